Background: an optimization exercise with open tools, aiming at small area. Do not read the settings as production practice. At most, simulation tests tie the RTL to the original design; equivalence was not proved. The runs stand in the order in which they began. Some may have run side by side, so a run need not build on the results above it, and the first need not be the original design. Some runs may be left out. An edit can pass the tests and still lose a function that they never use. Function not checked in runs 1, 4 and 5: the RTL went through the layout flow alone. No activity file was given, so power comes from the tool's default toggle rates.

`design.v`:
```
module fanctl (
    input  wire        clk,
    input  wire        rst,           
    input  wire        bus_wr,
    input  wire [2:0]  bus_addr,
    input  wire [31:0] bus_wdata,
    output reg  [31:0] bus_rdata,
    input  wire [7:0]  ticks,
    output wire        act_req,
    output reg  [2:0]  act_op,
    output wire [5:0]  act_pin,
    output reg         act_val,
    input  wire        act_ack,
    input  wire        act_ok,
    input  wire [31:0] act_rdata,
    output reg         tr_set_valid,
    output reg  [5:0]  tr_set_pin,
    output reg         tr_set_val,
    output reg         tr_dec_valid,
    output reg  [3:0]  tr_dec_op,
    output reg  [31:0] tr_dec_t,
    output reg  [3:0]  tr_dec_outcome,
    output reg  [6:0]  tr_dec_perc,
    output reg         tr_dec_sleep
);
    localparam [2:0] ST_IDLE = 3'd0, ST_BUSY = 3'd1, ST_DONE = 3'd2,
                     ST_STOPPED = 3'd3, ST_FAULT = 3'd4;
    localparam [3:0] OP_FIXED = 4'h1, OP_HYST = 4'h2, OP_THERMO = 4'h3,
                     OP_RPIN = 4'h4, OP_RTEMP = 4'h5, OP_PULSE = 4'h6,
                     OP_STOP = 4'h7;
    localparam [3:0] F_NONE = 4'd0, F_SENSOR = 4'd1, F_OPEN = 4'd2,
                     F_CFG = 4'd3, F_IO = 4'd4, F_USAGE = 4'd5;
    localparam [2:0] A_OPEN = 3'd0, A_CFG = 3'd1, A_SET = 3'd2, A_GET = 3'd3,
                     A_CLOSE = 3'd4, A_BIND = 3'd5, A_TREAD = 3'd6;
    localparam [3:0] O_SKIP = 4'd0, O_NONE = 4'd1, O_ON = 4'd2, O_OFF = 4'd3,
                     O_SLEEP = 4'd4, O_WAKE = 4'd5, O_INC = 4'd6,
                     O_DEC = 4'd7, O_HOLD = 4'd8;
    localparam [4:0] S_IDLE     = 5'd0,
                     S_P_OPEN   = 5'd1,
                     S_P_CFG    = 5'd2,
                     S_PU_SETH  = 5'd3,
                     S_PU_WAITH = 5'd4,
                     S_PU_SETL  = 5'd5,
                     S_PU_WAITL = 5'd6,
                     S_FX_SET   = 5'd7,
                     S_HY_BIND  = 5'd8,
                     S_HY_TREAD = 5'd9,
                     S_HY_GET   = 5'd10,
                     S_HY_SET   = 5'd11,
                     S_HY_WAIT  = 5'd12,
                     S_TH_GET   = 5'd13,
                     S_TH_SET   = 5'd14,
                     S_TH_WAIT  = 5'd15,
                     S_TH_BIND  = 5'd16,
                     S_TH_TREAD = 5'd17,
                     S_RP_GET   = 5'd18,
                     S_RT_BIND  = 5'd19,
                     S_RT_TREAD = 5'd20,
                     S_CLOSE    = 5'd21;
    localparam signed [31:0] INVALID = -32'sd999;
    localparam [20:0] ONE_SEC = 21'd1000000;
    reg [31:0] cmdlat;
    reg [2:0]  ctrl;              
    reg [31:0] temp;
    reg [20:0] usec;
    reg [2:0]  state;
    reg        held, sbound, line, lvalid, sleep, rej;
    reg [3:0]  fcode;
    reg [6:0]  perc;
    reg [4:0]  seq;
    reg [3:0]  l_op;
    reg [5:0]  l_pin;
    reg [5:0]  l_freq;
    reg [15:0] l_arg;
    reg [1:0]  l_verb;
    reg        l_sfilt;
    reg [20:0] wrem;
    reg        stopreq;
    reg        setv;              
    reg [2:0]  pend_state;
    reg [3:0]  pend_code;
    wire [31:0] status = {9'd0, perc, 3'd0, rej, fcode, sleep, lvalid, line,
                          sbound, held, state};
    always @(*) begin
        case (bus_addr)
            3'd0:    bus_rdata = cmdlat;
            3'd1:    bus_rdata = status;
            3'd2:    bus_rdata = {29'd0, ctrl};
            3'd3:    bus_rdata = temp;
            3'd4:    bus_rdata = {11'd0, usec};
            default: bus_rdata = 32'd0;
        endcase
    end
    wire cmd_wr   = bus_wr && (bus_addr == 3'd0);
    wire ctrl_wr  = bus_wr && (bus_addr == 3'd2);
    wire busy     = (state == ST_BUSY);
    wire stop_wr  = cmd_wr && (bus_wdata[3:0] == OP_STOP);
    wire stop_now = stopreq | stop_wr;
    wire [3:0]  w_op   = bus_wdata[3:0];
    wire [5:0]  w_pin  = bus_wdata[9:4];
    wire [5:0]  w_freq = bus_wdata[15:10];
    wire [15:0] w_arg  = bus_wdata[31:16];
    reg w_valid;
    always @(*) begin
        case (w_op)
            OP_FIXED, OP_PULSE: w_valid = (w_pin <= 6'd53) && (w_freq <= 6'd50) && (w_arg <= 16'd100);
            OP_HYST:            w_valid = (w_pin <= 6'd53);
            OP_THERMO:          w_valid = (w_pin <= 6'd53) && (w_freq <= 6'd50);
            OP_RPIN:            w_valid = (w_pin <= 6'd53);
            OP_RTEMP:           w_valid = 1'b1;
            default:            w_valid = 1'b0;
        endcase
    end
    wire [13:0] q      = 14'd10000 / {8'd0, l_freq};
    wire [6:0]  duty   = (l_op == OP_THERMO) ? perc : l_arg[6:0];
    wire [20:0] t_high = duty * q;
    wire [6:0]  duty_n = 7'd100 - duty;
    wire [20:0] t_low  = duty_n * q;
    wire [20:0] period = 7'd100 * q;
    wire [21:0] usec_pulse = usec + period;
    wire [20:0] usec_full  = usec + ONE_SEC;
    wire signed [15:0] tgt   = l_arg;
    wire signed [33:0] hi_th = tgt * 34'sd1000;
    wire signed [33:0] lo_th = hi_th - 34'sd5000;
    wire signed [33:0] temp_x   = {{2{temp[31]}}, temp};
    wire               hy_above = temp_x > hi_th;
    wire               hy_below = temp_x < lo_th;
    wire signed [31:0] rd       = act_rdata;
    wire signed [33:0] rd_x     = {{2{rd[31]}}, rd};
    wire               th_skip  = l_sfilt && (rd == INVALID);
    wire [32:0]        rd_abs   = rd[31] ? (33'd0 - {1'b1, rd}) : {1'b0, rd};
    wire [32:0]        rd_rmag  = (rd_abs + 33'd500) / 33'd1000;
    wire signed [33:0] rd_round = rd[31] ? -$signed({1'b0, rd_rmag}) : $signed({1'b0, rd_rmag});
    wire signed [33:0] tgt_x    = {{18{tgt[15]}}, tgt};
    reg [3:0] ev_out;
    reg       ev_sleep;
    reg [6:0] ev_perc;
    always @(*) begin
        ev_sleep = sleep;
        ev_perc  = perc;
        if (th_skip) begin
            ev_out = O_SKIP;
        end else if ((rd_x < lo_th) && !sleep) begin
            ev_sleep = 1'b1;
            ev_out   = O_SLEEP;
        end else if ((rd_x >= hi_th) && sleep) begin
            ev_sleep = 1'b0;
            ev_out   = O_WAKE;
        end else if (!sleep) begin
            if ((rd_round > tgt_x) && (perc < 7'd100)) begin
                ev_perc = perc + 7'd1;
                ev_out  = O_INC;
            end else if ((rd_round < tgt_x) && (perc > 7'd0)) begin
                ev_perc = perc - 7'd1;
                ev_out  = O_DEC;
            end else begin
                ev_out  = O_HOLD;
            end
        end else begin
            ev_out = O_NONE;
        end
    end
    function [4:0] th_dispatch(input s, input [6:0] p);
        if (s || p == 7'd100) th_dispatch = S_TH_GET;
        else if (p == 7'd0)   th_dispatch = S_PU_SETL;
        else                  th_dispatch = S_PU_SETH;
    endfunction
    wire in_wait = (seq == S_PU_WAITH) || (seq == S_PU_WAITL) ||
                   (seq == S_HY_WAIT) || (seq == S_TH_WAIT);
    assign act_req = (seq != S_IDLE) && !in_wait;
    assign act_pin = l_pin;
    always @(*) begin
        act_val = 1'b0;
        case (seq)
            S_P_OPEN:                          act_op = A_OPEN;
            S_P_CFG:                           act_op = A_CFG;
            S_PU_SETH:  begin act_op = A_SET;  act_val = 1'b1; end
            S_PU_SETL:  begin act_op = A_SET;  act_val = 1'b0; end
            S_FX_SET, S_HY_SET, S_TH_SET:
                        begin act_op = A_SET;  act_val = setv; end
            S_HY_GET, S_TH_GET, S_RP_GET:      act_op = A_GET;
            S_HY_BIND, S_TH_BIND, S_RT_BIND:   act_op = A_BIND;
            S_HY_TREAD, S_TH_TREAD, S_RT_TREAD: act_op = A_TREAD;
            S_CLOSE:                           act_op = A_CLOSE;
            default:                           act_op = A_OPEN;
        endcase
    end
    task term(input [2:0] e, input [3:0] code, input h);
        begin
            wrem <= 21'd0;
            if (h) begin
                seq        <= S_CLOSE;
                pend_state <= e;
                pend_code  <= code;
            end else begin
                seq     <= S_IDLE;
                state   <= e;
                fcode   <= code;
                stopreq <= 1'b0;
            end
        end
    endtask
    task go_next(input [4:0] lbl, input [20:0] n, input h);
        begin
            if (stop_now) term(ST_STOPPED, F_NONE, h);
            else begin
                seq  <= lbl;
                wrem <= n;
            end
        end
    endtask
    task decide(input [3:0] outc, input [31:0] t, input [6:0] p, input s);
        begin
            tr_dec_valid   <= (l_verb != 2'd0);
            tr_dec_op      <= l_op;
            tr_dec_t       <= t;
            tr_dec_outcome <= outc;
            tr_dec_perc    <= p;
            tr_dec_sleep   <= s;
        end
    endtask
    task setlog(input v);
        begin
            tr_set_valid <= l_verb[1];
            tr_set_pin   <= l_pin;
            tr_set_val   <= v;
        end
    endtask
    task pulse_end;
        begin
            if (l_op == OP_FIXED) begin
                go_next(S_PU_SETH, 21'd0, held);
            end else if (l_op == OP_PULSE) begin
                term(ST_DONE, F_NONE, held);
            end else begin
                usec <= usec_pulse[20:0];
                if (usec_pulse >= {1'b0, ONE_SEC})
                    go_next(sbound ? S_TH_TREAD : S_TH_BIND, 21'd0, held);
                else
                    go_next(th_dispatch(sleep, perc), 21'd0, held);
            end
        end
    endtask
    wire g = act_rdata[0];
    always @(posedge clk) begin
        tr_set_valid <= 1'b0;
        tr_dec_valid <= 1'b0;
        if (rst) begin
            cmdlat     <= 32'd0;
            ctrl       <= 3'b100;
            temp       <= INVALID;
            usec       <= 21'd0;
            state      <= ST_IDLE;
            held       <= 1'b0;
            sbound     <= 1'b0;
            line       <= 1'b0;
            lvalid     <= 1'b0;
            sleep      <= 1'b0;
            rej        <= 1'b0;
            fcode      <= F_NONE;
            perc       <= 7'd0;
            seq        <= S_IDLE;
            l_op       <= 4'd0;
            l_pin      <= 6'd0;
            l_freq     <= 6'd0;
            l_arg      <= 16'd0;
            l_verb     <= 2'd0;
            l_sfilt    <= 1'b0;
            wrem       <= 21'd0;
            stopreq    <= 1'b0;
            setv       <= 1'b0;
            pend_state <= ST_IDLE;
            pend_code  <= F_NONE;
            tr_set_pin     <= 6'd0;
            tr_set_val     <= 1'b0;
            tr_dec_op      <= 4'd0;
            tr_dec_t       <= 32'd0;
            tr_dec_outcome <= 4'd0;
            tr_dec_perc    <= 7'd0;
            tr_dec_sleep   <= 1'b0;
        end else begin
            if (ctrl_wr)
                ctrl <= bus_wdata[2:0];
            if (cmd_wr) begin
                if (busy) begin
                    if (w_op == OP_STOP) stopreq <= 1'b1;
                    else                 rej     <= 1'b1;
                end else if (w_op != OP_STOP) begin
                    cmdlat  <= bus_wdata;
                    l_op    <= w_op;
                    l_pin   <= w_pin;
                    l_freq  <= (w_freq == 6'd0) ? 6'd25 : w_freq;
                    l_arg   <= w_arg;
                    l_verb  <= ctrl[1:0];
                    l_sfilt <= ctrl[2];
                    fcode   <= F_NONE;
                    rej     <= 1'b0;
                    sbound  <= 1'b0;
                    held    <= 1'b0;
                    line    <= 1'b0;
                    lvalid  <= 1'b0;
                    sleep   <= 1'b0;
                    perc    <= (w_op == OP_THERMO) ? 7'd50 : 7'd0;
                    usec    <= 21'd0;
                    temp    <= INVALID;
                    stopreq <= 1'b0;
                    wrem    <= 21'd0;
                    if (w_valid) begin
                        state <= ST_BUSY;
                        seq   <= (w_op == OP_RTEMP) ? S_RT_BIND : S_P_OPEN;
                    end else begin
                        state <= ST_FAULT;
                        fcode <= F_USAGE;
                        seq   <= S_IDLE;
                    end
                end
            end
            if (busy && in_wait) begin
                if (ticks != 8'd0) begin
                    if (stop_now) begin
                        term(ST_STOPPED, F_NONE, held);
                    end else if (wrem > {13'd0, ticks}) begin
                        wrem <= wrem - {13'd0, ticks};
                    end else begin
                        wrem <= 21'd0;
                        case (seq)
                            S_PU_WAITH: go_next(S_PU_SETL, 21'd0, held);
                            S_PU_WAITL: pulse_end;
                            S_HY_WAIT:  go_next(S_HY_TREAD, 21'd0, held);
                            default: begin  
                                usec <= usec_full;
                                go_next(sbound ? S_TH_TREAD : S_TH_BIND, 21'd0, held);
                            end
                        endcase
                    end
                end
            end else if (busy && act_req && act_ack) begin
                case (seq)
                    S_P_OPEN: begin
                        if (!act_ok) term(ST_FAULT, F_OPEN, 1'b0);
                        else begin
                            held <= 1'b1;
                            go_next((l_op == OP_RPIN) ? S_RP_GET : S_P_CFG, 21'd0, 1'b1);
                        end
                    end
                    S_P_CFG: begin
                        if (!act_ok) term(ST_FAULT, F_CFG, held);
                        else case (l_op)
                            OP_FIXED: begin
                                if (l_arg == 16'd0 || l_arg == 16'd100) begin
                                    setv <= (l_arg == 16'd100);
                                    go_next(S_FX_SET, 21'd0, held);
                                end else
                                    go_next(S_PU_SETH, 21'd0, held);
                            end
                            OP_PULSE:  go_next((l_arg != 16'd0) ? S_PU_SETH : S_PU_SETL, 21'd0, held);
                            OP_HYST:   go_next(sbound ? S_HY_TREAD : S_HY_BIND, 21'd0, held);
                            default:   go_next(th_dispatch(sleep, perc), 21'd0, held);
                        endcase
                    end
                    S_PU_SETH: begin
                        if (!act_ok) begin
                            line <= 1'b0; lvalid <= 1'b0;
                            term(ST_FAULT, F_IO, held);
                        end else begin
                            line <= 1'b1; lvalid <= 1'b1;
                            setlog(1'b1);
                            go_next(S_PU_WAITH, t_high, held);
                        end
                    end
                    S_PU_SETL: begin
                        if (!act_ok) begin
                            line <= 1'b0; lvalid <= 1'b0;
                            term(ST_FAULT, F_IO, held);
                        end else begin
                            line <= 1'b0; lvalid <= 1'b1;
                            setlog(1'b0);
                            if (t_low == 21'd0) pulse_end;
                            else                go_next(S_PU_WAITL, t_low, held);
                        end
                    end
                    S_FX_SET: begin
                        if (!act_ok) begin
                            line <= 1'b0; lvalid <= 1'b0;
                            term(ST_FAULT, F_IO, held);
                        end else begin
                            line <= setv; lvalid <= 1'b1;
                            setlog(setv);
                            term(ST_DONE, F_NONE, held);
                        end
                    end
                    S_HY_BIND, S_TH_BIND, S_RT_BIND: begin
                        if (!act_ok) term(ST_FAULT, F_SENSOR, held);
                        else begin
                            sbound <= 1'b1;
                            go_next((seq == S_HY_BIND) ? S_HY_TREAD :
                                 (seq == S_TH_BIND) ? S_TH_TREAD : S_RT_TREAD,
                                 21'd0, held);
                        end
                    end
                    S_HY_TREAD: begin
                        temp <= act_rdata;
                        if (l_sfilt && act_rdata == INVALID) begin
                            decide(O_SKIP, act_rdata, 7'd0, 1'b0);
                            go_next(S_HY_WAIT, ONE_SEC, held);
                        end else
                            go_next(S_HY_GET, 21'd0, held);
                    end
                    S_HY_GET: begin
                        if (!act_ok) begin
                            line <= 1'b0; lvalid <= 1'b0;
                            term(ST_FAULT, F_IO, held);
                        end else begin
                            line <= g; lvalid <= 1'b1;
                            if (hy_above && !g) begin
                                setv <= 1'b1;
                                go_next(S_HY_SET, 21'd0, held);
                            end else if (hy_below && g) begin
                                setv <= 1'b0;
                                go_next(S_HY_SET, 21'd0, held);
                            end else begin
                                decide(O_NONE, temp, 7'd0, 1'b0);
                                go_next(S_HY_WAIT, ONE_SEC, held);
                            end
                        end
                    end
                    S_HY_SET: begin
                        if (!act_ok) begin
                            line <= 1'b0; lvalid <= 1'b0;
                            term(ST_FAULT, F_IO, held);
                        end else begin
                            line <= setv; lvalid <= 1'b1;
                            setlog(setv);
                            decide(setv ? O_ON : O_OFF, temp, 7'd0, 1'b0);
                            go_next(S_HY_WAIT, ONE_SEC, held);
                        end
                    end
                    S_TH_GET: begin
                        if (!act_ok) begin
                            line <= 1'b0; lvalid <= 1'b0;
                            term(ST_FAULT, F_IO, held);
                        end else begin
                            line <= g; lvalid <= 1'b1;
                            if (g != !sleep) begin
                                setv <= !sleep;
                                go_next(S_TH_SET, 21'd0, held);
                            end else
                                go_next(S_TH_WAIT, ONE_SEC, held);
                        end
                    end
                    S_TH_SET: begin
                        if (!act_ok) begin
                            line <= 1'b0; lvalid <= 1'b0;
                            term(ST_FAULT, F_IO, held);
                        end else begin
                            line <= setv; lvalid <= 1'b1;
                            setlog(setv);
                            go_next(S_TH_WAIT, ONE_SEC, held);
                        end
                    end
                    S_TH_TREAD: begin
                        temp  <= act_rdata;
                        usec  <= 21'd0;
                        sleep <= ev_sleep;
                        perc  <= ev_perc;
                        decide(ev_out, act_rdata, ev_perc, ev_sleep);
                        go_next(th_dispatch(ev_sleep, ev_perc), 21'd0, held);
                    end
                    S_RP_GET: begin
                        if (!act_ok) begin
                            line <= 1'b0; lvalid <= 1'b0;
                            term(ST_FAULT, F_IO, held);
                        end else begin
                            line <= g; lvalid <= 1'b1;
                            term(ST_DONE, F_NONE, held);
                        end
                    end
                    S_RT_TREAD: begin
                        temp <= act_rdata;
                        term(ST_DONE, F_NONE, held);
                    end
                    S_CLOSE: begin
                        held    <= 1'b0;
                        seq     <= S_IDLE;
                        state   <= pend_state;
                        fcode   <= pend_code;
                        stopreq <= 1'b0;
                    end
                    default: ;
                endcase
            end
        end
    end
endmodule
```
`run.sh`:
```
#!/bin/bash
# synth_recipe.tcl (not shown) runs the flow's synth.tcl, then flattens the netlist and writes it again
# the make line also repeats each setting of config.mk as NAME=value (left out here)
make -C /OpenROAD-flow-scripts/flow DESIGN_CONFIG=/design/flow/config.mk WORK_HOME=/design/flow/orfs CLKGATE_MAP_FILE= SYNTH_SCRIPT=/design/flow/synth_recipe.tcl finish
```
`config.mk`:
```
export PLATFORM = sky130hd
export DESIGN_NAME = fanctl
export DESIGN_NICKNAME = fanctl
export VERILOG_FILES = /design/flow/design.v
export SDC_FILE = /design/flow/constraint.sdc
export NUM_CORES = 4
export LEC_CHECK = 0
export CAP_MARGIN = 20
export CORE_MARGIN = 2
export CORE_UTILIZATION = 30
export PLACE_DENSITY = 0.5
export SLEW_MARGIN = 20
```
`constraint.sdc`:
```
create_clock -name core_clock -period 50.0 [get_ports {clk}]
set_input_delay 10.0000 -clock core_clock [delete_from_list [all_inputs] [get_ports {clk}]]
set_output_delay 10.0000 -clock core_clock [all_outputs]
set_load 0.01 [all_outputs]
```
==> flow_summary.ini, run 1 <==
[die]
die_area_sq_um = 135000
rows = 133
start_util = 0.3017
io_pins = 180
die_h_um = 367.4
die_w_um = 367.4
coreArea_sq_um = 131300

[job]
drv_cap = 0

[finish]
fillers = 14060
drive_gt1_frac = 0.05907
area_delta_synth_final_pct = 11.36
nNetsFinal = 6071
final_cell_mix = 568 x nand2_1, 549 x nor2_1, 441 x ha_1
final_common_cell = nand2_1
fin_area_sq_um = 44110

[placement]
pre_cts_slack_ns = 8.982
gp_congestion = 0.9437
dp_hpwl_mm = 122.1
placed_area_sq_um = 43100
io_buffers = 179

[min_path]
hold_depth = 2
hold_path_end = cmdlat[14]
min_path_type = flop to flop
hold_start = cmdlat[14]

[clocking]
cts_max_level = 1
cts.sinks = 209
holdBufCountCts = 0
cts_root_buf = clkbuf_16
path_clk_slew_ns = 0.06
cts_resized = 0
cts_made_buffers = 29
clock_path_buffers = 3
clk-insertion-delay-late_ns = 0.63
cts_tree = done
postCtsSetupBuffers = 0

[worst_setup_path]
cp.required_ns = 50.46
cp_slowest_cell = nor2b_1
rr_startpoint = l_freq[0]
start_kind = flop
r2r_end = usec[2]
critPathMaxFanout = 25
critPathBufInv = 19
rrSetupSlack_ns = 9.23
critPathMostFrequentCell = ha_1
cp.arrival_ns = 41.23
rr_worst_depth = 144
path_depth = 144
crit_path_end_kind = flop
critPathKind = flop to flop
crit_family = compound AO/OA/AOI/OAI gates
worst_path_largest_cell_delay_ns = 0.83

[sta]
finalWorstPathRequiredPeriod_ns = 40.77
fin_skew_ns = 0.03389
final_max_slew_viol_count = 0
relSlewSlack = 0.2870
max_clock_freq_mhz = 24.53
tightest_slew_ns = 1.066
whs_ns = 0.4577
fin_setup_tns_ns = 0
hold_viol_final = 0
setup_viol = 0
fin_crit_sh = 0.8154
fin_ws_ns = 9.229
rsz0062_at_grt = false

[synth]
yosysTopAreaCell = ha_1
yosys_warnings = 1
netlist_area_sq_um = 39610
ys_ff_latch = 209
ys.flop_type = dfxtp_1
async_flop_share = 0
synth_area_leaders = ha_1 14%, dfxtp_1 11%, fa_1 9.5%
synth_edf_count = 0
syn_area_per_cell_sq_um = 7.420
ys_seq_area_frac = 0.1056
yosysTopAreaCellShare = 0.1393
syn_nets = 6047
netlist-cell-type-count = 150
syn_inst = 5338

[routing]
drtPass1Iterations = 6
vias = 40590
postRouteAntennaNets = 0
drt_iter0_markers = 3564
drcViolationCount = 0
avgRoutedWirePerCell_um = 21.67
vias_per_cell = 5.686
drt_wl_total_mm = 154.7

[global_route]
grt_antenna_before_repair = 5
grt_max_degree = 85
grt_pass1_wl_mm = 238.0
grt_use_total = 0.2210
first_global_vias = 38780
grt_overflow = 0

[outcome]
outcome = finished clean
==> registers in the layout (all words and copies together) (netlist names), 4 cells and up, named ones only <==
signal	flops
pend_code	4
cmdlat	8
tr_dec_outcome	4
fcode	4
l_freq	6
usec	21
tr_dec_perc	7
perc	7
l_pin	5
tr_set_pin	6
tr_dec_op	4
tr_dec_t	32
seq	5
l_arg	16
wrem	21
temp	32
==> cells by family (layout without fill, tap and decap cells) <==
logic type | count (synthesis) | count (layout) | synth area share
XOR/XNOR | 305 | 305 | 0.06763
adder cells (fa/ha/maj) | 633 | 633 | 0.2354
AO/OA/AOI/OAI | 1567 | 1567 | 0.2708
other | 0 | 1 | 0
buffers and inverters | 581 | 626 | 0.05955
multiplexers | 91 | 91 | 0.02442
flip-flops | 209 | 209 | 0.1056
AND/OR/NAND/NOR | 1952 | 1952 | 0.2366
==> synthesized netlist by cell type, drive strengths merged, types with 54 or more instances <==
master  count
mux2i      65
o21ai     302
nand4      66
xor2      109
nor3      177
inv       316
a211oi     54
buf        59
ha        441
a22oi      61
nand2b     76
a31oi      57
fa        188
o21bai     87
nand3     136
dfxtp     209
a21oi     437
nand2     569
a21o       87
nor2      557
clkbuf    203
nor2b      77
xnor2     196
==> through the flow <==
stage	utilization	instances
after floorplan	-	5338
after global placement	0.3281	7085
after detailed placement	0.3282	7085
after CTS	0.3358	7137
after global routing	0.3359	7138
final	0.3359	7139
==> routing by layer <==
metal	up-vias	wire, um	track usage
li1	19410	-	-
met1	19660	71690	0.3121
met2	1332	70180	0.3597
met3	184	9316	0.02441
met4	6	3491	0.04816
met5	-	41	0
==> area by class of cell <==
| type | instances | area (sq um) | area share |
|---|---|---|---|
| flip-flops and latches | 209 | 4184 | 0.09486 |
| clock inverters | 17 | 198.9 | 0.004510 |
| multi-input cells | 4548 | 33180 | 0.7523 |
| clock buffers | 35 | 788.3 | 0.01787 |
| inverters | 319 | 1197 | 0.02715 |
| diodes | 1 | 2.502 | 0.00005673 |
| well taps | 1755 | 2196 | 0.04978 |
| repair buffers | 255 | 2359 | 0.05347 |
==> worst register-to-register path: cells and delay by family, from the launching register on <==
kind,cells,cell delay [ns]
AO/OA/AOI/OAI,58,12.62
XOR/XNOR,1,0.11
flip-flops,1,0.30
multiplexers,3,1.11
adder cells (fa/ha/maj),19,6.70
buffers and inverters,19,7.42
AND/OR/NAND/NOR,44,12.39
==> how the worst max path moves through the flow <==
stage | startpoint | endpoint | slack, ns
6_report | l_freq[0] | usec[2] | 9.23
5_1_grt | l_freq[0] | usec[2] | 5.65
4_1_cts | l_freq[0] | usec[2] | 8.78
3_5_place_dp | l_freq[0] | usec[2] | 8.98
3_3_place_gp | l_freq[0] | usec[2] | 8.04
2_1_floorplan | l_freq[0] | pend_state[2] | 17.57
Power of run 1 is not shown: default switching activity piles up to over one toggle a cycle in this logic, so the estimate is an artifact.
==> inputs of run 2 (changes only) <==
==> design.v (replaced) <==
module fanctl_add #(parameter W = 8) (
    input  wire [W-1:0] a,
    input  wire [W-1:0] b,
    input  wire         ci,
    output wire [W-1:0] s
);
    wire [W:0] c;
    assign c[0] = ci;
    genvar i;
    generate for (i = 0; i < W; i = i + 1) begin : g
        assign s[i]   = a[i] ^ b[i] ^ c[i];
        assign c[i+1] = (a[i] & b[i]) | (c[i] & (a[i] ^ b[i]));
    end endgenerate
endmodule
module fanctl (
    input  wire        clk,
    input  wire        rst,           
    input  wire        bus_wr,
    input  wire [2:0]  bus_addr,
    input  wire [31:0] bus_wdata,
    output reg  [31:0] bus_rdata,
    input  wire [7:0]  ticks,
    output wire        act_req,
    output reg  [2:0]  act_op,
    output wire [5:0]  act_pin,
    output wire        act_val,
    input  wire        act_ack,
    input  wire        act_ok,
    input  wire [31:0] act_rdata,
    output reg         tr_set_valid,
    output wire [5:0]  tr_set_pin,
    output wire        tr_set_val,
    output reg         tr_dec_valid,
    output wire [3:0]  tr_dec_op,
    output wire [31:0] tr_dec_t,
    output reg  [3:0]  tr_dec_outcome,
    output wire [6:0]  tr_dec_perc,
    output wire        tr_dec_sleep
);
    localparam [2:0] ST_IDLE = 3'd0, ST_BUSY = 3'd1, ST_DONE = 3'd2,
                     ST_STOPPED = 3'd3, ST_FAULT = 3'd4;
    localparam [3:0] OP_FIXED = 4'h1, OP_HYST = 4'h2, OP_THERMO = 4'h3,
                     OP_RPIN = 4'h4, OP_RTEMP = 4'h5, OP_PULSE = 4'h6,
                     OP_STOP = 4'h7;
    localparam [3:0] F_NONE = 4'd0, F_SENSOR = 4'd1, F_OPEN = 4'd2,
                     F_CFG = 4'd3, F_IO = 4'd4, F_USAGE = 4'd5;
    localparam [2:0] A_OPEN = 3'd0, A_CFG = 3'd1, A_SET = 3'd2, A_GET = 3'd3,
                     A_CLOSE = 3'd4, A_BIND = 3'd5, A_TREAD = 3'd6;
    localparam [3:0] O_SKIP = 4'd0, O_NONE = 4'd1, O_ON = 4'd2, O_OFF = 4'd3,
                     O_SLEEP = 4'd4, O_WAKE = 4'd5, O_INC = 4'd6,
                     O_DEC = 4'd7, O_HOLD = 4'd8;
    localparam [3:0] S_IDLE  = 4'd15,
                     S_OPEN  = 4'd0,
                     S_CFG   = 4'd1,
                     S_SETH  = 4'd2,     
                     S_GET   = 4'd3,
                     S_CLOSE = 4'd4,
                     S_BIND  = 4'd5,
                     S_TREAD = 4'd6,
                     S_SETL  = 4'd10,    
                     S_SETV  = 4'd14,    
                     S_WAITH = 4'd8,
                     S_WAITL = 4'd9,
                     S_WAITS = 4'd11;    
    localparam signed [31:0] INVALID = -32'sd999;
    reg [31:0] cmdlat;            
    reg [2:0]  ctrl;              
    reg [31:0] temp;
    reg [20:0] usec;
    reg [2:0]  state;
    reg        held, sbound, line, lvalid, sleep, rej;
    reg [3:0]  fcode;
    reg [6:0]  perc;
    reg [3:0]  seq;
    reg [1:0]  l_verb;
    reg        l_sfilt;
    reg        stopreq;
    reg [14:0] wr;
    reg [5:0]  wc;
    wire [3:0]  l_op   = cmdlat[3:0];
    wire [5:0]  l_pin  = cmdlat[9:4];
    wire [5:0]  f_fld  = cmdlat[15:10];
    wire [15:0] l_arg  = cmdlat[31:16];
    wire        setv   = wr[0];
    wire op_fixed  = (l_op[2:0] == 3'd1);
    wire op_hyst   = (l_op[2:0] == 3'd2);
    wire op_thermo = (l_op[2:0] == 3'd3);
    wire op_rpin   = (l_op[2:0] == 3'd4);
    wire op_pulse  = (l_op[2:0] == 3'd6);
    wire [31:0] status = {9'd0, perc, 3'd0, rej, fcode, sleep, lvalid, line,
                          sbound, held, state};
    always @(*) begin
        case (bus_addr)
            3'd0:    bus_rdata = cmdlat;
            3'd1:    bus_rdata = status;
            3'd2:    bus_rdata = {29'd0, ctrl};
            3'd3:    bus_rdata = temp;
            3'd4:    bus_rdata = {11'd0, usec};
            default: bus_rdata = 32'd0;
        endcase
    end
    wire busy     = (seq != S_IDLE);
    wire cmd_wr   = bus_wr && (bus_addr == 3'd0);
    wire ctrl_wr  = bus_wr && (bus_addr == 3'd2);
    wire stop_wr  = cmd_wr && (bus_wdata[3:0] == OP_STOP);
    wire stop_now = stopreq | stop_wr;
    wire [3:0]  w_op   = bus_wdata[3:0];
    wire [5:0]  w_pin  = bus_wdata[9:4];
    wire [5:0]  w_freq = bus_wdata[15:10];
    wire [15:0] w_arg  = bus_wdata[31:16];
    reg w_valid;
    always @(*) begin
        case (w_op)
            OP_FIXED, OP_PULSE: w_valid = (w_pin <= 6'd53) && (w_freq <= 6'd50) && (w_arg <= 16'd100);
            OP_HYST:            w_valid = (w_pin <= 6'd53);
            OP_THERMO:          w_valid = (w_pin <= 6'd53) && (w_freq <= 6'd50);
            OP_RPIN:            w_valid = (w_pin <= 6'd53);
            OP_RTEMP:           w_valid = 1'b1;
            default:            w_valid = 1'b0;
        endcase
    end
    reg [13:0] q;
    always @(*) begin
        case (f_fld)
            6'd0:  q = 14'd400;
            6'd1:  q = 14'd10000; 6'd2:  q = 14'd5000; 6'd3:  q = 14'd3333;
            6'd4:  q = 14'd2500;  6'd5:  q = 14'd2000; 6'd6:  q = 14'd1666;
            6'd7:  q = 14'd1428;  6'd8:  q = 14'd1250; 6'd9:  q = 14'd1111;
            6'd10: q = 14'd1000;  6'd11: q = 14'd909;  6'd12: q = 14'd833;
            6'd13: q = 14'd769;   6'd14: q = 14'd714;  6'd15: q = 14'd666;
            6'd16: q = 14'd625;   6'd17: q = 14'd588;  6'd18: q = 14'd555;
            6'd19: q = 14'd526;   6'd20: q = 14'd500;  6'd21: q = 14'd476;
            6'd22: q = 14'd454;   6'd23: q = 14'd434;  6'd24: q = 14'd416;
            6'd25: q = 14'd400;   6'd26: q = 14'd384;  6'd27: q = 14'd370;
            6'd28: q = 14'd357;   6'd29: q = 14'd344;  6'd30: q = 14'd333;
            6'd31: q = 14'd322;   6'd32: q = 14'd312;  6'd33: q = 14'd303;
            6'd34: q = 14'd294;   6'd35: q = 14'd285;  6'd36: q = 14'd277;
            6'd37: q = 14'd270;   6'd38: q = 14'd263;  6'd39: q = 14'd256;
            6'd40: q = 14'd250;   6'd41: q = 14'd243;  6'd42: q = 14'd238;
            6'd43: q = 14'd232;   6'd44: q = 14'd227;  6'd45: q = 14'd222;
            6'd46: q = 14'd217;   6'd47: q = 14'd212;  6'd48: q = 14'd208;
            6'd49: q = 14'd204;   6'd50: q = 14'd200;
            default: q = 14'bx;
        endcase
    end
    wire [6:0]  duty    = op_thermo ? perc : l_arg[6:0];
    wire [16:0] q9;
    fanctl_add #(14) a_q9 (.a({3'd0, q[13:3]}), .b(q), .ci(1'b0), .s(q9[16:3]));
    assign q9[2:0] = q[2:0];
    wire [17:0] q25;
    fanctl_add #(14) a_q25 (.a({1'b0, q9[16:4]}), .b(q), .ci(1'b0), .s(q25[17:4]));
    assign q25[3:0] = q9[3:0];
    wire [18:0] u_hi;
    fanctl_add #(19) a_us (.a(usec[20:2]), .b({1'b0, q25}), .ci(1'b0), .s(u_hi));
    wire [20:0] usec_pulse = {u_hi, usec[1:0]};
    wire        usec_ovf   = (usec_pulse >= 21'd1000000);
    wire        in_wait = (seq == S_WAITH) || (seq == S_WAITL) || (seq == S_WAITS);
    wire [14:0] wq      = (seq == S_WAITS) ? 15'd20000 : {q, 1'b0};
    wire [15:0] wx;
    fanctl_add #(16) a_wx (.a({1'b0, wr}), .b(~{8'd0, ticks}), .ci(1'b1), .s(wx));
    wire        t_ge_r  = wx[15] || (wx == 16'd0);
    wire        wdone   = t_ge_r && (wc == 6'd0);
    wire [14:0] wr_wrap;
    fanctl_add #(15) a_ww (.a(wq), .b(wx[14:0]), .ci(1'b0), .s(wr_wrap));
    wire [14:0] wr_pulse = duty[0] ? {1'b0, q} : {q, 1'b0};
    wire [6:0]  dm1      = duty - 7'd1;
    wire [6:0]  d99      = 7'd99 - duty;
    wire [31:0] rd   = act_rdata;
    wire [15:0] tgt  = l_arg;
    wire        d_sat = !((rd[31:26] == 6'b000000) || (rd[31:26] == 6'b111111));
    wire [17:0] dx;
    fanctl_add #(18) a_dx (.a(rd[27:10]), .b(~{{2{tgt[15]}}, tgt}), .ci(1'b1), .s(dx));
    wire [17:0] z3;
    assign z3[0] = tgt[0];
    fanctl_add #(17) a_z3 (.a({tgt[15], tgt}), .b({{2{tgt[15]}}, tgt[15:1]}), .ci(1'b0), .s(z3[17:1]));
    wire [24:0] da;
    fanctl_add #(25) a_da (.a({dx, rd[9:3]}), .b({{7{z3[17]}}, z3}), .ci(1'b0), .s(da));
    wire signed [24:0] sda = da;
    wire [2:0]  dr   = rd[2:0];
    wire        tneg = tgt[15];
    wire        tz   = (tgt == 16'd0);
    wire        c_lo    = d_sat ? rd[31]  : (sda < -25'sd625);                        
    wire        c_hi    = d_sat ? !rd[31] : !da[24];                                   
    wire        c_above = d_sat ? !rd[31] : (!da[24] && (da != 25'd0 || dr != 3'd0));  
    wire        c_inc   = d_sat ? !rd[31] : ((sda > 25'sd62) ||
                          (sda == 25'sd62 && dr >= (tneg ? 3'd5 : 3'd4)));            
    wire        c_dec   = d_sat ? rd[31]  : ((sda < -25'sd63) ||
                          (sda == -25'sd63 && dr < ((tneg | tz) ? 3'd5 : 3'd4)));     
    wire        th_skip = l_sfilt && (rd == INVALID);
    reg [3:0] ev_out;
    reg       ev_sleep;
    reg [6:0] ev_perc;
    always @(*) begin
        ev_sleep = sleep;
        ev_perc  = perc;
        if (th_skip) begin
            ev_out = O_SKIP;
        end else if (c_lo && !sleep) begin
            ev_sleep = 1'b1;
            ev_out   = O_SLEEP;
        end else if (c_hi && sleep) begin
            ev_sleep = 1'b0;
            ev_out   = O_WAKE;
        end else if (!sleep) begin
            if (c_inc && (perc != 7'd100)) begin
                ev_perc = perc + 7'd1;
                ev_out  = O_INC;
            end else if (c_dec && (perc != 7'd0)) begin
                ev_perc = perc - 7'd1;
                ev_out  = O_DEC;
            end else begin
                ev_out  = O_HOLD;
            end
        end else begin
            ev_out = O_NONE;
        end
    end
    function [3:0] th_dispatch(input s, input [6:0] p);
        if (s || p == 7'd100) th_dispatch = S_GET;
        else if (p == 7'd0)   th_dispatch = S_SETL;
        else                  th_dispatch = S_SETH;
    endfunction
    assign act_req = busy && !in_wait;
    assign act_pin = l_pin;
    assign act_val = (seq == S_SETH) || ((seq == S_SETV) && setv);
    always @(*) begin
        case (seq)
            S_SETH, S_SETL, S_SETV: act_op = A_SET;
            default:                act_op = seq[2:0];
        endcase
    end
    assign tr_set_pin   = l_pin;
    assign tr_set_val   = line;
    assign tr_dec_op    = l_op;
    assign tr_dec_t     = temp;
    assign tr_dec_perc  = perc;
    assign tr_dec_sleep = sleep;
    task term(input [2:0] e, input [3:0] code, input h);
        begin
            if (h) begin
                seq      <= S_CLOSE;
                wr[2:0]  <= e;
                wr[6:3]  <= code;
            end else begin
                seq   <= S_IDLE;
                state <= e;
                fcode <= code;
            end
        end
    endtask
    task go_next(input [3:0] lbl, input h);
        begin
            if (stop_now) term(ST_STOPPED, F_NONE, h);
            else          seq <= lbl;
        end
    endtask
    task decide(input [3:0] outc);
        begin
            tr_dec_valid   <= (l_verb != 2'd0);
            tr_dec_outcome <= outc;
        end
    endtask
    task setlog;
        tr_set_valid <= l_verb[1];
    endtask
    task pulse_end;
        begin
            if (op_fixed) begin
                go_next(S_SETH, held);
            end else if (op_pulse) begin
                term(ST_DONE, F_NONE, held);
            end else begin
                usec <= usec_pulse;
                if (usec_ovf)
                    go_next(sbound ? S_TREAD : S_BIND, held);
                else
                    go_next(th_dispatch(sleep, perc), held);
            end
        end
    endtask
    task io_fail;
        begin
            line <= 1'b0; lvalid <= 1'b0;
            term(ST_FAULT, F_IO, held);
        end
    endtask
    wire g = act_rdata[0];
    always @(posedge clk) begin
        tr_set_valid <= 1'b0;
        tr_dec_valid <= 1'b0;
        if (rst) begin
            cmdlat     <= 32'd0;
            ctrl       <= 3'b100;
            temp       <= INVALID;
            usec       <= 21'd0;
            state      <= ST_IDLE;
            held       <= 1'b0;
            sbound     <= 1'b0;
            line       <= 1'b0;
            lvalid     <= 1'b0;
            sleep      <= 1'b0;
            rej        <= 1'b0;
            fcode      <= F_NONE;
            perc       <= 7'd0;
            seq        <= S_IDLE;
        end else begin
            if (ctrl_wr)
                ctrl <= bus_wdata[2:0];
            if (cmd_wr) begin
                if (busy) begin
                    if (w_op == OP_STOP) stopreq <= 1'b1;
                    else                 rej     <= 1'b1;
                end else if (w_op != OP_STOP) begin
                    cmdlat  <= bus_wdata;
                    l_verb  <= ctrl[1:0];
                    l_sfilt <= ctrl[2];
                    fcode   <= F_NONE;
                    rej     <= 1'b0;
                    sbound  <= 1'b0;
                    held    <= 1'b0;
                    line    <= 1'b0;
                    lvalid  <= 1'b0;
                    sleep   <= 1'b0;
                    perc    <= (w_op == OP_THERMO) ? 7'd50 : 7'd0;
                    usec    <= 21'd0;
                    temp    <= INVALID;
                    stopreq <= 1'b0;
                    if (w_valid) begin
                        state <= ST_BUSY;
                        seq   <= (w_op == OP_RTEMP) ? S_BIND : S_OPEN;
                    end else begin
                        state <= ST_FAULT;
                        fcode <= F_USAGE;
                    end
                end
            end
            if (in_wait) begin
                if (ticks != 8'd0) begin
                    if (stop_now) begin
                        term(ST_STOPPED, F_NONE, held);
                    end else if (!wdone) begin
                        if (t_ge_r) begin
                            wc <= wc - 6'd1;
                            wr <= wr_wrap;
                        end else
                            wr <= wx[14:0];
                    end else begin
                        case (seq)
                            S_WAITH: seq <= S_SETL;
                            S_WAITL: pulse_end;
                            default: begin  
                                if (op_thermo) usec <= 21'd1000000;
                                seq <= sbound ? S_TREAD : S_BIND;
                            end
                        endcase
                    end
                end
            end else if (busy && act_ack) begin
                case (seq)
                    S_OPEN: begin
                        if (!act_ok) term(ST_FAULT, F_OPEN, 1'b0);
                        else begin
                            held <= 1'b1;
                            go_next(op_rpin ? S_GET : S_CFG, 1'b1);
                        end
                    end
                    S_CFG: begin
                        if (!act_ok) term(ST_FAULT, F_CFG, held);
                        else if (op_fixed) begin
                            if (l_arg[6:0] == 7'd0 || l_arg[6:0] == 7'd100) begin
                                wr[0] <= l_arg[2];
                                go_next(S_SETV, held);
                            end else
                                go_next(S_SETH, held);
                        end else if (op_pulse)
                            go_next((l_arg[6:0] != 7'd0) ? S_SETH : S_SETL, held);
                        else if (op_hyst)
                            go_next(sbound ? S_TREAD : S_BIND, held);
                        else
                            go_next(th_dispatch(sleep, perc), held);
                    end
                    S_SETH: begin
                        if (!act_ok) io_fail;
                        else begin
                            line <= 1'b1; lvalid <= 1'b1;
                            setlog;
                            wc <= dm1[6:1];
                            wr <= wr_pulse;
                            go_next(S_WAITH, held);
                        end
                    end
                    S_SETL: begin
                        if (!act_ok) io_fail;
                        else begin
                            line <= 1'b0; lvalid <= 1'b1;
                            setlog;
                            if (duty == 7'd100) pulse_end;
                            else begin
                                wc <= d99[6:1];
                                wr <= wr_pulse;
                                go_next(S_WAITL, held);
                            end
                        end
                    end
                    S_SETV: begin
                        if (!act_ok) io_fail;
                        else begin
                            line <= setv; lvalid <= 1'b1;
                            setlog;
                            if (op_fixed)
                                term(ST_DONE, F_NONE, held);
                            else begin
                                if (op_hyst) decide(setv ? O_ON : O_OFF);
                                wc <= 6'd49;
                                wr <= 15'd20000;
                                go_next(S_WAITS, held);
                            end
                        end
                    end
                    S_GET: begin
                        if (!act_ok) io_fail;
                        else begin
                            line <= g; lvalid <= 1'b1;
                            if (op_rpin)
                                term(ST_DONE, F_NONE, held);
                            else if (op_hyst) begin
                                if (wr[1] && !g) begin
                                    wr[0] <= 1'b1;
                                    go_next(S_SETV, held);
                                end else if (wr[2] && g) begin
                                    wr[0] <= 1'b0;
                                    go_next(S_SETV, held);
                                end else begin
                                    decide(O_NONE);
                                    wc <= 6'd49;
                                    wr <= 15'd20000;
                                    go_next(S_WAITS, held);
                                end
                            end else begin
                                if (g == sleep) begin
                                    wr[0] <= !sleep;
                                    go_next(S_SETV, held);
                                end else begin
                                    wc <= 6'd49;
                                    wr <= 15'd20000;
                                    go_next(S_WAITS, held);
                                end
                            end
                        end
                    end
                    S_BIND: begin
                        if (!act_ok) term(ST_FAULT, F_SENSOR, held);
                        else begin
                            sbound <= 1'b1;
                            go_next(S_TREAD, held);
                        end
                    end
                    S_TREAD: begin
                        temp <= act_rdata;
                        if (op_hyst) begin
                            if (th_skip) begin
                                decide(O_SKIP);
                                wc <= 6'd49;
                                wr <= 15'd20000;
                                go_next(S_WAITS, held);
                            end else begin
                                wr[1] <= c_above;
                                wr[2] <= c_lo;
                                go_next(S_GET, held);
                            end
                        end else if (op_thermo) begin
                            usec  <= 21'd0;
                            sleep <= ev_sleep;
                            perc  <= ev_perc;
                            decide(ev_out);
                            go_next(th_dispatch(ev_sleep, ev_perc), held);
                        end else
                            term(ST_DONE, F_NONE, held);
                    end
                    S_CLOSE: begin
                        held  <= 1'b0;
                        seq   <= S_IDLE;
                        state <= wr[2:0];
                        fcode <= wr[6:3];
                    end
                    default: ;
                endcase
            end
        end
    end
endmodule
==> run 2 against run 1 <==
Compared with the run above: critical path depth decreased by 138; first-iteration DRC count decreased by 51%; cell count down 62%; worst hold slack got worse by 0.019 ns; largest cell class unchanged; global-route usage up 4.6 points.
==> flow_summary.ini, run 2 <==
[clocking]
cts_resized = 0
cts_tree = done
clk-insertion-delay-late_ns = 0.48
cts_root_buf = clkbuf_16
clock_path_buffers = 2
cts.sinks = 157
cts_made_buffers = 17
cts_max_level = 4
path_clk_slew_ns = 0.07
holdBufCountCts = 0
postCtsSetupBuffers = 0

[worst_setup_path]
r2r_end = seq[0]
critPathKind = input port to output pin
cp.required_ns = 40.00
crit_path_end_kind = output pin
cp.arrival_ns = 13.27
critPathLaunch = bus_addr[2]
critPathMaxFanout = 27
rr_startpoint = cmdlat[16]
start_kind = input port
rrSetupSlack_ns = 35.92
rr_worst_depth = 37

[job]
drv_cap = 0

[global_route]
grt_antenna_before_repair = 2
first_global_vias = 14790
grt_use_total = 0.2672
grt_max_degree = 76
grt_overflow = 0
grt_pass1_wl_mm = 100.5

[placement]
dp_hpwl_mm = 53.11
io_buffers = 179
pre_cts_slack_ns = 26.87
gp_congestion = 0.9603

[synth]
syn_nets = 2149
ys_ff_latch = 157
async_flop_share = 0
synth_edf_count = 29
syn_area_per_cell_sq_um = 7.768
synth_area_leaders = dfxtp_1 17%, fa_1 15%, edfxtp_1 5.9%
yosys_warnings = 1
ys_seq_area_frac = 0.2312
netlist_area_sq_um = 14850
ys.flop_type = dfxtp_1
yosys.cell_count.top_type = nand2_1
synth_common_cells = 222 x nand2_1, 197 x nor2_1, 163 x a21oi_1
yosysTopAreaCellShare = 0.1725
netlist-cell-type-count = 89
syn_inst = 1912
yosysTopAreaCell = dfxtp_1

[power_and_ir_drop]
ir_drop_uv = 20.85
p_int_mw = 0.2834
swShare = 0.4329
pwr-share-clk = 0.273
combPwrFrac = 0.424
power_switching_mw = 0.2163
powerDensity_nw_per_um2 = 28.11
p_seq_frac = 0.303
power.leakage_nw = 6.780

[sta]
finalWorstPathRequiredPeriod_ns = 23.27
hold_viol_final = 0
fin_setup_tns_ns = 0
tightest_slew_ns = 1.189
setup_viol = 0
fin_ws_ns = 26.73
final_max_slew_viol_count = 0
rsz0062_at_grt = false
relSlewSlack = 0.2070
fin_crit_sh = 0.4655
fin_skew_ns = 0.01858
max_clock_freq_mhz = 42.97

[die]
die_area_sq_um = 51300
start_util = 0.3034
io_pins = 180
rows = 81
die_w_um = 226.5
die_h_um = 226.5
coreArea_sq_um = 48950

[routing]
drtPass1Iterations = 7
met3RoutedLength_mm = 4.957
wl_met1_mm = 29.96
drt_iter0_markers = 1737
avgRoutedWirePerCell_um = 25.57
postRouteAntennaNets = 0
vias_per_cell = 5.820
vias = 15600
route.met2.wl_mm = 31.35
drt_wl_total_mm = 68.53
top_layer = met4
drcViolationCount = 0

[finish]
final_common_cell = nand2_1
area_delta_synth_final_pct = 19.68
reg.largest.list = cmdlat: 32 flops, temp: 32 flops, usec: 21 flops
nNetsFinal = 2239
final_cell_mix = 222 x nand2_1, 194 x nor2_1, 178 x clkdlybuf4s50_1
drive_gt1_frac = 0.05409

[min_path]
hold_start = usec[0]
hold_path_end = usec[0]
min_path_type = flop to flop
hold_depth = 2

[outcome]
outcome = finished clean
[run 2: changes by cell type in the layout (fill, tap and decap cells not counted), sizes merged, moves of 168 or more]
cell / change
a21oi: -274
o21ai: -171
nand2: -347
nor2: -360
xnor2: -183
ha: -395
inv: -168
[run 2: how the worst max path moves through the flow]
stage / endpoint / slack (ns) / cells past startpoint
final: bus_rdata[18] / 26.73 / 6
after global placement: bus_rdata[18] / 27.00 / 6
after global routing: bus_rdata[19] / 26.61 / 6
after detailed placement: bus_rdata[18] / 26.87 / 6
after CTS: bus_rdata[18] / 26.87 / 6
after floorplan: seq[0] / 28.66 / 35
[run 2: kinds of logic after synthesis]
| family | count (synthesis) | share of synthesized area |
|---|---|---|
| AO/OA/AOI/OAI | 587 | 0.2559 |
| flip-flops | 157 | 0.2312 |
| XOR/XNOR | 18 | 0.01112 |
| adder cells (fa/ha/maj) | 157 | 0.1884 |
| multiplexers | 34 | 0.02350 |
| buffers and inverters | 285 | 0.07725 |
| AND/OR/NAND/NOR | 674 | 0.2127 |
[run 2: stage by stage]
step / hold slack [ns] / area, sq um / utilization / std cells / power (mW)
final: 0.4392 / 17770 / 0.3631 / 2680 / 0.4997
after global routing: 0.4565 / 17770 / 0.3631 / 2680 / 0.5269
after CTS: 0.4372 / 17760 / 0.3627 / 2679 / 0.4996
after detailed placement: 0.4262 / 17160 / 0.3506 / 2647 / 0.3636
after global placement: 0.4204 / 17160 / 0.3506 / 2647 / 0.3620
after floorplan: 0.4080 / 14850 / - / 1912 / 0.2814
[run 2: power groups by stage]
stage               registers [mW]  clock network, mW  logic (mW)
floorplan                    0.146                  0       0.135
global placement             0.154                  0       0.208
detailed placement           0.154                  0       0.209
CTS                          0.151              0.138       0.210
global route                 0.152              0.143       0.232
finish                       0.152              0.136       0.212
[run 2: area by class of cell]
class	instances	area, sq um
Fill cell	5139	31180
Multi-Input combinational cell	1470	10330
Sequential cell	157	3433
Timing Repair Buffer	213	2044
Tap cell	664	830.8
Inverter	143	536.8
Clock buffer	17	425.4
Clock inverter	15	170.2
Antenna cell	1	2.502
[run 2: critical path: stages]
cell             delay, ns
clkdlybuf4s50_1       0.84
nor2b_1               0.44
and2_1                0.97
a22oi_1               0.29
nand2_1               0.17
clkdlybuf4s50_1       0.55
[run 2: layer usage]
layer / vias up / track usage
met5: - / 0
met4: 0 / 0.08956
met3: 119 / 0.03849
met2: 739 / 0.4285
met1: 7751 / 0.3676
li1: 6988 / -
==> inputs of run 3 (changes only) <==
==> design.v (replaced) <==
module fanctl_add #(parameter W = 8) (
    input  wire [W-1:0] a,
    input  wire [W-1:0] b,
    input  wire         ci,
    output wire [W-1:0] s
);
    wire [W:0] c;
    assign c[0] = ci;
    genvar i;
    generate for (i = 0; i < W; i = i + 1) begin : g
        assign s[i]   = a[i] ^ b[i] ^ c[i];
        assign c[i+1] = (a[i] & b[i]) | (c[i] & (a[i] ^ b[i]));
    end endgenerate
endmodule
module fanctl (
    input  wire        clk,
    input  wire        rst,           
    input  wire        bus_wr,
    input  wire [2:0]  bus_addr,
    input  wire [31:0] bus_wdata,
    output reg  [31:0] bus_rdata,
    input  wire [7:0]  ticks,
    output wire        act_req,
    output wire [2:0]  act_op,
    output wire [5:0]  act_pin,
    output wire        act_val,
    input  wire        act_ack,
    input  wire        act_ok,
    input  wire [31:0] act_rdata,
    output reg         tr_set_valid,
    output wire [5:0]  tr_set_pin,
    output wire        tr_set_val,
    output reg         tr_dec_valid,
    output wire [3:0]  tr_dec_op,
    output wire [31:0] tr_dec_t,
    output reg  [3:0]  tr_dec_outcome,
    output wire [6:0]  tr_dec_perc,
    output wire        tr_dec_sleep
);
    localparam [2:0] ST_IDLE = 3'd0, ST_BUSY = 3'd1, ST_DONE = 3'd2,
                     ST_STOPPED = 3'd3, ST_FAULT = 3'd4;
    localparam [3:0] OP_FIXED = 4'h1, OP_HYST = 4'h2, OP_THERMO = 4'h3,
                     OP_RPIN = 4'h4, OP_RTEMP = 4'h5, OP_PULSE = 4'h6,
                     OP_STOP = 4'h7;
    localparam [3:0] F_NONE = 4'd0, F_SENSOR = 4'd1, F_OPEN = 4'd2,
                     F_CFG = 4'd3, F_IO = 4'd4, F_USAGE = 4'd5;
    localparam [3:0] O_SKIP = 4'd0, O_NONE = 4'd1, O_ON = 4'd2, O_OFF = 4'd3,
                     O_SLEEP = 4'd4, O_WAKE = 4'd5, O_INC = 4'd6,
                     O_DEC = 4'd7, O_HOLD = 4'd8;
    localparam [3:0] S_OPEN  = 4'b0000,
                     S_CFG   = 4'b0001,
                     S_SETH  = 4'b0010,    
                     S_GET   = 4'b0011,
                     S_CLOSE = 4'b0100,
                     S_BIND  = 4'b0101,
                     S_TREAD = 4'b0110,
                     S_SETL  = 4'b1010,    
                     S_SETV  = 4'b1011,    
                     S_WAITH = 4'b1000,
                     S_WAITL = 4'b1001,
                     S_WAITS = 4'b1100,    
                     S_IDLE  = 4'b1111;
    localparam [2:0] E_IDLE = 3'd0, E_SENSOR = 3'd1, E_OPEN = 3'd2, E_CFG = 3'd3,
                     E_IO = 3'd4, E_USAGE = 3'd5, E_DONE = 3'd6, E_STOPPED = 3'd7;
    localparam [2:0] WL_NONE = 3'd0, WL_STEP = 3'd1, WL_PH = 3'd2,
                     WL_PL = 3'd3, WL_SEC = 3'd4;
    localparam [31:0] INVALID = 32'hFFFFFC19;    
    reg [31:0] cmdlat;            
    reg        cv;                
    reg [2:0]  ctrl;              
    reg [31:0] temp;
    reg        tv;                
    reg [14:0] usec_c;            
    reg [2:0]  ecode;
    wire       e_ds  = ecode[2] & ecode[1];
    wire [2:0] state = busy ? ST_BUSY : (ecode == 3'd0) ? ST_IDLE :
                       e_ds ? {2'b01, ecode[0]} : ST_FAULT;
    wire [3:0] fcode = {1'b0, ecode & {3{!e_ds}}};
    reg        held, sbound, line, lvalid, sleep, rej;
    reg [6:0]  perc;
    reg [3:0]  seq;
    reg [1:0]  l_verb;
    reg        l_sfilt;
    reg        stopreq;
    reg [14:0] wr;
    reg [5:0]  wc;
    wire        busy   = (seq != S_IDLE);
    wire [3:0]  l_op   = cmdlat[3:0];
    wire [5:0]  l_pin  = cmdlat[9:4];
    wire [5:0]  f_fld  = cmdlat[15:10];
    wire [15:0] l_arg  = cmdlat[31:16];
    wire        setv   = wr[0];
    wire op_fixed  = (l_op[2:0] == 3'd1);
    wire op_hyst   = (l_op[2:0] == 3'd2);
    wire op_thermo = (l_op[2:0] == 3'd3);
    wire op_rpin   = (l_op[2:0] == 3'd4);
    wire op_pulse  = (l_op[2:0] == 3'd6);
    wire [17:0] u9;
    fanctl_add #(15) a_u9 (.a({3'd0, usec_c[14:3]}), .b(usec_c), .ci(1'b0), .s(u9[17:3]));
    assign u9[2:0] = usec_c[2:0];
    wire [18:0] u25;
    fanctl_add #(15) a_u25 (.a({1'b0, u9[17:4]}), .b(usec_c), .ci(1'b0), .s(u25[18:4]));
    assign u25[3:0] = u9[3:0];
    wire [20:0] usec = {u25, 2'b00};
    wire [31:0] status = {9'd0, perc, 3'd0, rej, fcode, sleep, lvalid, line,
                          sbound, held, state};
    always @(*) begin
        case (bus_addr)
            3'd0:    bus_rdata = cmdlat & {32{cv}};
            3'd1:    bus_rdata = status;
            3'd2:    bus_rdata = {29'd0, ctrl};
            3'd3:    bus_rdata = tv ? temp : INVALID;
            3'd4:    bus_rdata = {11'd0, usec};
            default: bus_rdata = 32'd0;
        endcase
    end
    wire cmd_wr   = bus_wr && (bus_addr == 3'd0);
    wire ctrl_wr  = bus_wr && (bus_addr == 3'd2);
    wire w_stop   = (bus_wdata[3:0] == OP_STOP);
    wire stop_now = stopreq | (cmd_wr && w_stop);
    wire acc      = cmd_wr && !busy && !w_stop;
    wire [3:0]  w_op   = bus_wdata[3:0];
    wire [5:0]  w_pin  = bus_wdata[9:4];
    wire [5:0]  w_freq = bus_wdata[15:10];
    wire [15:0] w_arg  = bus_wdata[31:16];
    reg w_valid;
    always @(*) begin
        case (w_op)
            OP_FIXED, OP_PULSE: w_valid = (w_pin <= 6'd53) && (w_freq <= 6'd50) && (w_arg <= 16'd100);
            OP_HYST:            w_valid = (w_pin <= 6'd53);
            OP_THERMO:          w_valid = (w_pin <= 6'd53) && (w_freq <= 6'd50);
            OP_RPIN:            w_valid = (w_pin <= 6'd53);
            OP_RTEMP:           w_valid = 1'b1;
            default:            w_valid = 1'b0;
        endcase
    end
    wire [13:0] q =
        (f_fld == 6'd0) ? 14'd400 :
        (f_fld == 6'd1) ? 14'd10000 :
        (f_fld == 6'd2) ? 14'd5000 :
        (f_fld == 6'd3) ? 14'd3333 :
        (f_fld == 6'd4) ? 14'd2500 :
        (f_fld == 6'd5) ? 14'd2000 :
        (f_fld == 6'd6) ? 14'd1666 :
        (f_fld == 6'd7) ? 14'd1428 :
        (f_fld == 6'd8) ? 14'd1250 :
        (f_fld == 6'd9) ? 14'd1111 :
        (f_fld == 6'd10) ? 14'd1000 :
        (f_fld == 6'd11) ? 14'd909 :
        (f_fld == 6'd12) ? 14'd833 :
        (f_fld == 6'd13) ? 14'd769 :
        (f_fld == 6'd14) ? 14'd714 :
        (f_fld == 6'd15) ? 14'd666 :
        (f_fld == 6'd16) ? 14'd625 :
        (f_fld == 6'd17) ? 14'd588 :
        (f_fld == 6'd18) ? 14'd555 :
        (f_fld == 6'd19) ? 14'd526 :
        (f_fld == 6'd20) ? 14'd500 :
        (f_fld == 6'd21) ? 14'd476 :
        (f_fld == 6'd22) ? 14'd454 :
        (f_fld == 6'd23) ? 14'd434 :
        (f_fld == 6'd24) ? 14'd416 :
        (f_fld == 6'd25) ? 14'd400 :
        (f_fld == 6'd26) ? 14'd384 :
        (f_fld == 6'd27) ? 14'd370 :
        (f_fld == 6'd28) ? 14'd357 :
        (f_fld == 6'd29) ? 14'd344 :
        (f_fld == 6'd30) ? 14'd333 :
        (f_fld == 6'd31) ? 14'd322 :
        (f_fld == 6'd32) ? 14'd312 :
        (f_fld == 6'd33) ? 14'd303 :
        (f_fld == 6'd34) ? 14'd294 :
        (f_fld == 6'd35) ? 14'd285 :
        (f_fld == 6'd36) ? 14'd277 :
        (f_fld == 6'd37) ? 14'd270 :
        (f_fld == 6'd38) ? 14'd263 :
        (f_fld == 6'd39) ? 14'd256 :
        (f_fld == 6'd40) ? 14'd250 :
        (f_fld == 6'd41) ? 14'd243 :
        (f_fld == 6'd42) ? 14'd238 :
        (f_fld == 6'd43) ? 14'd232 :
        (f_fld == 6'd44) ? 14'd227 :
        (f_fld == 6'd45) ? 14'd222 :
        (f_fld == 6'd46) ? 14'd217 :
        (f_fld == 6'd47) ? 14'd212 :
        (f_fld == 6'd48) ? 14'd208 :
        (f_fld == 6'd49) ? 14'd204 :
        14'd200;
    wire [6:0]  duty = op_thermo ? perc : l_arg[6:0];
    wire [14:0] usec_pulse;
    fanctl_add #(15) a_us (.a(usec_c), .b({1'b0, q}), .ci(1'b0), .s(usec_pulse));
    wire        usec_ovf = (usec_pulse >= 15'd10000);        
    wire        in_wait = (seq[3:2] == 2'b10 && !seq[1]) || (seq == S_WAITS);
    wire [14:0] wq      = (seq == S_WAITS) ? 15'd20000 : {q, 1'b0};
    wire [15:0] wx;
    fanctl_add #(16) a_wx (.a({1'b0, wr}), .b(~{8'd0, ticks}), .ci(1'b1), .s(wx));
    wire        t_ge_r  = wx[15] || (wx == 16'd0);
    wire        wdone   = t_ge_r && (wc == 6'd0);
    wire [14:0] wr_wrap;
    fanctl_add #(15) a_ww (.a(wq), .b(wx[14:0]), .ci(1'b0), .s(wr_wrap));
    wire [31:0] rd   = act_rdata;
    wire [15:0] tgt  = l_arg;
    wire        d_sat = !((rd[31:26] == 6'b000000) || (rd[31:26] == 6'b111111));
    wire [17:0] dx;
    fanctl_add #(18) a_dx (.a(rd[27:10]), .b(~{{2{tgt[15]}}, tgt}), .ci(1'b1), .s(dx));
    wire [17:0] z3;
    assign z3[0] = tgt[0];
    fanctl_add #(17) a_z3 (.a({tgt[15], tgt}), .b({{2{tgt[15]}}, tgt[15:1]}), .ci(1'b0), .s(z3[17:1]));
    wire [24:0] da;
    fanctl_add #(25) a_da (.a({dx, rd[9:3]}), .b({{7{z3[17]}}, z3}), .ci(1'b0), .s(da));
    wire signed [24:0] sda = da;
    wire [2:0]  dr   = rd[2:0];
    wire        tneg = tgt[15];
    wire        tz   = (tgt == 16'd0);
    wire        c_lo    = d_sat ? rd[31]  : (sda < -25'sd625);                        
    wire        c_hi    = d_sat ? !rd[31] : !da[24];                                   
    wire        c_above = d_sat ? !rd[31] : (!da[24] && (da != 25'd0 || dr != 3'd0));  
    wire        c_inc   = d_sat ? !rd[31] : ((sda > 25'sd62) ||
                          (sda == 25'sd62 && dr >= (tneg ? 3'd5 : 3'd4)));            
    wire        c_dec   = d_sat ? rd[31]  : ((sda < -25'sd63) ||
                          (sda == -25'sd63 && dr < ((tneg | tz) ? 3'd5 : 3'd4)));     
    wire        th_skip = l_sfilt && (rd == INVALID);
    reg [3:0] ev_out;
    reg       ev_sleep;
    reg [6:0] ev_perc;
    always @(*) begin
        ev_sleep = sleep;
        ev_perc  = perc;
        if (th_skip) begin
            ev_out = O_SKIP;
        end else if (c_lo && !sleep) begin
            ev_sleep = 1'b1;
            ev_out   = O_SLEEP;
        end else if (c_hi && sleep) begin
            ev_sleep = 1'b0;
            ev_out   = O_WAKE;
        end else if (!sleep) begin
            if (c_inc && (perc != 7'd100)) begin
                ev_perc = perc + 7'd1;
                ev_out  = O_INC;
            end else if (c_dec && (perc != 7'd0)) begin
                ev_perc = perc - 7'd1;
                ev_out  = O_DEC;
            end else begin
                ev_out  = O_HOLD;
            end
        end else begin
            ev_out = O_NONE;
        end
    end
    function [3:0] th_dispatch(input s, input [6:0] p);
        if (s || p == 7'd100) th_dispatch = S_GET;
        else if (p == 7'd0)   th_dispatch = S_SETL;
        else                  th_dispatch = S_SETH;
    endfunction
    assign act_req = !seq[3] || (seq[3:1] == 3'b101);
    assign act_op  = seq[3] ? 3'd2 : seq[2:0];
    assign act_pin = l_pin;
    assign act_val = (seq == S_SETH) || ((seq == S_SETV) && setv);
    assign tr_set_pin   = l_pin;
    assign tr_set_val   = line;
    assign tr_dec_op    = l_op;
    assign tr_dec_t     = temp;
    assign tr_dec_perc  = perc;
    assign tr_dec_sleep = sleep;
    wire g = act_rdata[0];
    wire ack = act_req && act_ack;
    reg  [3:0] n_seq;
    reg        t_do, t_h;
    reg  [2:0] t_e;
    reg        g_do;
    reg  [3:0] g_lbl;
    reg        pe;
    reg        line_we, line_v, lvalid_v;
    reg        held_set, close_ack, sbound_set;
    reg        setv_we, setv_v, hyf_we;
    reg  [2:0] wl;
    reg        u_zero, u_sec, u_pulse;
    reg        temp_ld, th_ld;
    reg        dec_do, set_do;
    reg  [3:0] dec_out;
    always @(*) begin
        n_seq = seq;
        t_do = 1'b0; t_h = held; t_e = E_STOPPED;
        g_do = 1'b0; g_lbl = seq;
        pe = 1'b0;
        line_we = 1'b0; line_v = 1'b0; lvalid_v = 1'b0;
        held_set = 1'b0; close_ack = 1'b0; sbound_set = 1'b0;
        setv_we = 1'b0; setv_v = 1'b0; hyf_we = 1'b0;
        wl = WL_NONE;
        u_zero = 1'b0; u_sec = 1'b0; u_pulse = 1'b0;
        temp_ld = 1'b0; th_ld = 1'b0;
        dec_do = 1'b0; set_do = 1'b0; dec_out = ev_out;
        if (in_wait) begin
            if (ticks != 8'd0) begin
                if (stop_now)
                    t_do = 1'b1;
                else if (!wdone)
                    wl = WL_STEP;
                else case (seq)
                    S_WAITH: n_seq = S_SETL;
                    S_WAITL: pe = 1'b1;
                    default: begin
                        u_sec = op_thermo;
                        n_seq = sbound ? S_TREAD : S_BIND;
                    end
                endcase
            end
        end else if (ack) begin
            case (seq)
                S_OPEN: begin
                    if (!act_ok) begin
                        t_do = 1'b1; t_h = 1'b0; t_e = E_OPEN;
                    end else begin
                        held_set = 1'b1; t_h = 1'b1;
                        g_do = 1'b1; g_lbl = op_rpin ? S_GET : S_CFG;
                    end
                end
                S_CFG: begin
                    if (!act_ok) begin
                        t_do = 1'b1; t_e = E_CFG;
                    end else begin
                        g_do = 1'b1;
                        if (op_fixed) begin
                            if (l_arg[6:0] == 7'd0 || l_arg[6:0] == 7'd100) begin
                                setv_we = 1'b1; setv_v = l_arg[2];
                                g_lbl = S_SETV;
                            end else
                                g_lbl = S_SETH;
                        end else if (op_pulse)
                            g_lbl = (l_arg[6:0] != 7'd0) ? S_SETH : S_SETL;
                        else if (op_hyst)
                            g_lbl = sbound ? S_TREAD : S_BIND;
                        else
                            g_lbl = th_dispatch(sleep, perc);
                    end
                end
                S_SETH, S_SETL, S_SETV: begin
                    line_we = 1'b1;
                    if (!act_ok) begin
                        t_do = 1'b1; t_e = E_IO;
                    end else begin
                        lvalid_v = 1'b1;
                        set_do = 1'b1;
                        if (seq == S_SETH) begin
                            line_v = 1'b1;
                            wl = WL_PH;
                            g_do = 1'b1; g_lbl = S_WAITH;
                        end else if (seq == S_SETL) begin
                            if (duty == 7'd100) pe = 1'b1;
                            else begin
                                wl = WL_PL;
                                g_do = 1'b1; g_lbl = S_WAITL;
                            end
                        end else begin
                            line_v = setv;
                            if (op_fixed) begin
                                t_do = 1'b1; t_e = E_DONE;
                            end else begin
                                dec_do = op_hyst;
                                dec_out = setv ? O_ON : O_OFF;
                                wl = WL_SEC;
                                g_do = 1'b1; g_lbl = S_WAITS;
                            end
                        end
                    end
                end
                S_GET: begin
                    line_we = 1'b1;
                    if (!act_ok) begin
                        t_do = 1'b1; t_e = E_IO;
                    end else begin
                        line_v = g; lvalid_v = 1'b1;
                        g_do = 1'b1;
                        if (op_rpin) begin
                            g_do = 1'b0;
                            t_do = 1'b1; t_e = E_DONE;
                        end else if (op_hyst) begin
                            if (wr[1] && !g) begin
                                setv_we = 1'b1; setv_v = 1'b1;
                                g_lbl = S_SETV;
                            end else if (wr[2] && g) begin
                                setv_we = 1'b1; setv_v = 1'b0;
                                g_lbl = S_SETV;
                            end else begin
                                dec_do = 1'b1; dec_out = O_NONE;
                                wl = WL_SEC;
                                g_lbl = S_WAITS;
                            end
                        end else begin
                            if (g == sleep) begin
                                setv_we = 1'b1; setv_v = !sleep;
                                g_lbl = S_SETV;
                            end else begin
                                wl = WL_SEC;
                                g_lbl = S_WAITS;
                            end
                        end
                    end
                end
                S_BIND: begin
                    if (!act_ok) begin
                        t_do = 1'b1; t_e = E_SENSOR;
                    end else begin
                        sbound_set = 1'b1;
                        g_do = 1'b1; g_lbl = S_TREAD;
                    end
                end
                S_TREAD: begin
                    temp_ld = 1'b1;
                    if (op_hyst) begin
                        g_do = 1'b1;
                        if (th_skip) begin
                            dec_do = 1'b1; dec_out = O_SKIP;
                            wl = WL_SEC;
                            g_lbl = S_WAITS;
                        end else begin
                            hyf_we = 1'b1;
                            g_lbl = S_GET;
                        end
                    end else if (op_thermo) begin
                        u_zero = 1'b1;
                        th_ld = 1'b1;
                        dec_do = 1'b1;
                        g_do = 1'b1; g_lbl = th_dispatch(ev_sleep, ev_perc);
                    end else begin
                        t_do = 1'b1; t_e = E_DONE;
                    end
                end
                default: begin  
                    close_ack = 1'b1;
                    n_seq = S_IDLE;
                end
            endcase
        end
        if (pe) begin
            if (op_fixed) begin
                g_do = 1'b1; g_lbl = S_SETH;
            end else if (op_pulse) begin
                t_do = 1'b1; t_e = E_DONE;
            end else begin
                u_pulse = 1'b1;
                g_do = 1'b1;
                g_lbl = usec_ovf ? (sbound ? S_TREAD : S_BIND) : th_dispatch(sleep, perc);
            end
        end
        if (g_do) begin
            if (stop_now) begin
                t_do = 1'b1; t_e = E_STOPPED;
            end else
                n_seq = g_lbl;
        end
        if (t_do)
            n_seq = t_h ? S_CLOSE : S_IDLE;
    end
    wire pend_we = t_do && t_h;
    wire st_we   = t_do && !t_h;
    wire clr = rst || acc;
    always @(posedge clk) begin
        if (rst)          ctrl <= 3'b100;
        else if (ctrl_wr) ctrl <= bus_wdata[2:0];
        if (acc) cmdlat <= bus_wdata;
        if (rst)      cv <= 1'b0;
        else if (acc) cv <= 1'b1;
        if (acc) begin
            l_verb  <= ctrl[1:0];
            l_sfilt <= ctrl[2];
        end
        if (temp_ld) temp <= act_rdata;
        if (clr)          tv <= 1'b0;
        else if (temp_ld) tv <= 1'b1;
        if (clr || u_zero) usec_c <= 15'd0;
        else if (u_sec)    usec_c <= 15'd10000;
        else if (u_pulse)  usec_c <= usec_pulse;
        if (rst)            ecode <= E_IDLE;
        else if (acc)       ecode <= w_valid ? E_IDLE : E_USAGE;
        else if (st_we)     ecode <= t_e;
        else if (close_ack) ecode <= wr[2:0];
        if (rst)           seq <= S_IDLE;
        else if (acc)      seq <= !w_valid ? S_IDLE : (w_op == OP_RTEMP) ? S_BIND : S_OPEN;
        else               seq <= n_seq;
        if (clr || close_ack) held <= 1'b0;
        else if (held_set)    held <= 1'b1;
        if (clr)             sbound <= 1'b0;
        else if (sbound_set) sbound <= 1'b1;
        if (clr) begin
            line   <= 1'b0;
            lvalid <= 1'b0;
        end else if (line_we) begin
            line   <= line_v;
            lvalid <= lvalid_v;
        end
        if (clr) begin
            sleep <= 1'b0;
            perc  <= (rst || w_op != OP_THERMO) ? 7'd0 : 7'd50;
        end else if (th_ld) begin
            sleep <= ev_sleep;
            perc  <= ev_perc;
        end
        if (clr)                     rej <= 1'b0;
        else if (cmd_wr && !w_stop)  rej <= 1'b1;
        if (acc)                     stopreq <= 1'b0;
        else if (cmd_wr && w_stop)   stopreq <= 1'b1;
        if (pend_we)
            wr[2:0] <= t_e;
        else begin
            case (wl)
                WL_STEP: wr <= t_ge_r ? wr_wrap : wx[14:0];
                WL_PH, WL_PL: wr <= duty[0] ? {1'b0, q} : {q, 1'b0};
                WL_SEC:  wr <= 15'd20000;
                default: ;
            endcase
            if (setv_we) wr[0] <= setv_v;
            if (hyf_we)  wr[2:1] <= {c_lo, c_above};
        end
        case (wl)
            WL_STEP: if (t_ge_r) wc <= wc - 6'd1;
            WL_PH:   wc <= duty[6:1] - {5'd0, !duty[0]};
            WL_PL:   wc <= 6'd49 - duty[6:1];
            WL_SEC:  wc <= 6'd49;
            default: ;
        endcase
        tr_set_valid   <= !rst && set_do && l_verb[1];
        tr_dec_valid   <= !rst && dec_do && (l_verb != 2'd0);
        tr_dec_outcome <= dec_out;
    end
endmodule
==> flow/run.sh (new file) <==
#!/bin/bash
# Own layout flow: the standard flow (standard.sh) with two changes:
#  - ABC maps the synthesised logic with an area-oriented script (flow/abc_area.script)
#    in place of ORFS's abc_area.script; everything else in synthesis is unchanged;
#  - the port buffers that placement inserts are the smallest buffer (buf_1).
# Each tool's output is kept in the ORFS logs under orfs/logs; standard.sh's own output
# goes to standard.log in this folder.
set -euo pipefail
W=$(pwd)
rm -rf "$W/scripts_own"
cp -r "$FLOW_HOME/scripts" "$W/scripts_own"
cp "$W/flow/abc_area.script" "$W/scripts_own/abc_area.script"
export SCRIPTS_DIR="$W/scripts_own"
export BUFFER_PORTS_ARGS="-buffer_cell sky130_fd_sc_hd__buf_1"
bash "$W/standard.sh" > "$W/standard.log" 2>&1
==> flow/abc_area.script (new file) <==
strash
&get -n
&st
&dch
&nf -R 1000
&put
strash
&get -n
&st
&dch
&nf -R 1000
&put
topo
==> standard.sh (new file) <==
#!/bin/bash
# synth_recipe.tcl (not shown) runs the flow's synth.tcl, then flattens the netlist and writes it again
# the make line also repeats each setting of config.mk as NAME=value (left out here)
make -C /OpenROAD-flow-scripts/flow DESIGN_CONFIG=/design/flow/config.mk WORK_HOME=/design/flow/orfs CLKGATE_MAP_FILE= SYNTH_SCRIPT=/design/flow/synth_recipe.tcl "${@:-finish}"
--- a/config.mk
+++ b/config.mk
@@ -5,6 +5,7 @@
 export SDC_FILE = /design/flow/constraint.sdc
 export NUM_CORES = 4
 export LEC_CHECK = 0
+export ABC_AREA = 1
 export CAP_MARGIN = 20
 export CORE_MARGIN = 2
 export CORE_UTILIZATION = 30
removed: run.sh
==> run 3 against run 2 <==
Compared with the run above: global-route usage fell by 3.7 points; worst setup slack improved by 0.31 ns; clock-buffer cell count is 1 higher; routed wire length shrank 34%; synthesized cell count fell by 34%; clock skew shrank 0.010 ns; highest routed layer unchanged; clock power decreased by about 10%; combinational power shrank 73%; critical path type is now input port to flop; register-to-register slack got worse by 0.94 ns.
==> flow_summary.ini, run 3 <==
[placement]
io_buffers = 179
placed_area_sq_um = 12810
gp_congestion = 0.9665
dp_hpwl_mm = 36.42
post-place-cells = 1944

[routing]
drtPass1Iterations = 5
avgRoutedWirePerCell_um = 22.78
vias = 10710
drt_wl_total_mm = 45.04
vias_per_cell = 5.416
drcViolationCount = 0
postRouteAntennaNets = 0
drt_iter0_markers = 992

[synth]
async_flop_share = 0
yosys_warnings = 1
syn_inst = 1253
yosysTopAreaCellShare = 0.2486
netlist_area_sq_um = 11480
synth_area_leaders = edfxtp_1 25%, fa_1 19%, dfxtp_1 7.0%
yosysTopAreaCell = edfxtp_1
netlist-cell-type-count = 56
syn_area_per_cell_sq_um = 9.159
ys.flop_type = edfxtp_1
ys_seq_area_frac = 0.3184
synth_common_cells = 160 x nor2_1, 144 x clkinv_1, 117 x nand2_1
synth_edf_count = 95
yosys.cell_count.top_type = nor2_1
syn_nets = 1478
ys_ff_latch = 135

[worst_setup_path]
critPathMaxFanout = 8
crit_path_end_kind = flop
critPathKind = input port to flop
cp_slowest_cell = or4_1
cp.arrival_ns = 23.26
rrSetupSlack_ns = 34.98
start_kind = input port
cp.required_ns = 50.30
worst_path_largest_cell_delay_ns = 0.52
critPathMostFrequentCell = fa_1

[sta]
setup_viol = 0
fin_crit_sh = 0.4593
final_max_slew_viol_count = 0
hold_viol_final = 0
fin_skew_ns = 0.008288
relSlewSlack = 0.2780
rsz0062_at_grt = false
tightest_slew_ns = 1.078
max_clock_freq_mhz = 43.54
finalWorstPathRequiredPeriod_ns = 22.97
fin_setup_tns_ns = 0

[finish]
reg.largest.list = cmdlat: 32 flops, temp: 32 flops
nNetsFinal = 1678
fin_area_sq_um = 13370
regArea_sq_um = 3654
final_common_cell = buf_1
final_cell_mix = 179 x buf_1, 159 x nor2_1, 145 x clkinv_1
area_delta_synth_final_pct = 16.46
num_antenna_cells = 0
final_cells = 1977
drive_gt1_frac = 0.03342
multi_input_area_sq_um = 7174
fillers = 3976

[global_route]
first_global_vias = 10730
use_met2 = 0.3841
grt_overflow = 0
busiest_layer = met2
grt_use_total = 0.2303
grt_pass1_wl_mm = 67.13
grt_use_met1 = 0.3051
grt_max_degree = 47
grt_util_met3 = 0.03274
grt_antenna_before_repair = 1

[clocking]
cts_max_level = 4
cts_tree = done
cts_made_buffers = 17
path_clk_slew_ns = 0.06
cts_root_buf = clkbuf_16
clock_path_buffers = 2
holdBufCountCts = 0
cts_resized = 0
clk-insertion-delay-late_ns = 0.44
cts.sinks = 135
postCtsSetupBuffers = 0

[power_and_ir_drop]
ir_drop_uv = 18.10
powerDensity_nw_per_um2 = 22.95
power.leakage_nw = 4.531

[die]
die_w_um = 199.6
die_area_sq_um = 39830
coreArea_sq_um = 37670
io_pins = 180
die_h_um = 199.6
start_util = 0.3047
rows = 71

[outcome]
outcome = finished clean

[job]
drv_cap = 0

[min_path]
min_path_type = flop to flop
[run 3: power breakdown]
group | switching, mW | internal [mW]
Sequential | 0.00374 | 0.122
Combinational | 0.0364 | 0.0218
Clock | 0.0577 | 0.0647
[run 3: stage by stage]
| stage | hold WS, ns | util | worst slack [ns] | total power [mW] |
|---|---|---|---|---|
| global placement | 0.4467 | 0.3400 | 26.96 | 0.1859 |
| global route | 0.5015 | 0.3548 | 26.43 | 0.3191 |
| finish | 0.4775 | 0.3548 | 27.03 | 0.3067 |
| CTS | 0.4821 | 0.3545 | 27.21 | 0.3077 |
| floorplan | 0.4303 | - | 27.80 | 0.1642 |
| detailed placement | 0.4657 | 0.3400 | 26.80 | 0.1861 |
[run 3: final cells by class]
class                   instances  area share
well taps                     511     0.04784
flip-flops and latches        135      0.2734
clock inverters                14    0.008706
repair buffers                197     0.06076
clock buffers                  18     0.03211
multi-input cells             958      0.5368
inverters                     144     0.04044
[run 3: critical path: cells and delay by family]
family          cells  cell delay [ns]
compound gates      9             1.70
xor+xnor            1             0.21
fa+ha+maj          24             9.41
buf+inv             2             0.18
simple gates        8             1.79
[run 3: metal layers]
metal  vias to the layer above  share of wire  wire [um]
li1                       4895              -          -
met1                      5285           0.43      19210
met2                       474           0.48      21780
met3                        53          0.061       2726
met4                         0          0.030       1333
met5                         -              0          0
[run 3: final timing paths]
path                 from     end  cells after the start
max          act_rdata[3]  seq[3]                     44
min reg2reg            cv      cv                      2
max reg2reg    cmdlat[18]  seq[3]                     44
min                    cv      cv                      2
[run 3: kinds of logic (layout without fill, tap and decap cells)]
kind of cell,after synthesis,after routing,synth area share
AND/OR/NAND/NOR,501,501,0.2069
adder cells (fa/ha/maj),145,145,0.2294
multiplexers,21,21,0.01897
buffers and inverters,160,373,0.05757
AO/OA/AOI/OAI,269,269,0.1520
flip-flops,135,135,0.3184
XOR/XNOR,22,22,0.01679
==> inputs of run 4 (changes only) <==
--- a/design.v
+++ b/design.v
@@ -220,6 +220,9 @@
     wire        c_dec   = d_sat ? rd[31]  : ((sda < -25'sd63) ||
                           (sda == -25'sd63 && dr < ((tneg | tz) ? 3'd5 : 3'd4)));     
     wire        th_skip = l_sfilt && (rd == INVALID);
+    wire       ev_down = !c_inc || (perc == 7'd100);
+    wire [6:0] perc_pm;
+    fanctl_add #(7) a_pm (.a(perc), .b({{6{ev_down}}, 1'b1}), .ci(1'b0), .s(perc_pm));
     reg [3:0] ev_out;
     reg       ev_sleep;
     reg [6:0] ev_perc;
@@ -236,10 +239,10 @@
             ev_out   = O_WAKE;
         end else if (!sleep) begin
             if (c_inc && (perc != 7'd100)) begin
-                ev_perc = perc + 7'd1;
+                ev_perc = perc_pm;
                 ev_out  = O_INC;
             end else if (c_dec && (perc != 7'd0)) begin
-                ev_perc = perc - 7'd1;
+                ev_perc = perc_pm;
                 ev_out  = O_DEC;
             end else begin
                 ev_out  = O_HOLD;
@@ -302,7 +305,7 @@
                     S_WAITL: pe = 1'b1;
                     default: begin
                         u_sec = op_thermo;
-                        n_seq = sbound ? S_TREAD : S_BIND;
+                        n_seq = S_TREAD;              
                     end
                 endcase
             end
@@ -330,9 +333,9 @@
                         end else if (op_pulse)
                             g_lbl = (l_arg[6:0] != 7'd0) ? S_SETH : S_SETL;
                         else if (op_hyst)
-                            g_lbl = sbound ? S_TREAD : S_BIND;
+                            g_lbl = S_BIND;           
                         else
-                            g_lbl = th_dispatch(sleep, perc);
+                            g_lbl = S_SETH;           
                     end
                 end
                 S_SETH, S_SETL, S_SETV: begin
@@ -441,7 +444,7 @@
             end else begin
                 u_pulse = 1'b1;
                 g_do = 1'b1;
-                g_lbl = usec_ovf ? (sbound ? S_TREAD : S_BIND) : th_dispatch(sleep, perc);
+                g_lbl = usec_ovf ? (sbound ? S_TREAD : S_BIND) : (perc == 7'd0) ? S_SETL : S_SETH;
             end
         end
         if (g_do) begin
==> flow/run.sh (replaced) <==
#!/bin/bash
# Own layout flow: the standard flow (standard.sh) with two changes:
#  - ABC maps the synthesised logic with an area-oriented script (flow/abc_area.script)
#    in place of ORFS's abc_area.script; everything else in synthesis is unchanged;
#  - the port buffers that placement inserts are the smallest buffer (buf_1), and
#    synthesis adds no buffers of its own between registers and ports (placement buffers
#    every port anyway).
# Each tool's output is kept in the ORFS logs under orfs/logs; standard.sh's own output
# goes to standard.log in this folder.
set -euo pipefail
W=$(pwd)
rm -rf "$W/scripts_own"
cp -r "$FLOW_HOME/scripts" "$W/scripts_own"
cp "$W/flow/abc_area.script" "$W/scripts_own/abc_area.script"
export SCRIPTS_DIR="$W/scripts_own"
export BUFFER_PORTS_ARGS="-buffer_cell sky130_fd_sc_hd__buf_1"
export SYNTH_INSBUF=0
bash "$W/standard.sh" > "$W/standard.log" 2>&1
==> flow/abc_area.script (replaced) <==
strash
&get -n
&st
&dch
&nf -R 1000
&put
strash
&get -n
&st
&dch
&nf -R 1000
&put
strash
&get -n
&st
&dch
&nf -R 1000
&put
topo
--- a/config.mk
+++ b/config.mk
@@ -8,6 +8,7 @@
 export ABC_AREA = 1
 export CAP_MARGIN = 20
 export CORE_MARGIN = 2
-export CORE_UTILIZATION = 30
-export PLACE_DENSITY = 0.5
+export CORE_UTILIZATION = 50
+export CTS_BUF_LIST = sky130_fd_sc_hd__clkbuf_8
+export PLACE_DENSITY = 0.6
 export SLEW_MARGIN = 20
==> run 4 against run 3 <==
Compared with the run above: still clean; die area down 41%; cell count down 13%; total power down 9.3%; combinational power down 9.1%; critical path depth up 2; worst hold slack better by 0.0070 ns; design area down 4.1%; register-to-register slack worse by 0.02 ns; first-iteration DRC count up 16%; largest power group unchanged; sequential share of layout area up 1.2 points.
==> flow_summary.ini, run 4 <==
[outcome]
outcome = finished clean

[routing]
vias_per_cell = 6.108
drt_wl_total_mm = 39.91
vias = 10560
drcViolationCount = 0
drtPass1Iterations = 6
avgRoutedWirePerCell_um = 23.08
postRouteAntennaNets = 0
drt_iter0_markers = 1152

[placement]
pre_cts_slack_ns = 26.59
gp_congestion = 1.013
post-place-cells = 1696
io_buffers = 179
dp_hpwl_mm = 31.79

[finish]
drive_gt1_frac = 0.03658
final_cell_mix = 179 x buf_1, 149 x nand2_1, 139 x clkinv_1
num_antenna_cells = 0
area_delta_synth_final_pct = 14.34
final_cells = 1729
nNetsFinal = 1664
reg.largest.list = cmdlat: 32 flops, temp: 32 flops
final_common_cell = buf_1

[synth]
syn_nets = 1449
netlist_area_sq_um = 11210
muxShareOfSynthArea = 0.01295
async_flop_share = 0
yosys.cell_count.top_type = nand2_1
netlist-cell-type-count = 56
synth_fa_ha_area_frac = 0.2416
yosysTopAreaCellShare = 0.2545
synth-xor-area-share = 0.01485
syn_area_per_cell_sq_um = 9.180
ys_ff_latch = 135
yosysTopAreaCell = edfxtp_1
yosys.area_share.simple = 0.2047
synth_edf_count = 95
ys.flop_type = edfxtp_1
synth_common_cells = 149 x nand2_1, 139 x clkinv_1, 134 x nor2_1
syn_inst = 1221
synth_comb_area_leader = adder cells
yosys_warnings = 1
synth_compound_area_frac = 0.1534
synth_area_leaders = edfxtp_1 25%, fa_1 20%, dfxtp_1 7.1%
ys_seq_area_frac = 0.3260

[clocking]
cts.sinks = 135
clock_path_buffers = 2
cts_max_level = 4
cts_resized = 0
path_clk_slew_ns = 0.09
postCtsSetupBuffers = 0
clk-insertion-delay-late_ns = 0.45
holdBufCountCts = 0
cts_made_buffers = 17
cts_tree = done
cts_root_buf = clkbuf_8

[worst_setup_path]
cp.arrival_ns = 23.41
cp_slowest_cell = fa_1
crit_path_end_kind = flop
worst_path_largest_cell_delay_ns = 0.46
cp.required_ns = 50.32
critPathKind = input port to flop
critPathMostFrequentCell = fa_1
start_kind = input port
critPathMaxFanout = 7

[global_route]
first_global_vias = 10510
grt_antenna_before_repair = 0
grt_max_degree = 47
grt_use_total = 0.3403
grt_pass1_wl_mm = 61.15
grt_overflow = 0

[sta]
final_max_slew_viol_count = 0
relSlewSlack = 0.2640
setup_viol = 0
fin_ws_ns = 26.90
fin_crit_sh = 0.4620
fin_skew_ns = 0.01968
hold_viol_final = 0
rsz0062_at_grt = false
finalWorstPathRequiredPeriod_ns = 23.10
tightest_slew_ns = 1.096
max_clock_freq_mhz = 43.29
fin_setup_tns_ns = 0

[die]
coreArea_sq_um = 21890
start_util = 0.5120
io_pins = 180
die_area_sq_um = 23630
rows = 54
die_h_um = 153.7
die_w_um = 153.7

[power_and_ir_drop]
power.leakage_nw = 4.612
ir_drop_uv = 17.89
powerDensity_nw_per_um2 = 21.69
finalPower_mw = 0.2780

[job]
drv_cap = 0

[min_path]
min_path_type = flop to flop
## run 4: per-layer routing
layer  part of all wire  track usage
met3               0.10      0.06201
met4              0.032       0.1232
met2               0.46       0.5335
met1               0.41       0.4768
met5                  0            0
## run 4: final cells by class
class | instances | area, sq um
clock buffers | 19 | 261.5
clock inverters | 13 | 153.9
fillers | 2039 | 9075
inverters | 139 | 521.8
multi-input cells | 947 | 7059
flip-flops and latches | 135 | 3654
well taps | 280 | 350.3
repair buffers | 196 | 815.8
## run 4: cells by family (layout without fill, tap and decap cells)
| family | count (synthesis) | count (layout) |
|---|---|---|
| buf+inv | 139 | 367 |
| flops | 135 | 135 |
| fa+ha+maj | 148 | 148 |
| simple gates | 493 | 493 |
| mux | 14 | 14 |
| xor+xnor | 19 | 19 |
| compound gates | 273 | 273 |
## run 4: per-stage QoR
stage,utilization,cell area [sq um],hold WS [ns]
5_1_grt,0.5854,12820,0.5011
6_report,0.5854,12820,0.4845
4_1_cts,0.5844,12790,0.4804
3_5_place_dp,0.5654,12380,0.4627
2_1_floorplan,-,11210,0.4278
3_3_place_gp,0.5649,12370,0.4537
## run 4: final timing paths
path / cells past startpoint / to / slack [ns] / startpoint
max: 46 / seq[0] / 26.90 / act_rdata[3]
max reg2reg: 46 / seq[0] / 34.96 / cmdlat[18]
min: 2 / cv / 0.48 / cv
min reg2reg: 2 / cv / 0.48 / cv
## run 4: report_power, final
part	internal (mW)	switching, mW	leakage, nW
clock network	0.0518	0.0479	0.217
registers	0.122	0.00382	1.19
logic	0.0199	0.0329	3.21
## run 4: worst max-delay path: cells and delay by family
family,cells,cell delay [ns]
fa+ha+maj,28,10.63
simple gates,6,1.14
compound gates,6,0.85
buf+inv,5,0.52
mux,1,0.26
==> inputs of run 5 (changes only) <==
--- a/design.v
+++ b/design.v
@@ -134,91 +134,91 @@
             default:            w_valid = 1'b0;
         endcase
     end
-    wire [13:0] q =
-        (f_fld == 6'd0) ? 14'd400 :
-        (f_fld == 6'd1) ? 14'd10000 :
-        (f_fld == 6'd2) ? 14'd5000 :
-        (f_fld == 6'd3) ? 14'd3333 :
-        (f_fld == 6'd4) ? 14'd2500 :
-        (f_fld == 6'd5) ? 14'd2000 :
-        (f_fld == 6'd6) ? 14'd1666 :
-        (f_fld == 6'd7) ? 14'd1428 :
-        (f_fld == 6'd8) ? 14'd1250 :
-        (f_fld == 6'd9) ? 14'd1111 :
-        (f_fld == 6'd10) ? 14'd1000 :
-        (f_fld == 6'd11) ? 14'd909 :
-        (f_fld == 6'd12) ? 14'd833 :
-        (f_fld == 6'd13) ? 14'd769 :
-        (f_fld == 6'd14) ? 14'd714 :
-        (f_fld == 6'd15) ? 14'd666 :
-        (f_fld == 6'd16) ? 14'd625 :
-        (f_fld == 6'd17) ? 14'd588 :
-        (f_fld == 6'd18) ? 14'd555 :
-        (f_fld == 6'd19) ? 14'd526 :
-        (f_fld == 6'd20) ? 14'd500 :
-        (f_fld == 6'd21) ? 14'd476 :
-        (f_fld == 6'd22) ? 14'd454 :
-        (f_fld == 6'd23) ? 14'd434 :
-        (f_fld == 6'd24) ? 14'd416 :
-        (f_fld == 6'd25) ? 14'd400 :
-        (f_fld == 6'd26) ? 14'd384 :
-        (f_fld == 6'd27) ? 14'd370 :
-        (f_fld == 6'd28) ? 14'd357 :
-        (f_fld == 6'd29) ? 14'd344 :
-        (f_fld == 6'd30) ? 14'd333 :
-        (f_fld == 6'd31) ? 14'd322 :
-        (f_fld == 6'd32) ? 14'd312 :
-        (f_fld == 6'd33) ? 14'd303 :
-        (f_fld == 6'd34) ? 14'd294 :
-        (f_fld == 6'd35) ? 14'd285 :
-        (f_fld == 6'd36) ? 14'd277 :
-        (f_fld == 6'd37) ? 14'd270 :
-        (f_fld == 6'd38) ? 14'd263 :
-        (f_fld == 6'd39) ? 14'd256 :
-        (f_fld == 6'd40) ? 14'd250 :
-        (f_fld == 6'd41) ? 14'd243 :
-        (f_fld == 6'd42) ? 14'd238 :
-        (f_fld == 6'd43) ? 14'd232 :
-        (f_fld == 6'd44) ? 14'd227 :
-        (f_fld == 6'd45) ? 14'd222 :
-        (f_fld == 6'd46) ? 14'd217 :
-        (f_fld == 6'd47) ? 14'd212 :
-        (f_fld == 6'd48) ? 14'd208 :
-        (f_fld == 6'd49) ? 14'd204 :
-        14'd200;
+    wire [13:0] qm =
+        (f_fld == 6'd0) ? 14'd399 :
+        (f_fld == 6'd1) ? 14'd9999 :
+        (f_fld == 6'd2) ? 14'd4999 :
+        (f_fld == 6'd3) ? 14'd3332 :
+        (f_fld == 6'd4) ? 14'd2499 :
+        (f_fld == 6'd5) ? 14'd1999 :
+        (f_fld == 6'd6) ? 14'd1665 :
+        (f_fld == 6'd7) ? 14'd1427 :
+        (f_fld == 6'd8) ? 14'd1249 :
+        (f_fld == 6'd9) ? 14'd1110 :
+        (f_fld == 6'd10) ? 14'd999 :
+        (f_fld == 6'd11) ? 14'd908 :
+        (f_fld == 6'd12) ? 14'd832 :
+        (f_fld == 6'd13) ? 14'd768 :
+        (f_fld == 6'd14) ? 14'd713 :
+        (f_fld == 6'd15) ? 14'd665 :
+        (f_fld == 6'd16) ? 14'd624 :
+        (f_fld == 6'd17) ? 14'd587 :
+        (f_fld == 6'd18) ? 14'd554 :
+        (f_fld == 6'd19) ? 14'd525 :
+        (f_fld == 6'd20) ? 14'd499 :
+        (f_fld == 6'd21) ? 14'd475 :
+        (f_fld == 6'd22) ? 14'd453 :
+        (f_fld == 6'd23) ? 14'd433 :
+        (f_fld == 6'd24) ? 14'd415 :
+        (f_fld == 6'd25) ? 14'd399 :
+        (f_fld == 6'd26) ? 14'd383 :
+        (f_fld == 6'd27) ? 14'd369 :
+        (f_fld == 6'd28) ? 14'd356 :
+        (f_fld == 6'd29) ? 14'd343 :
+        (f_fld == 6'd30) ? 14'd332 :
+        (f_fld == 6'd31) ? 14'd321 :
+        (f_fld == 6'd32) ? 14'd311 :
+        (f_fld == 6'd33) ? 14'd302 :
+        (f_fld == 6'd34) ? 14'd293 :
+        (f_fld == 6'd35) ? 14'd284 :
+        (f_fld == 6'd36) ? 14'd276 :
+        (f_fld == 6'd37) ? 14'd269 :
+        (f_fld == 6'd38) ? 14'd262 :
+        (f_fld == 6'd39) ? 14'd255 :
+        (f_fld == 6'd40) ? 14'd249 :
+        (f_fld == 6'd41) ? 14'd242 :
+        (f_fld == 6'd42) ? 14'd237 :
+        (f_fld == 6'd43) ? 14'd231 :
+        (f_fld == 6'd44) ? 14'd226 :
+        (f_fld == 6'd45) ? 14'd221 :
+        (f_fld == 6'd46) ? 14'd216 :
+        (f_fld == 6'd47) ? 14'd211 :
+        (f_fld == 6'd48) ? 14'd207 :
+        (f_fld == 6'd49) ? 14'd203 :
+        14'd199;
     wire [6:0]  duty = op_thermo ? perc : l_arg[6:0];
     wire [14:0] usec_pulse;
-    fanctl_add #(15) a_us (.a(usec_c), .b({1'b0, q}), .ci(1'b0), .s(usec_pulse));
+    fanctl_add #(15) a_us (.a(usec_c), .b({1'b0, qm}), .ci(1'b1), .s(usec_pulse));
     wire        usec_ovf = (usec_pulse >= 15'd10000);        
     wire        in_wait = (seq[3:2] == 2'b10 && !seq[1]) || (seq == S_WAITS);
-    wire [14:0] wq      = (seq == S_WAITS) ? 15'd20000 : {q, 1'b0};
-    wire [15:0] wx;
+    wire [14:0] wq1     = (seq == S_WAITS) ? 15'd19999 : {qm, 1'b1};
+    wire [15:0] wx;      
     fanctl_add #(16) a_wx (.a({1'b0, wr}), .b(~{8'd0, ticks}), .ci(1'b1), .s(wx));
-    wire        t_ge_r  = wx[15] || (wx == 16'd0);
+    wire        t_ge_r  = wx[15];                   
     wire        wdone   = t_ge_r && (wc == 6'd0);
     wire [14:0] wr_wrap;
-    fanctl_add #(15) a_ww (.a(wq), .b(wx[14:0]), .ci(1'b0), .s(wr_wrap));
+    fanctl_add #(15) a_ww (.a(wq1), .b(wx[14:0]), .ci(1'b1), .s(wr_wrap));
     wire [31:0] rd   = act_rdata;
     wire [15:0] tgt  = l_arg;
-    wire        d_sat = !((rd[31:26] == 6'b000000) || (rd[31:26] == 6'b111111));
-    wire [17:0] dx;
-    fanctl_add #(18) a_dx (.a(rd[27:10]), .b(~{{2{tgt[15]}}, tgt}), .ci(1'b1), .s(dx));
+    wire        d_sat = !((rd[31:25] == 7'b0000000) || (rd[31:25] == 7'b1111111));
+    wire [16:0] dx;
+    fanctl_add #(17) a_dx (.a(rd[26:10]), .b(~{tgt[15], tgt}), .ci(1'b1), .s(dx));
     wire [17:0] z3;
     assign z3[0] = tgt[0];
     fanctl_add #(17) a_z3 (.a({tgt[15], tgt}), .b({{2{tgt[15]}}, tgt[15:1]}), .ci(1'b0), .s(z3[17:1]));
-    wire [24:0] da;
-    fanctl_add #(25) a_da (.a({dx, rd[9:3]}), .b({{7{z3[17]}}, z3}), .ci(1'b0), .s(da));
-    wire signed [24:0] sda = da;
+    wire [23:0] da;
+    fanctl_add #(24) a_da (.a({dx, rd[9:3]}), .b({{6{z3[17]}}, z3}), .ci(1'b0), .s(da));
+    wire signed [23:0] sda = da;
     wire [2:0]  dr   = rd[2:0];
     wire        tneg = tgt[15];
     wire        tz   = (tgt == 16'd0);
-    wire        c_lo    = d_sat ? rd[31]  : (sda < -25'sd625);                        
-    wire        c_hi    = d_sat ? !rd[31] : !da[24];                                   
-    wire        c_above = d_sat ? !rd[31] : (!da[24] && (da != 25'd0 || dr != 3'd0));  
-    wire        c_inc   = d_sat ? !rd[31] : ((sda > 25'sd62) ||
-                          (sda == 25'sd62 && dr >= (tneg ? 3'd5 : 3'd4)));            
-    wire        c_dec   = d_sat ? rd[31]  : ((sda < -25'sd63) ||
-                          (sda == -25'sd63 && dr < ((tneg | tz) ? 3'd5 : 3'd4)));     
+    wire        c_lo    = d_sat ? rd[31]  : (sda < -24'sd625);                        
+    wire        c_hi    = d_sat ? !rd[31] : !da[23];                                   
+    wire        c_above = d_sat ? !rd[31] : (!da[23] && (da != 24'd0 || dr != 3'd0));  
+    wire        c_inc   = d_sat ? !rd[31] : ((sda > 24'sd62) ||
+                          (sda == 24'sd62 && dr >= (tneg ? 3'd5 : 3'd4)));            
+    wire        c_dec   = d_sat ? rd[31]  : ((sda < -24'sd63) ||
+                          (sda == -24'sd63 && dr < ((tneg | tz) ? 3'd5 : 3'd4)));     
     wire        th_skip = l_sfilt && (rd == INVALID);
     wire       ev_down = !c_inc || (perc == 7'd100);
     wire [6:0] perc_pm;
@@ -509,8 +509,8 @@
         else begin
             case (wl)
                 WL_STEP: wr <= t_ge_r ? wr_wrap : wx[14:0];
-                WL_PH, WL_PL: wr <= duty[0] ? {1'b0, q} : {q, 1'b0};
-                WL_SEC:  wr <= 15'd20000;
+                WL_PH, WL_PL: wr <= duty[0] ? {1'b0, qm} : {qm, 1'b1};
+                WL_SEC:  wr <= 15'd19999;
                 default: ;
             endcase
             if (setv_we) wr[0] <= setv_v;
--- a/config.mk
+++ b/config.mk
@@ -6,9 +6,12 @@
 export NUM_CORES = 4
 export LEC_CHECK = 0
 export ABC_AREA = 1
-export CAP_MARGIN = 20
+export CAP_MARGIN = 0
 export CORE_MARGIN = 2
-export CORE_UTILIZATION = 50
+export CORE_UTILIZATION = 55
 export CTS_BUF_LIST = sky130_fd_sc_hd__clkbuf_8
-export PLACE_DENSITY = 0.6
-export SLEW_MARGIN = 20
+export CTS_CLUSTER_DIAMETER = 100
+export CTS_CLUSTER_SIZE = 30
+export GPL_TIMING_DRIVEN = 0
+export PLACE_DENSITY = 0.65
+export SLEW_MARGIN = 0
==> run 5 against run 4 <==
Compared with the run above: combinational power decreased by 4.7%; core utilization rose by 5.1 points; worst hold slack got worse by 0.020 ns; clock power up 6%; design area barely moved; sequential cell count is the same; synthesized cell count up 0.49%; die area down 8.4%; area after synthesis is 0.50% higher; critical path type unchanged; highest routed layer unchanged.
==> flow_summary.ini, run 5 <==
[synth]
netlist_area_sq_um = 11260
synth_area_leaders = edfxtp_1 25%, fa_1 20%, dfxtp_1 7.1%
syn_area_per_cell_sq_um = 9.181
netlist-cell-type-count = 59
ys_seq_area_frac = 0.3243
yosys.cell_count.top_type = clkinv_1
synth_fa_ha_area_frac = 0.2379
synth_edf_count = 95
muxShareOfSynthArea = 0.01222
synth-xor-area-share = 0.01244
async_flop_share = 0
yosys.area_share.simple = 0.1927
synth_compound_area_frac = 0.1661
yosysTopAreaCell = edfxtp_1
ys.flop_type = edfxtp_1
yosysTopAreaCellShare = 0.2532
synth_comb_area_leader = adder cells
synth_common_cells = 163 x clkinv_1, 131 x nor2_1, 114 x nand2_1
syn_nets = 1454
yosys_warnings = 1
syn_inst = 1227
ys_ff_latch = 135

[placement]
dp_hpwl_mm = 29.80
io_buffers = 179
gp_congestion = 0.9755
pre_cts_slack_ns = 25.72

[global_route]
grt_antenna_before_repair = 0
grt_use_total = 0.3497
grt_pass1_wl_mm = 57.70
first_global_vias = 10360
grt_overflow = 0
grt_max_degree = 36

[routing]
drcViolationCount = 0
drt_wl_total_mm = 37.26
drt_iter0_markers = 1020
avgRoutedWirePerCell_um = 21.74
vias = 10640
postRouteAntennaNets = 0
vias_per_cell = 6.208
drtPass1Iterations = 5

[clocking]
clk-insertion-delay-late_ns = 0.47
path_clk_slew_ns = 0.09
cts.sinks = 135
cts_root_buf = clkbuf_8
holdBufCountCts = 0
clock_path_buffers = 2
cts_tree = done
cts_max_level = 4
postCtsSetupBuffers = 0
cts_resized = 0
cts_made_buffers = 17

[finish]
num_antenna_cells = 0
regArea_sq_um = 3654
reg.largest.list = cmdlat: 32 flops, temp: 32 flops
final_cell_mix = 179 x buf_1, 163 x clkinv_1, 131 x nor2_1
drive_gt1_frac = 0.02770
final_common_cell = buf_1
fillers = 1801
multi_input_area_sq_um = 7009
nNetsFinal = 1659
fin_util = 0.6360
area_delta_synth_final_pct = 13.88

[sta]
fin_crit_sh = 0.4834
finalWorstPathRequiredPeriod_ns = 24.17
fin_ws_ns = 25.83
fin_skew_ns = 0.01840
tightest_slew_ns = 1.373
rsz0062_at_grt = false
fin_setup_tns_ns = 0
hold_viol_final = 0
relSlewSlack = 0.07621
max_clock_freq_mhz = 41.38
setup_viol = 0
final_max_slew_viol_count = 0

[die]
die_w_um = 147.1
start_util = 0.5585
die_h_um = 147.1
coreArea_sq_um = 20170
rows = 52
die_area_sq_um = 21640
io_pins = 180

[worst_setup_path]
critPathBufInv = 4
crit_path_end_kind = flop
cp_slowest_cell = o41ai_1
critPathMaxFanout = 6
critPathKind = input port to flop
worst_path_largest_cell_delay_ns = 0.80
start_kind = input port
crit_family = adder cells
cp.required_ns = 50.31
critPathMostFrequentCell = fa_1
cp.arrival_ns = 24.48

[power_and_ir_drop]
powerDensity_nw_per_um2 = 21.95
ir_drop_uv = 16.30
power.leakage_nw = 4.414

[job]
drv_cap = 0

[outcome]
outcome = finished clean

[min_path]
min_path_type = flop to flop
-- run 5: cell count changes in the layout (fill, tap and decap cells not counted), sizes merged, moves of 6 or more --
cell    before  now
nor2b       12   28
nor4        22   16
a22oi       34   10
nand2      149  114
xnor2       14    8
a221o        0    7
clkinv     145  165
o211ai       6   15
buf        196  186
a21oi       54   77
-- run 5: where the power goes --
group	total [mW]	leakage (nW)	internal [mW]	switching, mW
combinational	0.0503	3.00	0.0190	0.0314
sequential	0.125	1.19	0.122	0.00375
clock	0.106	0.226	0.0559	0.0499
total	0.282	4.41	0.197	0.0850
-- run 5: final timing paths --
check,startpoint,end,slack (ns),cells after the start
worst max-delay path,act_rdata[3],seq[3],25.83,49
worst min-delay path,cv,cv,0.46,2
worst max register to register,cmdlat[18],seq[3],33.83,49
worst min register to register,cv,cv,0.46,2
-- run 5: logic make-up (layout without fill, tap and decap cells) --
family	Yosys count	after routing
adder cells (fa/ha/maj)	147	147
flip-flops	135	135
AO/OA/AOI/OAI	297	297
XOR/XNOR	16	16
buffers and inverters	163	380
AND/OR/NAND/NOR	456	456
multiplexers	13	13
-- run 5: stage by stage --
| step | total power [mW] | cells | instance area, sq um | hold WS, ns |
|---|---|---|---|---|
| floorplan | 0.1588 | 1227 | 11260 | 0.4285 |
| CTS | 0.2808 | 1713 | 12810 | 0.4698 |
| finish | 0.2815 | 1714 | 12830 | 0.4643 |
| global placement | 0.1761 | 1676 | 12270 | 0.4459 |
| detailed placement | 0.1772 | 1682 | 12360 | 0.4520 |
| global route | 0.2930 | 1714 | 12830 | 0.5041 |
-- run 5: metal layers --
layer  global-route usage  vias up  part of all wire
met3              0.06242       87             0.091
li1                     -     4809                 -
met2               0.5682      553              0.47
met1               0.4712     5191              0.40
met4               0.1356        0             0.035
met5                    0        -                 0
-- run 5: cell type report --
cell class              count  share of cell area
multi-input cells         929              0.5464
repair buffers            186             0.05998
clock buffers              17             0.01824
inverters                 163             0.04769
clock inverters            14             0.01658
flip-flops and latches    135              0.2848
well taps                 270             0.02633
-- run 5: tightest hold or removal path, stage by stage, from the launching register on --
cell     delay, ns
dfxtp_1       0.32
nor2_1        0.04
nor2_1        0.07
==> inputs of run 6 (changes only) <==
--- a/design.v
+++ b/design.v
@@ -62,8 +62,6 @@
                      S_IDLE  = 4'b1111;
     localparam [2:0] E_IDLE = 3'd0, E_SENSOR = 3'd1, E_OPEN = 3'd2, E_CFG = 3'd3,
                      E_IO = 3'd4, E_USAGE = 3'd5, E_DONE = 3'd6, E_STOPPED = 3'd7;
-    localparam [2:0] WL_NONE = 3'd0, WL_STEP = 3'd1, WL_PH = 3'd2,
-                     WL_PL = 3'd3, WL_SEC = 3'd4;
     localparam [31:0] INVALID = 32'hFFFFFC19;    
     reg [31:0] cmdlat;            
     reg        cv;                
@@ -190,7 +188,7 @@
     wire [14:0] usec_pulse;
     fanctl_add #(15) a_us (.a(usec_c), .b({1'b0, qm}), .ci(1'b1), .s(usec_pulse));
     wire        usec_ovf = (usec_pulse >= 15'd10000);        
-    wire        in_wait = (seq[3:2] == 2'b10 && !seq[1]) || (seq == S_WAITS);
+    wire        in_wait = seq[3] && !seq[1];
     wire [14:0] wq1     = (seq == S_WAITS) ? 15'd19999 : {qm, 1'b1};
     wire [15:0] wx;      
     fanctl_add #(16) a_wx (.a({1'b0, wr}), .b(~{8'd0, ticks}), .ci(1'b1), .s(wx));
@@ -251,12 +249,7 @@
             ev_out = O_NONE;
         end
     end
-    function [3:0] th_dispatch(input s, input [6:0] p);
-        if (s || p == 7'd100) th_dispatch = S_GET;
-        else if (p == 7'd0)   th_dispatch = S_SETL;
-        else                  th_dispatch = S_SETH;
-    endfunction
-    assign act_req = !seq[3] || (seq[3:1] == 3'b101);
+    assign act_req = !seq[3] || (seq[1] && !seq[2]);
     assign act_op  = seq[3] ? 3'd2 : seq[2:0];
     assign act_pin = l_pin;
     assign act_val = (seq == S_SETH) || ((seq == S_SETV) && setv);
@@ -267,195 +260,98 @@
     assign tr_dec_perc  = perc;
     assign tr_dec_sleep = sleep;
     wire g = act_rdata[0];
-    wire ack = act_req && act_ack;
-    reg  [3:0] n_seq;
-    reg        t_do, t_h;
-    reg  [2:0] t_e;
-    reg        g_do;
-    reg  [3:0] g_lbl;
-    reg        pe;
-    reg        line_we, line_v, lvalid_v;
-    reg        held_set, close_ack, sbound_set;
-    reg        setv_we, setv_v, hyf_we;
-    reg  [2:0] wl;
-    reg        u_zero, u_sec, u_pulse;
-    reg        temp_ld, th_ld;
-    reg        dec_do, set_do;
-    reg  [3:0] dec_out;
+    wire s_open  = (seq == S_OPEN);
+    wire s_cfg   = (seq == S_CFG);
+    wire s_seth  = (seq == S_SETH);
+    wire s_get   = (seq == S_GET);
+    wire s_close = (seq == S_CLOSE);
+    wire s_bind  = (seq == S_BIND);
+    wire s_tread = !seq[3] && seq[2] && seq[1];
+    wire s_setl  = seq[3] && !seq[2] && seq[1] && !seq[0];
+    wire s_setv  = seq[3] && !seq[2] && seq[1] && seq[0];
+    wire s_waith = seq[3] && !seq[2] && !seq[1] && !seq[0];
+    wire s_waitl = seq[3] && !seq[2] && !seq[1] && seq[0];
+    wire s_waits = seq[3] && seq[2] && !seq[1];
+    wire s_io    = s_seth || s_setl || s_setv || s_get;
+    wire op_rtemp = (l_op[2:0] == 3'd5);
+    wire ack  = act_req && act_ack;
+    wire okk  = ack && act_ok;
+    wire nok  = ack && !act_ok;
+    wire tk   = in_wait && (ticks != 8'd0);
+    wire wfin = tk && !stop_now && wdone;        
+    wire wstep = tk && !stop_now && !wdone;      
+    wire a0   = (l_arg[6:0] == 7'd0);
+    wire a100 = (l_arg[6:0] == 7'd100);
+    wire p0   = (perc == 7'd0);
+    wire pe_s = okk && s_setl && op_pulse && a100;
+    wire pe   = (wfin && s_waitl) || pe_s;
+    wire get_set = op_hyst ? ((wr[1] && !g) || (wr[2] && g)) : (g == sleep);
+    wire       evp100 = (ev_perc == 7'd100);
+    wire       evp0   = (ev_perc == 7'd0);
+    wire [3:0] th_next = (ev_sleep || evp100) ? S_GET : evp0 ? S_SETL : S_SETH;
+    reg [3:0] g_lbl;
     always @(*) begin
-        n_seq = seq;
-        t_do = 1'b0; t_h = held; t_e = E_STOPPED;
-        g_do = 1'b0; g_lbl = seq;
-        pe = 1'b0;
-        line_we = 1'b0; line_v = 1'b0; lvalid_v = 1'b0;
-        held_set = 1'b0; close_ack = 1'b0; sbound_set = 1'b0;
-        setv_we = 1'b0; setv_v = 1'b0; hyf_we = 1'b0;
-        wl = WL_NONE;
-        u_zero = 1'b0; u_sec = 1'b0; u_pulse = 1'b0;
-        temp_ld = 1'b0; th_ld = 1'b0;
-        dec_do = 1'b0; set_do = 1'b0; dec_out = ev_out;
-        if (in_wait) begin
-            if (ticks != 8'd0) begin
-                if (stop_now)
-                    t_do = 1'b1;
-                else if (!wdone)
-                    wl = WL_STEP;
-                else case (seq)
-                    S_WAITH: n_seq = S_SETL;
-                    S_WAITL: pe = 1'b1;
-                    default: begin
-                        u_sec = op_thermo;
-                        n_seq = S_TREAD;              
-                    end
-                endcase
-            end
-        end else if (ack) begin
-            case (seq)
-                S_OPEN: begin
-                    if (!act_ok) begin
-                        t_do = 1'b1; t_h = 1'b0; t_e = E_OPEN;
-                    end else begin
-                        held_set = 1'b1; t_h = 1'b1;
-                        g_do = 1'b1; g_lbl = op_rpin ? S_GET : S_CFG;
-                    end
-                end
-                S_CFG: begin
-                    if (!act_ok) begin
-                        t_do = 1'b1; t_e = E_CFG;
-                    end else begin
-                        g_do = 1'b1;
-                        if (op_fixed) begin
-                            if (l_arg[6:0] == 7'd0 || l_arg[6:0] == 7'd100) begin
-                                setv_we = 1'b1; setv_v = l_arg[2];
-                                g_lbl = S_SETV;
-                            end else
-                                g_lbl = S_SETH;
-                        end else if (op_pulse)
-                            g_lbl = (l_arg[6:0] != 7'd0) ? S_SETH : S_SETL;
-                        else if (op_hyst)
-                            g_lbl = S_BIND;           
-                        else
-                            g_lbl = S_SETH;           
-                    end
-                end
-                S_SETH, S_SETL, S_SETV: begin
-                    line_we = 1'b1;
-                    if (!act_ok) begin
-                        t_do = 1'b1; t_e = E_IO;
-                    end else begin
-                        lvalid_v = 1'b1;
-                        set_do = 1'b1;
-                        if (seq == S_SETH) begin
-                            line_v = 1'b1;
-                            wl = WL_PH;
-                            g_do = 1'b1; g_lbl = S_WAITH;
-                        end else if (seq == S_SETL) begin
-                            if (duty == 7'd100) pe = 1'b1;
-                            else begin
-                                wl = WL_PL;
-                                g_do = 1'b1; g_lbl = S_WAITL;
-                            end
-                        end else begin
-                            line_v = setv;
-                            if (op_fixed) begin
-                                t_do = 1'b1; t_e = E_DONE;
-                            end else begin
-                                dec_do = op_hyst;
-                                dec_out = setv ? O_ON : O_OFF;
-                                wl = WL_SEC;
-                                g_do = 1'b1; g_lbl = S_WAITS;
-                            end
-                        end
-                    end
-                end
-                S_GET: begin
-                    line_we = 1'b1;
-                    if (!act_ok) begin
-                        t_do = 1'b1; t_e = E_IO;
-                    end else begin
-                        line_v = g; lvalid_v = 1'b1;
-                        g_do = 1'b1;
-                        if (op_rpin) begin
-                            g_do = 1'b0;
-                            t_do = 1'b1; t_e = E_DONE;
-                        end else if (op_hyst) begin
-                            if (wr[1] && !g) begin
-                                setv_we = 1'b1; setv_v = 1'b1;
-                                g_lbl = S_SETV;
-                            end else if (wr[2] && g) begin
-                                setv_we = 1'b1; setv_v = 1'b0;
-                                g_lbl = S_SETV;
-                            end else begin
-                                dec_do = 1'b1; dec_out = O_NONE;
-                                wl = WL_SEC;
-                                g_lbl = S_WAITS;
-                            end
-                        end else begin
-                            if (g == sleep) begin
-                                setv_we = 1'b1; setv_v = !sleep;
-                                g_lbl = S_SETV;
-                            end else begin
-                                wl = WL_SEC;
-                                g_lbl = S_WAITS;
-                            end
-                        end
-                    end
-                end
-                S_BIND: begin
-                    if (!act_ok) begin
-                        t_do = 1'b1; t_e = E_SENSOR;
-                    end else begin
-                        sbound_set = 1'b1;
-                        g_do = 1'b1; g_lbl = S_TREAD;
-                    end
-                end
-                S_TREAD: begin
-                    temp_ld = 1'b1;
-                    if (op_hyst) begin
-                        g_do = 1'b1;
-                        if (th_skip) begin
-                            dec_do = 1'b1; dec_out = O_SKIP;
-                            wl = WL_SEC;
-                            g_lbl = S_WAITS;
-                        end else begin
-                            hyf_we = 1'b1;
-                            g_lbl = S_GET;
-                        end
-                    end else if (op_thermo) begin
-                        u_zero = 1'b1;
-                        th_ld = 1'b1;
-                        dec_do = 1'b1;
-                        g_do = 1'b1; g_lbl = th_dispatch(ev_sleep, ev_perc);
-                    end else begin
-                        t_do = 1'b1; t_e = E_DONE;
-                    end
-                end
-                default: begin  
-                    close_ack = 1'b1;
-                    n_seq = S_IDLE;
-                end
-            endcase
-        end
-        if (pe) begin
-            if (op_fixed) begin
-                g_do = 1'b1; g_lbl = S_SETH;
-            end else if (op_pulse) begin
-                t_do = 1'b1; t_e = E_DONE;
-            end else begin
-                u_pulse = 1'b1;
-                g_do = 1'b1;
-                g_lbl = usec_ovf ? (sbound ? S_TREAD : S_BIND) : (perc == 7'd0) ? S_SETL : S_SETH;
-            end
-        end
-        if (g_do) begin
-            if (stop_now) begin
-                t_do = 1'b1; t_e = E_STOPPED;
-            end else
-                n_seq = g_lbl;
-        end
-        if (t_do)
-            n_seq = t_h ? S_CLOSE : S_IDLE;
+        case (seq)
+            S_OPEN:  g_lbl = op_rpin ? S_GET : S_CFG;
+            S_CFG:   g_lbl = op_fixed ? ((a0 || a100) ? S_SETV : S_SETH) :
+                             op_pulse ? (a0 ? S_SETL : S_SETH) :
+                             op_hyst  ? S_BIND :       
+                                        S_SETH;        
+            S_SETH:  g_lbl = S_WAITH;
+            S_SETL:  g_lbl = S_WAITL;
+            S_SETV:  g_lbl = S_WAITS;
+            S_GET:   g_lbl = get_set ? S_SETV : S_WAITS;
+            S_BIND:  g_lbl = S_TREAD;
+            S_TREAD: g_lbl = op_hyst ? (th_skip ? S_WAITS : S_GET) : th_next;
+            S_WAITH: g_lbl = S_SETL;
+            S_WAITS: g_lbl = S_TREAD;                  
+            default: g_lbl = op_fixed ? S_SETH :
+                             usec_ovf ? (sbound ? S_TREAD : S_BIND) :
+                             p0 ? S_SETL : S_SETH;
+        endcase
     end
+    wire go = (okk && (s_open || s_cfg || s_seth || s_bind || (s_setl && !pe_s) ||
+                       (s_setv && !op_fixed) || (s_get && !op_rpin))) ||
+              (ack && s_tread && !op_rtemp) ||
+              (pe && !op_pulse) ||
+              (wfin && (s_waith || s_waits));
+    wire t_done = (okk && ((s_setv && op_fixed) || (s_get && op_rpin))) ||
+                  (ack && s_tread && op_rtemp) || (pe && op_pulse);
+    wire t_io   = nok && s_io;
+    wire t_sen  = nok && s_bind;
+    wire t_cfg  = nok && s_cfg;
+    wire t_opn  = nok && s_open;
+    wire t_stop = (tk && stop_now) || (go && stop_now);
+    wire t_do   = t_done || t_io || t_sen || t_cfg || t_opn || t_stop;
+    wire t_h    = s_open ? act_ok : held;
+    wire [2:0] t_e = {t_stop || t_done || t_io,
+                      t_stop || t_done || t_cfg || t_opn,
+                      t_stop || t_sen || t_cfg};
+    wire [3:0] n_seq = t_do ? (t_h ? S_CLOSE : S_IDLE) :
+                       go ? g_lbl :
+                       (ack && s_close) ? S_IDLE : seq;
+    wire go_on  = go && !stop_now;
+    wire ld_h   = go_on && (g_lbl == S_WAITH);
+    wire ld_l   = go_on && (g_lbl == S_WAITL);
+    wire ld_s   = go_on && (g_lbl == S_WAITS);
+    wire line_we   = ack && s_io;
+    wire line_v    = act_ok && (s_seth || (s_setv && setv) || (s_get && g));
+    wire lvalid_v  = act_ok;
+    wire held_set  = okk && s_open;
+    wire close_ack = ack && s_close;
+    wire sbound_set = okk && s_bind;
+    wire setv_v    = s_cfg ? l_arg[2] : op_hyst ? !g : !sleep;
+    wire setv_we   = okk && (s_cfg || s_get);
+    wire hyf_we    = ack && s_tread;
+    wire temp_ld   = ack && s_tread;
+    wire th_ld     = ack && s_tread && op_thermo;
+    wire u_zero    = th_ld;
+    wire u_sec     = wfin && s_waits && op_thermo;
+    wire u_pulse   = pe && op_thermo;
+    wire set_do    = okk && (s_seth || s_setl || s_setv);
+    wire dec_do    = (ack && s_tread && (op_thermo || (op_hyst && th_skip))) ||
+                     (okk && op_hyst && (s_setv || (s_get && !get_set)));
+    wire [3:0] dec_out = s_tread ? ev_out : s_get ? O_NONE : {3'b001, !setv};
     wire pend_we = t_do && t_h;
     wire st_we   = t_do && !t_h;
     wire clr = rst || acc;
@@ -506,23 +402,24 @@
         else if (cmd_wr && w_stop)   stopreq <= 1'b1;
         if (pend_we)
             wr[2:0] <= t_e;
+        else if (wstep)
+            wr <= t_ge_r ? wr_wrap : wx[14:0];
+        else if (ld_h || ld_l)
+            wr <= duty[0] ? {1'b0, qm} : {qm, 1'b1};
+        else if (ld_s)
+            wr <= 15'd19999;
         else begin
-            case (wl)
-                WL_STEP: wr <= t_ge_r ? wr_wrap : wx[14:0];
-                WL_PH, WL_PL: wr <= duty[0] ? {1'b0, qm} : {qm, 1'b1};
-                WL_SEC:  wr <= 15'd19999;
-                default: ;
-            endcase
             if (setv_we) wr[0] <= setv_v;
             if (hyf_we)  wr[2:1] <= {c_lo, c_above};
         end
-        case (wl)
-            WL_STEP: if (t_ge_r) wc <= wc - 6'd1;
-            WL_PH:   wc <= duty[6:1] - {5'd0, !duty[0]};
-            WL_PL:   wc <= 6'd49 - duty[6:1];
-            WL_SEC:  wc <= 6'd49;
-            default: ;
-        endcase
+        if (wstep) begin
+            if (t_ge_r) wc <= wc - 6'd1;
+        end else if (ld_h)
+            wc <= duty[6:1] - {5'd0, !duty[0]};
+        else if (ld_l)
+            wc <= 6'd49 - duty[6:1];
+        else if (ld_s)
+            wc <= 6'd49;
         tr_set_valid   <= !rst && set_do && l_verb[1];
         tr_dec_valid   <= !rst && dec_do && (l_verb != 2'd0);
         tr_dec_outcome <= dec_out;
--- a/flow/run.sh
+++ b/flow/run.sh
@@ -4,7 +4,8 @@
 #    in place of ORFS's abc_area.script; everything else in synthesis is unchanged;
 #  - the port buffers that placement inserts are the smallest buffer (buf_1), and
 #    synthesis adds no buffers of its own between registers and ports (placement buffers
-#    every port anyway).
+#    every port anyway);
+#  - the resizer may not use the largest buffers and inverters.
 # Each tool's output is kept in the ORFS logs under orfs/logs; standard.sh's own output
 # goes to standard.log in this folder.
 set -euo pipefail
@@ -15,4 +16,6 @@
 export SCRIPTS_DIR="$W/scripts_own"
 export BUFFER_PORTS_ARGS="-buffer_cell sky130_fd_sc_hd__buf_1"
 export SYNTH_INSBUF=0
+# keep the resizer's repairs to small buffers and inverters
+export DONT_USE_CELLS="sky130_fd_sc_hd__bufinv_8 sky130_fd_sc_hd__bufinv_16 sky130_fd_sc_hd__buf_8 sky130_fd_sc_hd__buf_12 sky130_fd_sc_hd__buf_16 sky130_fd_sc_hd__inv_8 sky130_fd_sc_hd__inv_12 sky130_fd_sc_hd__inv_16 sky130_fd_sc_hd__clkinv_8 sky130_fd_sc_hd__clkinv_16 sky130_fd_sc_hd__clkbuf_16"
 bash "$W/standard.sh" > "$W/standard.log" 2>&1
==> config.mk (replaced) <==
export PLATFORM = sky130hd
export DESIGN_NAME = fanctl
export DESIGN_NICKNAME = fanctl
export VERILOG_FILES = /design/flow/design.v
export SDC_FILE = /design/flow/constraint.sdc
export NUM_CORES = 4
export LEC_CHECK = 0
export ABC_AREA = 1
export CAP_MARGIN = 20
export CORE_MARGIN = 2
export CORE_UTILIZATION = 50
export CTS_BUF_LIST = sky130_fd_sc_hd__clkbuf_8
export PLACE_DENSITY = 0.6
export SLEW_MARGIN = 20
==> run 6 against run 5 <==
Compared with the run above: clock skew is 0.0040 ns higher; area after synthesis is 2.8% lower; maximum frequency grew 6.2%; sequential cell count unchanged; worst hold slack improved by 0.0019 ns; clock power fell by 8%; via count down 4.4%; worst setup slack better by 1.4 ns; core utilization fell by 5.9 points; cell count down 2.3%; critical path type unchanged; critical endpoint is now seq[0].
==> flow_summary.ini, run 6 <==
[die]
coreArea_sq_um = 21690
io_pins = 180
start_util = 0.5050
die_h_um = 152
die_area_sq_um = 23100
rows = 54
die_w_um = 152

[finish]
drive_gt1_frac = 0.03656
num_antenna_cells = 0
final_cell_mix = 179 x buf_1, 152 x clkinv_1, 131 x nand2_1
final_common_cell = buf_1
fin_area_sq_um = 12510
area_delta_synth_final_pct = 14.25
fillers = 2021
nNetsFinal = 1606
reg.largest.list = cmdlat: 32 flops, temp: 32 flops

[global_route]
first_global_vias = 9922
grt_use_met1 = 0.4602
grt_max_degree = 39
use_met2 = 0.5264
grt_overflow = 0
grt_use_total = 0.3341
grt_util_met3 = 0.06731
grt_pass1_wl_mm = 58.73
grt_antenna_before_repair = 0
busiest_layer = met2

[worst_setup_path]
cp.arrival_ns = 23.09
crit_family = adder cells
cp_slowest_cell = a31oi_1
critPathBufInv = 5
worst_path_largest_cell_delay_ns = 0.70
crit_path_end_kind = flop
critPathMaxFanout = 6
cp.required_ns = 50.33
critPathLaunch = act_rdata[3]
start_kind = input port
critPathMostFrequentCell = fa_1
critPathKind = input port to flop
rr_startpoint = cmdlat[18]

[synth]
syn_nets = 1393
ys_ff_latch = 135
synth_area_leaders = edfxtp_1 26%, fa_1 20%, dfxtp_1 7.3%
ys.flop_type = edfxtp_1
ys_seq_area_frac = 0.3336
async_flop_share = 0
synth_edf_count = 95
yosys.cell_count.top_type = clkinv_1
yosysTopAreaCell = edfxtp_1
yosys_warnings = 1
netlist_area_sq_um = 10950
syn_area_per_cell_sq_um = 9.368
syn_inst = 1169
netlist-cell-type-count = 55
synth_common_cells = 152 x clkinv_1, 131 x nand2_1, 112 x fa_1
yosysTopAreaCellShare = 0.2605

[power_and_ir_drop]
power.leakage_nw = 4.305
finalPower_mw = 0.2919
ir_drop_uv = 21.65
powerDensity_nw_per_um2 = 23.33

[outcome]
outcome = finished clean

[clocking]
clk-insertion-delay-late_ns = 0.48
cts.sinks = 135
cts_max_level = 4
holdBufCountCts = 0
cts_made_buffers = 17
cts_tree = done
cts_resized = 0
clock_path_buffers = 2
postCtsSetupBuffers = 0
cts_root_buf = clkbuf_8
path_clk_slew_ns = 0.09

[job]
drv_cap = 0

[min_path]
min_path_type = flop to flop
hold_start = ctrl[0]

[sta]
rsz0062_at_grt = false
relSlewSlack = 0.2267
setup_viol = 0
fin_skew_ns = 0.02236
finalWorstPathRequiredPeriod_ns = 22.76
max_clock_freq_mhz = 43.94
final_max_slew_viol_count = 0
whs_ns = 0.4661
tightest_slew_ns = 1.149
hold_viol_final = 0
fin_crit_sh = 0.4551
fin_setup_tns_ns = 0

[routing]
avgRoutedWirePerCell_um = 22.79
vias_per_cell = 6.074
drt_wl_total_mm = 38.17
drt_iter0_markers = 1210
drtPass1Iterations = 6
postRouteAntennaNets = 0
drcViolationCount = 0
vias = 10170

[placement]
dp_hpwl_mm = 30.13
gp_congestion = 0.9667
placed_area_sq_um = 12100
io_buffers = 179
run 6: layout make-up:
cell class	count	area [sq um]	area share
clock buffer	17	234.0	0.01870
clock inverter	15	165.2	0.01320
inverter	152	570.5	0.04560
multi-input combinational	882	6754	0.5398
sequential	135	3654	0.2920
tap	280	350.3	0.02800
timing repair buffer	194	784.5	0.06270
run 6: worst paths after layout:
check / depth (start not counted) / to / slack (ns)
max: 45 / seq[0] / 27.24
min: 0 / l_verb[0] / 0.47
max reg2reg: 45 / seq[0] / 35.04
min reg2reg: 0 / l_verb[0] / 0.47
run 6: per-layer routing:
layer / up-vias / part of all wire
met5: - / 0
met4: 0 / 0.038
met3: 92 / 0.097
met2: 566 / 0.46
met1: 4913 / 0.40
li1: 4603 / -
run 6: metrics by stage:
step / worst slack (ns) / instances / util
2_1_floorplan: 27.93 / 1169 / -
3_3_place_gp: 27.14 / 1643 / 0.5579
3_5_place_dp: 26.88 / 1643 / 0.5579
4_1_cts: 27.36 / 1675 / 0.5763
5_1_grt: 26.61 / 1675 / 0.5769
6_report: 27.24 / 1675 / 0.5769
run 6: kinds of logic (layout without fill, tap and decap cells):
family                   Yosys count  after routing  synth area share
AO/OA/AOI/OAI                    259            259            0.1498
XOR/XNOR                          17             17           0.01360
adder cells (fa/ha/maj)          144            144            0.2413
buffers and inverters            152            378           0.05210
flip-flops                       135            135            0.3336
multiplexers                      19             19           0.01794
AND/OR/NAND/NOR                  443            443            0.1917
run 6: where the power goes:
part,leakage [nW],switching [mW],total [mW],internal [mW]
logic,2.94,0.0412,0.0645,0.0233
registers,1.17,0.00590,0.130,0.124
clock network,0.196,0.0524,0.0978,0.0453
total,4.30,0.0995,0.292,0.192
==> inputs of run 7 (changes only) <==
==> flow/run.sh (replaced) <==
#!/bin/bash
# Own layout flow: the standard flow (standard.sh) with two changes:
#  - ABC maps the synthesised logic with an area-oriented script (flow/abc_area.script)
#    in place of ORFS's abc_area.script; everything else in synthesis is unchanged;
#  - the port buffers that placement inserts are the smallest buffer (buf_1), and
#    synthesis adds no buffers of its own between registers and ports (placement buffers
#    every port anyway).
# Each tool's output is kept in the ORFS logs under orfs/logs; standard.sh's own output
# goes to standard.log in this folder.
set -euo pipefail
W=$(pwd)
rm -rf "$W/scripts_own"
cp -r "$FLOW_HOME/scripts" "$W/scripts_own"
cp "$W/flow/abc_area.script" "$W/scripts_own/abc_area.script"
export SCRIPTS_DIR="$W/scripts_own"
export BUFFER_PORTS_ARGS="-buffer_cell sky130_fd_sc_hd__buf_1"
export SYNTH_INSBUF=0
bash "$W/standard.sh" > "$W/standard.log" 2>&1
==> run 7 against run 6 <==
Compared with the run above: global-route usage stayed put; combinational power hardly changed; area after synthesis stayed put; total power stayed put; critical path type unchanged; largest power group unchanged; highest routed layer unchanged.
==> flow_summary.ini, run 7 <==
[synth]
yosys_warnings = 1
ys_seq_area_frac = 0.3336
yosys.cell_count.top_type = clkinv_1
netlist_area_sq_um = 10950
ys.flop_type = edfxtp_1
synth_area_leaders = edfxtp_1 26%, fa_1 20%, dfxtp_1 7.3%
netlist-cell-type-count = 55
synth_edf_count = 95
synth_common_cells = 152 x clkinv_1, 131 x nand2_1, 112 x fa_1
syn_nets = 1393
async_flop_share = 0
yosysTopAreaCell = edfxtp_1
yosysTopAreaCellShare = 0.2605
syn_inst = 1169
syn_area_per_cell_sq_um = 9.368
ys_ff_latch = 135

[die]
start_util = 0.5050
rows = 54
io_pins = 180
die_area_sq_um = 23100
coreArea_sq_um = 21690
die_h_um = 152
die_w_um = 152

[outcome]
outcome = finished clean

[finish]
drive_gt1_frac = 0.03656
fin_util = 0.5769
final_cell_mix = 179 x buf_1, 152 x clkinv_1, 131 x nand2_1
final_common_cell = buf_1
fillers = 2021
fin_area_sq_um = 12510
nNetsFinal = 1606
reg.largest.list = cmdlat: 32 flops, temp: 32 flops
area_delta_synth_final_pct = 14.25
num_antenna_cells = 0

[worst_setup_path]
crit_path_end_kind = flop
r2r_end = seq[0]
critPathKind = input port to flop
rr_worst_depth = 45
cp_slowest_cell = a31oi_1
critPathLaunch = act_rdata[3]
cp.arrival_ns = 23.09
start_kind = input port
critPathMaxFanout = 6
rr_startpoint = cmdlat[18]
rrSetupSlack_ns = 35.04
worst_path_largest_cell_delay_ns = 0.70
critPathMostFrequentCell = fa_1
cp-endpoint = seq[0]
cp.required_ns = 50.33

[global_route]
grt_max_degree = 39
grt_overflow = 0
first_global_vias = 9922
grt_use_total = 0.3341
grt_pass1_wl_mm = 58.73
grt_antenna_before_repair = 0

[sta]
finalWorstPathRequiredPeriod_ns = 22.76
fin_skew_ns = 0.02236
tightest_slew_ns = 1.149
final_max_slew_viol_count = 0
hold_viol_final = 0
rsz0062_at_grt = false
max_clock_freq_mhz = 43.94
setup_viol = 0
fin_crit_sh = 0.4551
fin_setup_tns_ns = 0
relSlewSlack = 0.2267

[power_and_ir_drop]
p_int_mw = 0.1924
powerDensity_nw_per_um2 = 23.33
power_switching_mw = 0.09951
p_seq_frac = 0.444
pwr-share-clk = 0.335
finalPower_mw = 0.2919
combPwrFrac = 0.221
swShare = 0.3409
ir_drop_uv = 21.65
power.leakage_nw = 4.305

[clocking]
cts.sinks = 135
cts_made_buffers = 17
cts_max_level = 4
postCtsSetupBuffers = 0
path_clk_slew_ns = 0.09
clock_path_buffers = 2
cts_tree = done
cts_resized = 0
cts_root_buf = clkbuf_8
holdBufCountCts = 0
clk-insertion-delay-late_ns = 0.48

[routing]
postRouteAntennaNets = 0
drtPass1Iterations = 6
drt_iter0_markers = 1210
avgRoutedWirePerCell_um = 22.79
vias = 10170
drt_wl_total_mm = 38.17
vias_per_cell = 6.074
drcViolationCount = 0

[min_path]
hold_start = ctrl[0]
min_path_type = flop to flop

[placement]
dp_hpwl_mm = 30.13
gp_congestion = 0.9667
io_buffers = 179
placed_area_sq_um = 12100

[job]
drv_cap = 0
==> run 7: cell counts in the layout (fill, tap and decap cells not counted) <==
No cell type changed its count.
==> run 7: per-stage QoR <==
step | cells | hold slack [ns] | worst slack (ns)
after floorplan | 1169 | 0.4277 | 27.93
after CTS | 1675 | 0.4637 | 27.36
after global routing | 1675 | 0.4810 | 26.61
after detailed placement | 1643 | 0.4419 | 26.88
final | 1675 | 0.4661 | 27.24
after global placement | 1643 | 0.4469 | 27.14
==> run 7: area by class of cell <==
cell class	count	area (sq um)	share of cell area
multi-input cells	882	6754	0.5398
flip-flops and latches	135	3654	0.2920
repair buffers	194	784.5	0.06270
inverters	152	570.5	0.04560
well taps	280	350.3	0.02800
clock buffers	17	234.0	0.01870
clock inverters	15	165.2	0.01320
==> run 7: power groups by stage <==
stage,Clock (mW),Combinational [mW],Sequential [mW]
after floorplan,0,0.0398,0.130
after global placement,0,0.0632,0.132
after detailed placement,0,0.0634,0.132
final,0.0978,0.0645,0.130
after CTS,0.0990,0.0638,0.129
after global routing,0.103,0.0719,0.130
==> run 7: per-layer routing <==
metal	GRT usage	up-vias	wire, um
met1	0.4602	4913	15310
li1	-	4603	-
met4	0.1264	0	1443
met3	0.06731	92	3720
met2	0.5264	566	17690
met5	0	-	0
==> run 7: how the worst min path moves through the flow <==
stage | endpoint | slack [ns] | cells past startpoint
4_1_cts | l_verb[0] | 0.46 | 0
3_3_place_gp | l_verb[0] | 0.45 | 0
6_report | l_verb[0] | 0.47 | 0
2_1_floorplan | ctrl[2] | 0.43 | 2
3_5_place_dp | l_verb[0] | 0.44 | 0
5_1_grt | l_verb[0] | 0.48 | 0
==> run 7: kinds of logic (layout without fill, tap and decap cells) <==
kind of cell,after synthesis,after routing,share of synthesized area
mux,19,19,0.01794
compound gates,259,259,0.1498
xor+xnor,17,17,0.01360
flops,135,135,0.3336
buf+inv,152,378,0.05210
simple gates,443,443,0.1917
fa+ha+maj,144,144,0.2413
==> run 7: worst max-delay path: cells and delay by family <==
| kind | cells | cell delay [ns] |
|---|---|---|
| simple gates | 3 | 0.28 |
| compound gates | 6 | 1.45 |
| buf+inv | 5 | 0.66 |
| fa+ha+maj | 28 | 10.11 |
| xor+xnor | 3 | 0.55 |
==> inputs of run 8 (changes only) <==
--- a/flow/run.sh
+++ b/flow/run.sh
@@ -4,7 +4,8 @@
 #    in place of ORFS's abc_area.script; everything else in synthesis is unchanged;
 #  - the port buffers that placement inserts are the smallest buffer (buf_1), and
 #    synthesis adds no buffers of its own between registers and ports (placement buffers
-#    every port anyway).
+#    every port anyway);
+#  - clock tree synthesis builds fewer, larger leaf clusters and adds no dummy loads.
 # Each tool's output is kept in the ORFS logs under orfs/logs; standard.sh's own output
 # goes to standard.log in this folder.
 set -euo pipefail
@@ -15,4 +16,6 @@
 export SCRIPTS_DIR="$W/scripts_own"
 export BUFFER_PORTS_ARGS="-buffer_cell sky130_fd_sc_hd__buf_1"
 export SYNTH_INSBUF=0
+# clock tree: clkbuf_8 clusters of up to 30 registers, no dummy balancing loads
+export CTS_ARGS="-sink_clustering_enable -repair_clock_nets -dont_use_dummy_load -buf_list sky130_fd_sc_hd__clkbuf_8 -sink_clustering_size 30 -sink_clustering_max_diameter 150"
 bash "$W/standard.sh" > "$W/standard.log" 2>&1
==> run 8 against run 7 <==
Compared with the run above: still clean on timing, DRC and antenna; combinational power hardly changed; die area stayed put; global-route usage is 0.060 points lower; routed wire length is 0.22% higher; sequential power hardly changed; first-iteration DRC count is 4.3% lower; clock-buffer cell count stayed put; critical endpoint unchanged; largest power group unchanged.
==> flow_summary.ini, run 8 <==
[outcome]
outcome = finished clean

[power_and_ir_drop]
combPwrFrac = 0.243
power_switching_mw = 0.08852
power.leakage_nw = 4.231
powerDensity_nw_per_um2 = 21.51
p_seq_frac = 0.488
p_int_mw = 0.1771
ir_drop_uv = 17.25
swShare = 0.3333
pwr-share-clk = 0.269

[die]
die_w_um = 152
rows = 54
die_area_sq_um = 23100
io_pins = 180
coreArea_sq_um = 21690
die_h_um = 152
start_util = 0.5050

[finish]
nNetsFinal = 1606
regArea_sq_um = 3654
multi_input_area_sq_um = 6754
area_delta_synth_final_pct = 12.74
drive_gt1_frac = 0.02609
final_cell_mix = 179 x buf_1, 152 x clkinv_1, 131 x nand2_1
final_common_cell = buf_1
fillers = 2035
reg.largest.list = cmdlat: 32 flops, temp: 32 flops
num_antenna_cells = 0

[worst_setup_path]
crit_path_end_kind = flop
rr_startpoint = cmdlat[18]
cp.required_ns = 50.31
start_kind = input port
worst_path_largest_cell_delay_ns = 0.72
cp_slowest_cell = a31oi_1
critPathKind = input port to flop
rr_worst_depth = 45
rrSetupSlack_ns = 34.97
cp.arrival_ns = 23.16
critPathMostFrequentCell = fa_1
critPathMaxFanout = 6
r2r_end = seq[0]

[synth]
netlist-cell-type-count = 55
syn_nets = 1393
syn_area_per_cell_sq_um = 9.368
yosysTopAreaCellShare = 0.2605
ys.flop_type = edfxtp_1
synth_compound_area_frac = 0.1498
ys_ff_latch = 135
yosys_warnings = 1
muxShareOfSynthArea = 0.01794
yosysTopAreaCell = edfxtp_1
synth_common_cells = 152 x clkinv_1, 131 x nand2_1, 112 x fa_1
synth_edf_count = 95
yosys.area_share.simple = 0.1917
synth-xor-area-share = 0.01360
async_flop_share = 0
syn_inst = 1169
synth_comb_area_leader = adder cells
netlist_area_sq_um = 10950
ys_seq_area_frac = 0.3336
synth_area_leaders = edfxtp_1 26%, fa_1 20%, dfxtp_1 7.3%
synth_fa_ha_area_frac = 0.2413
yosys.cell_count.top_type = clkinv_1

[sta]
fin_setup_tns_ns = 0
tightest_slew_ns = 1.175
hold_viol_final = 0
relSlewSlack = 0.2096
fin_crit_sh = 0.4570
max_clock_freq_mhz = 43.77
finalWorstPathRequiredPeriod_ns = 22.85
setup_viol = 0
fin_skew_ns = 0.03531
fin_ws_ns = 27.15
final_max_slew_viol_count = 0
rsz0062_at_grt = false

[global_route]
grt_pass1_wl_mm = 58.60
grt_antenna_before_repair = 0
grt_use_total = 0.3335
first_global_vias = 9903
grt_overflow = 0
grt_max_degree = 39

[routing]
vias = 10160
drtPass1Iterations = 8
avgRoutedWirePerCell_um = 23.04
postRouteAntennaNets = 0
vias_per_cell = 6.120
drt_wl_total_mm = 38.25
drcViolationCount = 0
drt_iter0_markers = 1158

[min_path]
hold_path_end = l_verb[0]
hold_depth = 0
hold_start = ctrl[0]
min_path_type = flop to flop

[clocking]
cts_resized = 0
cts_tree = done
clock_path_buffers = 2
path_clk_slew_ns = 0.08
holdBufCountCts = 0
clk-insertion-delay-late_ns = 0.47
cts_max_level = 4
postCtsSetupBuffers = 0
cts.sinks = 135
cts_root_buf = clkbuf_8
cts_made_buffers = 17

[placement]
dp_hpwl_mm = 30.13
io_buffers = 179
gp_congestion = 0.9667
pre_cts_slack_ns = 26.88

[job]
drv_cap = 0
## run 8: cell types whose count changed in the layout (fill, tap and decap cells not counted), sizes merged
cell and delta:
inv -6, clkinv -4, bufinv -2, clkinvlp -3
## run 8: routing by layer
metal / vias to the layer above / share of wire / global-route usage
met1: 4897 / 0.40 / 0.4618
met2: 595 / 0.47 / 0.5275
met3: 81 / 0.095 / 0.06532
met4: 0 / 0.036 / 0.1193
li1: 4586 / - / -
met5: - / 0 / 0
## run 8: worst max-delay path by stage
stage	startpoint	to	slack (ns)
after detailed placement	act_rdata[3]	seq[0]	26.88
after global placement	act_rdata[3]	seq[0]	27.14
after global routing	act_rdata[3]	seq[0]	26.59
final	act_rdata[3]	seq[0]	27.15
after floorplan	act_rdata[3]	seq[0]	27.93
after CTS	act_rdata[3]	seq[0]	27.33
## run 8: cell families (layout without fill, tap and decap cells)
family,Yosys count,after routing
xor+xnor,17,17
buf+inv,152,363
simple gates,443,443
compound gates,259,259
flops,135,135
fa+ha+maj,144,144
mux,19,19
## run 8: critical path: cells and delay by family
kind,cells,cell delay [ns]
fa+ha+maj,28,10.11
compound gates,6,1.48
buf+inv,5,0.67
xor+xnor,3,0.57
simple gates,3,0.28
## run 8: layout make-up
cell class              count  area share
flip-flops and latches    135      0.2959
well taps                 280     0.02837
multi-input cells         882      0.5470
inverters                 152     0.04621
clock buffers              17     0.01895
repair buffers            194     0.06354
## run 8: through the flow
stage / hold WS (ns) / instance area (sq um) / power [mW] / utilization / cells
2_1_floorplan: 0.4277 / 10950 / 0.1703 / - / 1169
3_3_place_gp: 0.4469 / 12100 / 0.1952 / 0.5579 / 1643
3_5_place_dp: 0.4419 / 12100 / 0.1953 / 0.5579 / 1643
4_1_cts: 0.4614 / 12330 / 0.2654 / 0.5687 / 1660
5_1_grt: 0.4780 / 12350 / 0.2782 / 0.5693 / 1660
6_report: 0.4633 / 12350 / 0.2656 / 0.5693 / 1660
## run 8: power groups by stage
stage / clock (mW) / sequential, mW / combinational [mW]
after detailed placement: 0 / 0.132 / 0.0634
after global placement: 0 / 0.132 / 0.0632
after global routing: 0.0761 / 0.130 / 0.0720
final: 0.0714 / 0.130 / 0.0645
after CTS: 0.0721 / 0.129 / 0.0638
after floorplan: 0 / 0.130 / 0.0398
==> inputs of run 9 (changes only) <==
--- a/flow/run.sh
+++ b/flow/run.sh
@@ -17,5 +17,5 @@
 export BUFFER_PORTS_ARGS="-buffer_cell sky130_fd_sc_hd__buf_1"
 export SYNTH_INSBUF=0
 # clock tree: clkbuf_8 clusters of up to 30 registers, no dummy balancing loads
-export CTS_ARGS="-sink_clustering_enable -repair_clock_nets -dont_use_dummy_load -buf_list sky130_fd_sc_hd__clkbuf_8 -sink_clustering_size 30 -sink_clustering_max_diameter 150"
+export CTS_ARGS="-sink_clustering_enable -repair_clock_nets -dont_use_dummy_load -buf_list sky130_fd_sc_hd__clkbuf_16 -sink_clustering_size 50 -sink_clustering_max_diameter 400"
 bash "$W/standard.sh" > "$W/standard.log" 2>&1
--- a/flow/abc_area.script
+++ b/flow/abc_area.script
@@ -1,3 +1,15 @@
+strash
+&get -n
+&st
+&dch
+&nf -R 1000
+&put
+strash
+&get -n
+&st
+&dch
+&nf -R 1000
+&put
 strash
 &get -n
 &st
==> run 9 against run 8 <==
Compared with the run above: combinational power decreased by 1%; sequential cell count stayed put; critical endpoint is now seq[3]; sequential share of layout area shrank 0.25 points; global-route usage up 0.16 points; non-clock buffer count is the same; critical path type unchanged; core utilization rose by 1.9 points; first-iteration DRC count shrank 12%; synthesized cell count fell by 0.34%; still clean on timing, DRC and antenna.
==> flow_summary.ini, run 9 <==
[outcome]
outcome = finished clean

[sta]
tightest_slew_ns = 0.9775
hold_viol_final = 0
rsz0062_at_grt = false
fin_setup_tns_ns = 0
relSlewSlack = 0.3414
final_max_slew_viol_count = 0
fin_skew_ns = 0.02184
fin_crit_sh = 0.4498
fin_ws_ns = 27.51
whs_ns = 0.4638
setup_viol = 0
finalWorstPathRequiredPeriod_ns = 22.49
max_clock_freq_mhz = 44.46

[synth]
yosysTopAreaCellShare = 0.2623
synth_area_leaders = edfxtp_1 26%, fa_1 21%, dfxtp_1 7.4%
ys_ff_latch = 135
syn_nets = 1389
yosys_warnings = 1
yosys.cell_count.top_type = nand2_1
syn_inst = 1165
yosys.area_share.simple = 0.1941
muxShareOfSynthArea = 0.01358
synth_compound_area_frac = 0.1517
synth_edf_count = 95
ys.flop_type = edfxtp_1
synth_common_cells = 158 x nand2_1, 139 x clkinv_1, 112 x fa_1
synth_comb_area_leader = adder cells
netlist_area_sq_um = 10870
netlist-cell-type-count = 57
ys_seq_area_frac = 0.3360
yosysTopAreaCell = edfxtp_1
async_flop_share = 0
synth-xor-area-share = 0.01369
syn_area_per_cell_sq_um = 9.334
synth_fa_ha_area_frac = 0.2430

[die]
start_util = 0.5140
io_pins = 180
coreArea_sq_um = 21150
die_h_um = 151.5
die_w_um = 151.5
rows = 53
die_area_sq_um = 22940

[min_path]
hold_path_end = cv
hold_depth = 2
hold_start = cv
min_path_type = flop to flop

[global_route]
grt_antenna_before_repair = 3
grt_util_met3 = 0.09102
use_met2 = 0.5027
first_global_vias = 9596
grt_use_met1 = 0.4791
grt_overflow = 0
busiest_layer = met2
grt_use_total = 0.3351
grt_pass1_wl_mm = 56.41
grt_max_degree = 36

[clocking]
cts_root_buf = clkbuf_16
clock_path_buffers = 2
cts_made_buffers = 17
path_clk_slew_ns = 0.07
postCtsSetupBuffers = 0
cts_resized = 0
cts_max_level = 4
cts.sinks = 135
cts_tree = done
holdBufCountCts = 0
clk-insertion-delay-late_ns = 0.43

[power_and_ir_drop]
finalPower_mw = 0.2968
pwr-share-clk = 0.349
p_seq_frac = 0.436
power_switching_mw = 0.09078
p_int_mw = 0.2060
ir_drop_uv = 19.38
power.leakage_nw = 4.411
combPwrFrac = 0.214
swShare = 0.3059
powerDensity_nw_per_um2 = 23.83

[placement]
io_buffers = 179
gp_congestion = 1.006
pre_cts_slack_ns = 27.20
dp_hpwl_mm = 29.72
post-place-cells = 1634
placed_area_sq_um = 12020

[finish]
fillers = 1986
fin_util = 0.5886
final_cell_mix = 179 x buf_1, 158 x nand2_1, 139 x clkinv_1
nNetsFinal = 1602
drive_gt1_frac = 0.02616
area_delta_synth_final_pct = 14.51
final_common_cell = buf_1
fin_area_sq_um = 12450
final_cells = 1653
reg.largest.list = cmdlat: 32 flops, temp: 32 flops
multi_input_area_sq_um = 6718
regArea_sq_um = 3654

[routing]
vias_per_cell = 6.118
drt_wl_total_mm = 37.47
vias = 10110
postRouteAntennaNets = 0
avgRoutedWirePerCell_um = 22.67
drcViolationCount = 0
drtPass1Iterations = 6
drt_iter0_markers = 1014

[worst_setup_path]
rr_worst_depth = 45
critPathMostFrequentCell = fa_1
start_kind = input port
cp_slowest_cell = fa_1
critPathMaxFanout = 6
cp.arrival_ns = 22.85
crit_path_end_kind = flop
r2r_end = seq[3]
cp.required_ns = 50.36
worst_path_largest_cell_delay_ns = 0.47
rrSetupSlack_ns = 35.44
rr_startpoint = cmdlat[16]
critPathKind = input port to flop

[job]
drv_cap = 0
==> run 9: cell count changes after synthesis, moves of 7 or more <==
cell      change
nand2_1      +27
clkinv_1     -13
a22oi_1      +10
a221o_1       -7
nor2b_1      -14
==> run 9: critical path: cells and delay by family <==
| family | cells | cell delay [ns] |
|---|---|---|
| mux | 1 | 0.35 |
| fa+ha+maj | 27 | 10.22 |
| buf+inv | 4 | 0.51 |
| compound gates | 6 | 0.94 |
| simple gates | 6 | 0.82 |
==> run 9: worst max-delay path by stage <==
stage                      start     end  slack (ns)
floorplan           act_rdata[3]  seq[3]       28.00
global placement    act_rdata[3]  seq[3]       27.43
detailed placement  act_rdata[3]  seq[3]       27.20
CTS                 act_rdata[3]  seq[3]       27.61
global route        act_rdata[3]  seq[3]       26.82
finish              act_rdata[3]  seq[3]       27.51
==> run 9: logic make-up after synthesis <==
family	after synthesis
fa+ha+maj	144
xor+xnor	17
flops	135
mux	14
buf+inv	139
compound gates	262
simple gates	454
==> run 9: layout make-up <==
cell class	count	share of cell area
Sequential cell	135	0.2934
Antenna cell	2	0.0004019
Multi-Input combinational cell	891	0.5395
Tap cell	275	0.02763
Inverter	139	0.04190
Clock buffer	17	0.03416
Timing Repair Buffer	194	0.06300
==> run 9: power by group through the flow <==
stage               combinational, mW  sequential (mW)  clock [mW]
detailed placement             0.0625            0.131           0
finish                         0.0636            0.130       0.104
CTS                            0.0629            0.129       0.104
global route                   0.0712            0.130       0.107
floorplan                      0.0397            0.130           0
global placement               0.0617            0.132           0
==> run 9: per-layer routing <==
metal  up-vias  routed length, um  share of wire
met5         -                 13        0.00035
met4         2                931          0.025
met3        67               4071           0.11
met2       584              16510           0.44
met1      4867              15940           0.43
li1       4593                  -              -
==> inputs of run 10 (changes only) <==
--- a/flow/run.sh
+++ b/flow/run.sh
@@ -17,5 +17,5 @@
 export BUFFER_PORTS_ARGS="-buffer_cell sky130_fd_sc_hd__buf_1"
 export SYNTH_INSBUF=0
 # clock tree: clkbuf_8 clusters of up to 30 registers, no dummy balancing loads
-export CTS_ARGS="-sink_clustering_enable -repair_clock_nets -dont_use_dummy_load -buf_list sky130_fd_sc_hd__clkbuf_16 -sink_clustering_size 50 -sink_clustering_max_diameter 400"
+export CTS_ARGS="-repair_clock_nets -dont_use_dummy_load -buf_list sky130_fd_sc_hd__clkbuf_8"
 bash "$W/standard.sh" > "$W/standard.log" 2>&1
==> run 10 against run 9 <==
Compared with the run above: still clean; sequential cell count unchanged; largest cell class unchanged; clock skew increased by 0.012 ns; combinational power about the same; clock-buffer cell count unchanged.
==> flow_summary.ini, run 10 <==
[global_route]
grt_pass1_wl_mm = 56.34
grt_overflow = 0
grt_use_total = 0.3343
grt_antenna_before_repair = 2
grt_max_degree = 36
first_global_vias = 9576

[sta]
fin_setup_tns_ns = 0
whs_ns = 0.4647
fin_crit_sh = 0.4488
tightest_slew_ns = 0.9693
final_max_slew_viol_count = 0
finalWorstPathRequiredPeriod_ns = 22.44
fin_skew_ns = 0.03401
setup_viol = 0
relSlewSlack = 0.3470
max_clock_freq_mhz = 44.57
hold_viol_final = 0
rsz0062_at_grt = false

[finish]
final_common_cell = buf_1
final_cell_mix = 179 x buf_1, 158 x nand2_1, 139 x clkinv_1
nNetsFinal = 1602
area_delta_synth_final_pct = 12.77
reg.largest.list = cmdlat: 32 flops, temp: 32 flops
drive_gt1_frac = 0.02616
fillers = 1998

[routing]
drcViolationCount = 0
vias = 10150
vias_per_cell = 6.134
postRouteAntennaNets = 0
drtPass1Iterations = 9
avgRoutedWirePerCell_um = 22.53
drt_wl_total_mm = 37.27
drt_iter0_markers = 1109

[worst_setup_path]
rr_startpoint = cmdlat[16]
crit_path_end_kind = flop
rrSetupSlack_ns = 35.50
worst_path_largest_cell_delay_ns = 0.47
start_kind = input port
cp_slowest_cell = fa_1
r2r_end = seq[3]
critPathKind = input port to flop
critPathMaxFanout = 6
cp.required_ns = 50.41
critPathMostFrequentCell = fa_1
cp.arrival_ns = 22.85
crit_family = adder cells
critPathBufInv = 4
rr_worst_depth = 45

[clocking]
path_clk_slew_ns = 0.09
cts_root_buf = clkbuf_8
cts.sinks = 135
clock_path_buffers = 2
postCtsSetupBuffers = 0
cts_resized = 0
holdBufCountCts = 0
cts_max_level = 4
cts_tree = done
cts_made_buffers = 17
clk-insertion-delay-late_ns = 0.47

[synth]
ys_ff_latch = 135
synth_area_leaders = edfxtp_1 26%, fa_1 21%, dfxtp_1 7.4%
async_flop_share = 0
syn_inst = 1165
netlist_area_sq_um = 10870
ys.flop_type = edfxtp_1
yosysTopAreaCell = edfxtp_1
synth_common_cells = 158 x nand2_1, 139 x clkinv_1, 112 x fa_1
syn_nets = 1389
ys_seq_area_frac = 0.3360
yosysTopAreaCellShare = 0.2623
yosys.cell_count.top_type = nand2_1
syn_area_per_cell_sq_um = 9.334
yosys_warnings = 1
synth_edf_count = 95
netlist-cell-type-count = 57

[placement]
dp_hpwl_mm = 29.72
gp_congestion = 1.006
io_buffers = 179

[min_path]
min_path_type = flop to flop
hold_depth = 2
hold_path_end = cv
hold_start = cv

[power_and_ir_drop]
ir_drop_uv = 15.34
power.leakage_nw = 4.324
powerDensity_nw_per_um2 = 21.49

[die]
coreArea_sq_um = 21150
start_util = 0.5140
die_h_um = 151.5
die_w_um = 151.5
rows = 53
die_area_sq_um = 22940
io_pins = 180

[job]
drv_cap = 0

[outcome]
outcome = finished clean
run 10: cell counts after synthesis:
Identical to the previous run, type by type.
run 10: metrics by stage:
step	power, mW	util	std cells	area (sq um)	worst slack (ns)
2_1_floorplan	0.1701	-	1165	10870	28.00
3_3_place_gp	0.1932	0.5680	1634	12020	27.43
3_5_place_dp	0.1940	0.5683	1634	12020	27.20
4_1_cts	0.2633	0.5793	1651	12260	27.66
5_1_grt	0.2752	0.5796	1653	12260	26.88
6_report	0.2635	0.5797	1654	12260	27.56
run 10: cell families (layout without fill, tap and decap cells):
family | Yosys count | after routing | synth area share
compound gates | 262 | 262 | 0.1517
xor+xnor | 17 | 17 | 0.01369
fa+ha+maj | 144 | 144 | 0.2430
buf+inv | 139 | 350 | 0.04798
flops | 135 | 135 | 0.3360
mux | 14 | 14 | 0.01358
other cells | 0 | 3 | 0
simple gates | 454 | 454 | 0.1941
run 10: routing by layer:
layer	track usage	vias to the layer above	wire [um]
met4	0.08738	0	941
met1	0.4805	4898	15830
met5	0	-	0
li1	-	4593	-
met3	0.09311	66	4149
met2	0.5011	589	16340
run 10: power by group:
part | switching [mW] | internal, mW
registers | 0.00544 | 0.124
logic | 0.0403 | 0.0232
clock network | 0.0408 | 0.0300
total | 0.0866 | 0.177
run 10: final cells by class:
| class | count | area (sq um) | share of cell area |
|---|---|---|---|
| multi-input combinational | 891 | 6718 | 0.5478 |
| sequential | 135 | 3654 | 0.2979 |
| timing repair buffer | 194 | 784.5 | 0.06397 |
| inverter | 139 | 521.8 | 0.04255 |
| tap | 275 | 344.1 | 0.02806 |
| clock buffer | 17 | 234.0 | 0.01908 |
| antenna | 3 | 7.507 | 0.0006122 |
run 10: how the worst max path moves through the flow:
stage	slack [ns]	depth (start not counted)	start	to
6_report	27.56	44	act_rdata[3]	seq[3]
5_1_grt	26.88	44	act_rdata[3]	seq[3]
4_1_cts	27.66	44	act_rdata[3]	seq[3]
3_5_place_dp	27.20	44	act_rdata[3]	seq[3]
3_3_place_gp	27.43	44	act_rdata[3]	seq[3]
2_1_floorplan	28.00	43	act_rdata[3]	seq[3]
run 10: worst min-delay path: stages (launching register included):
cell     delay (ns)
dfxtp_1        0.32
nor2_1         0.04
nor2_1         0.07
==> inputs of run 11 (changes only) <==
--- a/flow/run.sh
+++ b/flow/run.sh
@@ -17,5 +17,5 @@
 export BUFFER_PORTS_ARGS="-buffer_cell sky130_fd_sc_hd__buf_1"
 export SYNTH_INSBUF=0
 # clock tree: clkbuf_8 clusters of up to 30 registers, no dummy balancing loads
-export CTS_ARGS="-repair_clock_nets -dont_use_dummy_load -buf_list sky130_fd_sc_hd__clkbuf_8"
+export CTS_ARGS="-sink_clustering_enable -repair_clock_nets -dont_use_dummy_load -buf_list sky130_fd_sc_hd__clkbuf_8 -sink_clustering_size 30 -sink_clustering_max_diameter 150"
 bash "$W/standard.sh" > "$W/standard.log" 2>&1
==> run 11 against run 10 <==
Compared with the run above: core utilization unchanged; via count is the same; critical path depth stayed put.
==> flow_summary.ini, run 11 <==
[global_route]
grt_overflow = 0
grt_pass1_wl_mm = 56.34
grt_use_total = 0.3343
grt_max_degree = 36
first_global_vias = 9576
grt_antenna_before_repair = 2

[worst_setup_path]
critPathMostFrequentCell = fa_1
r2r_end = seq[3]
critPathMaxFanout = 6
critPathBufInv = 4
critPathKind = input port to flop
crit_family = adder cells
rr_startpoint = cmdlat[16]
cp-endpoint = seq[3]
cp.required_ns = 50.41
crit_path_end_kind = flop
start_kind = input port
critPathLaunch = act_rdata[3]
worst_path_largest_cell_delay_ns = 0.47
cp_slowest_cell = fa_1
rrSetupSlack_ns = 35.50
rr_worst_depth = 45
cp.arrival_ns = 22.85
path_depth = 44

[clocking]
cts_resized = 0
holdBufCountCts = 0
cts_tree = done
cts_max_level = 4
clock_path_buffers = 2
postCtsSetupBuffers = 0
cts.sinks = 135
clk-insertion-delay-late_ns = 0.47
cts_made_buffers = 17
path_clk_slew_ns = 0.09
cts_root_buf = clkbuf_8

[synth]
netlist_area_sq_um = 10870
yosysTopAreaCellShare = 0.2623
yosys_warnings = 1
netlist-cell-type-count = 57
ys_ff_latch = 135
ys.flop_type = edfxtp_1
yosysTopAreaCell = edfxtp_1
synth_edf_count = 95
synth_area_leaders = edfxtp_1 26%, fa_1 21%, dfxtp_1 7.4%
syn_inst = 1165
syn_nets = 1389
yosys.cell_count.top_type = nand2_1
ys_seq_area_frac = 0.3360
synth_common_cells = 158 x nand2_1, 139 x clkinv_1, 112 x fa_1
async_flop_share = 0
syn_area_per_cell_sq_um = 9.334

[sta]
fin_skew_ns = 0.03401
hold_viol_final = 0
whs_ns = 0.4647
fin_crit_sh = 0.4488
max_clock_freq_mhz = 44.57
rsz0062_at_grt = false
finalWorstPathRequiredPeriod_ns = 22.44
final_max_slew_viol_count = 0
tightest_slew_ns = 0.9693
relSlewSlack = 0.3470
fin_ws_ns = 27.56
setup_viol = 0
fin_setup_tns_ns = 0

[die]
die_w_um = 151.5
die_area_sq_um = 22940
die_h_um = 151.5
rows = 53
coreArea_sq_um = 21150
start_util = 0.5140
io_pins = 180

[finish]
nNetsFinal = 1602
reg.largest.list = cmdlat: 32 flops, temp: 32 flops
fin_area_sq_um = 12260
final_common_cell = buf_1
area_delta_synth_final_pct = 12.77
fin_util = 0.5797
final_cell_mix = 179 x buf_1, 158 x nand2_1, 139 x clkinv_1
drive_gt1_frac = 0.02616

[routing]
postRouteAntennaNets = 0
drt_wl_total_mm = 37.27
wl_met1_mm = 15.83
route.met2.wl_mm = 16.34
drtPass1Iterations = 9
top_layer = met4
drcViolationCount = 0
vias_per_cell = 6.134
vias = 10150
avgRoutedWirePerCell_um = 22.53
met3RoutedLength_mm = 4.149
drt_iter0_markers = 1109

[power_and_ir_drop]
powerDensity_nw_per_um2 = 21.49
ir_drop_uv = 15.34
power.leakage_nw = 4.324

[min_path]
min_path_type = flop to flop

[outcome]
outcome = finished clean

[placement]
placed_area_sq_um = 12020
io_buffers = 179
dp_hpwl_mm = 29.72
pre_cts_slack_ns = 27.20
gp_congestion = 1.006

[job]
drv_cap = 0
[run 11: cell counts in the layout (fill, tap and decap cells not counted)]
Identical to the previous run, type by type.
[run 11: area by class of cell]
type,count,area (sq um)
Inverter,139,521.8
Timing Repair Buffer,194,784.5
Sequential cell,135,3654
Tap cell,275,344.1
Clock buffer,17,234.0
Fill cell,1998,8891
Antenna cell,3,7.507
Multi-Input combinational cell,891,6718
[run 11: metal layers]
layer	GRT usage	vias to the layer above
met5	0	-
met4	0.08738	0
met3	0.09311	66
met2	0.5011	589
met1	0.4805	4898
li1	-	4593
[run 11: worst min-delay path by stage]
stage / from / to / depth (start not counted)
3_3_place_gp: cv / cv / 2
5_1_grt: ctrl[2] / ctrl[2] / 2
3_5_place_dp: cv / cv / 2
4_1_cts: cv / cv / 2
2_1_floorplan: ctrl[2] / ctrl[2] / 2
6_report: cv / cv / 2
[run 11: where the power goes]
part	switching [mW]	internal (mW)	leakage [nW]
clock	0.0408	0.0300	0.122
sequential	0.00544	0.124	1.17
combinational	0.0403	0.0232	3.03
[run 11: worst min-delay path, delay by kind of cell, from the launching register on]
family / cells / cell delay, ns
and+or+nand+nor: 2 / 0.11
DFF: 1 / 0.32
[run 11: kinds of logic after synthesis]
group | after synthesis | synth area share
AND/OR/NAND/NOR | 454 | 0.1941
multiplexers | 14 | 0.01358
flip-flops | 135 | 0.3360
buffers and inverters | 139 | 0.04798
adder cells (fa/ha/maj) | 144 | 0.2430
AO/OA/AOI/OAI | 262 | 0.1517
XOR/XNOR | 17 | 0.01369
[run 11: per-stage QoR]
stage / power, mW / std cells
final: 0.2635 / 1654
after global routing: 0.2752 / 1653
after CTS: 0.2633 / 1651
after detailed placement: 0.1940 / 1634
after global placement: 0.1932 / 1634
after floorplan: 0.1701 / 1165
==> inputs of run 12 (changes only) <==
--- a/flow/run.sh
+++ b/flow/run.sh
@@ -1,7 +1,11 @@
 #!/bin/bash
-# Own layout flow: the standard flow (standard.sh) with two changes:
-#  - ABC maps the synthesised logic with an area-oriented script (flow/abc_area.script)
-#    in place of ORFS's abc_area.script; everything else in synthesis is unchanged;
+# Own layout flow: the standard flow (standard.sh) with these changes:
+#  - synthesis skips the quick ABC pass inside Yosys's synth command (-noabc), so the
+#    ripple-carry adders of the RTL reach extract_fa intact and map to full-adder cells
+#    without extra inverters;
+#  - the final ABC maps the synthesised logic with an area-oriented script
+#    (flow/abc_area.script) in place of ORFS's abc_area.script; everything else in
+#    synthesis is unchanged;
 #  - the port buffers that placement inserts are the smallest buffer (buf_1), and
 #    synthesis adds no buffers of its own between registers and ports (placement buffers
 #    every port anyway);
@@ -16,6 +20,7 @@
 export SCRIPTS_DIR="$W/scripts_own"
 export BUFFER_PORTS_ARGS="-buffer_cell sky130_fd_sc_hd__buf_1"
 export SYNTH_INSBUF=0
+export SYNTH_ARGS="-noabc"
 # clock tree: clkbuf_8 clusters of up to 30 registers, no dummy balancing loads
 export CTS_ARGS="-sink_clustering_enable -repair_clock_nets -dont_use_dummy_load -buf_list sky130_fd_sc_hd__clkbuf_8 -sink_clustering_size 30 -sink_clustering_max_diameter 150"
 bash "$W/standard.sh" > "$W/standard.log" 2>&1
==> run 12 against run 11 <==
Compared with the run above: total power is 5.8% higher; area after synthesis is 1.5% lower; worst setup slack worse by 2.5 ns; clock-buffer cell count stayed put; clock power is 0.7% higher; sequential cell count stayed put; sequential share of layout area is 0.38 points higher; design area is 1.3% lower; critical path type unchanged; critical endpoint is now wc[5].
==> flow_summary.ini, run 12 <==
[synth]
yosysTopAreaCell = edfxtp_1
syn_area_per_cell_sq_um = 9.411
yosys.cell_count.top_type = nand2_1
ys.flop_type = edfxtp_1
yosysTopAreaCellShare = 0.2664
netlist_area_sq_um = 10710
netlist-cell-type-count = 54
syn_inst = 1138
ys_ff_latch = 135
synth_common_cells = 145 x nand2_1, 136 x nor2_1, 112 x fa_1
synth_area_leaders = edfxtp_1 27%, fa_1 21%, dfxtp_1 7.5%
yosys_warnings = 1
ys_seq_area_frac = 0.3411
async_flop_share = 0
synth_edf_count = 95
syn_nets = 1365

[job]
drv_cap = 0

[finish]
final_common_cell = buf_1
drive_gt1_frac = 0.02743
fillers = 1937
final_cell_mix = 179 x buf_1, 145 x nand2_1, 136 x nor2_1
reg.largest.list = cmdlat: 32 flops, temp: 32 flops
nNetsFinal = 1578
multi_input_area_sq_um = 6724
final_cells = 1624
area_delta_synth_final_pct = 13.05
num_antenna_cells = 0
regArea_sq_um = 3654
fin_area_sq_um = 12110

[placement]
dp_hpwl_mm = 29.57
placed_area_sq_um = 11870
gp_congestion = 1.031
post-place-cells = 1607
io_buffers = 179

[worst_setup_path]
critPathKind = input port to flop
rr_startpoint = cmdlat[17]
rrSetupSlack_ns = 33.74
cp_slowest_cell = o31ai_4
critPathLaunch = act_rdata[3]
rr_worst_depth = 40
worst_path_largest_cell_delay_ns = 0.72
crit_path_end_kind = flop
cp-endpoint = wc[5]
critPathMaxFanout = 17
r2r_end = wc[5]
cp.arrival_ns = 25.04
critPathMostFrequentCell = fa_1
cp.required_ns = 50.13
start_kind = input port

[min_path]
min_path_type = flop to flop

[global_route]
grt_max_degree = 44
grt_use_total = 0.3356
first_global_vias = 9299
grt_pass1_wl_mm = 55.68
grt_antenna_before_repair = 1
grt_overflow = 0

[routing]
drtPass1Iterations = 6
vias_per_cell = 6.091
vias = 9891
drt_iter0_markers = 1095
avgRoutedWirePerCell_um = 22.97
postRouteAntennaNets = 0
drt_wl_total_mm = 37.31
drcViolationCount = 0

[sta]
max_clock_freq_mhz = 40.15
fin_skew_ns = 0.02307
relSlewSlack = 0.2306
fin_crit_sh = 0.4982
rsz0062_at_grt = false
finalWorstPathRequiredPeriod_ns = 24.91
hold_viol_final = 0
fin_setup_tns_ns = 0
whs_ns = 0.4630
tightest_slew_ns = 1.149
setup_viol = 0
final_max_slew_viol_count = 0

[die]
die_area_sq_um = 22610
coreArea_sq_um = 21020
start_util = 0.5095
die_h_um = 150.4
rows = 53
die_w_um = 150.4
io_pins = 180

[clocking]
cts.sinks = 135
holdBufCountCts = 0
postCtsSetupBuffers = 0
cts_max_level = 4
cts_tree = done
clk-insertion-delay-late_ns = 0.46
cts_resized = 0
cts_root_buf = clkbuf_8
path_clk_slew_ns = 0.07
cts_made_buffers = 17
clock_path_buffers = 2

[power_and_ir_drop]
powerDensity_nw_per_um2 = 23.02
power.leakage_nw = 4.469
ir_drop_uv = 19.63

[outcome]
outcome = finished clean
## run 12: cell families (layout without fill, tap and decap cells)
logic type                 count (synthesis)  in the layout  share of synthesized area
muxes                                      8              8                   0.007594
DFF                                      135            135                     0.3411
AOI/OAI and AO/OA                        267            267                     0.1519
and+or+nand+nor                          465            465                     0.2001
xor gates and xnor gates                  18             18                    0.01472
adders and majority gates                147            147                     0.2502
buffers and inverters                     98            309                    0.03435
## run 12: power by group
part | switching [mW] | total (mW) | internal (mW)
registers | 0.00684 | 0.133 | 0.126
logic | 0.0475 | 0.0749 | 0.0274
clock network | 0.0413 | 0.0713 | 0.0300
## run 12: stage by stage
stage          utilization  power (mW)  worst slack [ns]
2_1_floorplan            -      0.1809             24.98
3_3_place_gp        0.5646      0.2074             24.75
3_5_place_dp        0.5646      0.2086             24.63
4_1_cts             0.5757      0.2786             25.06
5_1_grt             0.5760      0.2925             24.41
6_report            0.5760      0.2788             25.09
## run 12: worst max-delay path, delay by kind of cell
kind | cells | cell delay [ns]
compound gates | 5 | 1.66
buf+inv | 3 | 0.26
simple gates | 4 | 0.74
fa+ha+maj | 28 | 11.72
xor+xnor | 3 | 0.67
## run 12: worst min path at each step
stage / slack [ns] / depth (start not counted) / startpoint / to
global route: 0.48 / 0 / ctrl[0] / l_verb[0]
floorplan: 0.43 / 2 / ctrl[2] / ctrl[2]
CTS: 0.46 / 0 / ctrl[0] / l_verb[0]
finish: 0.46 / 2 / cv / cv
global placement: 0.44 / 2 / cv / cv
detailed placement: 0.45 / 0 / ctrl[0] / l_verb[0]
## run 12: layout make-up
| type | instances | area share |
|---|---|---|
| multi-input combinational | 905 | 0.5553 |
| sequential | 135 | 0.3017 |
| timing repair buffer | 194 | 0.06479 |
| inverter | 98 | 0.03038 |
| tap | 275 | 0.02842 |
| clock buffer | 17 | 0.01932 |
## run 12: routing by layer
layer	part of all wire	up-vias	GRT usage	wire, um
li1	-	4500	-	-
met1	0.43	4749	0.4845	15970
met2	0.45	580	0.5159	16850
met3	0.097	60	0.06455	3613
met4	0.023	2	0.09953	864
met5	0.00038	-	0	14
==> inputs of run 13 (changes only) <==
--- a/design.v
+++ b/design.v
@@ -64,7 +64,6 @@
                      E_IO = 3'd4, E_USAGE = 3'd5, E_DONE = 3'd6, E_STOPPED = 3'd7;
     localparam [31:0] INVALID = 32'hFFFFFC19;    
     reg [31:0] cmdlat;            
-    reg        cv;                
     reg [2:0]  ctrl;              
     reg [31:0] temp;
     reg        tv;                
@@ -73,12 +72,13 @@
     wire       e_ds  = ecode[2] & ecode[1];
     wire [2:0] state = busy ? ST_BUSY : (ecode == 3'd0) ? ST_IDLE :
                        e_ds ? {2'b01, ecode[0]} : ST_FAULT;
-    wire [3:0] fcode = {1'b0, ecode & {3{!e_ds}}};
+    wire [3:0] fcode = {1'b0, ecode & {3{!e_ds && !busy}}};
+    wire [1:0] l_verb  = ecode[1:0];
+    wire       l_sfilt = ecode[2];
+    wire       cv    = busy || (ecode != 3'd0);
     reg        held, sbound, line, lvalid, sleep, rej;
     reg [6:0]  perc;
     reg [3:0]  seq;
-    reg [1:0]  l_verb;
-    reg        l_sfilt;
     reg        stopreq;
     reg [14:0] wr;
     reg [5:0]  wc;
@@ -359,12 +359,6 @@
         if (rst)          ctrl <= 3'b100;
         else if (ctrl_wr) ctrl <= bus_wdata[2:0];
         if (acc) cmdlat <= bus_wdata;
-        if (rst)      cv <= 1'b0;
-        else if (acc) cv <= 1'b1;
-        if (acc) begin
-            l_verb  <= ctrl[1:0];
-            l_sfilt <= ctrl[2];
-        end
         if (temp_ld) temp <= act_rdata;
         if (clr)          tv <= 1'b0;
         else if (temp_ld) tv <= 1'b1;
@@ -372,7 +366,7 @@
         else if (u_sec)    usec_c <= 15'd10000;
         else if (u_pulse)  usec_c <= usec_pulse;
         if (rst)            ecode <= E_IDLE;
-        else if (acc)       ecode <= w_valid ? E_IDLE : E_USAGE;
+        else if (acc)       ecode <= w_valid ? ctrl : E_USAGE;
         else if (st_we)     ecode <= t_e;
         else if (close_ack) ecode <= wr[2:0];
         if (rst)           seq <= S_IDLE;
--- a/flow/run.sh
+++ b/flow/run.sh
@@ -4,8 +4,9 @@
 #    ripple-carry adders of the RTL reach extract_fa intact and map to full-adder cells
 #    without extra inverters;
 #  - the final ABC maps the synthesised logic with an area-oriented script
-#    (flow/abc_area.script) in place of ORFS's abc_area.script; everything else in
-#    synthesis is unchanged;
+#    (flow/abc_area.script: a time-bounded &deepsyn, then three rounds of choice
+#    computation and area mapping) in place of ORFS's abc_area.script; everything
+#    else in synthesis is unchanged;
 #  - the port buffers that placement inserts are the smallest buffer (buf_1), and
 #    synthesis adds no buffers of its own between registers and ports (placement buffers
 #    every port anyway);
==> flow/abc_area.script (replaced) <==
strash
&get -n
&deepsyn -T 60
&nf -R 1000
&put
strash
&get -n
&st
&dch
&nf -R 1000
&put
strash
&get -n
&st
&dch
&nf -R 1000
&put
topo
==> run 13 against run 12 <==
Compared with the run above: clock-buffer cell count unchanged; sequential power decreased by 3%; die area decreased by 3.9%; worst hold slack improved by 0.042 ns; still clean; clock skew increased by 0.0059 ns; via count decreased by 5.8%; combinational power decreased by 4.1%; sequential share of layout area increased by 0.42 points; core utilization decreased by 0.35 points; synthesized cell count decreased by 7.9%.
==> flow_summary.ini, run 13 <==
[outcome]
outcome = finished clean

[die]
coreArea_sq_um = 20230
start_util = 0.5080
rows = 52
io_pins = 180
die_w_um = 147.4
die_h_um = 147.4
die_area_sq_um = 21720

[global_route]
grt_overflow = 0
grt_antenna_before_repair = 0
grt_max_degree = 37
grt_use_total = 0.3233
grt_pass1_wl_mm = 52.54
first_global_vias = 9005

[worst_setup_path]
critPathKind = input port to flop
start_kind = input port
critPathMaxFanout = 15
cp.arrival_ns = 25.22
critPathMostFrequentCell = fa_1
cp_slowest_cell = a2111oi_0
cp.required_ns = 50.18
crit_path_end_kind = flop
worst_path_largest_cell_delay_ns = 0.59

[sta]
rsz0062_at_grt = false
finalWorstPathRequiredPeriod_ns = 25.04
hold_viol_final = 0
setup_viol = 0
fin_ws_ns = 24.96
fin_skew_ns = 0.02892
max_clock_freq_mhz = 39.94
relSlewSlack = 0.2508
whs_ns = 0.5050
final_max_slew_viol_count = 0
tightest_slew_ns = 1.112
fin_setup_tns_ns = 0
fin_crit_sh = 0.5008

[placement]
post-place-cells = 1503
pre_cts_slack_ns = 24.56
io_buffers = 179
gp_congestion = 1.003
dp_hpwl_mm = 27.72
placed_area_sq_um = 11340

[synth]
yosysTopAreaCell = edfxtp_1
netlist-cell-type-count = 57
syn_nets = 1275
synth_common_cells = 129 x nand2_1, 112 x fa_1, 110 x clkinv_1
syn_area_per_cell_sq_um = 9.808
ys_ff_latch = 131
ys.flop_type = edfxtp_1
ys_seq_area_frac = 0.3447
synth_area_leaders = edfxtp_1 27%, fa_1 22%, dfxtp_1 7.6%
yosysTopAreaCellShare = 0.2688
syn_inst = 1048
synth_edf_count = 92
netlist_area_sq_um = 10280
yosys_warnings = 1
yosys.cell_count.top_type = nand2_1
async_flop_share = 0

[job]
drv_cap = 0

[clocking]
clk-insertion-delay-late_ns = 0.46
cts.sinks = 131
holdBufCountCts = 0
cts_max_level = 4
cts_tree = done
cts_resized = 0
cts_root_buf = clkbuf_8
clock_path_buffers = 2
cts_made_buffers = 17
postCtsSetupBuffers = 0
path_clk_slew_ns = 0.06

[routing]
drtPass1Iterations = 6
postRouteAntennaNets = 0
drt_wl_total_mm = 34.47
vias = 9317
drt_iter0_markers = 1081
avgRoutedWirePerCell_um = 22.67
drcViolationCount = 0
vias_per_cell = 6.130

[power_and_ir_drop]
powerDensity_nw_per_um2 = 23.20
ir_drop_uv = 17.08
power.leakage_nw = 4.239
finalPower_mw = 0.2687

[finish]
final_common_cell = buf_1
fin_area_sq_um = 11580
fillers = 1870
num_antenna_cells = 0
final_cell_mix = 179 x buf_1, 129 x nand2_1, 112 x fa_1
area_delta_synth_final_pct = 12.70
reg.largest.list = cmdlat: 32 flops, temp: 32 flops
nNetsFinal = 1479
final_cells = 1520
drive_gt1_frac = 0.02000
fin_util = 0.5725

[min_path]
min_path_type = flop to flop
[run 13: cell type report]
cell class | count | area, sq um | share of cell area
Multi-Input combinational cell | 807 | 6339 | 0.5472
Sequential cell | 131 | 3543 | 0.3059
Timing Repair Buffer | 185 | 716.9 | 0.06189
Inverter | 110 | 412.9 | 0.03564
Tap cell | 270 | 337.8 | 0.02916
Clock buffer | 17 | 234.0 | 0.02020
[run 13: path summary, 6_finish.rpt]
path                startpoint  endpoint  slack [ns]  cells after the start
setup / recovery  act_rdata[3]     wr[0]       24.96                     45
hold reg to reg        ctrl[2]   ctrl[2]        0.51                      2
setup reg to reg    cmdlat[17]     wr[0]       33.57                     42
hold / removal         ctrl[2]   ctrl[2]        0.51                      2
[run 13: kinds of logic (layout without fill, tap and decap cells)]
family                     count (synthesis)  after routing  share of synthesized area
and+or+nand+nor                          390            390                     0.1786
AOI/OAI and AO/OA                        252            252                     0.1603
adders and majority gates                147            147                     0.2607
DFF                                      131            131                     0.3447
buffers and inverters                    110            312                    0.04017
xor gates and xnor gates                  17             17                    0.01449
muxes                                      1              1                  0.0009739
[run 13: routing by layer]
metal  GRT usage  up-vias  routed length (um)
li1            -     4197                   -
met1      0.4310     4499               13710
met2      0.5199      513               16140
met3     0.06636      108                2991
met4      0.1346        0                1619
met5           0        -                   0
[run 13: where the power goes]
part           switching (mW)  internal [mW]  total, mW
clock network          0.0377         0.0299     0.0675
registers             0.00780          0.122      0.129
logic                  0.0453         0.0266     0.0718
[run 13: worst max-delay path: cells and delay by family]
kind | cells | cell delay [ns]
buffers and inverters | 3 | 0.27
adders and majority gates | 28 | 11.75
AOI/OAI and AO/OA | 4 | 1.00
and+or+nand+nor | 6 | 1.49
xor gates and xnor gates | 4 | 0.69
==> inputs of run 14 (changes only) <==
--- a/config.mk
+++ b/config.mk
@@ -8,7 +8,7 @@
 export ABC_AREA = 1
 export CAP_MARGIN = 20
 export CORE_MARGIN = 2
-export CORE_UTILIZATION = 50
+export CORE_UTILIZATION = 65
 export CTS_BUF_LIST = sky130_fd_sc_hd__clkbuf_8
-export PLACE_DENSITY = 0.6
+export PLACE_DENSITY = 0.75
 export SLEW_MARGIN = 20
==> run 14 against run 13 <==
Compared with the run above: still clean on timing, DRC and antenna; total power up 0.72%; first-iteration DRC count up 17%; maximum frequency down 0.36%; die area down 22%; clock-buffer cell count unchanged; synthesized cell count up 0.29%; cell count down 3.0%; clock power up 1%; worst hold slack worse by 0.023 ns; global-route usage up 9.2 points; clock skew up 0.0024 ns; critical path type unchanged; critical endpoint is now wc[0].
==> flow_summary.ini, run 14 <==
[job]
drv_cap = 0

[die]
rows = 46
start_util = 0.6566
die_area_sq_um = 16890
coreArea_sq_um = 15710
die_w_um = 130.0
io_pins = 180
die_h_um = 130.0

[synth]
synth_common_cells = 134 x nand2_1, 112 x fa_1, 105 x clkinv_1
ys.flop_type = edfxtp_1
yosysTopAreaCellShare = 0.2678
ys_seq_area_frac = 0.3435
netlist_area_sq_um = 10320
synth_area_leaders = edfxtp_1 27%, fa_1 22%, dfxtp_1 7.6%
yosys.cell_count.top_type = nand2_1
syn_inst = 1051
ys_ff_latch = 131
netlist-cell-type-count = 55
syn_nets = 1278
yosys_warnings = 1
syn_area_per_cell_sq_um = 9.816
async_flop_share = 0
yosysTopAreaCell = edfxtp_1
synth_edf_count = 92

[power_and_ir_drop]
powerDensity_nw_per_um2 = 23.31
ir_drop_uv = 26.32
finalPower_mw = 0.2707
power.leakage_nw = 4.301

[finish]
nNetsFinal = 1487
final_common_cell = buf_1
final_cell_mix = 179 x buf_1, 134 x nand2_1, 112 x fa_1
drive_gt1_frac = 0.02782
num_antenna_cells = 0
fillers = 1195
multi_input_area_sq_um = 6417
area_delta_synth_final_pct = 12.58
regArea_sq_um = 3543
final_cells = 1474
reg.largest.list = cmdlat: 32 flops, temp: 32 flops

[clocking]
cts_resized = 0
cts_root_buf = clkbuf_8
cts_max_level = 4
clk-insertion-delay-late_ns = 0.47
cts_tree = done
cts_made_buffers = 17
postCtsSetupBuffers = 0
cts.sinks = 131
holdBufCountCts = 0
path_clk_slew_ns = 0.07
clock_path_buffers = 2

[sta]
fin_skew_ns = 0.03136
whs_ns = 0.4818
fin_setup_tns_ns = 0
tightest_slew_ns = 1.146
fin_ws_ns = 24.87
setup_viol = 0
finalWorstPathRequiredPeriod_ns = 25.13
max_clock_freq_mhz = 39.79
rsz0062_at_grt = false
relSlewSlack = 0.2289
final_max_slew_viol_count = 0
hold_viol_final = 0
fin_crit_sh = 0.5026

[routing]
drt_iter0_markers = 1268
vias_per_cell = 6.555
postRouteAntennaNets = 0
avgRoutedWirePerCell_um = 23.04
vias = 9662
drt_wl_total_mm = 33.96
drcViolationCount = 0
drtPass1Iterations = 7

[worst_setup_path]
critPathKind = input port to flop
crit_path_end_kind = flop
start_kind = input port
cp.arrival_ns = 25.24
rrSetupSlack_ns = 33.51
critPathLaunch = act_rdata[3]
worst_path_largest_cell_delay_ns = 0.49
rr_startpoint = cmdlat[17]
critPathMaxFanout = 15
cp_slowest_cell = fa_1
crit_family = adder cells
critPathMostFrequentCell = fa_1
critPathBufInv = 5
cp.required_ns = 50.10

[global_route]
grt_antenna_before_repair = 0
grt_max_degree = 33
grt_pass1_wl_mm = 51.61
grt_use_total = 0.4150
grt_overflow = 0
first_global_vias = 9363

[placement]
pre_cts_slack_ns = 24.43
post-place-cells = 1457
dp_hpwl_mm = 26.74
gp_congestion = 1.027
io_buffers = 179

[min_path]
hold_start = ctrl[2]
min_path_type = flop to flop

[outcome]
outcome = finished clean
==> run 14: changes by cell type after synthesis, moves of 5 or more <==
cell	delta
nor3_1	+12
o21ai_0	-10
nand2b_1	+6
clkinv_1	-5
nand2_1	+5
o211ai_1	-5
==> run 14: cell type report <==
class / count / share of cell area
clock buffer: 17 / 0.02015
inverter: 105 / 0.03394
multi-input combinational: 815 / 0.5526
timing repair buffer: 190 / 0.06496
tap: 216 / 0.02327
sequential: 131 / 0.3051
==> run 14: cells by family (layout without fill, tap and decap cells) <==
| kind of cell | Yosys count | count (layout) | synth area share |
|---|---|---|---|
| buf+inv | 105 | 312 | 0.03821 |
| flops | 131 | 131 | 0.3435 |
| simple gates | 404 | 404 | 0.1837 |
| compound gates | 242 | 242 | 0.1556 |
| mux | 3 | 3 | 0.003032 |
| xor+xnor | 19 | 19 | 0.01613 |
| fa+ha+maj | 147 | 147 | 0.2598 |
==> run 14: final timing paths <==
path	cells past startpoint	endpoint
hold / removal	2	ctrl[2]
setup reg to reg	44	wc[0]
hold reg to reg	2	ctrl[2]
setup / recovery	47	wc[0]
==> run 14: power by group <==
group	switching, mW	internal, mW	total [mW]
Sequential	0.00730	0.121	0.129
Combinational	0.0467	0.0268	0.0735
Clock	0.0386	0.0299	0.0685
Total	0.0926	0.178	0.271
==> run 14: metal layers <==
layer / wire [um] / global-route usage
met5: 0 / 0
met4: 1428 / 0.1638
met3: 4349 / 0.1246
met2: 15380 / 0.6474
met1: 12800 / 0.5514
==> run 14: worst reg2reg max path: cells and delay by family, from the launching register on <==
kind                       cells  cell delay (ns)
xor gates and xnor gates       4             0.72
AOI/OAI and AO/OA              5             0.92
DFF                            1             0.53
and+or+nand+nor                5             1.12
adders and majority gates     28            12.44
buffers and inverters          2             0.38
==> run 14: stage by stage <==
| step | util | instance area [sq um] |
|---|---|---|
| floorplan | - | 10320 |
| CTS | 0.7387 | 11610 |
| global placement | 0.7230 | 11360 |
| detailed placement | 0.7238 | 11370 |
| finish | 0.7391 | 11610 |
| global route | 0.7391 | 11610 |
==> inputs of run 15 (changes only) <==
--- a/design.v
+++ b/design.v
@@ -286,8 +286,13 @@
     wire pe_s = okk && s_setl && op_pulse && a100;
     wire pe   = (wfin && s_waitl) || pe_s;
     wire get_set = op_hyst ? ((wr[1] && !g) || (wr[2] && g)) : (g == sleep);
-    wire       evp100 = (ev_perc == 7'd100);
-    wire       evp0   = (ev_perc == 7'd0);
+    wire       p99    = (perc == 7'd99);
+    wire       p100   = (perc == 7'd100);
+    wire       p1     = (perc == 7'd1);
+    wire       ev_inc = (ev_out == O_INC);
+    wire       ev_dec = (ev_out == O_DEC);
+    wire       evp100 = (ev_inc && p99) || (p100 && !ev_dec);
+    wire       evp0   = (ev_dec && p1) || (p0 && !ev_inc);
     wire [3:0] th_next = (ev_sleep || evp100) ? S_GET : evp0 ? S_SETL : S_SETH;
     reg [3:0] g_lbl;
     always @(*) begin
--- a/config.mk
+++ b/config.mk
@@ -8,7 +8,7 @@
 export ABC_AREA = 1
 export CAP_MARGIN = 20
 export CORE_MARGIN = 2
-export CORE_UTILIZATION = 65
+export CORE_UTILIZATION = 50
 export CTS_BUF_LIST = sky130_fd_sc_hd__clkbuf_8
-export PLACE_DENSITY = 0.75
+export PLACE_DENSITY = 0.6
 export SLEW_MARGIN = 20
==> run 15 against run 14 <==
Compared with the run above: clock skew up 0.0096 ns; first-iteration DRC count fell by 24%; synthesized cell count is 1.0% lower; core utilization decreased by 16 points; combinational power is 2% lower; register-to-register slack improved by 1.5 ns; critical path depth decreased by 9; design area grew 0.25%; largest cell class unchanged.
==> flow_summary.ini, run 15 <==
[outcome]
outcome = finished clean

[finish]
reg.largest.list = cmdlat: 32 flops, temp: 32 flops
regArea_sq_um = 3543
final_cell_mix = 179 x buf_1, 112 x fa_1, 108 x nand2_1
num_antenna_cells = 0
fillers = 1908
final_common_cell = buf_1
drive_gt1_frac = 0.02568
fin_area_sq_um = 11640
multi_input_area_sq_um = 6379
nNetsFinal = 1475
area_delta_synth_final_pct = 13.03

[worst_setup_path]
r2r_end = perc[6]
worst_path_largest_cell_delay_ns = 0.59
cp.required_ns = 50.25
critPathMaxFanout = 6
rr_startpoint = cmdlat[16]
critPathKind = input port to flop
critPathMostFrequentCell = fa_1
cp.arrival_ns = 23.79
crit_family = adder cells
start_kind = input port
critPathBufInv = 4
rrSetupSlack_ns = 35.04
cp_slowest_cell = a211oi_1
rr_worst_depth = 35
crit_path_end_kind = flop

[global_route]
grt_max_degree = 36
grt_pass1_wl_mm = 53.25
grt_overflow = 0
first_global_vias = 9057
grt_antenna_before_repair = 0
grt_use_total = 0.3265

[job]
drv_cap = 0

[die]
rows = 52
io_pins = 180
die_h_um = 147.5
start_util = 0.5090
coreArea_sq_um = 20230
die_w_um = 147.5
die_area_sq_um = 21760

[clocking]
cts.sinks = 131
cts_resized = 0
cts_max_level = 4
cts_root_buf = clkbuf_8
postCtsSetupBuffers = 0
cts_tree = done
clock_path_buffers = 2
clk-insertion-delay-late_ns = 0.49
holdBufCountCts = 0
cts_made_buffers = 17
path_clk_slew_ns = 0.10

[placement]
placed_area_sq_um = 11400
pre_cts_slack_ns = 25.89
dp_hpwl_mm = 28.01
gp_congestion = 1.033
io_buffers = 179

[routing]
drt_iter0_markers = 970
drcViolationCount = 0
drtPass1Iterations = 8
vias_per_cell = 6.078
drt_wl_total_mm = 34.94
postRouteAntennaNets = 0
avgRoutedWirePerCell_um = 23.05
vias = 9215

[synth]
yosys_warnings = 1
synth_fa_ha_area_frac = 0.2602
syn_area_per_cell_sq_um = 9.904
syn_nets = 1267
synth_common_cells = 112 x fa_1, 108 x nand2_1, 107 x clkinv_1
yosysTopAreaCellShare = 0.2682
ys.flop_type = edfxtp_1
synth-xor-area-share = 0.01361
ys_seq_area_frac = 0.3440
netlist-cell-type-count = 56
netlist_area_sq_um = 10300
synth_compound_area_frac = 0.1542
muxShareOfSynthArea = 0.001944
ys_ff_latch = 131
async_flop_share = 0
synth_comb_area_leader = adder cells
syn_inst = 1040
synth_area_leaders = edfxtp_1 27%, fa_1 22%, dfxtp_1 7.6%
yosys.cell_count.top_type = fa_1
yosys.area_share.simple = 0.1871
yosysTopAreaCell = edfxtp_1
synth_edf_count = 92

[sta]
finalWorstPathRequiredPeriod_ns = 23.54
hold_viol_final = 0
max_clock_freq_mhz = 42.49
fin_setup_tns_ns = 0
fin_ws_ns = 26.46
fin_skew_ns = 0.04096
relSlewSlack = 0.3180
tightest_slew_ns = 1.016
fin_crit_sh = 0.4707
setup_viol = 0
rsz0062_at_grt = false
final_max_slew_viol_count = 0

[power_and_ir_drop]
power.leakage_nw = 4.229
powerDensity_nw_per_um2 = 23.34
ir_drop_uv = 15.70
finalPower_mw = 0.2717

[min_path]
hold_path_end = ctrl[2]
hold_start = ctrl[2]
hold_depth = 2
min_path_type = flop to flop
## run 15: cell count changes after synthesis, sizes merged, moves of 6 or more
cell	before	now
nor2	98	105
xnor2	5	11
nand2b	17	23
nor2b	13	23
o211ai	2	8
nand2	134	108
a22oi	20	10
a21oi	43	50
xor2	14	5
## run 15: where the power goes
group | switching (mW) | leakage, nW | total (mW) | internal, mW
combinational | 0.0453 | 2.97 | 0.0722 | 0.0269
sequential | 0.00800 | 1.14 | 0.130 | 0.122
clock | 0.0398 | 0.122 | 0.0697 | 0.0299
total | 0.0931 | 4.23 | 0.272 | 0.179
## run 15: area by class of cell
cell class,count,area share
clock buffers,17,0.02010
inverters,107,0.03450
multi-input cells,802,0.5479
flip-flops and latches,131,0.3044
well taps,270,0.02902
repair buffers,189,0.06416
## run 15: how the worst max path moves through the flow
stage                 startpoint       to  slack, ns  cells past startpoint
floorplan           act_rdata[3]  perc[6]      26.83                     37
global placement    act_rdata[3]  perc[6]      26.14                     38
detailed placement  act_rdata[3]  perc[6]      25.89                     38
CTS                 act_rdata[3]  perc[6]      26.39                     38
global route        act_rdata[3]  perc[6]      25.66                     38
finish              act_rdata[3]  perc[6]      26.46                     38
## run 15: tightest hold or removal path, stage by stage (launching register included)
cell and delay (ns):
dfxtp_1 0.34, clkinv_1 0.05, a21oi_1 0.05
## run 15: cells by family after synthesis
family | count (synthesis)
AO/OA/AOI/OAI | 238
XOR/XNOR | 16
adder cells (fa/ha/maj) | 147
buffers and inverters | 107
flip-flops | 131
multiplexers | 2
AND/OR/NAND/NOR | 399
## run 15: per-stage QoR
stage,util,hold WS (ns),std cells
CTS,0.5750,0.4970,1515
finish,0.5754,0.4951,1516
global route,0.5754,0.5322,1516
floorplan,-,0.4334,1040
global placement,0.5631,0.4779,1498
detailed placement,0.5634,0.4870,1498
## run 15: metal layers
metal  up-vias  GRT usage  part of all wire
met3        94    0.05123             0.074
met2       453     0.5395              0.48
met1      4514     0.4311              0.40
met4         0     0.1375             0.046
met5         -          0                 0
li1       4154          -                 -
==> inputs of run 16 (changes only) <==
--- a/design.v
+++ b/design.v
@@ -42,8 +42,6 @@
     localparam [3:0] OP_FIXED = 4'h1, OP_HYST = 4'h2, OP_THERMO = 4'h3,
                      OP_RPIN = 4'h4, OP_RTEMP = 4'h5, OP_PULSE = 4'h6,
                      OP_STOP = 4'h7;
-    localparam [3:0] F_NONE = 4'd0, F_SENSOR = 4'd1, F_OPEN = 4'd2,
-                     F_CFG = 4'd3, F_IO = 4'd4, F_USAGE = 4'd5;
     localparam [3:0] O_SKIP = 4'd0, O_NONE = 4'd1, O_ON = 4'd2, O_OFF = 4'd3,
                      O_SLEEP = 4'd4, O_WAKE = 4'd5, O_INC = 4'd6,
                      O_DEC = 4'd7, O_HOLD = 4'd8;
@@ -69,6 +67,8 @@
     reg        tv;                
     reg [14:0] usec_c;            
     reg [2:0]  ecode;
+    reg [3:0]  seq;
+    wire       busy  = (seq != S_IDLE);
     wire       e_ds  = ecode[2] & ecode[1];
     wire [2:0] state = busy ? ST_BUSY : (ecode == 3'd0) ? ST_IDLE :
                        e_ds ? {2'b01, ecode[0]} : ST_FAULT;
@@ -78,11 +78,9 @@
     wire       cv    = busy || (ecode != 3'd0);
     reg        held, sbound, line, lvalid, sleep, rej;
     reg [6:0]  perc;
-    reg [3:0]  seq;
     reg        stopreq;
     reg [14:0] wr;
     reg [5:0]  wc;
-    wire        busy   = (seq != S_IDLE);
     wire [3:0]  l_op   = cmdlat[3:0];
     wire [5:0]  l_pin  = cmdlat[9:4];
     wire [5:0]  f_fld  = cmdlat[15:10];
==> run 16 against run 15 <==
Compared with the run above: area after synthesis fell by 0.41%; total power increased by 24%; core utilization barely moved; register-to-register slack improved by 0.31 ns; worst setup slack better by 0.24 ns; non-clock buffer count is 3 higher; clock power shrank 0.7%; routed wire length up 0.79%.
==> flow_summary.ini, run 16 <==
[outcome]
outcome = finished clean

[global_route]
grt_antenna_before_repair = 0
grt_pass1_wl_mm = 53.68
grt_use_total = 0.3328
first_global_vias = 9157
grt_overflow = 0
grt_max_degree = 40

[sta]
fin_skew_ns = 0.03225
rsz0062_at_grt = false
max_clock_freq_mhz = 42.92
hold_viol_final = 0
relSlewSlack = 0.3238
final_max_slew_viol_count = 0
fin_setup_tns_ns = 0
finalWorstPathRequiredPeriod_ns = 23.30
tightest_slew_ns = 1.006
setup_viol = 0
fin_crit_sh = 0.4660

[synth]
synth_common_cells = 141 x nand2_1, 112 x fa_1, 102 x clkinv_1
synth_edf_count = 92
netlist_area_sq_um = 10260
syn_area_per_cell_sq_um = 9.891
yosysTopAreaCellShare = 0.2693
yosysTopAreaCell = edfxtp_1
netlist-cell-type-count = 59
yosys_warnings = 1
ys_ff_latch = 131
synth_area_leaders = edfxtp_1 27%, fa_1 22%, dfxtp_1 7.6%
syn_inst = 1037
ys.flop_type = edfxtp_1
ys_seq_area_frac = 0.3455
async_flop_share = 0
syn_nets = 1264
yosys.cell_count.top_type = nand2_1

[min_path]
hold_depth = 2
hold_path_end = lvalid
hold_start = lvalid
min_path_type = flop to flop

[die]
die_area_sq_um = 21680
io_pins = 180
rows = 52
coreArea_sq_um = 20170
die_w_um = 147.2
die_h_um = 147.2
start_util = 0.5086

[worst_setup_path]
rrSetupSlack_ns = 35.35
critPathMaxFanout = 8
start_kind = input port
rr_worst_depth = 35
cp.required_ns = 50.21
r2r_end = perc[6]
cp.arrival_ns = 23.51
cp_slowest_cell = a211o_1
rr_startpoint = cmdlat[16]
crit_path_end_kind = flop
critPathLaunch = act_rdata[3]
worst_path_largest_cell_delay_ns = 0.54
critPathKind = input port to flop
critPathMostFrequentCell = fa_1

[finish]
regArea_sq_um = 3543
fin_util = 0.5758
final_cell_mix = 179 x buf_1, 141 x nand2_1, 112 x fa_1
num_antenna_cells = 0
nNetsFinal = 1475
final_cells = 1516
drive_gt1_frac = 0.02648
multi_input_area_sq_um = 6346
fillers = 1905
fin_area_sq_um = 11610
reg.largest.list = cmdlat: 32 flops, temp: 32 flops
area_delta_synth_final_pct = 13.22
final_common_cell = buf_1

[placement]
dp_hpwl_mm = 28.02
gp_congestion = 0.9942
io_buffers = 179
post-place-cells = 1499
placed_area_sq_um = 11380

[power_and_ir_drop]
power.leakage_nw = 4.285
finalPower_mw = 0.3371
ir_drop_uv = 17.94
power_switching_mw = 0.1335
powerDensity_nw_per_um2 = 29.03
p_seq_frac = 0.427
swShare = 0.3960
combPwrFrac = 0.367
p_int_mw = 0.2036
pwr-share-clk = 0.205

[routing]
vias_per_cell = 6.170
avgRoutedWirePerCell_um = 23.23
drt_wl_total_mm = 35.22
vias = 9354
postRouteAntennaNets = 0
drtPass1Iterations = 5
drcViolationCount = 0
drt_iter0_markers = 844

[clocking]
cts_max_level = 4
path_clk_slew_ns = 0.09
cts_made_buffers = 17
cts_root_buf = clkbuf_8
cts_tree = done
clk-insertion-delay-late_ns = 0.46
clock_path_buffers = 2
cts.sinks = 131
postCtsSetupBuffers = 0
cts_resized = 0
holdBufCountCts = 0

[job]
drv_cap = 0
==> run 16: cell types whose count changed after synthesis, moves of 6 or more <==
cell,before,now
a211oi_1,14,7
a21o_1,6,0
and2_0,8,16
nand2_1,108,141
nor2_1,105,87
nor2b_1,23,17
nor3_1,33,27
o21ai_0,60,71
xnor2_1,11,4
==> run 16: critical path: cells and delay by family <==
family	cells	cell delay, ns
AO/OA/AOI/OAI	5	1.18
adder cells (fa/ha/maj)	28	11.76
XOR/XNOR	2	0.31
buffers and inverters	3	0.26
==> run 16: logic make-up (layout without fill, tap and decap cells) <==
group	Yosys count	in the layout	synth area share
flops	131	131	0.3455
mux	3	3	0.003050
compound gates	244	244	0.1585
simple gates	398	398	0.1842
buf+inv	102	311	0.03733
xor+xnor	12	12	0.01025
fa+ha+maj	147	147	0.2613
==> run 16: metrics by stage <==
stage / setup slack, ns / hold slack [ns]
global placement: 26.39 / 0.4796
global route: 26.18 / 0.5011
floorplan: 27.02 / 0.4360
CTS: 26.66 / 0.4945
detailed placement: 26.20 / 0.4845
finish: 26.70 / 0.4926
==> run 16: layout make-up <==
cell class / count / area share
multi-input combinational: 804 / 0.5464
sequential: 131 / 0.3051
timing repair buffer: 192 / 0.06626
inverter: 102 / 0.03297
tap: 270 / 0.02909
clock buffer: 17 / 0.02015
==> run 16: worst max path at each step <==
| stage | to | cells after the start | slack [ns] |
|---|---|---|---|
| 6_report | perc[6] | 38 | 26.70 |
| 4_1_cts | perc[6] | 38 | 26.66 |
| 3_5_place_dp | perc[6] | 38 | 26.20 |
| 2_1_floorplan | perc[6] | 37 | 27.02 |
| 5_1_grt | perc[6] | 38 | 26.18 |
| 3_3_place_gp | perc[6] | 38 | 26.39 |
==> run 16: power by group through the flow <==
stage / sequential (mW) / clock, mW / combinational (mW)
after global routing: 0.145 / 0.0744 / 0.137
after detailed placement: 0.146 / 0 / 0.122
final: 0.144 / 0.0692 / 0.124
after CTS: 0.143 / 0.0697 / 0.123
after global placement: 0.146 / 0 / 0.121
after floorplan: 0.144 / 0 / 0.0769
==> run 16: per-layer routing <==
metal  GRT usage  vias up  share of wire
met1      0.4582     4585           0.40
li1            -     4146              -
met3     0.05590       93          0.089
met5           0        -              0
met4      0.1409        0          0.042
met2      0.5264      530           0.47

afterwards: timing with drivers on the ports:
Ports are ideal in the flow. The routed layouts listed here were re-timed in OpenROAD. Step 1, drivers: a clkbuf_16 drives clk and a buf_2 each remaining input, both assumed. Step 2 times the ports against the registers' clock, not the clock port: input delays grow and output delays shrink by t, the midpoint of the rising clock arrivals with the driver on. Slacks: no drivers / after step 1 / after step 2; pairs: no drivers / after step 1.
run | t, ns | setup WS [ns] | worst hold slack (ns) | latest minus earliest clock arrival (ns) | worst data-port slew with drivers (ns)
run 1 | 0.677 | 9.229 / 9.229 / 9.229 | 0.458 / 0.458 / 0.458 | 0.034 / 0.034 | 0.10
run 2 | 0.522 | 26.727 / 26.702 / 26.702 | 0.439 / 0.439 / 0.439 | 0.019 / 0.019 | 0.08
run 3 | 0.492 | 27.034 / 27.066 / 26.574 | 0.477 / 0.477 / 0.477 | 0.009 / 0.009 | 0.09
run 4 | 0.490 | 26.902 / 26.925 / 26.435 | 0.485 / 0.485 / 0.485 | 0.020 / 0.020 | 0.06
run 5 | 0.505 | 25.832 / 25.858 / 25.353 | 0.464 / 0.464 / 0.464 | 0.018 / 0.018 | 0.07
run 6 | 0.508 | 27.243 / 27.267 / 26.759 | 0.466 / 0.466 / 0.466 | 0.022 / 0.022 | 0.04
run 7 | 0.508 | 27.243 / 27.267 / 26.759 | 0.466 / 0.466 / 0.466 | 0.022 / 0.022 | 0.04
run 8 | 0.494 | 27.151 / 27.177 / 26.682 | 0.463 / 0.463 / 0.463 | 0.036 / 0.035 | 0.03
run 9 | 0.472 | 27.509 / 27.540 / 27.068 | 0.464 / 0.464 / 0.464 | 0.025 / 0.026 | 0.08
run 10 | 0.500 | 27.562 / 27.589 / 27.088 | 0.465 / 0.465 / 0.465 | 0.035 / 0.035 | 0.08
run 11 | 0.500 | 27.562 / 27.589 / 27.088 | 0.465 / 0.465 / 0.465 | 0.035 / 0.035 | 0.08
run 12 | 0.494 | 25.091 / 25.115 / 24.621 | 0.463 / 0.463 / 0.463 | 0.026 / 0.026 | 0.06
run 13 | 0.489 | 24.960 / 24.983 / 24.494 | 0.505 / 0.505 / 0.505 | 0.029 / 0.030 | 0.04
run 14 | 0.493 | 24.869 / 24.886 / 24.392 | 0.482 / 0.482 / 0.482 | 0.031 / 0.031 | 0.06
run 15 | 0.508 | 26.463 / 26.481 / 25.973 | 0.495 / 0.495 / 0.495 | 0.041 / 0.041 | 0.05
run 16 | 0.489 | 26.702 / 26.724 / 26.235 | 0.493 / 0.493 / 0.493 | 0.034 / 0.033 | 0.06
After both steps setup and hold are still met in every run listed. The setup slack of run 15, which loses most, moves by +0.018 ns with the drivers and by -0.490 ns with both steps.
